What follows belongs to an exercise in optimizing a design on an open flow for small area, a short achievable clock period and few clock cycles; a production flow would make more cautious choices. Function was checked by simulation only, so behaviour that the tests miss may differ from the original. Order is by start time. A run may have started before the one above it ended, and the first run may already hold edits. Not every run is shown, and edits may drop behaviour that the tests do not exercise.

`flow/run.sh`:
```
#!/bin/bash
# synth_recipe.tcl (not shown) runs the flow's synth.tcl, then flattens the netlist and writes it again
# the make line also repeats each setting of config.mk as NAME=value (left out here)
make -C /OpenROAD-flow-scripts/flow DESIGN_CONFIG=/design/flow/config.mk WORK_HOME=/design/flow/orfs CLKGATE_MAP_FILE= SYNTH_SCRIPT=/design/flow/synth_recipe.tcl finish
```
`flow/config.mk`:
```
export PLATFORM = sky130hd
export DESIGN_NAME = softsynth_core
export DESIGN_NICKNAME = softsynth_core
export VERILOG_FILES = /design/flow/design.v
export SDC_FILE = /design/flow/constraint.sdc
export NUM_CORES = 4
export LEC_CHECK = 0
export CAP_MARGIN = 20
export CORE_MARGIN = 2
export CORE_UTILIZATION = 40
export SLEW_MARGIN = 20
```
`flow/constraint.sdc`:
```
create_clock -name core_clock -period 12.0 [get_ports {clk}]
set_input_delay 2.4000 -clock core_clock [delete_from_list [all_inputs] [get_ports {clk}]]
set_output_delay 2.4000 -clock core_clock [all_outputs]
set_load 0.01 [all_outputs]
```
`flow/design.v`:
```
module ss_voice #(
    parameter RATE = 48000
) (
    input  wire        clk,
    input  wire        clear,       
    input  wire        load_cfg,    
    input  wire [15:0] cfg_attack_ms,
    input  wire [15:0] cfg_decay_ms,
    input  wire [15:0] cfg_release_ms,
    input  wire [15:0] cfg_sustain,
    input  wire        op_set_freq,
    input  wire        op_set_vol,
    input  wire        op_stop,
    input  wire        op_advance,
    input  wire [15:0] arg,
    output wire [15:0] vol,         
    output wire [15:0] sample,      
    output wire        busy
);
    localparam HALF = RATE / 2;
    localparam SPMS = RATE / 1000;
    localparam [2:0] T_STOP    = 3'd0,
                     T_ATTACK  = 3'd1,
                     T_DECAY   = 3'd2,
                     T_SUSTAIN = 3'd3,
                     T_RELEASE = 3'd4;
    reg [15:0] osc_freq;
    reg [15:0] osc_vol;
    reg [15:0] osc_phase;
    reg [15:0] peak_vol;
    reg [15:0] sustain_vol;
    reg [2:0]  tag;
    reg [15:0] from_vol;
    reg [21:0] ticks_rem;
    reg [21:0] attack_ticks;
    reg [21:0] decay_ticks;
    reg [21:0] release_ticks;
    reg [14:0] sustain_num;
    reg        md_busy;
    reg [5:0]  md_cnt;
    reg [31:0] md_q;         
    reg [16:0] md_rem;
    reg [15:0] md_div;
    reg        md_neg;
    reg [15:0] md_base;
    reg        md_to_sustain;
    assign vol  = osc_vol;
    assign busy = md_busy;
    assign sample = (osc_freq == 16'd0)  ? 16'd0 :
                    (osc_phase < HALF)   ? osc_vol : (16'd0 - osc_vol);
    wire [16:0] ph_sum = {1'b0, osc_phase} + {1'b0, osc_freq};
    reg  [16:0] ph_next;
    always @(*) begin
        if (ph_sum >= 2 * RATE)
            ph_next = ph_sum - 2 * RATE;
        else if (ph_sum >= RATE)
            ph_next = ph_sum - RATE;
        else
            ph_next = ph_sum;
    end
    reg [21:0] ramp_total;
    reg [15:0] ramp_from;
    reg [15:0] ramp_to;
    always @(*) begin
        case (tag)
            T_ATTACK: begin
                ramp_total = attack_ticks;
                ramp_from  = from_vol;
                ramp_to    = peak_vol;
            end
            T_DECAY: begin
                ramp_total = decay_ticks;
                ramp_from  = peak_vol;
                ramp_to    = sustain_vol;
            end
            default: begin  
                ramp_total = release_ticks;
                ramp_from  = from_vol;
                ramp_to    = 16'd0;
            end
        endcase
    end
    wire is_ramp = (tag == T_ATTACK) || (tag == T_DECAY) || (tag == T_RELEASE);
    wire [21:0] elapsed = ramp_total - ticks_rem;
    reg  [2:0]  shamt;
    always @(*) begin
        if (ramp_total[21])      shamt = 3'd6;
        else if (ramp_total[20]) shamt = 3'd5;
        else if (ramp_total[19]) shamt = 3'd4;
        else if (ramp_total[18]) shamt = 3'd3;
        else if (ramp_total[17]) shamt = 3'd2;
        else if (ramp_total[16]) shamt = 3'd1;
        else                     shamt = 3'd0;
    end
    wire [21:0] e_sh = elapsed >> shamt;
    wire [21:0] t_sh = ramp_total >> shamt;
    wire signed [16:0] ramp_d   = $signed({1'b0, ramp_to}) - $signed({1'b0, ramp_from});
    wire        [15:0] ramp_mag = ramp_d[16] ? (16'd0 - ramp_d[15:0]) : ramp_d[15:0];
    wire [15:0] clamped_arg = arg[15] ? 16'd0 : arg;
    wire [15:0] mul_a = op_set_vol ? clamped_arg : ramp_mag;
    wire [15:0] mul_b = op_set_vol ? {1'b0, sustain_num} : e_sh[15:0];
    wire [31:0] mul_p = mul_a * mul_b;
    wire [16:0] md_shift = {md_rem[15:0], md_q[31]};
    wire        md_ge    = md_shift >= {1'b0, md_div};
    wire [15:0] md_qfin  = {md_q[14:0], md_ge};    
    wire [15:0] md_res   = md_neg ? (md_base - md_qfin) : (md_base + md_qfin);
    wire start = !md_busy;
    always @(posedge clk) begin
        if (clear) begin
            osc_freq    <= 16'd0;
            osc_vol     <= 16'd0;
            osc_phase   <= 16'd0;
            peak_vol    <= 16'd0;
            sustain_vol <= 16'd0;
            tag         <= T_STOP;
            from_vol    <= 16'd0;
            ticks_rem   <= 22'd0;
            md_busy     <= 1'b0;
            md_cnt      <= 6'd0;
            if (load_cfg) begin
                attack_ticks  <= cfg_attack_ms  * SPMS;
                decay_ticks   <= cfg_decay_ms   * SPMS;
                release_ticks <= cfg_release_ms * SPMS;
                sustain_num   <= cfg_sustain[15] ? 15'd0 : cfg_sustain[14:0];
            end
        end else if (md_busy) begin
            md_rem <= md_ge ? (md_shift - {1'b0, md_div}) : md_shift;
            md_q   <= {md_q[30:0], md_ge};
            md_cnt <= md_cnt + 6'd1;
            if (md_cnt == 6'd31) begin
                md_busy <= 1'b0;
                if (md_to_sustain)
                    sustain_vol <= md_qfin;
                else
                    osc_vol <= md_res;
            end
        end else if (start) begin
            if (op_set_freq) begin
                from_vol  <= osc_vol;
                ticks_rem <= attack_ticks;
                tag       <= T_ATTACK;
                osc_freq  <= arg;
            end else if (op_set_vol) begin
                peak_vol      <= clamped_arg;
                md_q          <= mul_p;
                md_rem        <= 17'd0;
                md_div        <= 16'd32767;
                md_neg        <= 1'b0;
                md_base       <= 16'd0;
                md_to_sustain <= 1'b1;
                md_cnt        <= 6'd0;
                md_busy       <= 1'b1;
            end else if (op_stop) begin
                from_vol  <= osc_vol;
                ticks_rem <= release_ticks;
                tag       <= T_RELEASE;
            end else if (op_advance) begin
                if (is_ramp) begin
                    if (ramp_total == 22'd0) begin
                        osc_vol <= ramp_to;
                    end else begin
                        md_q          <= mul_p;
                        md_rem        <= 17'd0;
                        md_div        <= t_sh[15:0];
                        md_neg        <= ramp_d[16];
                        md_base       <= ramp_from;
                        md_to_sustain <= 1'b0;
                        md_cnt        <= 6'd0;
                        md_busy       <= 1'b1;
                    end
                    if (ticks_rem == 22'd0) begin
                        case (tag)
                            T_ATTACK: begin
                                tag       <= T_DECAY;
                                ticks_rem <= decay_ticks;
                            end
                            T_DECAY: tag <= T_SUSTAIN;
                            default: begin
                                tag      <= T_STOP;
                                osc_freq <= 16'd0;
                            end
                        endcase
                    end else begin
                        ticks_rem <= ticks_rem - 22'd1;
                    end
                end
                if (!(tag == T_RELEASE && ticks_rem == 22'd0))
                    osc_phase <= ph_next[15:0];
            end
        end
    end
endmodule
module softsynth_core (
    input  wire        clk,
    input  wire        rst,             
    input  wire        cmd_valid,
    output wire        cmd_ready,
    input  wire [31:0] cmd,
    input  wire [15:0] cfg_attack_ms0,
    input  wire [15:0] cfg_decay_ms0,
    input  wire [15:0] cfg_release_ms0,
    input  wire [15:0] cfg_sustain0,
    input  wire [15:0] cfg_attack_ms1,
    input  wire [15:0] cfg_decay_ms1,
    input  wire [15:0] cfg_release_ms1,
    input  wire [15:0] cfg_sustain1,
    output reg  [15:0] out_sample,
    output reg         out_valid,
    output reg  [31:0] out_rsp,
    output reg  [7:0]  fault_code,
    output wire        fault
);
    localparam [7:0] OP_SET_FREQ    = 8'h01,
                     OP_SET_VOL     = 8'h02,
                     OP_VOL         = 8'h03,
                     OP_GET         = 8'h04,
                     OP_ADVANCE     = 8'h05,
                     OP_STOP        = 8'h06,
                     OP_STEP        = 8'h07,
                     OP_VOICE_RESET = 8'h08,
                     OP_MOD_SETVOL  = 8'h10,
                     OP_MOD_START   = 8'h11,
                     OP_MOD_STOP    = 8'h12,
                     OP_MIX_LEN     = 8'h30,
                     OP_TICK        = 8'h40,
                     OP_RESET       = 8'h7F;
    localparam [7:0] CV_ILLEGAL_CMD = 8'h06;
    wire [7:0]  op  = cmd[31:24];
    wire [7:0]  tgt = cmd[23:16];
    wire [15:0] arg = cmd[15:0];
    wire busy0, busy1;
    wire [15:0] vol0, vol1, smp0, smp1;
    assign cmd_ready = !busy0 && !busy1;
    assign fault     = (fault_code != 8'd0);
    wire accept = cmd_valid && cmd_ready;
    wire tgt_ok   = (tgt == 8'd0) || (tgt == 8'd1);
    wire arg_zero = (arg == 16'd0);
    reg  legal;
    always @(*) begin
        case (op)
            OP_SET_FREQ, OP_SET_VOL, OP_MOD_SETVOL, OP_MOD_START:
                legal = tgt_ok;
            OP_VOL, OP_GET, OP_ADVANCE, OP_STOP, OP_STEP, OP_VOICE_RESET, OP_MOD_STOP:
                legal = tgt_ok && arg_zero;
            OP_MIX_LEN, OP_TICK, OP_RESET:
                legal = (tgt == 8'd0) && arg_zero;
            default:
                legal = 1'b0;
        endcase
    end
    wire do_cmd   = accept && legal;
    wire is_reset = rst || (do_cmd && op == OP_RESET);
    wire is_tick  = do_cmd && (op == OP_TICK);
    wire sel0 = (tgt[0] == 1'b0);
    wire sel1 = (tgt[0] == 1'b1);
    wire c_set_freq = do_cmd && (op == OP_SET_FREQ || op == OP_MOD_START);
    wire c_set_vol  = do_cmd && (op == OP_SET_VOL  || op == OP_MOD_SETVOL);
    wire c_stop     = do_cmd && (op == OP_STOP     || op == OP_MOD_STOP);
    wire c_advance  = do_cmd && (op == OP_ADVANCE  || op == OP_STEP);
    wire c_vreset   = do_cmd && (op == OP_VOICE_RESET);
    ss_voice u_voice0 (
        .clk           (clk),
        .clear         (is_reset || (c_vreset && sel0)),
        .load_cfg      (is_reset),
        .cfg_attack_ms (cfg_attack_ms0),
        .cfg_decay_ms  (cfg_decay_ms0),
        .cfg_release_ms(cfg_release_ms0),
        .cfg_sustain   (cfg_sustain0),
        .op_set_freq   (c_set_freq && sel0),
        .op_set_vol    (c_set_vol  && sel0),
        .op_stop       (c_stop     && sel0),
        .op_advance    ((c_advance && sel0) || is_tick),
        .arg           (arg),
        .vol           (vol0),
        .sample        (smp0),
        .busy          (busy0)
    );
    ss_voice u_voice1 (
        .clk           (clk),
        .clear         (is_reset || (c_vreset && sel1)),
        .load_cfg      (is_reset),
        .cfg_attack_ms (cfg_attack_ms1),
        .cfg_decay_ms  (cfg_decay_ms1),
        .cfg_release_ms(cfg_release_ms1),
        .cfg_sustain   (cfg_sustain1),
        .op_set_freq   (c_set_freq && sel1),
        .op_set_vol    (c_set_vol  && sel1),
        .op_stop       (c_stop     && sel1),
        .op_advance    ((c_advance && sel1) || is_tick),
        .arg           (arg),
        .vol           (vol1),
        .sample        (smp1),
        .busy          (busy1)
    );
    wire signed [16:0] mix_sum = $signed({smp0[15], smp0}) + $signed({smp1[15], smp1});
    wire        [15:0] mix_sat = (mix_sum > 17'sd32767)  ? 16'h7FFF :
                                 (mix_sum < -17'sd32768) ? 16'h8000 : mix_sum[15:0];
    wire [15:0] sel_vol = sel1 ? vol1 : vol0;
    wire [15:0] sel_smp = sel1 ? smp1 : smp0;
    always @(posedge clk) begin
        if (is_reset) begin
            out_sample <= 16'd0;
            out_valid  <= 1'b0;
            out_rsp    <= 32'd0;
            fault_code <= 8'd0;
        end else if (accept) begin
            if (!legal) begin
                if (fault_code == 8'd0)
                    fault_code <= CV_ILLEGAL_CMD;
            end else begin
                case (op)
                    OP_VOL:            out_rsp <= {16'd0, sel_vol};
                    OP_GET, OP_STEP:   out_rsp <= {16'd0, sel_smp};
                    OP_MIX_LEN:        out_rsp <= 32'hFFFF_FFFF;
                    OP_TICK: begin
                        out_sample <= mix_sat;
                        out_valid  <= 1'b1;
                    end
                    default: ;
                endcase
            end
        end
    end
endmodule
```
==> results of run 1 <==
repair_timing:
action	CTS	global route
endpoints found under the hold margin	0	0
setup endpoints to repair	0	6
resized for setup	0	22
setup buffers	0	2
critical path, delay by kind of cell, from the launching register on:
| family | cells | cell delay, ps |
|---|---|---|
| flops | 1 | 570 |
| simple gates | 6 | 2040 |
| xor+xnor | 2 | 260 |
| mux | 3 | 650 |
| fa+ha+maj | 8 | 3700 |
| compound gates | 13 | 3880 |
| buf+inv | 3 | 210 |
sequential cells by signal (all words and copies together), names as in the netlist, 17 cells and up:
register,flops
u_voice0.md_q,32
u_voice1.md_q,32
u_voice0.ticks_rem,22
u_voice1.ticks_rem,22
u_voice0.attack_ticks,18
u_voice0.decay_ticks,18
u_voice0.release_ticks,18
u_voice1.attack_ticks,18
u_voice1.decay_ticks,18
u_voice1.release_ticks,18
out_rsp,17
per-stage QoR:
step / utilization (%) / cell area (sq um)
global placement: 43.4 / 65800
detailed placement: 43.4 / 65800
floorplan: - / 60900
finish: 45.3 / 68600
CTS: 45.2 / 68500
global route: 45.3 / 68600
metal layers:
metal	up-vias	wire, um	GRT usage [%]
met1	26300	87900	34.4
met4	4	7910	9.00
li1	25500	-	-
met2	1804	93400	42.0
met3	336	13400	3.60
met5	-	27	0
area by class of cell:
cell class              count  share of cell area (%)
multi-input cells        5615                    61.2
repair buffers            425                    5.51
well taps                2030                    3.70
inverters                 731                    4.00
clock buffers             100                    3.18
clock inverters            39                   0.742
flip-flops and latches    591                    21.6
cells by family after synthesis:
group | after synthesis
other | 1
AND/OR/NAND/NOR | 2446
adder cells (fa/ha/maj) | 917
flip-flops | 591
AO/OA/AOI/OAI | 1734
XOR/XNOR | 348
multiplexers | 164
buffers and inverters | 1064
cell usage after synthesis, types with 24 or more instances:
cell type and number:
nand2_1 926, inv_1 727, nor2_1 722, a21oi_1 511, ha_1 499, fa_1 403, o21ai_0 321, edfxtp_1 302
dfxtp_1 289, xnor2_1 253, clkbuf_1 192, nor3_1 142, mux2i_1 117, nand3_1 114, a211oi_1 103, nor2b_1 102
xor2_1 94, a21o_1 91, o21a_1 90, and2_1 80, buf_2 79, nand2b_1 71, o211ai_1 69, nor4_1 61
or3_1 56, a22oi_1 55, a31oi_1 50, a22o_1 42, and3_1 37, o21ai_1 36, a21boi_0 34, buf_1 31
mux2_2 31, nand4_1 30, buf_4 29, o31ai_1 27, o22ai_1 25, o21bai_1 24
worst max-delay path by stage:
| stage | endpoint | start | slack, ps | cells after the start |
|---|---|---|---|---|
| floorplan | u_voice1.md_q[31] | u_voice1.tag[0] | 760 | 45 |
| global placement | u_voice0.md_q[31] | cmd[21] | 260 | 30 |
| detailed placement | u_voice0.md_q[31] | u_voice0.tag[1] | 150 | 37 |
| CTS | u_voice0.md_q[31] | u_voice0.tag[1] | 90 | 37 |
| global route | u_voice0.md_q[31] | u_voice0.tag[1] | -10 | 38 |
| finish | u_voice1.md_q[31] | u_voice1.tag[0] | 430 | 35 |
==> flow_summary.ini, run 1 <==
[timing]
tightestPinTransition_ps = 1120
final_hold_viol_count = 0
timing.fmax_mhz = 86.5
layout_setup_ws_ps = 435
tns_ps = 0
slew_violations = 0
clock_skew_ps = 31.0
maxSlewHeadroom_pct = 25.1
whs_ps = 451
post-route-period-util_pct = 96.4
setup_violations = 0
fin_crit_ps = 11570

[detailed_routing]
drt-initial-drc-count = 4343
ant_nets = 0
route.detailed.drc = 0
drt-wirelength-per-cell_um = 21.3
route.vias.total = 54000
drt_pre_antenna_iters = 9
wl_um = 203000
via_per_inst = 5.66

[critical_path]
crit_arrival_ps = 12000
cp_max_fo = 14
crit_required_ps = 12440
rrSetupSlack_ps = 430
crit_slowest_cell = nor3b_2
end_kind = register
r2r_cells = 35
cp_slowest_stage_delay_ps = 750
start_kind = register
r2r_end = u_voice1.md_q[31]
crit_type = register to register
rr_startpoint = u_voice1.tag[0]
crit_top_cell = fa_1

[final_layout]
layout.nets = 8504
multiInputGateArea_sq_mm = 0.0420
area_growth_pct = 12.8
final-instance-count-excl-fill = 9531
fillCellCount = 15000
drive_gt1_share_pct = 6.73
seqCellArea_sq_mm = 0.0149
final_cell_mix = nand2_1, inv_1, nor2_1
layout_commonest_cell = nand2_1
n_antenna_cell = 0

[place]
dp.cells = 9387
port_buffers = 215
pre_cts_ws_ps = 152
place.gp.congestion = 0.978
dpl.hpwl_um = 161000

[clocking]
cts_root_buf = clkbuf_16
clock_latency_ps = 700
cts_sinks = 591
cts.htree.levels = 3
holdBufCountCts = 0
cts_made_buffers = 75
cts_tree = done
clock_path_buffers = 3
clk_pin_slew_ps = 60

[yosys]
synth-adder-area-share_pct = 23.8
synth-seq-area-share_pct = 24.4
synthFlopType = edfxtp_1
synth_comb_area_leader = adder cells
synth.area.top_cells = edfxtp_1, fa_1, ha_1
yosys.area.top_type = edfxtp_1
synth_compound_area_share_pct = 18.7
synth_edf_count = 302
synth.avg_cell_area_sq_um = 8.37
synth.distinct_cells = 120
ys_ff_latch = 591
synth_top_cell_area_share_pct = 14.9
syn_area_sq_mm = 0.0608
synthSimpleGateAreaFrac_pct = 18.1
yosys_warnings = 2
synth_mux_area_share_pct = 3.09
syn_inst = 7265
synth-xor-area-share_pct = 5.02
async_reset_ff_share_pct = 0

[hold_path]
hold_path_depth = 2
hold_path_class = register to register
hold_start = u_voice1.from_vol[11]
holdPathEnd = u_voice1.from_vol[11]

[outcome]
status = timing/DRC/antenna clean

[grt]
grt_pass1_wl_um = 311000
grt_overflow = 0
grt_pass1_vias = 52400
antenna_found_initial = 6
grt_max_degree = 89
grt_use_total_pct = 25.6

[floorplan]
die_area_sq_mm = 0.155
die_width_um = 394
core_area_sq_mm = 0.152
ios = 222
start_util_pct = 40.1
num_rows = 143
die_y_um = 394

[run]
max_cap_viol_count = 0
Testbench counts, summed over its fixed seeds: cycles 2,079,392.
Power of run 1 is not shown: the default activity estimate is doubtful for this run.
==> inputs of run 2 (changes only) <==
==> flow/design.v (replaced) <==
module ss_voice (
    input  wire        clk,
    input  wire        clear,       
    input  wire        adv,         
    input  wire        sf,          
    input  wire        stop,        
    input  wire        sv,          
    input  wire [15:0] arg,
    input  wire [15:0] ms_a,
    input  wire [15:0] ms_d,
    input  wire [15:0] ms_r,
    input  wire        j_load_T,    
    input  wire        j_setup,     
    input  wire        j_rc,        
    input  wire        j_wr_qm,     
    input  wire        j_wr_sus,    
    input  wire        j_wr_v,      
    input  wire [14:0] md_q,
    input  wire [15:0] md_r,
    output wire [14:0] vol,
    output wire [15:0] smp,
    output wire        trans,       
    output wire        ramp_ad,     
    output wire        t_zero,      
    output wire [15:0] t_out,
    output wire [15:0] e_out,
    output wire [14:0] m_out
);
    localparam [2:0] T_STOP = 3'd0, T_ATTACK = 3'd1, T_DECAY = 3'd2,
                     T_SUSTAIN = 3'd3, T_RELEASE = 3'd4;
    reg [15:0] freq;
    reg [14:0] osc_vol;
    reg [15:0] phase;
    reg [14:0] peak;
    reg [14:0] sus;
    reg [2:0]  tag;
    reg [14:0] from;
    reg [21:0] ticks_rem;
    reg [5:0]  sub;
    reg [2:0]  s;
    reg [15:0] e;
    reg [15:0] t;
    reg        neg;
    reg [14:0] V;
    reg [15:0] r;
    reg [15:0] qs;      
    reg [15:0] rm;
    assign vol = osc_vol;
    assign smp = (freq == 16'd0) ? 16'd0 :
                 (phase < 16'd24000) ? {1'b0, osc_vol} : (16'd0 - {1'b0, osc_vol});
    wire is_a = (tag == T_ATTACK);
    wire is_d = (tag == T_DECAY);
    wire is_r = (tag == T_RELEASE);
    wire is_ramp = is_a | is_d | is_r;
    wire tr_zero = (ticks_rem == 22'd0);
    assign trans   = is_a & tr_zero;
    assign ramp_ad = is_a | is_d;
    assign t_out   = t;
    assign e_out   = e;
    wire [14:0] to_cur   = is_a ? peak : is_d ? sus : 15'd0;
    wire [14:0] from_cur = is_d ? peak : from;
    wire [15:0] diff     = {1'b0, to_cur} - {1'b0, from_cur};
    wire        m_neg    = diff[15];
    assign m_out = m_neg ? (15'd0 - diff[14:0]) : diff[14:0];
    wire [15:0] ms_cur = is_a ? ms_a : is_d ? ms_d : ms_r;
    wire [21:0] T_cur  = {ms_cur, 5'd0} + {1'b0, ms_cur, 4'd0};
    reg [2:0] s_calc;
    always @(*) begin
        if (ticks_rem[21])      s_calc = 3'd6;
        else if (ticks_rem[20]) s_calc = 3'd5;
        else if (ticks_rem[19]) s_calc = 3'd4;
        else if (ticks_rem[18]) s_calc = 3'd3;
        else if (ticks_rem[17]) s_calc = 3'd2;
        else if (ticks_rem[16]) s_calc = 3'd1;
        else                    s_calc = 3'd0;
    end
    wire [21:0] t_calc = ticks_rem >> s_calc;
    assign t_zero = tr_zero;
    wire [5:0] mask = ~(6'h3f << s);
    wire       roll = (sub == mask);
    wire [16:0] r_sum  = {1'b0, r} + {1'b0, rm};
    wire [17:0] r_dif  = {1'b0, r_sum} - {2'b0, t};
    wire        c      = ~r_dif[17];
    wire [15:0] v_a    = {1'b0, V} + qs;
    wire [15:0] v_b    = {1'b0, V} + qs + 16'd1;
    wire [14:0] v_next = (c ^ neg) ? v_b[14:0] : v_a[14:0];
    wire [15:0] r_next = c ? r_dif[15:0] : r_sum[15:0];
    wire [16:0] ph_sum = {1'b0, phase} + {1'b0, freq};
    wire [17:0] ph_s1  = {1'b0, ph_sum} - 18'd48000;
    wire [17:0] ph_s2  = {1'b0, ph_sum} - 18'd96000;
    wire [15:0] ph_next = !ph_s2[17] ? ph_s2[15:0] : !ph_s1[17] ? ph_s1[15:0] : ph_sum[15:0];
    wire [14:0] v_wr = neg ? (from_cur - md_q) : (from_cur + md_q);
    always @(posedge clk) begin
        if (clear) begin
            freq    <= 16'd0;
            osc_vol <= 15'd0;
            phase   <= 16'd0;
            peak    <= 15'd0;
            sus     <= 15'd0;
            tag     <= T_STOP;
        end else begin
            if (sf) begin
                freq  <= arg;
                tag   <= T_ATTACK;
                from  <= osc_vol;
                V     <= osc_vol;
                r     <= 16'd0;
                e     <= 16'd0;
                sub   <= 6'd0;
            end
            if (stop) begin
                tag   <= T_RELEASE;
                from  <= osc_vol;
                V     <= osc_vol;
                r     <= 16'd0;
                e     <= 16'd0;
                sub   <= 6'd0;
            end
            if (sv)
                peak <= arg[15] ? 15'd0 : arg[14:0];
            if (adv) begin
                if (is_ramp) begin
                    osc_vol <= V;
                    if (tr_zero) begin
                        if (is_a) begin
                            tag <= T_DECAY;
                            V   <= peak;
                            r   <= 16'd0;
                            e   <= 16'd0;
                            sub <= 6'd0;
                        end else if (is_d) begin
                            tag <= T_SUSTAIN;
                        end else begin
                            tag  <= T_STOP;
                            freq <= 16'd0;
                        end
                    end else begin
                        ticks_rem <= ticks_rem - 22'd1;
                        if (roll) begin
                            sub <= 6'd0;
                            e   <= e + 16'd1;
                            V   <= v_next;
                            r   <= r_next;
                        end else begin
                            sub <= sub + 6'd1;
                        end
                    end
                end
                if (!(is_r && tr_zero))
                    phase <= ph_next;
            end
            if (j_load_T)
                ticks_rem <= T_cur;
            if (j_setup) begin
                s   <= s_calc;
                t   <= t_calc[15:0];
                neg <= m_neg;
                if (tr_zero)
                    V <= to_cur;
            end
            if (j_rc) begin
                neg <= m_neg;
                if (tr_zero)
                    V <= to_cur;
            end
            if (j_wr_qm) begin
                qs <= neg ? ~{1'b0, md_q} : {1'b0, md_q};
                rm <= md_r;
            end
            if (j_wr_sus)
                sus <= md_q;
            if (j_wr_v) begin
                V <= v_wr;
                r <= md_r;
            end
        end
    end
endmodule
module softsynth_core (
    input  wire        clk,
    input  wire        rst,             
    input  wire        cmd_valid,
    output wire        cmd_ready,
    input  wire [31:0] cmd,
    input  wire [15:0] cfg_attack_ms0,
    input  wire [15:0] cfg_decay_ms0,
    input  wire [15:0] cfg_release_ms0,
    input  wire [15:0] cfg_sustain0,
    input  wire [15:0] cfg_attack_ms1,
    input  wire [15:0] cfg_decay_ms1,
    input  wire [15:0] cfg_release_ms1,
    input  wire [15:0] cfg_sustain1,
    output reg  [15:0] out_sample,
    output reg         out_valid,
    output wire [31:0] out_rsp,
    output wire [7:0]  fault_code,
    output wire        fault
);
    localparam [7:0] OP_SET_FREQ    = 8'h01,
                     OP_SET_VOL     = 8'h02,
                     OP_VOL         = 8'h03,
                     OP_GET         = 8'h04,
                     OP_ADVANCE     = 8'h05,
                     OP_STOP        = 8'h06,
                     OP_STEP        = 8'h07,
                     OP_VOICE_RESET = 8'h08,
                     OP_MOD_SETVOL  = 8'h10,
                     OP_MOD_START   = 8'h11,
                     OP_MOD_STOP    = 8'h12,
                     OP_MIX_LEN     = 8'h30,
                     OP_TICK        = 8'h40,
                     OP_RESET       = 8'h7F;
    wire [7:0]  op  = cmd[31:24];
    wire [7:0]  tgt = cmd[23:16];
    wire [15:0] arg = cmd[15:0];
    reg         ready;
    reg  [15:0] rsp_lo;
    reg         rsp_hi;
    reg         flt;
    assign cmd_ready  = ready;
    assign out_rsp    = {{16{rsp_hi}}, rsp_lo};
    assign fault_code = {5'd0, flt, flt, 1'b0};
    assign fault      = flt;
    wire accept = cmd_valid && ready;
    wire tgt_ok   = (tgt == 8'd0) || (tgt == 8'd1);
    wire arg_zero = (arg == 16'd0);
    reg  legal;
    always @(*) begin
        case (op)
            OP_SET_FREQ, OP_SET_VOL, OP_MOD_SETVOL, OP_MOD_START:
                legal = tgt_ok;
            OP_VOL, OP_GET, OP_ADVANCE, OP_STOP, OP_STEP, OP_VOICE_RESET, OP_MOD_STOP:
                legal = tgt_ok && arg_zero;
            OP_MIX_LEN, OP_TICK, OP_RESET:
                legal = (tgt == 8'd0) && arg_zero;
            default:
                legal = 1'b0;
        endcase
    end
    wire do_cmd   = accept && legal;
    wire is_reset = rst || (do_cmd && op == OP_RESET);
    wire is_tick  = do_cmd && (op == OP_TICK);
    wire sel0 = (tgt[0] == 1'b0);
    wire sel1 = (tgt[0] == 1'b1);
    wire c_set_freq = do_cmd && (op == OP_SET_FREQ || op == OP_MOD_START);
    wire c_set_vol  = do_cmd && (op == OP_SET_VOL  || op == OP_MOD_SETVOL);
    wire c_stop     = do_cmd && (op == OP_STOP     || op == OP_MOD_STOP);
    wire c_advance  = do_cmd && (op == OP_ADVANCE  || op == OP_STEP);
    wire c_vreset   = do_cmd && (op == OP_VOICE_RESET);
    wire adv0 = (c_advance && sel0) || is_tick;
    wire adv1 = (c_advance && sel1) || is_tick;
    localparam [2:0] J_IDLE = 3'd0, J_R1 = 3'd1, J_R2 = 3'd2, J_RUN = 3'd3,
                     J_C1 = 3'd4, J_C2 = 3'd5;
    localparam [1:0] D_QM = 2'd0, D_SUS = 2'd1, D_QMC = 2'd2, D_V = 2'd3;
    reg  [2:0]  jst;
    reg  [1:0]  jdst;
    reg         jv;
    reg         pend1;
    reg  [3:0]  cnt;
    reg  [14:0] mA;
    reg  [15:0] mB;
    reg  [15:0] mR;
    reg  [14:0] mQ;
    wire [15:0] t0, t1, e0, e1;
    wire [14:0] m0, m1;
    wire        tz0, tz1, rad0, rad1, trans0, trans1;
    wire [15:0] tt    = (jdst == D_SUS) ? 16'd32767 : (jv ? t1 : t0);
    wire [17:0] md_s  = {1'b0, mR, 1'b0} + (mA[14] ? {2'b0, mB} : 18'd0);
    wire [18:0] md_d1 = {1'b0, md_s} - {3'b0, tt};
    wire [18:0] md_d2 = {1'b0, md_s} - {2'b0, tt, 1'b0};
    wire [1:0]  md_k  = !md_d2[18] ? 2'd2 : !md_d1[18] ? 2'd1 : 2'd0;
    wire [15:0] md_rn = !md_d2[18] ? md_d2[15:0] : !md_d1[18] ? md_d1[15:0] : md_s[15:0];
    wire [14:0] md_qn = {mQ[13:0], 1'b0} + {13'd0, md_k};
    wire md_last = (jst == J_RUN) && (cnt == 4'd14);
    wire jv_tz   = jv ? tz1 : tz0;
    wire jv_rad  = jv ? rad1 : rad0;
    wire [14:0] jv_m = jv ? m1 : m0;
    wire [15:0] jv_e = jv ? e1 : e0;
    wire st_r1   = (jst == J_R1);
    wire st_r2   = (jst == J_R2);
    wire st_c1   = (jst == J_C1);
    wire wr_qm   = md_last && (jdst == D_QM || jdst == D_QMC);
    wire wr_sus  = md_last && (jdst == D_SUS);
    wire wr_v    = md_last && (jdst == D_V);
    wire job_sv     = c_set_vol;
    wire job_ramp0  = (c_set_freq || c_stop) && sel0 || adv0 && trans0;
    wire job_ramp1  = (c_set_freq || c_stop) && sel1 || adv1 && trans1;
    wire [15:0] sn = sel1 ? (cfg_sustain1[15] ? 16'd0 : cfg_sustain1)
                          : (cfg_sustain0[15] ? 16'd0 : cfg_sustain0);
    wire finish = (st_r2 && jv_tz) || (md_last && (jdst == D_QM || jdst == D_V)) ||
                  (md_last && jdst == D_SUS && !jv_rad) || (st_c1 && jv_tz);
    always @(posedge clk) begin
        if (is_reset) begin
            jst   <= J_IDLE;
            pend1 <= 1'b0;
            ready <= 1'b1;
        end else if (jst == J_IDLE) begin
            if (job_sv) begin
                jst   <= J_RUN;
                jdst  <= D_SUS;
                jv    <= sel1;
                mA    <= arg[15] ? 15'd0 : arg[14:0];
                mB    <= sn;
                mR    <= 16'd0;
                mQ    <= 15'd0;
                cnt   <= 4'd0;
                ready <= 1'b0;
            end else if (job_ramp0) begin
                jst   <= J_R1;
                jv    <= 1'b0;
                pend1 <= job_ramp1;
                ready <= 1'b0;
            end else if (job_ramp1) begin
                jst   <= J_R1;
                jv    <= 1'b1;
                ready <= 1'b0;
            end
        end else begin
            case (jst)
                J_R1: jst <= J_R2;
                J_R2, J_C1, J_C2: begin
                    mA   <= jv_m;
                    mB   <= (jst == J_C2) ? jv_e : 16'd1;
                    mR   <= 16'd0;
                    mQ   <= 15'd0;
                    cnt  <= 4'd0;
                    jdst <= (jst == J_R2) ? D_QM : (jst == J_C1) ? D_QMC : D_V;
                    jst  <= J_RUN;
                end
                default: begin  
                    mA  <= {mA[13:0], 1'b0};
                    mR  <= md_rn;
                    mQ  <= md_qn;
                    cnt <= cnt + 4'd1;
                    if (md_last) begin
                        if (jdst == D_SUS)
                            jst <= J_C1;
                        else if (jdst == D_QMC)
                            jst <= J_C2;
                    end
                end
            endcase
            if (finish) begin
                if (pend1) begin
                    jst   <= J_R1;
                    jv    <= 1'b1;
                    pend1 <= 1'b0;
                end else begin
                    jst   <= J_IDLE;
                    ready <= 1'b1;
                end
            end
        end
    end
    wire [15:0] smp0, smp1;
    wire [14:0] vol0, vol1;
    ss_voice u_voice0 (
        .clk(clk),
        .clear(is_reset || (c_vreset && sel0)),
        .adv(adv0),
        .sf(c_set_freq && sel0),
        .stop(c_stop && sel0),
        .sv(c_set_vol && sel0),
        .arg(arg),
        .ms_a(cfg_attack_ms0), .ms_d(cfg_decay_ms0), .ms_r(cfg_release_ms0),
        .j_load_T(st_r1 && !jv),
        .j_setup(st_r2 && !jv),
        .j_rc(st_c1 && !jv),
        .j_wr_qm(wr_qm && !jv),
        .j_wr_sus(wr_sus && !jv),
        .j_wr_v(wr_v && !jv),
        .md_q(md_qn), .md_r(md_rn),
        .vol(vol0), .smp(smp0), .trans(trans0), .ramp_ad(rad0), .t_zero(tz0),
        .t_out(t0), .e_out(e0), .m_out(m0)
    );
    ss_voice u_voice1 (
        .clk(clk),
        .clear(is_reset || (c_vreset && sel1)),
        .adv(adv1),
        .sf(c_set_freq && sel1),
        .stop(c_stop && sel1),
        .sv(c_set_vol && sel1),
        .arg(arg),
        .ms_a(cfg_attack_ms1), .ms_d(cfg_decay_ms1), .ms_r(cfg_release_ms1),
        .j_load_T(st_r1 && jv),
        .j_setup(st_r2 && jv),
        .j_rc(st_c1 && jv),
        .j_wr_qm(wr_qm && jv),
        .j_wr_sus(wr_sus && jv),
        .j_wr_v(wr_v && jv),
        .md_q(md_qn), .md_r(md_rn),
        .vol(vol1), .smp(smp1), .trans(trans1), .ramp_ad(rad1), .t_zero(tz1),
        .t_out(t1), .e_out(e1), .m_out(m1)
    );
    wire signed [16:0] mix_sum = $signed({smp0[15], smp0}) + $signed({smp1[15], smp1});
    wire        [15:0] mix_sat = (mix_sum > 17'sd32767)  ? 16'h7FFF :
                                 (mix_sum < -17'sd32768) ? 16'h8000 : mix_sum[15:0];
    wire [14:0] sel_vol = sel1 ? vol1 : vol0;
    wire [15:0] sel_smp = sel1 ? smp1 : smp0;
    always @(posedge clk) begin
        if (is_reset) begin
            out_sample <= 16'd0;
            out_valid  <= 1'b0;
            rsp_lo     <= 16'd0;
            rsp_hi     <= 1'b0;
            flt        <= 1'b0;
        end else if (accept) begin
            if (!legal) begin
                flt <= 1'b1;
            end else begin
                case (op)
                    OP_VOL: begin
                        rsp_lo <= {1'b0, sel_vol};
                        rsp_hi <= 1'b0;
                    end
                    OP_GET, OP_STEP: begin
                        rsp_lo <= sel_smp;
                        rsp_hi <= 1'b0;
                    end
                    OP_MIX_LEN: begin
                        rsp_lo <= 16'hFFFF;
                        rsp_hi <= 1'b1;
                    end
                    OP_TICK: begin
                        out_sample <= mix_sat;
                        out_valid  <= 1'b1;
                    end
                    default: ;
                endcase
            end
        end
    end
endmodule
==> run 2 against run 1 <==
  * Critical endpoint is now u_voice1.V[14]
  * Via count is 25% lower
  * Area after synthesis is 27% lower
  * Global-route usage is 0.90 points higher
  * Highest routed layer unchanged
  * Final cell count is 28% lower
  * Clock-buffer cell count is 15 lower
  * Non-clock buffer count is 132 lower
  * Die area is 27% lower
  * Synthesized cell count is 28% lower
==> flow_summary.ini, run 2 <==
[outcome]
status = timing/DRC/antenna clean

[detailed_routing]
drt-wirelength-per-cell_um = 22.4
drt-initial-drc-count = 4216
route.detailed.drc = 0
ant_nets = 0
wl_um = 154000
route.vias.total = 40600
via_per_inst = 5.91
drt_pre_antenna_iters = 7

[grt]
grt_use_total_pct = 26.5
grt_pass1_vias = 37500
grt_pass1_wl_um = 231000
grt_max_degree = 55
grt_overflow = 0
antenna_found_initial = 6

[timing]
slew_violations = 0
tightestPinTransition_ps = 1170
timing.fmax_mhz = 104
rsz0062_at_grt = false
tns_ps = 0
clock_skew_ps = 40.9
setup_violations = 0
post-route-period-util_pct = 79.8
fin_crit_ps = 9580
final_hold_viol_count = 0
maxSlewHeadroom_pct = 22.0

[clocking]
cts.htree.levels = 3
cts_tree = done
clock_path_buffers = 3
holdBufCountCts = 0
post_cts_buffers = 0
clk_pin_slew_ps = 70
cts_resized = 0
cts_made_buffers = 68
cts_root_buf = clkbuf_16
clock_latency_ps = 650
cts_sinks = 550

[place]
port_buffers = 215
place.gp.congestion = 0.952
dpl.hpwl_um = 119000

[yosys]
synthTopCellsByCount = nor2_1, nand2_1, a21oi_1
synth.distinct_cells = 115
async_reset_ff_share_pct = 0
synth_edf_count = 350
syn_area_sq_mm = 0.0443
yosys_warnings = 2
yosys.area.top_type = edfxtp_1
synth-seq-area-share_pct = 32.7
synth_top_cell_area_share_pct = 23.7
synth.most_common_cell = nor2_1
syn_inst = 5210
ys_ff_latch = 550
synth.avg_cell_area_sq_um = 8.51
synth.area.top_cells = edfxtp_1, dfxtp_1, ha_1
synthFlopType = edfxtp_1

[hold_path]
hold_path_class = register to register

[final_layout]
layout_commonest_cell = nor2_1
layout.nets = 5808
seqCellArea_sq_mm = 0.0145
fillCellCount = 10800
final_cell_mix = nor2_1, nand2_1, a21oi_1
top_regs = u_voice0.ticks_rem (22), u_voice1.ticks_rem (22)
area_growth_pct = 13.6
multiInputGateArea_sq_mm = 0.0281
drive_gt1_share_pct = 5.93

[floorplan]
ios = 222
num_rows = 122
core_area_sq_mm = 0.110
die_area_sq_mm = 0.114
start_util_pct = 40.2
die_y_um = 337
die_width_um = 337

[critical_path]
cp_slowest_stage_delay_ps = 850
crit_type = register to register
crit_arrival_ps = 9970
end_kind = register
crit_top_cell = ha_1
cp_max_fo = 19
path_buf_inv = 1
crit_required_ps = 12390
crit_slowest_cell = xnor2_1
path_delay_family = compound AO/OA/AOI/OAI gates
start_kind = register

[run]
max_cap_viol_count = 0
## run 2: cell count changes after synthesis, moves of 48 or more
cell      delta
mux2i_1     +65
xor2_1      +62
dfxtp_1     -89
fa_1       -385
ha_1       -195
inv_1      -528
edfxtp_1    +48
nand2_1    -397
o211ai_1    -49
nor2_1     -167
## run 2: cell type report
type | count | area share (%)
Antenna cell | 5 | 0.0248
Clock buffer | 85 | 3.77
Clock inverter | 40 | 1.03
Inverter | 201 | 1.50
Multi-Input combinational cell | 4209 | 55.8
Sequential cell | 550 | 28.8
Tap cell | 1488 | 3.69
Timing Repair Buffer | 293 | 5.42
## run 2: cell families (layout without fill, tap and decap cells)
family,Yosys count,after routing,share of synthesized area [%]
AND/OR/NAND/NOR,1736,1736,18.3
AO/OA/AOI/OAI,1540,1540,22.4
flip-flops,550,550,32.7
buffers and inverters,456,619,4.21
XOR/XNOR,400,400,7.90
adder cells (fa/ha/maj),323,323,9.41
multiplexers,204,204,5.02
other,1,11,0.00846
## run 2: worst min-delay path: stages, from the launching register on
cell and delay [ps]:
dfxtp_1 310, nand2_1 50, a21oi_1 50
## run 2: routing by layer
layer	up-vias	wire (um)	global-route usage (%)
met5	-	17	0
met4	2	4550	7.61
met3	248	12600	4.23
met2	1536	67300	41.1
met1	19400	69700	37.8
li1	19400	-	-
## run 2: worst paths after layout
check | cells after the start | start | endpoint | slack, ps
setup / recovery | 30 | mA[14] | u_voice1.V[14] | 2420
hold / removal | 2 | u_voice1.phase[4] | u_voice1.phase[4] | 460
setup reg to reg | 30 | mA[14] | u_voice1.V[14] | 2420
hold reg to reg | 2 | u_voice1.phase[4] | u_voice1.phase[4] | 460
## run 2: through the flow
stage               hold WS, ps  setup slack (ps)  util [%]  cell area, sq um  std cells
floorplan                   406              4100         -             44400       5215
global placement            443              2670      43.4             47900       6741
detailed placement          451              2540      43.4             47900       6741
CTS                         459              2520      45.6             50400       6866
global route                480              1780      45.7             50400       6868
finish                      458              2420      45.7             50400       6871
Testbench counts for the RTL of run 2, summed over its fixed seeds: cycles 76,390.
Power of run 2 is not shown: the default activity estimate is doubtful for this run.
==> inputs of run 3 (changes only) <==
==> flow/design.v (replaced) <==
module ss_voice (
    input  wire        clk,
    input  wire        clear,       
    input  wire        adv,         
    input  wire        sf,          
    input  wire        stop,        
    input  wire        sv,          
    input  wire [15:0] arg,
    input  wire        w_T,         
    input  wire        w_ts,        
    input  wire        w_neg,       
    input  wire        w_V,         
    input  wire        w_qr,        
    input  wire        w_r,         
    input  wire [21:0] b_T,
    input  wire [15:0] b_t,
    input  wire [2:0]  b_s,
    input  wire        b_neg,
    input  wire [14:0] b_V,
    input  wire [14:0] b_qs,
    input  wire [15:0] b_rm,
    output wire [2:0]  o_tag,
    output wire [14:0] o_peak,
    output wire [14:0] o_from,
    output wire [21:0] o_ticks,
    output wire [15:0] o_t,
    output wire [2:0]  o_s,
    output wire        trans,       
    output wire [14:0] vol,
    output wire [15:0] smp
);
    localparam [2:0] T_STOP = 3'd0, T_ATTACK = 3'd1, T_DECAY = 3'd2,
                     T_SUSTAIN = 3'd3, T_RELEASE = 3'd4;
    reg [15:0] freq;
    reg [14:0] osc_vol;
    reg [15:0] phase;
    reg [14:0] peak;
    reg [2:0]  tag;
    reg [14:0] from;
    reg [21:0] ticks_rem;
    reg [5:0]  sub;
    reg [2:0]  s;
    reg [15:0] t;
    reg        neg;
    reg [14:0] V;
    reg [15:0] r;
    reg [14:0] qs;      
    reg [15:0] rm;
    assign o_tag   = tag;
    assign o_peak  = peak;
    assign o_from  = from;
    assign o_ticks = ticks_rem;
    assign o_t     = t;
    assign o_s     = s;
    assign vol     = osc_vol;
    wire is_a    = (tag == T_ATTACK);
    wire is_d    = (tag == T_DECAY);
    wire is_r    = (tag == T_RELEASE);
    wire is_ramp = is_a | is_d | is_r;
    wire tr_zero = (ticks_rem == 22'd0);
    assign trans = is_a & tr_zero;
    assign smp = (freq == 16'd0) ? 16'd0 :
                 (phase < 16'd24000) ? {1'b0, osc_vol} : (16'd0 - {1'b0, osc_vol});
    wire [5:0] mask = ~(6'h3f << s);
    wire       roll = (sub == mask);
    wire [16:0] r_sum  = {1'b0, r} + {1'b0, rm};
    wire [17:0] r_dif  = {1'b0, r_sum} - {2'b0, t};
    wire        c      = ~r_dif[17];
    wire [14:0] v_next = V + qs + {14'd0, c ^ neg};
    wire [15:0] r_next = c ? r_dif[15:0] : r_sum[15:0];
    wire [16:0] ph_sum  = {1'b0, phase} + {1'b0, freq};
    wire        ph_ge2  = (ph_sum >= 17'd96000);
    wire        ph_ge1  = (ph_sum >= 17'd48000);
    wire [16:0] ph_sub  = ph_ge2 ? 17'd96000 : ph_ge1 ? 17'd48000 : 17'd0;
    wire [16:0] ph_next = ph_sum - ph_sub;
    always @(posedge clk) begin
        if (clear) begin
            freq    <= 16'd0;
            osc_vol <= 15'd0;
            phase   <= 16'd0;
            peak    <= 15'd0;
            tag     <= T_STOP;
        end else begin
            if (sf) begin
                freq <= arg;
                tag  <= T_ATTACK;
                from <= osc_vol;
                V    <= osc_vol;
                r    <= 16'd0;
                sub  <= 6'd0;
            end
            if (stop) begin
                tag  <= T_RELEASE;
                from <= osc_vol;
                V    <= osc_vol;
                r    <= 16'd0;
                sub  <= 6'd0;
            end
            if (sv)
                peak <= arg[15] ? 15'd0 : arg[14:0];
            if (adv) begin
                if (is_ramp) begin
                    osc_vol <= V;
                    if (tr_zero) begin
                        if (is_a) begin
                            tag <= T_DECAY;
                            V   <= peak;
                            r   <= 16'd0;
                            sub <= 6'd0;
                        end else if (is_d) begin
                            tag <= T_SUSTAIN;
                        end else begin
                            tag  <= T_STOP;
                            freq <= 16'd0;
                        end
                    end else begin
                        ticks_rem <= ticks_rem - 22'd1;
                        if (roll) begin
                            sub <= 6'd0;
                            V   <= v_next;
                            r   <= r_next;
                        end else begin
                            sub <= sub + 6'd1;
                        end
                    end
                end
                if (!(is_r && tr_zero))
                    phase <= ph_next[15:0];
            end
            if (w_T)
                ticks_rem <= b_T;
            if (w_ts) begin
                t <= b_t;
                s <= b_s;
            end
            if (w_neg)
                neg <= b_neg;
            if (w_V)
                V <= b_V;
            if (w_qr) begin
                qs <= b_qs;
                rm <= b_rm;
            end
            if (w_r)
                r <= b_rm;
        end
    end
endmodule
module softsynth_core (
    input  wire        clk,
    input  wire        rst,             
    input  wire        cmd_valid,
    output wire        cmd_ready,
    input  wire [31:0] cmd,
    input  wire [15:0] cfg_attack_ms0,
    input  wire [15:0] cfg_decay_ms0,
    input  wire [15:0] cfg_release_ms0,
    input  wire [15:0] cfg_sustain0,
    input  wire [15:0] cfg_attack_ms1,
    input  wire [15:0] cfg_decay_ms1,
    input  wire [15:0] cfg_release_ms1,
    input  wire [15:0] cfg_sustain1,
    output reg  [15:0] out_sample,
    output reg         out_valid,
    output wire [31:0] out_rsp,
    output wire [7:0]  fault_code,
    output wire        fault
);
    localparam [7:0] OP_SET_FREQ    = 8'h01,
                     OP_SET_VOL     = 8'h02,
                     OP_VOL         = 8'h03,
                     OP_GET         = 8'h04,
                     OP_ADVANCE     = 8'h05,
                     OP_STOP        = 8'h06,
                     OP_STEP        = 8'h07,
                     OP_VOICE_RESET = 8'h08,
                     OP_MOD_SETVOL  = 8'h10,
                     OP_MOD_START   = 8'h11,
                     OP_MOD_STOP    = 8'h12,
                     OP_MIX_LEN     = 8'h30,
                     OP_TICK        = 8'h40,
                     OP_RESET       = 8'h7F;
    localparam [2:0] T_STOP = 3'd0, T_ATTACK = 3'd1, T_DECAY = 3'd2,
                     T_SUSTAIN = 3'd3, T_RELEASE = 3'd4;
    wire [7:0]  op  = cmd[31:24];
    wire [7:0]  tgt = cmd[23:16];
    wire [15:0] arg = cmd[15:0];
    reg         ready;
    reg  [15:0] rsp_lo;
    reg         rsp_hi;
    reg         flt;
    assign cmd_ready  = ready;
    assign out_rsp    = {{16{rsp_hi}}, rsp_lo};
    assign fault_code = {5'd0, flt, flt, 1'b0};
    assign fault      = flt;
    wire accept = cmd_valid && ready;
    wire tgt_ok   = (tgt == 8'd0) || (tgt == 8'd1);
    wire arg_zero = (arg == 16'd0);
    reg  legal;
    always @(*) begin
        case (op)
            OP_SET_FREQ, OP_SET_VOL, OP_MOD_SETVOL, OP_MOD_START:
                legal = tgt_ok;
            OP_VOL, OP_GET, OP_ADVANCE, OP_STOP, OP_STEP, OP_VOICE_RESET, OP_MOD_STOP:
                legal = tgt_ok && arg_zero;
            OP_MIX_LEN, OP_TICK, OP_RESET:
                legal = (tgt == 8'd0) && arg_zero;
            default:
                legal = 1'b0;
        endcase
    end
    wire do_cmd   = accept && legal;
    wire is_reset = rst || (do_cmd && op == OP_RESET);
    wire is_tick  = do_cmd && (op == OP_TICK);
    wire sel0 = (tgt[0] == 1'b0);
    wire sel1 = (tgt[0] == 1'b1);
    wire c_set_freq = do_cmd && (op == OP_SET_FREQ || op == OP_MOD_START);
    wire c_set_vol  = do_cmd && (op == OP_SET_VOL  || op == OP_MOD_SETVOL);
    wire c_stop     = do_cmd && (op == OP_STOP     || op == OP_MOD_STOP);
    wire c_advance  = do_cmd && (op == OP_ADVANCE  || op == OP_STEP);
    wire c_vreset   = do_cmd && (op == OP_VOICE_RESET);
    wire adv0 = (c_advance && sel0) || is_tick;
    wire adv1 = (c_advance && sel1) || is_tick;
    wire [2:0]  tag0, tag1, s0, s1;
    wire [14:0] peak0, peak1, from0, from1, vol0, vol1;
    wire [21:0] ticks0, ticks1;
    wire [15:0] t0, t1, smp0, smp1;
    wire        trans0, trans1;
    localparam [3:0] J_IDLE = 4'd0, J_S1 = 4'd1, J_R1 = 4'd2, J_R2 = 4'd3,
                     J_R3 = 4'd4, J_DIV = 4'd5, J_C1 = 4'd6, J_C2 = 4'd7,
                     J_C3 = 4'd8, J_C5 = 4'd9, J_MUL = 4'd10, J_C6 = 4'd11;
    reg  [3:0]  jst;
    reg         jv;         
    reg         rc;         
    reg         msus;       
    reg         pend1;      
    reg  [3:0]  cnt;
    reg  [2:0]  sreg;
    reg  [14:0] mA;
    reg  [15:0] mB;
    reg  [15:0] mR;
    reg  [14:0] mQ;
    wire [2:0]  tag_j   = jv ? tag1   : tag0;
    wire [14:0] peak_j  = jv ? peak1  : peak0;
    wire [14:0] from_j  = jv ? from1  : from0;
    wire [21:0] ticks_j = jv ? ticks1 : ticks0;
    wire [15:0] t_j     = jv ? t1     : t0;
    wire [2:0]  s_j     = jv ? s1     : s0;
    wire j_a = (tag_j == T_ATTACK);
    wire j_d = (tag_j == T_DECAY);
    wire [14:0] to_j   = j_a ? peak_j : j_d ? mQ : 15'd0;
    wire [14:0] fr_j   = j_d ? peak_j : from_j;
    wire [15:0] diff_j = {1'b0, to_j} - {1'b0, fr_j};
    wire        neg_j  = diff_j[15];
    wire [14:0] M_j    = neg_j ? (15'd0 - diff_j[14:0]) : diff_j[14:0];
    wire [15:0] ms_j = jv ? (j_a ? cfg_attack_ms1 : j_d ? cfg_decay_ms1 : cfg_release_ms1)
                          : (j_a ? cfg_attack_ms0 : j_d ? cfg_decay_ms0 : cfg_release_ms0);
    wire [15:0] sn_j = jv ? (cfg_sustain1[15] ? 16'd0 : cfg_sustain1)
                          : (cfg_sustain0[15] ? 16'd0 : cfg_sustain0);
    wire [21:0] treg   = {mB[5:0], mR};
    wire [21:0] T48    = {mR, 5'd0} + {1'b0, mR, 4'd0};
    wire [21:0] T48e   = {mR, 5'd0} + {1'b0, mR, 4'd0} - ticks_j;
    wire        t_big  = (T48[21:16] != 6'd0);
    wire        tr_big = (treg[21:16] != 6'd0);
    wire        in_div = (jst == J_DIV);
    wire [15:0] tt     = msus ? 16'd32767 : t_j;
    wire [17:0] sA     = in_div ? {1'b0, mR, mA[14]}
                                : ({1'b0, mR, 1'b0} + (mA[14] ? {2'b0, mB} : 18'd0));
    wire [18:0] dA1    = {1'b0, sA} - {3'b0, tt};
    wire [18:0] dA2    = {1'b0, sA} - {2'b0, tt, 1'b0};
    wire        cA1    = ~dA1[18];
    wire        cA2    = ~dA2[18];
    wire [15:0] rA     = cA2 ? dA2[15:0] : cA1 ? dA1[15:0] : sA[15:0];
    wire [16:0] sB     = {rA, mA[13]};
    wire [17:0] dB     = {1'b0, sB} - {2'b0, tt};
    wire        cB     = ~dB[17];
    wire [15:0] rB     = cB ? dB[15:0] : sB[15:0];
    wire [14:0] mQn    = {mQ[13:0], 1'b0} + {13'd0, cA2, cA1 & ~cA2};
    wire [14:0] mAdiv  = {mA[12:0], cA1, cB};
    wire last_div = in_div && (cnt == 4'd4);
    wire last_mul = (jst == J_MUL) && (cnt == 4'd14);
    reg         w_T, w_ts, w_neg, w_V, w_qr, w_r;
    reg  [21:0] b_T;
    reg  [15:0] b_t;
    reg  [14:0] b_V, b_qs;
    reg  [15:0] b_rm;
    wire [2:0]  b_s = (jst == J_R2) ? 3'd0 : sreg;
    wire [14:0] v_wr = neg_j ? (fr_j - mQ) : (fr_j + mQ);
    reg  [3:0]  jnext;
    reg         fin;
    always @(*) begin
        w_T = 1'b0; w_ts = 1'b0; w_neg = 1'b0; w_V = 1'b0; w_qr = 1'b0; w_r = 1'b0;
        b_T  = T48;
        b_t  = (jst == J_R2) ? T48[15:0] : treg[15:0];
        b_V  = to_j;
        b_qs = {15{neg_j}};
        b_rm = {1'b0, M_j};
        jnext = jst;
        fin = 1'b0;
        case (jst)
            J_S1: jnext = J_MUL;
            J_R1: jnext = J_R2;
            J_R2, J_R3: begin
                w_T = (jst == J_R2);
                if ((jst == J_R2) ? t_big : tr_big) begin
                    jnext = J_R3;
                end else begin
                    w_ts  = 1'b1;
                    w_neg = 1'b1;
                    if ((jst == J_R2) && T48 == 22'd0) begin
                        w_V = 1'b1;
                        fin = 1'b1;
                    end else if (jst == J_R3) begin
                        w_qr = 1'b1;
                        fin  = 1'b1;
                    end else begin
                        jnext = J_DIV;
                    end
                end
            end
            J_DIV: if (last_div) begin
                w_qr = 1'b1;
                b_qs = {15{neg_j}} ^ {5'd0, mAdiv[9:0]};
                b_rm = rB;
                if (rc) jnext = J_C5; else fin = 1'b1;
            end
            J_C1: begin
                if (ticks_j == 22'd0) begin
                    w_V = 1'b1;
                    fin = 1'b1;
                end else begin
                    jnext = J_C2;
                end
            end
            J_C2: jnext = J_C3;
            J_C3: if (sreg == 3'd0) begin
                w_neg = 1'b1;
                if (s_j != 3'd0) begin
                    w_qr  = 1'b1;
                    jnext = J_C5;
                end else begin
                    jnext = J_DIV;
                end
            end
            J_C5: jnext = J_MUL;
            J_MUL: if (last_mul) jnext = msus ? (rc ? J_C1 : J_R1) : J_C6;
            J_C6: begin
                w_V  = 1'b1;
                b_V  = v_wr;
                w_r  = 1'b1;
                b_rm = mR;
                fin  = 1'b1;
            end
            default: ;
        endcase
    end
    wire sv_d0 = c_set_vol && sel0 && (tag0 == T_DECAY);
    wire sv_d1 = c_set_vol && sel1 && (tag1 == T_DECAY);
    wire sv_a0 = c_set_vol && sel0 && (tag0 == T_ATTACK);
    wire sv_a1 = c_set_vol && sel1 && (tag1 == T_ATTACK);
    wire ramp0 = (c_set_freq || c_stop) && sel0;
    wire ramp1 = (c_set_freq || c_stop) && sel1;
    wire tr0   = adv0 && trans0;
    wire tr1   = adv1 && trans1;
    always @(posedge clk) begin
        if (is_reset) begin
            jst   <= J_IDLE;
            pend1 <= 1'b0;
            ready <= 1'b1;
        end else if (jst == J_IDLE) begin
            if (sv_d0 || sv_d1 || tr0 || tr1) begin
                jst   <= J_S1;
                jv    <= sv_d1 || (tr1 && !tr0);
                rc    <= sv_d0 || sv_d1;
                pend1 <= tr0 && tr1;
                ready <= 1'b0;
            end else if (sv_a0 || sv_a1) begin
                jst   <= J_C1;
                jv    <= sv_a1;
                rc    <= 1'b1;
                ready <= 1'b0;
            end else if (ramp0 || ramp1) begin
                jst   <= J_R1;
                jv    <= ramp1;
                rc    <= 1'b0;
                ready <= 1'b0;
            end
        end else begin
            jst <= jnext;
            if (fin) begin
                if (pend1) begin
                    jst   <= J_S1;
                    jv    <= 1'b1;
                    rc    <= 1'b0;
                    pend1 <= 1'b0;
                end else begin
                    jst   <= J_IDLE;
                    ready <= 1'b1;
                end
            end
        end
        case (jst)
            J_S1: begin                
                mA   <= peak_j;
                mB   <= sn_j;
                mR   <= 16'd0;
                mQ   <= 15'd0;
                msus <= 1'b1;
                cnt  <= 4'd0;
            end
            J_R1, J_C1: begin          
                mR <= ms_j;
                mB <= 16'd0;
            end
            J_R2, J_R3: begin
                if ((jst == J_R2) ? t_big : tr_big) begin
                    mR <= (jst == J_R2) ? T48[16:1] : treg[16:1];
                    mB[5:0] <= (jst == J_R2) ? {1'b0, T48[21:17]} : {1'b0, treg[21:17]};
                    sreg <= sreg + 3'd1;
                end else begin
                    mR   <= {11'd0, M_j[14:10]};
                    mA   <= {M_j[9:0], 5'd0};
                    msus <= 1'b0;
                    cnt  <= 4'd0;
                end
                if (jst == J_R2) sreg <= t_big ? 3'd1 : 3'd0;
            end
            J_C2: begin                
                mR      <= T48e[15:0];
                mB[5:0] <= T48e[21:16];
                sreg    <= s_j;
            end
            J_C3: begin                
                if (sreg != 3'd0) begin
                    mR      <= treg[16:1];
                    mB[5:0] <= {1'b0, treg[21:17]};
                    sreg    <= sreg - 3'd1;
                end else begin
                    mB   <= mR;
                    mR   <= {11'd0, M_j[14:10]};
                    mA   <= {M_j[9:0], 5'd0};
                    msus <= 1'b0;
                    cnt  <= 4'd0;
                end
            end
            J_C5: begin                
                mA   <= M_j;
                mR   <= 16'd0;
                mQ   <= 15'd0;
                msus <= 1'b0;
                cnt  <= 4'd0;
            end
            J_DIV: begin
                mA  <= mAdiv;
                mR  <= rB;
                cnt <= cnt + 4'd1;
            end
            J_MUL: begin
                mA  <= {mA[13:0], 1'b0};
                mR  <= rA;
                mQ  <= mQn;
                cnt <= cnt + 4'd1;
            end
            default: ;
        endcase
    end
    ss_voice u_voice0 (
        .clk(clk),
        .clear(is_reset || (c_vreset && sel0)),
        .adv(adv0),
        .sf(c_set_freq && sel0),
        .stop(c_stop && sel0),
        .sv(c_set_vol && sel0),
        .arg(arg),
        .w_T(w_T && !jv), .w_ts(w_ts && !jv), .w_neg(w_neg && !jv),
        .w_V(w_V && !jv), .w_qr(w_qr && !jv), .w_r(w_r && !jv),
        .b_T(b_T), .b_t(b_t), .b_s(b_s), .b_neg(neg_j), .b_V(b_V), .b_qs(b_qs), .b_rm(b_rm),
        .o_tag(tag0), .o_peak(peak0), .o_from(from0), .o_ticks(ticks0), .o_t(t0), .o_s(s0),
        .trans(trans0), .vol(vol0), .smp(smp0)
    );
    ss_voice u_voice1 (
        .clk(clk),
        .clear(is_reset || (c_vreset && sel1)),
        .adv(adv1),
        .sf(c_set_freq && sel1),
        .stop(c_stop && sel1),
        .sv(c_set_vol && sel1),
        .arg(arg),
        .w_T(w_T && jv), .w_ts(w_ts && jv), .w_neg(w_neg && jv),
        .w_V(w_V && jv), .w_qr(w_qr && jv), .w_r(w_r && jv),
        .b_T(b_T), .b_t(b_t), .b_s(b_s), .b_neg(neg_j), .b_V(b_V), .b_qs(b_qs), .b_rm(b_rm),
        .o_tag(tag1), .o_peak(peak1), .o_from(from1), .o_ticks(ticks1), .o_t(t1), .o_s(s1),
        .trans(trans1), .vol(vol1), .smp(smp1)
    );
    wire signed [16:0] mix_sum = $signed({smp0[15], smp0}) + $signed({smp1[15], smp1});
    wire        [15:0] mix_sat = (mix_sum > 17'sd32767)  ? 16'h7FFF :
                                 (mix_sum < -17'sd32768) ? 16'h8000 : mix_sum[15:0];
    wire [14:0] sel_vol = sel1 ? vol1 : vol0;
    wire [15:0] sel_smp = sel1 ? smp1 : smp0;
    always @(posedge clk) begin
        if (is_reset) begin
            out_sample <= 16'd0;
            out_valid  <= 1'b0;
            rsp_lo     <= 16'd0;
            rsp_hi     <= 1'b0;
            flt        <= 1'b0;
        end else if (accept) begin
            if (!legal) begin
                flt <= 1'b1;
            end else begin
                case (op)
                    OP_VOL: begin
                        rsp_lo <= {1'b0, sel_vol};
                        rsp_hi <= 1'b0;
                    end
                    OP_GET, OP_STEP: begin
                        rsp_lo <= sel_smp;
                        rsp_hi <= 1'b0;
                    end
                    OP_MIX_LEN: begin
                        rsp_lo <= 16'hFFFF;
                        rsp_hi <= 1'b1;
                    end
                    OP_TICK: begin
                        out_sample <= mix_sat;
                        out_valid  <= 1'b1;
                    end
                    default: ;
                endcase
            end
        end
    end
endmodule
==> run 3 against run 2 <==
  * Still clean
  * Area after synthesis fell by 9.1%
  * Final cell count fell by 11%
  * Non-clock buffer count did not move
  * First-iteration DRC count fell by 10%
  * Sequential share of layout area fell by 0.65 points
  * Final area fell by 9.4%
  * Clock skew rose by 3.4 ps
  * Wire length fell by 8.6%
  * Sequential cell count fell by 65
  * Register-to-register slack improved by 240 ps
  * Die area fell by 9.0%
  * Core utilization barely moved
  * Critical path type unchanged
==> flow_summary.ini, run 3 <==
[final_layout]
area_growth_pct = 13.3
layout.nets = 5278
drive_gt1_share_pct = 6.27
final_cell_mix = nor2_1, nand2_1, a21oi_1
layout_commonest_cell = nor2_1
fillCellCount = 9584
multiInputGateArea_sq_mm = 0.0259
top_regs = u_voice0.ticks_rem (22), u_voice1.ticks_rem (22)
seqCellArea_sq_mm = 0.0129

[yosys]
syn_inst = 4690
synth-seq-area-share_pct = 31.9
synth.area.top_cells = edfxtp_1, ha_1, dfxtp_1
synth_top_cell_area_share_pct = 23.4
synth.distinct_cells = 99
yosys.area.top_type = edfxtp_1
synth.avg_cell_area_sq_um = 8.59
synthTopCellsByCount = nor2_1, nand2_1, a21oi_1
synthFlopType = edfxtp_1
ys_ff_latch = 485
async_reset_ff_share_pct = 0
syn_area_sq_mm = 0.0403
synth_edf_count = 314
yosys_warnings = 2
synth.most_common_cell = nor2_1

[floorplan]
die_y_um = 321
die_area_sq_mm = 0.103
core_area_sq_mm = 0.100
die_width_um = 321
start_util_pct = 40.3
ios = 222
num_rows = 116

[detailed_routing]
route.vias.total = 36900
wl_um = 141000
ant_nets = 0
drt-initial-drc-count = 3780
drt_pre_antenna_iters = 8
drt-wirelength-per-cell_um = 22.9
route.detailed.drc = 0
via_per_inst = 6.01

[outcome]
status = timing/DRC/antenna clean

[timing]
slew_violations = 0
fin_crit_ps = 9340
whs_ps = 457
timing.fmax_mhz = 107
setup_violations = 0
tns_ps = 0
post-route-period-util_pct = 77.8
clock_skew_ps = 44.3
maxSlewHeadroom_pct = 21.5
tightestPinTransition_ps = 1180
final_hold_viol_count = 0
rsz0062_at_grt = false

[clocking]
cts_tree = done
cts_resized = 0
clock_path_buffers = 3
post_cts_buffers = 0
cts_root_buf = clkbuf_16
clk_pin_slew_ps = 70
cts.htree.levels = 2
cts_made_buffers = 56
clock_latency_ps = 670
holdBufCountCts = 0
cts_sinks = 485

[grt]
grt_overflow = 0
antenna_found_initial = 4
grt_pass1_wl_um = 213000
grt_pass1_vias = 34400
grt_use_total_pct = 26.6
grt_max_degree = 61

[run]
max_cap_viol_count = 0

[place]
dpl.hpwl_um = 108000
port_buffers = 215
place.gp.congestion = 0.992

[critical_path]
crit_arrival_ps = 9690
cp_max_fo = 24
cp_slowest_stage_delay_ps = 590
start_kind = register
crit_required_ps = 12350
crit_type = register to register
crit_slowest_cell = o41ai_1
crit_top_cell = a21oi_1
end_kind = register

[hold_path]
hold_path_class = register to register
==> run 3: metal layers <==
layer	track usage, %	vias to the layer above	routed length, um
li1	-	17400	-
met1	37.2	17800	62400
met2	41.2	1487	61200
met3	4.86	241	12300
met4	9.30	4	4970
met5	0	-	30
==> run 3: per-stage QoR <==
| step | utilization, % | std cells | setup slack (ps) | cell area, sq um |
|---|---|---|---|---|
| final | 45.7 | 6145 | 2660 | 45700 |
| after global routing | 45.6 | 6143 | 1830 | 45700 |
| after CTS | 45.6 | 6143 | 2810 | 45600 |
| after floorplan | - | 4695 | 3500 | 40300 |
| after detailed placement | 43.8 | 6039 | 2870 | 43800 |
| after global placement | 43.8 | 6039 | 2930 | 43800 |
==> run 3: kinds of logic after synthesis <==
family | Yosys count | synth area share, %
AO/OA/AOI/OAI | 1355 | 21.6
XOR/XNOR | 326 | 7.09
adder cells (fa/ha/maj) | 317 | 10.2
buffers and inverters | 427 | 4.28
flip-flops | 485 | 31.9
multiplexers | 242 | 7.36
other | 1 | 0.00931
AND/OR/NAND/NOR | 1537 | 17.5
==> run 3: worst paths after layout <==
check	startpoint	endpoint	slack, ps	cells past startpoint
setup / recovery	mA[14]	u_voice0.rm[6]	2660	30
hold / removal	u_voice1.phase[5]	u_voice1.phase[5]	460	2
setup reg to reg	mA[14]	u_voice0.rm[6]	2660	30
hold reg to reg	u_voice1.phase[5]	u_voice1.phase[5]	460	2
==> run 3: area by class of cell <==
cell class	count	area share (%)
Antenna cell	2	0.0110
Clock buffer	68	3.33
Clock inverter	36	0.792
Inverter	180	1.48
Multi-Input combinational cell	3783	56.7
Sequential cell	485	28.2
Tap cell	1298	3.56
Timing Repair Buffer	293	6.00
==> run 3: critical path: cells and delay by family (launching register included) <==
| kind | cells | cell delay, ps |
|---|---|---|
| buf+inv | 1 | 470 |
| compound gates | 21 | 5840 |
| fa+ha+maj | 4 | 1410 |
| xor+xnor | 1 | 70 |
| flops | 1 | 570 |
| simple gates | 3 | 630 |
Testbench counts for the RTL of run 3, summed over its fixed seeds: cycles 71,158.
Power of run 3 is not shown: the default activity estimate is doubtful for this run.
==> inputs of run 4 (changes only) <==
--- a/flow/design.v
+++ b/flow/design.v
@@ -8,2 +8,5 @@
     input  wire [15:0] arg,
+    input  wire [1:0]  ms_a,        
+    input  wire [1:0]  ms_d,
+    input  wire [1:0]  ms_r,
     input  wire        w_T,         
@@ -40,3 +43,2 @@
     reg [21:0] ticks_rem;
-    reg [5:0]  sub;
     reg [2:0]  s;
@@ -63,4 +65,7 @@
                  (phase < 16'd24000) ? {1'b0, osc_vol} : (16'd0 - {1'b0, osc_vol});
-    wire [5:0] mask = ~(6'h3f << s);
-    wire       roll = (sub == mask);
+    wire [1:0]  ms_lo  = is_a ? ms_a : is_d ? ms_d : ms_r;
+    wire [5:0]  T_lo   = {ms_lo[1] ^ ms_lo[0], ms_lo[0], 4'd0};
+    wire [5:0]  mask   = ~(6'h3f << s);
+    wire [21:0] tr_dec = ticks_rem - 22'd1;
+    wire        roll   = (((tr_dec[5:0] ^ T_lo) & mask) == 6'd0);
     wire [16:0] r_sum  = {1'b0, r} + {1'b0, rm};
@@ -89,3 +94,2 @@
                 r    <= 16'd0;
-                sub  <= 6'd0;
             end
@@ -96,3 +100,2 @@
                 r    <= 16'd0;
-                sub  <= 6'd0;
             end
@@ -108,3 +111,2 @@
                             r   <= 16'd0;
-                            sub <= 6'd0;
                         end else if (is_d) begin
@@ -116,9 +118,6 @@
                     end else begin
-                        ticks_rem <= ticks_rem - 22'd1;
+                        ticks_rem <= tr_dec;
                         if (roll) begin
-                            sub <= 6'd0;
-                            V   <= v_next;
-                            r   <= r_next;
-                        end else begin
-                            sub <= sub + 6'd1;
+                            V <= v_next;
+                            r <= r_next;
                         end
@@ -287,3 +286,3 @@
     wire [2:0]  b_s = (jst == J_R2) ? 3'd0 : sreg;
-    wire [14:0] v_wr = neg_j ? (fr_j - mQ) : (fr_j + mQ);
+    wire [14:0] v_wr = fr_j + (mQ ^ {15{neg_j}}) + {14'd0, neg_j};
     reg  [3:0]  jnext;
@@ -474,2 +473,3 @@
         .arg(arg),
+        .ms_a(cfg_attack_ms0[1:0]), .ms_d(cfg_decay_ms0[1:0]), .ms_r(cfg_release_ms0[1:0]),
         .w_T(w_T && !jv), .w_ts(w_ts && !jv), .w_neg(w_neg && !jv),
@@ -488,2 +488,3 @@
         .arg(arg),
+        .ms_a(cfg_attack_ms1[1:0]), .ms_d(cfg_decay_ms1[1:0]), .ms_r(cfg_release_ms1[1:0]),
         .w_T(w_T && jv), .w_ts(w_ts && jv), .w_neg(w_neg && jv),
--- a/flow/config.mk
+++ b/flow/config.mk
@@ -10,2 +10,3 @@
 export CORE_UTILIZATION = 40
+export SETUP_SLACK_MARGIN = 5
 export SLEW_MARGIN = 20
==> run 4 against run 3 <==
  * Still clean on timing, DRC and antenna
  * Worst setup slack better by 2100 ps
  * Final cell count grew 2.8%
  * Synthesized cell count increased by 1.5%
  * Sequential cell count is 12 lower
  * Clock skew fell by 8.7 ps
  * Maximum frequency is 30% higher
  * Die area about the same
  * Sequential share of layout area is 1.9 points lower
  * Clock-buffer cell count rose by 9
  * Critical endpoint is now u_voice0.qs[0]
==> flow_summary.ini, run 4 <==
[outcome]
status = timing/DRC/antenna clean

[timing]
fin_crit_ps = 7200
timing.fmax_mhz = 139
clock_skew_ps = 35.6
final_hold_viol_count = 0
tightestPinTransition_ps = 1110
maxSlewHeadroom_pct = 25.8
rsz0062_at_grt = true
slew_violations = 0
post-route-period-util_pct = 60.0
tns_ps = 0
setup_violations = 0

[hold_path]
hold_path_class = register to register

[critical_path]
end_kind = register
cp_max_fo = 5
crit_required_ps = 12390
crit_arrival_ps = 7600
start_kind = register
crit_type = register to register
crit_top_cell = buf_6
crit_slowest_cell = edfxtp_1
cp_slowest_stage_delay_ps = 510

[floorplan]
num_rows = 116
start_util_pct = 40.3
core_area_sq_mm = 0.100
ios = 222
die_area_sq_mm = 0.103
die_y_um = 321
die_width_um = 321

[place]
place_area_sq_mm = 0.0437
dpl.hpwl_um = 115000
place.gp.congestion = 0.985
port_buffers = 215

[grt]
grt_pass1_wl_um = 226000
antenna_found_initial = 3
grt_use_total_pct = 28.5
grt_overflow = 0
grt_pass1_vias = 36400
grt_max_degree = 56

[yosys]
synth_edf_count = 302
yosys.area.top_type = edfxtp_1
synth.most_common_cell = nand2_1
synth.avg_cell_area_sq_um = 8.46
synthTopCellsByCount = nand2_1, a21oi_1, nor2_1
synth.area.top_cells = edfxtp_1, ha_1, dfxtp_1
ys_ff_latch = 473
synth.distinct_cells = 116
synth_top_cell_area_share_pct = 22.5
synthFlopType = edfxtp_1
synth-seq-area-share_pct = 31.0
yosys_warnings = 2
syn_inst = 4761
syn_area_sq_mm = 0.0403
async_reset_ff_share_pct = 0

[detailed_routing]
route.detailed.drc = 0
wl_met1_um = 63600
ant_nets = 0
drt-wirelength-per-cell_um = 24.3
wl_um = 153000
dr_wl_met3_um = 12500
dr_wl_met2_um = 70300
drt_pre_antenna_iters = 8
route.vias.total = 38400
via_per_inst = 6.08
routed.top_layer = met4
drt-initial-drc-count = 4118

[final_layout]
top_regs = u_voice0.ticks_rem (22), u_voice1.ticks_rem (22)
drive_gt1_share_pct = 11.3
final_cell_mix = nand2_1, a21oi_1, nor2_1
area_growth_pct = 18.1
n_antenna_cell = 0
fillCellCount = 9622
layout_commonest_cell = nand2_1
layout.nets = 5449
final_area_sq_mm = 0.0476

[clocking]
clock_path_buffers = 3
cts.htree.levels = 2
cts_made_buffers = 55
clk_pin_slew_ps = 60
cts_sinks = 473
clock_latency_ps = 670
cts_root_buf = clkbuf_16
cts_tree = done

[run]
max_cap_viol_count = 0
-- run 4: cell types whose count changed in the layout (fill, tap and decap cells not counted), moves of 16 or more --
cell,change
nor2_1,-135
nand2_1,+124
buf_4,+80
a21oi_1,+60
mux2i_1,-43
a21oi_2,+29
ha_1,-25
nor3_1,+21
o21ai_1,+19
ha_4,+16
-- run 4: path summary, 6_finish.rpt --
check | startpoint | to | slack [ps] | cells past startpoint
setup / recovery | mA[14] | u_voice0.qs[0] | 4800 | 35
hold / removal | u_voice0.phase[4] | u_voice0.phase[4] | 460 | 2
setup reg to reg | mA[14] | u_voice0.qs[0] | 4800 | 35
hold reg to reg | u_voice0.phase[4] | u_voice0.phase[4] | 460 | 2
-- run 4: final cells by class --
class	instances	area, sq um	share of cell area, %
Tap cell	1298	1620	3.41
Clock inverter	26	343	0.721
Inverter	177	671	1.41
Sequential cell	473	12500	26.3
Timing Repair Buffer	393	3640	7.64
Clock buffer	77	1520	3.19
Multi-Input combinational cell	3873	27300	57.3
-- run 4: per-stage QoR --
stage / util [%] / instances / setup slack (ps) / hold slack [ps]
after detailed placement: 43.7 / 6113 / 3480 / 455
after global routing: 47.6 / 6317 / 4590 / 492
after global placement: 43.7 / 6113 / 3730 / 442
final: 47.6 / 6317 / 4800 / 462
after CTS: 46.8 / 6277 / 4970 / 464
after floorplan: - / 4766 / 5020 / 406
-- run 4: per-layer routing --
metal / global-route usage (%) / vias to the layer above
met2: 47.2 / 1753
met1: 37.3 / 18400
met3: 3.88 / 325
met5: 0 / -
met4: 12.1 / 0
li1: - / 17900
-- run 4: repair_timing --
| action | CTS | global route |
|---|---|---|
| hold buffers | 0 | 0 |
| pin swaps | 57 | 45 |
| endpoints found under the setup margin | 71 | 71 |
| cloned | 3 | 1 |
| setup buffers | 58 | 37 |
| resized for setup | 148 | 107 |
-- run 4: logic make-up (layout without fill, tap and decap cells) --
logic type | after synthesis | count (layout) | share of synthesized area (%)
buffers and inverters | 422 | 673 | 4.41
other | 1 | 6 | 0.00931
and+or+nand+nor | 1561 | 1561 | 18.0
muxes | 206 | 206 | 6.45
adders and majority gates | 314 | 314 | 10.1
DFF | 473 | 473 | 31.0
AOI/OAI and AO/OA | 1449 | 1451 | 22.7
xor gates and xnor gates | 335 | 335 | 7.35
-- run 4: worst max-delay path: cells and delay by family (launching register included) --
| kind | cells | cell delay [ps] |
|---|---|---|
| XOR/XNOR | 2 | 300 |
| adder cells (fa/ha/maj) | 3 | 830 |
| buffers and inverters | 7 | 1000 |
| AND/OR/NAND/NOR | 7 | 1420 |
| multiplexers | 1 | 160 |
| AO/OA/AOI/OAI | 15 | 2740 |
| flip-flops | 1 | 510 |
Testbench counts for the RTL of run 4, summed over its fixed seeds: cycles 71,158.
Power of run 4 is not shown: the default activity estimate is doubtful for this run.
==> inputs of run 5 (changes only) <==
--- a/flow/design.v
+++ b/flow/design.v
@@ -130,14 +130,4 @@
                 ticks_rem <= b_T;
-            if (w_ts) begin
-                t <= b_t;
-                s <= b_s;
-            end
-            if (w_neg)
-                neg <= b_neg;
             if (w_V)
                 V <= b_V;
-            if (w_qr) begin
-                qs <= b_qs;
-                rm <= b_rm;
-            end
             if (w_r)
@@ -145,2 +135,12 @@
         end
+        if (w_ts) begin
+            t <= b_t;
+            s <= b_s;
+        end
+        if (w_neg)
+            neg <= b_neg;
+        if (w_qr) begin
+            qs <= b_qs;
+            rm <= b_rm;
+        end
     end
@@ -227,6 +227,3 @@
     wire        trans0, trans1;
-    localparam [3:0] J_IDLE = 4'd0, J_S1 = 4'd1, J_R1 = 4'd2, J_R2 = 4'd3,
-                     J_R3 = 4'd4, J_DIV = 4'd5, J_C1 = 4'd6, J_C2 = 4'd7,
-                     J_C3 = 4'd8, J_C5 = 4'd9, J_MUL = 4'd10, J_C6 = 4'd11;
-    reg  [3:0]  jst;
+    reg         st_s1, st_r1, st_r2, st_r3, st_div, st_c1, st_c2, st_c3, st_c5, st_mul, st_c6;
     reg         jv;         
@@ -256,2 +253,4 @@
                           : (j_a ? cfg_attack_ms0 : j_d ? cfg_decay_ms0 : cfg_release_ms0);
+    wire [15:0] ms_c = tgt[0] ? (op[1] ? cfg_release_ms1 : cfg_attack_ms1)
+                              : (op[1] ? cfg_release_ms0 : cfg_attack_ms0);
     wire [15:0] sn_j = jv ? (cfg_sustain1[15] ? 16'd0 : cfg_sustain1)
@@ -263,94 +262,39 @@
     wire        tr_big = (treg[21:16] != 6'd0);
-    wire        in_div = (jst == J_DIV);
-    wire [15:0] tt     = msus ? 16'd32767 : t_j;
-    wire [17:0] sA     = in_div ? {1'b0, mR, mA[14]}
-                                : ({1'b0, mR, 1'b0} + (mA[14] ? {2'b0, mB} : 18'd0));
-    wire [18:0] dA1    = {1'b0, sA} - {3'b0, tt};
-    wire [18:0] dA2    = {1'b0, sA} - {2'b0, tt, 1'b0};
-    wire        cA1    = ~dA1[18];
-    wire        cA2    = ~dA2[18];
-    wire [15:0] rA     = cA2 ? dA2[15:0] : cA1 ? dA1[15:0] : sA[15:0];
-    wire [16:0] sB     = {rA, mA[13]};
-    wire [17:0] dB     = {1'b0, sB} - {2'b0, tt};
-    wire        cB     = ~dB[17];
-    wire [15:0] rB     = cB ? dB[15:0] : sB[15:0];
-    wire [14:0] mQn    = {mQ[13:0], 1'b0} + {13'd0, cA2, cA1 & ~cA2};
-    wire [14:0] mAdiv  = {mA[12:0], cA1, cB};
-    wire last_div = in_div && (cnt == 4'd4);
-    wire last_mul = (jst == J_MUL) && (cnt == 4'd14);
-    reg         w_T, w_ts, w_neg, w_V, w_qr, w_r;
-    reg  [21:0] b_T;
-    reg  [15:0] b_t;
-    reg  [14:0] b_V, b_qs;
-    reg  [15:0] b_rm;
-    wire [2:0]  b_s = (jst == J_R2) ? 3'd0 : sreg;
-    wire [14:0] v_wr = fr_j + (mQ ^ {15{neg_j}}) + {14'd0, neg_j};
-    reg  [3:0]  jnext;
-    reg         fin;
-    always @(*) begin
-        w_T = 1'b0; w_ts = 1'b0; w_neg = 1'b0; w_V = 1'b0; w_qr = 1'b0; w_r = 1'b0;
-        b_T  = T48;
-        b_t  = (jst == J_R2) ? T48[15:0] : treg[15:0];
-        b_V  = to_j;
-        b_qs = {15{neg_j}};
-        b_rm = {1'b0, M_j};
-        jnext = jst;
-        fin = 1'b0;
-        case (jst)
-            J_S1: jnext = J_MUL;
-            J_R1: jnext = J_R2;
-            J_R2, J_R3: begin
-                w_T = (jst == J_R2);
-                if ((jst == J_R2) ? t_big : tr_big) begin
-                    jnext = J_R3;
-                end else begin
-                    w_ts  = 1'b1;
-                    w_neg = 1'b1;
-                    if ((jst == J_R2) && T48 == 22'd0) begin
-                        w_V = 1'b1;
-                        fin = 1'b1;
-                    end else if (jst == J_R3) begin
-                        w_qr = 1'b1;
-                        fin  = 1'b1;
-                    end else begin
-                        jnext = J_DIV;
-                    end
-                end
-            end
-            J_DIV: if (last_div) begin
-                w_qr = 1'b1;
-                b_qs = {15{neg_j}} ^ {5'd0, mAdiv[9:0]};
-                b_rm = rB;
-                if (rc) jnext = J_C5; else fin = 1'b1;
-            end
-            J_C1: begin
-                if (ticks_j == 22'd0) begin
-                    w_V = 1'b1;
-                    fin = 1'b1;
-                end else begin
-                    jnext = J_C2;
-                end
-            end
-            J_C2: jnext = J_C3;
-            J_C3: if (sreg == 3'd0) begin
-                w_neg = 1'b1;
-                if (s_j != 3'd0) begin
-                    w_qr  = 1'b1;
-                    jnext = J_C5;
-                end else begin
-                    jnext = J_DIV;
-                end
-            end
-            J_C5: jnext = J_MUL;
-            J_MUL: if (last_mul) jnext = msus ? (rc ? J_C1 : J_R1) : J_C6;
-            J_C6: begin
-                w_V  = 1'b1;
-                b_V  = v_wr;
-                w_r  = 1'b1;
-                b_rm = mR;
-                fin  = 1'b1;
-            end
-            default: ;
-        endcase
-    end
+    wire [16:0] dsA = {mR, mA[14]};
+    wire [17:0] ddA = {1'b0, dsA} - {2'b0, t_j};
+    wire        dcA = ~ddA[17];
+    wire [15:0] drA = dcA ? ddA[15:0] : dsA[15:0];
+    wire [16:0] dsB = {drA, mA[13]};
+    wire [17:0] ddB = {1'b0, dsB} - {2'b0, t_j};
+    wire        dcB = ~ddB[17];
+    wire [15:0] drB = dcB ? ddB[15:0] : dsB[15:0];
+    wire [14:0] dA  = {mA[12:0], dcA, dcB};
+    wire [15:0] tt  = msus ? 16'd32767 : t_j;
+    wire [17:0] mS  = {1'b0, mR, 1'b0} + (mA[14] ? {2'b0, mB} : 18'd0);
+    wire [18:0] md1 = {1'b0, mS} - {3'b0, tt};
+    wire [18:0] md2 = {1'b0, mS} - {2'b0, tt, 1'b0};
+    wire        mc1 = ~md1[18];
+    wire        mc2 = ~md2[18];
+    wire [15:0] mrn = mc2 ? md2[15:0] : mc1 ? md1[15:0] : mS[15:0];
+    wire [14:0] mqn = {mQ[13:0], 1'b0} + {13'd0, mc2, mc1 & ~mc2};
+    wire last_div = st_div && (cnt == 4'd4);
+    wire last_mul = st_mul && (cnt == 4'd14);
+    wire        rs_big  = st_r2 ? t_big : tr_big;
+    wire        rs_zero = st_r2 && (T48 == 22'd0);
+    wire        rs_go   = (st_r2 || st_r3) && !rs_big;
+    wire        w_T   = st_r2;
+    wire        w_ts  = rs_go;
+    wire        w_neg = rs_go || (st_c3 && sreg == 3'd0);
+    wire        w_V   = (rs_go && rs_zero) || (st_c1 && ticks_j == 22'd0) || st_c6;
+    wire        w_qr  = (rs_go && st_r3) || (st_c3 && sreg == 3'd0 && s_j != 3'd0) || last_div;
+    wire        w_r   = st_c6;
+    wire [21:0] b_T   = T48;
+    wire [15:0] b_t   = st_r2 ? T48[15:0] : treg[15:0];
+    wire [2:0]  b_s   = st_r2 ? 3'd0 : sreg;
+    wire [14:0] v_wr  = fr_j + (mQ ^ {15{neg_j}}) + {14'd0, neg_j};
+    wire [14:0] b_V   = st_c6 ? v_wr : to_j;
+    wire [14:0] b_qs  = {15{neg_j}} ^ (last_div ? {5'd0, dA[9:0]} : 15'd0);
+    wire [15:0] b_rm  = last_div ? drB : st_c6 ? mR : {1'b0, M_j};
+    wire fin = (rs_go && (rs_zero || st_r3)) || (last_div && !rc) ||
+               (st_c1 && ticks_j == 22'd0) || st_c6;
     wire sv_d0 = c_set_vol && sel0 && (tag0 == T_DECAY);
@@ -363,10 +307,11 @@
     wire tr1   = adv1 && trans1;
+    wire idle  = ready;
     always @(posedge clk) begin
         if (is_reset) begin
-            jst   <= J_IDLE;
+            {st_s1, st_r1, st_r2, st_r3, st_div, st_c1, st_c2, st_c3, st_c5, st_mul, st_c6} <= 11'd0;
             pend1 <= 1'b0;
             ready <= 1'b1;
-        end else if (jst == J_IDLE) begin
+        end else if (idle) begin
             if (sv_d0 || sv_d1 || tr0 || tr1) begin
-                jst   <= J_S1;
+                st_s1 <= 1'b1;
                 jv    <= sv_d1 || (tr1 && !tr0);
@@ -376,3 +321,3 @@
             end else if (sv_a0 || sv_a1) begin
-                jst   <= J_C1;
+                st_c1 <= 1'b1;
                 jv    <= sv_a1;
@@ -381,3 +326,3 @@
             end else if (ramp0 || ramp1) begin
-                jst   <= J_R1;
+                st_r2 <= 1'b1;
                 jv    <= ramp1;
@@ -387,6 +332,17 @@
         end else begin
-            jst <= jnext;
+            st_s1  <= 1'b0;
+            st_r1  <= last_mul && msus && !rc;
+            st_r2  <= st_r1;
+            st_r3  <= (st_r2 || st_r3) && rs_big;
+            st_div <= (st_div && !last_div) || (rs_go && !rs_zero && !st_r3) ||
+                      (st_c3 && sreg == 3'd0 && s_j == 3'd0);
+            st_c1  <= last_mul && msus && rc;
+            st_c2  <= st_c1 && ticks_j != 22'd0;
+            st_c3  <= st_c2 || (st_c3 && sreg != 3'd0);
+            st_c5  <= (last_div && rc) || (st_c3 && sreg == 3'd0 && s_j != 3'd0);
+            st_mul <= st_s1 || st_c5 || (st_mul && !last_mul);
+            st_c6  <= last_mul && !msus;
             if (fin) begin
                 if (pend1) begin
-                    jst   <= J_S1;
+                    st_s1 <= 1'b1;
                     jv    <= 1'b1;
@@ -395,3 +351,2 @@
                 end else begin
-                    jst   <= J_IDLE;
                     ready <= 1'b1;
@@ -400,66 +355,61 @@
         end
-        case (jst)
-            J_S1: begin                
-                mA   <= peak_j;
-                mB   <= sn_j;
-                mR   <= 16'd0;
-                mQ   <= 15'd0;
-                msus <= 1'b1;
-                cnt  <= 4'd0;
-            end
-            J_R1, J_C1: begin          
-                mR <= ms_j;
-                mB <= 16'd0;
-            end
-            J_R2, J_R3: begin
-                if ((jst == J_R2) ? t_big : tr_big) begin
-                    mR <= (jst == J_R2) ? T48[16:1] : treg[16:1];
-                    mB[5:0] <= (jst == J_R2) ? {1'b0, T48[21:17]} : {1'b0, treg[21:17]};
-                    sreg <= sreg + 3'd1;
-                end else begin
-                    mR   <= {11'd0, M_j[14:10]};
-                    mA   <= {M_j[9:0], 5'd0};
-                    msus <= 1'b0;
-                    cnt  <= 4'd0;
-                end
-                if (jst == J_R2) sreg <= t_big ? 3'd1 : 3'd0;
-            end
-            J_C2: begin                
-                mR      <= T48e[15:0];
-                mB[5:0] <= T48e[21:16];
-                sreg    <= s_j;
-            end
-            J_C3: begin                
-                if (sreg != 3'd0) begin
-                    mR      <= treg[16:1];
-                    mB[5:0] <= {1'b0, treg[21:17]};
-                    sreg    <= sreg - 3'd1;
-                end else begin
-                    mB   <= mR;
-                    mR   <= {11'd0, M_j[14:10]};
-                    mA   <= {M_j[9:0], 5'd0};
-                    msus <= 1'b0;
-                    cnt  <= 4'd0;
-                end
-            end
-            J_C5: begin                
-                mA   <= M_j;
-                mR   <= 16'd0;
-                mQ   <= 15'd0;
-                msus <= 1'b0;
-                cnt  <= 4'd0;
-            end
-            J_DIV: begin
-                mA  <= mAdiv;
-                mR  <= rB;
-                cnt <= cnt + 4'd1;
+        if (idle) begin
+            mR <= ms_c;                
+        end
+        if (st_s1) begin               
+            mA   <= peak_j;
+            mB   <= sn_j;
+            mR   <= 16'd0;
+            mQ   <= 15'd0;
+            msus <= 1'b1;
+            cnt  <= 4'd0;
+        end
+        if (st_r1 || st_c1)            
+            mR <= ms_j;
+        if (st_r2 || st_r3) begin
+            if (rs_big) begin
+                mR      <= st_r2 ? T48[16:1] : treg[16:1];
+                mB[5:0] <= st_r2 ? {1'b0, T48[21:17]} : {1'b0, treg[21:17]};
+            end else begin
+                mR  <= {11'd0, M_j[14:10]};
+                mA  <= {M_j[9:0], 5'd0};
+                cnt <= 4'd0;
             end
-            J_MUL: begin
-                mA  <= {mA[13:0], 1'b0};
-                mR  <= rA;
-                mQ  <= mQn;
-                cnt <= cnt + 4'd1;
+            sreg <= st_r2 ? {2'b0, t_big} : sreg + {2'b0, rs_big};
+        end
+        if (st_c2) begin               
+            mR      <= T48e[15:0];
+            mB[5:0] <= T48e[21:16];
+            sreg    <= s_j;
+        end
+        if (st_c3) begin               
+            if (sreg != 3'd0) begin
+                mR      <= treg[16:1];
+                mB[5:0] <= {1'b0, treg[21:17]};
+                sreg    <= sreg - 3'd1;
+            end else begin
+                mB  <= mR;
+                mR  <= {11'd0, M_j[14:10]};
+                mA  <= {M_j[9:0], 5'd0};
+                cnt <= 4'd0;
             end
-            default: ;
-        endcase
+        end
+        if (st_c5) begin               
+            mA   <= M_j;
+            mR   <= 16'd0;
+            mQ   <= 15'd0;
+            msus <= 1'b0;
+            cnt  <= 4'd0;
+        end
+        if (st_div) begin
+            mA  <= dA;
+            mR  <= drB;
+            cnt <= cnt + 4'd1;
+        end
+        if (st_mul) begin
+            mA  <= {mA[13:0], 1'b0};
+            mR  <= mrn;
+            mQ  <= mqn;
+            cnt <= cnt + 4'd1;
+        end
     end
==> run 5 against run 4 <==
  * Final cell count up 5.1%
  * Sequential cell count up 7
  * First-iteration DRC count up 3.6%
==> flow_summary.ini, run 5 <==
[outcome]
status = timing/DRC/antenna clean

[yosys]
ys_ff_latch = 480
synth_comb_area_leader = compound AO/OA/AOI/OAI gates
synth.distinct_cells = 106
synth-xor-area-share_pct = 6.60
syn_inst = 5065
async_reset_ff_share_pct = 0
synth-adder-area-share_pct = 10.2
synth.area.top_cells = edfxtp_1, dfxtp_1, ha_1
synth.avg_cell_area_sq_um = 8.38
synthTopCellsByCount = nand2_1, a21oi_1, nor2_1
synth_top_cell_area_share_pct = 18.6
synth-seq-area-share_pct = 28.8
synthSimpleGateAreaFrac_pct = 19.2
syn_area_sq_mm = 0.0425
synth_edf_count = 263
synth_mux_area_share_pct = 8.18
yosys_warnings = 2
yosys.area.top_type = edfxtp_1
synthFlopType = edfxtp_1
synth_compound_area_share_pct = 22.7
synth.most_common_cell = nand2_1

[clocking]
cts_made_buffers = 59
clk_pin_slew_ps = 60
clock_path_buffers = 3
holdBufCountCts = 0
cts_tree = done
clock_latency_ps = 700
cts_sinks = 480
cts_root_buf = clkbuf_16
cts.htree.levels = 2

[critical_path]
crit_type = register to register
crit_arrival_ps = 7210
cp_max_fo = 4
cp_slowest_stage_delay_ps = 460
rrSetupSlack_ps = 5210
path_buf_inv = 0
end_kind = register
path_delay_family = compound AO/OA/AOI/OAI gates
crit_slowest_cell = fa_1
crit_required_ps = 12410
start_kind = register

[grt]
grt_use_total_pct = 28.4
grt_max_degree = 71
grt_overflow = 0
grt_pass1_wl_um = 236000
grt_pass1_vias = 38100
antenna_found_initial = 7

[place]
place.gp.congestion = 1.02
port_buffers = 215
dp.cells = 6495
dpl.hpwl_um = 121000

[floorplan]
die_area_sq_mm = 0.109
num_rows = 119
die_width_um = 330
die_y_um = 330
start_util_pct = 40.3
core_area_sq_mm = 0.105
ios = 222

[detailed_routing]
route.vias.total = 40400
ant_nets = 0
route.detailed.drc = 0
drt-wirelength-per-cell_um = 23.9
wl_um = 159000
drt-initial-drc-count = 4268
drt_pre_antenna_iters = 6
via_per_inst = 6.08

[timing]
fin_crit_ps = 6790
tightestPinTransition_ps = 1020
final_hold_viol_count = 0
rsz0062_at_grt = true
clock_skew_ps = 38.2
tns_ps = 0
post-route-period-util_pct = 56.6
timing.fmax_mhz = 147
setup_violations = 0
slew_violations = 0
maxSlewHeadroom_pct = 32.0

[final_layout]
layout.nets = 5693
drive_gt1_share_pct = 8.76
layout_commonest_cell = nand2_1
fillCellCount = 10200
seqCellArea_sq_mm = 0.0122
final-instance-count-excl-fill = 6642
final_cell_mix = nand2_1, a21oi_1, nor2_1
area_growth_pct = 14.4
top_regs = u_voice0.ticks_rem (22), u_voice1.ticks_rem (22)
multiInputGateArea_sq_mm = 0.0288

[run]
max_cap_viol_count = 0

[hold_path]
hold_path_class = register to register
run 5: logic make-up (layout without fill, tap and decap cells):
group                    count (synthesis)  in the layout
AND/OR/NAND/NOR                       1725           1725
AO/OA/AOI/OAI                         1493           1493
flip-flops                             480            480
buffers and inverters                  446            625
adder cells (fa/ha/maj)                332            332
XOR/XNOR                               320            320
multiplexers                           268            268
other                                    1              8
run 5: cell type report:
type                    instances  share of cell area (%)
multi-input cells            4144                    59.2
flip-flops and latches        480                    25.2
repair buffers                323                    6.37
well taps                    1391                    3.58
clock buffers                  73                    3.33
inverters                     190                    1.47
clock inverters                39                   0.840
diodes                          2                  0.0103
run 5: worst paths after layout:
path	from	to	cells past startpoint
setup / recovery	u_voice0.r[0]	u_voice0.V[14]	28
hold / removal	u_voice0.phase[2]	u_voice0.phase[2]	2
setup reg to reg	u_voice0.r[0]	u_voice0.V[14]	28
hold reg to reg	u_voice0.phase[2]	u_voice0.phase[2]	2
run 5: worst reg2reg max path: cells and delay by family, from the launching register on:
kind                     cells  cell delay (ps)
XOR/XNOR                     3              390
AND/OR/NAND/NOR              1              190
flip-flops                   1              400
adder cells (fa/ha/maj)      5             1770
AO/OA/AOI/OAI               19             3800
run 5: what timing repair did:
item | in CTS | in global routing
endpoints found under the setup margin | 99 | 88
pin swaps | 6 | 21
hold endpoints to repair | 0 | 0
gates cloned | 2 | 2
setup buffers | 5 | 24
resized for setup | 32 | 34
run 5: routing by layer:
layer  wire [um]  global-route usage [%]  share of wire, %  vias to the layer above
li1            -                       -                 -                    19000
met1       67200                    38.4                42                    19300
met2       68900                    43.8                43                     1747
met3       13700                    4.53               8.6                      388
met4        8770                    14.3               5.5                       12
met5          87                       0             0.055                        -
run 5: per-stage QoR:
step                hold slack, ps  area (sq um)  setup slack, ps  util (%)
CTS                            463         48200             4960      45.8
detailed placement             455         45900             3810      43.6
finish                         461         48600             5210      46.2
global placement               442         45900             3890      43.6
global route                   481         48600             4970      46.1
floorplan                      403         42500             5040         -
Testbench counts for the RTL of run 5, summed over its fixed seeds: cycles 70,789.
Power of run 5 is not shown: the default activity estimate is doubtful for this run.
==> inputs of run 6 (changes only) <==
==> flow/design.v: back to that of run 4 <==
==> flow/flow/run.sh (new file) <==
#!/bin/bash
set -euo pipefail
bash standard.sh SETUP_SLACK_MARGIN=7 finish > make_finish.log 2>&1
==> flow/standard.sh (new file) <==
#!/bin/bash
# synth_recipe.tcl (not shown) runs the flow's synth.tcl, then flattens the netlist and writes it again
# the make line also repeats each setting of config.mk as NAME=value (left out here)
make -C /OpenROAD-flow-scripts/flow DESIGN_CONFIG=/design/flow/config.mk WORK_HOME=/design/flow/orfs CLKGATE_MAP_FILE= SYNTH_SCRIPT=/design/flow/synth_recipe.tcl "${@:-finish}"
--- a/flow/config.mk
+++ b/flow/config.mk
@@ -10,3 +10,2 @@
 export CORE_UTILIZATION = 40
-export SETUP_SLACK_MARGIN = 5
 export SLEW_MARGIN = 20
removed: flow/run.sh
==> run 6 against run 5 <==
  * Area after synthesis is 5.1% lower
  * Critical endpoint is now u_voice0.rm[4]
  * Non-clock buffer count rose by 203
  * Critical path type unchanged
  * Maximum frequency shrank 2.5%
  * Highest routed layer unchanged
==> flow_summary.ini, run 6 <==
[grt]
grt_pass1_vias = 37600
grt_pass1_wl_um = 234000
grt_max_degree = 64
antenna_found_initial = 4
grt_use_total_pct = 29.6
grt_overflow = 0

[timing]
fin_crit_ps = 6970
clock_skew_ps = 42.8
tightestPinTransition_ps = 1280
rsz0062_at_grt = true
final_hold_viol_count = 0
maxSlewHeadroom_pct = 14.6
timing.fmax_mhz = 144
slew_violations = 0
tns_ps = 0
whs_ps = 460
post-route-period-util_pct = 58.1
setup_violations = 0

[place]
port_buffers = 215
place_area_sq_mm = 0.0441
dpl.hpwl_um = 113000
dp.cells = 6108
place.gp.congestion = 0.980

[final_layout]
area_growth_pct = 26.3
final_cell_mix = nand2_1, a21oi_1, nor2_1
top_regs = u_voice0.ticks_rem (22), u_voice1.ticks_rem (22)
drive_gt1_share_pct = 18.5
n_antenna_cell = 0
final_area_sq_mm = 0.0509
layout.nets = 5595
layout_commonest_cell = nand2_1
final-instance-count-excl-fill = 6462

[clocking]
cts_sinks = 473
clock_path_buffers = 3
cts.htree.levels = 2
cts_root_buf = clkbuf_16
holdBufCountCts = 0
cts_tree = done
clk_pin_slew_ps = 70
clock_latency_ps = 680
cts_made_buffers = 56

[detailed_routing]
wl_um = 160000
route.vias.total = 39300
via_per_inst = 6.09
route.detailed.drc = 0
drt-initial-drc-count = 4225
drt_pre_antenna_iters = 7
ant_nets = 0
drt-wirelength-per-cell_um = 24.8

[outcome]
status = timing/DRC/antenna clean

[floorplan]
start_util_pct = 40.3
core_area_sq_mm = 0.100
die_width_um = 321
num_rows = 116
die_area_sq_mm = 0.103
die_y_um = 321
ios = 222

[critical_path]
end_kind = register
crit_top_cell = o21a_1
crit_slowest_cell = or4_4
crit_required_ps = 12340
crit_arrival_ps = 7310
rrSetupSlack_ps = 5030
cp_slowest_stage_delay_ps = 530
r2r_end = u_voice0.rm[4]
start_kind = register
crit_type = register to register
rr_startpoint = mA[14]
crit_path_end = u_voice0.rm[4]
crit_start = mA[14]
r2r_cells = 29
cp_max_fo = 8

[yosys]
yosys.area.top_type = edfxtp_1
synth.distinct_cells = 116
synth.avg_cell_area_sq_um = 8.46
synth_top_cell_area_share_pct = 22.5
synth.area.top_cells = edfxtp_1, ha_1, dfxtp_1
syn_inst = 4761
synth_edf_count = 302
ys_ff_latch = 473
async_reset_ff_share_pct = 0
yosys_warnings = 2
synth-seq-area-share_pct = 31.0
syn_area_sq_mm = 0.0403
synth.most_common_cell = nand2_1
synthFlopType = edfxtp_1
synthTopCellsByCount = nand2_1, a21oi_1, nor2_1

[hold_path]
hold_start = u_voice0.phase[5]
hold_path_class = register to register
hold_path_depth = 2

[run]
max_cap_viol_count = 0
run 6: final cells by class:
| class | count | area (sq um) |
|---|---|---|
| multi-input combinational | 3883 | 28900 |
| sequential | 473 | 12500 |
| clock buffer | 66 | 1450 |
| clock inverter | 37 | 551 |
| fill | 9322 | 49100 |
| timing repair buffer | 526 | 5110 |
| tap | 1298 | 1620 |
| timing repair inverter | 2 | 15.0 |
| inverter | 177 | 687 |
run 6: worst min path at each step:
stage | to
floorplan | u_voice0.from[6]
detailed placement | u_voice0.phase[5]
global route | u_voice0.phase[4]
global placement | u_voice0.phase[0]
finish | u_voice0.phase[5]
CTS | u_voice0.phase[5]
run 6: kinds of logic after synthesis:
kind of cell / share of synthesized area [%]
AOI/OAI and AO/OA: 22.7
xor gates and xnor gates: 7.35
adders and majority gates: 10.1
buffers and inverters: 4.41
DFF: 31.0
muxes: 6.45
other: 0.00931
and+or+nand+nor: 18.0
run 6: worst max-delay path, delay by kind of cell (launching register included):
kind	cells	cell delay, ps
AND/OR/NAND/NOR	6	1450
flip-flops	1	520
multiplexers	2	460
AO/OA/AOI/OAI	16	2940
XOR/XNOR	1	190
buffers and inverters	1	200
adder cells (fa/ha/maj)	3	860
run 6: through the flow:
step	utilization [%]	worst slack, ps
6_report	50.9	5030
2_1_floorplan	-	5210
3_5_place_dp	44.1	3730
4_1_cts	49.0	5180
5_1_grt	50.9	4790
3_3_place_gp	44.1	3890
run 6: layer usage:
| layer | up-vias | routed length [um] | global-route usage [%] |
|---|---|---|---|
| li1 | 18200 | - | - |
| met2 | 1828 | 72600 | 48.4 |
| met5 | - | 12 | 0 |
| met4 | 2 | 9510 | 15.5 |
| met1 | 18900 | 64900 | 37.8 |
| met3 | 456 | 13200 | 4.70 |
run 6: what timing repair did:
| item | in CTS | in global routing |
|---|---|---|
| endpoints found under the setup margin | 566 | 347 |
| setup buffers | 166 | 64 |
| cloned | 18 | 3 |
| pin swaps | 144 | 114 |
| resized for setup | 295 | 288 |
Testbench counts for the RTL of run 6, summed over its fixed seeds: cycles 71,158.
Power of run 6 is not shown: the default activity estimate is doubtful for this run.
==> inputs of run 7 (changes only) <==
--- a/flow/design.v
+++ b/flow/design.v
@@ -17,2 +17,3 @@
     input  wire        w_r,         
+    input  wire        w_from,      
     input  wire [21:0] b_T,
@@ -75,7 +76,6 @@
     wire [15:0] r_next = c ? r_dif[15:0] : r_sum[15:0];
-    wire [16:0] ph_sum  = {1'b0, phase} + {1'b0, freq};
-    wire        ph_ge2  = (ph_sum >= 17'd96000);
-    wire        ph_ge1  = (ph_sum >= 17'd48000);
-    wire [16:0] ph_sub  = ph_ge2 ? 17'd96000 : ph_ge1 ? 17'd48000 : 17'd0;
-    wire [16:0] ph_next = ph_sum - ph_sub;
+    wire [16:0] ph_s0   = {1'b0, phase} + {1'b0, freq};
+    wire [17:0] ph_s1   = {2'b0, phase} + {2'b0, freq} - 18'd48000;
+    wire [17:0] ph_s2   = {2'b0, phase} + {2'b0, freq} - 18'd96000;
+    wire [15:0] ph_next = !ph_s2[17] ? ph_s2[15:0] : !ph_s1[17] ? ph_s1[15:0] : ph_s0[15:0];
     always @(posedge clk) begin
@@ -91,12 +91,5 @@
                 tag  <= T_ATTACK;
-                from <= osc_vol;
-                V    <= osc_vol;
-                r    <= 16'd0;
             end
-            if (stop) begin
+            if (stop)
                 tag  <= T_RELEASE;
-                from <= osc_vol;
-                V    <= osc_vol;
-                r    <= 16'd0;
-            end
             if (sv)
@@ -109,4 +102,2 @@
                             tag <= T_DECAY;
-                            V   <= peak;
-                            r   <= 16'd0;
                         end else if (is_d) begin
@@ -130,14 +121,4 @@
                 ticks_rem <= b_T;
-            if (w_ts) begin
-                t <= b_t;
-                s <= b_s;
-            end
-            if (w_neg)
-                neg <= b_neg;
             if (w_V)
                 V <= b_V;
-            if (w_qr) begin
-                qs <= b_qs;
-                rm <= b_rm;
-            end
             if (w_r)
@@ -145,2 +126,14 @@
         end
+        if (w_ts) begin
+            t <= b_t;
+            s <= b_s;
+        end
+        if (w_neg)
+            neg <= b_neg;
+        if (w_from)
+            from <= osc_vol;
+        if (w_qr) begin
+            qs <= b_qs;
+            rm <= b_rm;
+        end
     end
@@ -227,6 +220,3 @@
     wire        trans0, trans1;
-    localparam [3:0] J_IDLE = 4'd0, J_S1 = 4'd1, J_R1 = 4'd2, J_R2 = 4'd3,
-                     J_R3 = 4'd4, J_DIV = 4'd5, J_C1 = 4'd6, J_C2 = 4'd7,
-                     J_C3 = 4'd8, J_C5 = 4'd9, J_MUL = 4'd10, J_C6 = 4'd11;
-    reg  [3:0]  jst;
+    reg         st_s1, st_r1, st_r2, st_r3, st_div, st_c1, st_c2, st_c3, st_c5, st_mul, st_c6;
     reg         jv;         
@@ -250,3 +240,4 @@
     wire [14:0] to_j   = j_a ? peak_j : j_d ? mQ : 15'd0;
-    wire [14:0] fr_j   = j_d ? peak_j : from_j;
+    wire [14:0] vol_j  = jv ? vol1 : vol0;
+    wire [14:0] fr_j   = j_d ? peak_j : st_r2 ? vol_j : from_j;    
     wire [15:0] diff_j = {1'b0, to_j} - {1'b0, fr_j};
@@ -256,2 +247,4 @@
                           : (j_a ? cfg_attack_ms0 : j_d ? cfg_decay_ms0 : cfg_release_ms0);
+    wire [15:0] ms_c = tgt[0] ? (op[1] ? cfg_release_ms1 : cfg_attack_ms1)
+                              : (op[1] ? cfg_release_ms0 : cfg_attack_ms0);
     wire [15:0] sn_j = jv ? (cfg_sustain1[15] ? 16'd0 : cfg_sustain1)
@@ -263,94 +256,39 @@
     wire        tr_big = (treg[21:16] != 6'd0);
-    wire        in_div = (jst == J_DIV);
-    wire [15:0] tt     = msus ? 16'd32767 : t_j;
-    wire [17:0] sA     = in_div ? {1'b0, mR, mA[14]}
-                                : ({1'b0, mR, 1'b0} + (mA[14] ? {2'b0, mB} : 18'd0));
-    wire [18:0] dA1    = {1'b0, sA} - {3'b0, tt};
-    wire [18:0] dA2    = {1'b0, sA} - {2'b0, tt, 1'b0};
-    wire        cA1    = ~dA1[18];
-    wire        cA2    = ~dA2[18];
-    wire [15:0] rA     = cA2 ? dA2[15:0] : cA1 ? dA1[15:0] : sA[15:0];
-    wire [16:0] sB     = {rA, mA[13]};
-    wire [17:0] dB     = {1'b0, sB} - {2'b0, tt};
-    wire        cB     = ~dB[17];
-    wire [15:0] rB     = cB ? dB[15:0] : sB[15:0];
-    wire [14:0] mQn    = {mQ[13:0], 1'b0} + {13'd0, cA2, cA1 & ~cA2};
-    wire [14:0] mAdiv  = {mA[12:0], cA1, cB};
-    wire last_div = in_div && (cnt == 4'd4);
-    wire last_mul = (jst == J_MUL) && (cnt == 4'd14);
-    reg         w_T, w_ts, w_neg, w_V, w_qr, w_r;
-    reg  [21:0] b_T;
-    reg  [15:0] b_t;
-    reg  [14:0] b_V, b_qs;
-    reg  [15:0] b_rm;
-    wire [2:0]  b_s = (jst == J_R2) ? 3'd0 : sreg;
-    wire [14:0] v_wr = fr_j + (mQ ^ {15{neg_j}}) + {14'd0, neg_j};
-    reg  [3:0]  jnext;
-    reg         fin;
-    always @(*) begin
-        w_T = 1'b0; w_ts = 1'b0; w_neg = 1'b0; w_V = 1'b0; w_qr = 1'b0; w_r = 1'b0;
-        b_T  = T48;
-        b_t  = (jst == J_R2) ? T48[15:0] : treg[15:0];
-        b_V  = to_j;
-        b_qs = {15{neg_j}};
-        b_rm = {1'b0, M_j};
-        jnext = jst;
-        fin = 1'b0;
-        case (jst)
-            J_S1: jnext = J_MUL;
-            J_R1: jnext = J_R2;
-            J_R2, J_R3: begin
-                w_T = (jst == J_R2);
-                if ((jst == J_R2) ? t_big : tr_big) begin
-                    jnext = J_R3;
-                end else begin
-                    w_ts  = 1'b1;
-                    w_neg = 1'b1;
-                    if ((jst == J_R2) && T48 == 22'd0) begin
-                        w_V = 1'b1;
-                        fin = 1'b1;
-                    end else if (jst == J_R3) begin
-                        w_qr = 1'b1;
-                        fin  = 1'b1;
-                    end else begin
-                        jnext = J_DIV;
-                    end
-                end
-            end
-            J_DIV: if (last_div) begin
-                w_qr = 1'b1;
-                b_qs = {15{neg_j}} ^ {5'd0, mAdiv[9:0]};
-                b_rm = rB;
-                if (rc) jnext = J_C5; else fin = 1'b1;
-            end
-            J_C1: begin
-                if (ticks_j == 22'd0) begin
-                    w_V = 1'b1;
-                    fin = 1'b1;
-                end else begin
-                    jnext = J_C2;
-                end
-            end
-            J_C2: jnext = J_C3;
-            J_C3: if (sreg == 3'd0) begin
-                w_neg = 1'b1;
-                if (s_j != 3'd0) begin
-                    w_qr  = 1'b1;
-                    jnext = J_C5;
-                end else begin
-                    jnext = J_DIV;
-                end
-            end
-            J_C5: jnext = J_MUL;
-            J_MUL: if (last_mul) jnext = msus ? (rc ? J_C1 : J_R1) : J_C6;
-            J_C6: begin
-                w_V  = 1'b1;
-                b_V  = v_wr;
-                w_r  = 1'b1;
-                b_rm = mR;
-                fin  = 1'b1;
-            end
-            default: ;
-        endcase
-    end
+    wire [16:0] dsA = {mR, mA[14]};
+    wire [17:0] ddA = {1'b0, dsA} - {2'b0, t_j};
+    wire        dcA = ~ddA[17];
+    wire [15:0] drA = dcA ? ddA[15:0] : dsA[15:0];
+    wire [16:0] dsB = {drA, mA[13]};
+    wire [17:0] ddB = {1'b0, dsB} - {2'b0, t_j};
+    wire        dcB = ~ddB[17];
+    wire [15:0] drB = dcB ? ddB[15:0] : dsB[15:0];
+    wire [14:0] dA  = {mA[12:0], dcA, dcB};
+    wire [15:0] tt  = msus ? 16'd32767 : t_j;
+    wire [17:0] mS  = {1'b0, mR, 1'b0} + (mA[14] ? {2'b0, mB} : 18'd0);
+    wire [18:0] md1 = {1'b0, mS} - {3'b0, tt};
+    wire [18:0] md2 = {1'b0, mS} - {2'b0, tt, 1'b0};
+    wire        mc1 = ~md1[18];
+    wire        mc2 = ~md2[18];
+    wire [15:0] mrn = mc2 ? md2[15:0] : mc1 ? md1[15:0] : mS[15:0];
+    wire [14:0] mqn = {mQ[13:0], 1'b0} + {13'd0, mc2, mc1 & ~mc2};
+    wire last_div = st_div && (cnt == 4'd4);
+    wire last_mul = st_mul && (cnt == 4'd14);
+    wire        rs_big  = st_r2 ? t_big : tr_big;
+    wire        rs_zero = st_r2 && (T48 == 22'd0);
+    wire        rs_go   = (st_r2 || st_r3) && !rs_big;
+    wire        w_T   = st_r2;
+    wire        w_ts  = rs_go;
+    wire        w_neg = rs_go || (st_c3 && sreg == 3'd0);
+    wire        w_V   = st_r2 || (st_c1 && ticks_j == 22'd0) || st_c6;
+    wire        w_qr  = (rs_go && st_r3) || (st_c3 && sreg == 3'd0 && s_j != 3'd0) || last_div;
+    wire        w_r   = st_c6 || st_r2;
+    wire [21:0] b_T   = T48;
+    wire [15:0] b_t   = st_r2 ? T48[15:0] : treg[15:0];
+    wire [2:0]  b_s   = st_r2 ? 3'd0 : sreg;
+    wire [14:0] v_wr  = fr_j + (mQ ^ {15{neg_j}}) + {14'd0, neg_j};
+    wire [14:0] b_V   = st_c6 ? v_wr : (st_r2 && !rs_zero) ? vol_j : to_j;
+    wire [14:0] b_qs  = {15{neg_j}} ^ (last_div ? {5'd0, dA[9:0]} : 15'd0);
+    wire [15:0] b_rm  = last_div ? drB : st_c6 ? mR : st_r2 ? 16'd0 : {1'b0, M_j};
+    wire fin = (rs_go && (rs_zero || st_r3)) || (last_div && !rc) ||
+               (st_c1 && ticks_j == 22'd0) || st_c6;
     wire sv_d0 = c_set_vol && sel0 && (tag0 == T_DECAY);
@@ -363,10 +301,11 @@
     wire tr1   = adv1 && trans1;
+    wire idle  = ready;
     always @(posedge clk) begin
         if (is_reset) begin
-            jst   <= J_IDLE;
+            {st_s1, st_r1, st_r2, st_r3, st_div, st_c1, st_c2, st_c3, st_c5, st_mul, st_c6} <= 11'd0;
             pend1 <= 1'b0;
             ready <= 1'b1;
-        end else if (jst == J_IDLE) begin
+        end else if (idle) begin
             if (sv_d0 || sv_d1 || tr0 || tr1) begin
-                jst   <= J_S1;
+                st_s1 <= 1'b1;
                 jv    <= sv_d1 || (tr1 && !tr0);
@@ -376,3 +315,3 @@
             end else if (sv_a0 || sv_a1) begin
-                jst   <= J_C1;
+                st_c1 <= 1'b1;
                 jv    <= sv_a1;
@@ -381,3 +320,3 @@
             end else if (ramp0 || ramp1) begin
-                jst   <= J_R1;
+                st_r2 <= 1'b1;
                 jv    <= ramp1;
@@ -387,6 +326,17 @@
         end else begin
-            jst <= jnext;
+            st_s1  <= 1'b0;
+            st_r1  <= last_mul && msus && !rc;
+            st_r2  <= st_r1;
+            st_r3  <= (st_r2 || st_r3) && rs_big;
+            st_div <= (st_div && !last_div) || (rs_go && !rs_zero && !st_r3) ||
+                      (st_c3 && sreg == 3'd0 && s_j == 3'd0);
+            st_c1  <= last_mul && msus && rc;
+            st_c2  <= st_c1 && ticks_j != 22'd0;
+            st_c3  <= st_c2 || (st_c3 && sreg != 3'd0);
+            st_c5  <= (last_div && rc) || (st_c3 && sreg == 3'd0 && s_j != 3'd0);
+            st_mul <= st_s1 || st_c5 || (st_mul && !last_mul);
+            st_c6  <= last_mul && !msus;
             if (fin) begin
                 if (pend1) begin
-                    jst   <= J_S1;
+                    st_s1 <= 1'b1;
                     jv    <= 1'b1;
@@ -395,3 +345,2 @@
                 end else begin
-                    jst   <= J_IDLE;
                     ready <= 1'b1;
@@ -400,66 +349,61 @@
         end
-        case (jst)
-            J_S1: begin                
-                mA   <= peak_j;
-                mB   <= sn_j;
-                mR   <= 16'd0;
-                mQ   <= 15'd0;
-                msus <= 1'b1;
-                cnt  <= 4'd0;
-            end
-            J_R1, J_C1: begin          
-                mR <= ms_j;
-                mB <= 16'd0;
-            end
-            J_R2, J_R3: begin
-                if ((jst == J_R2) ? t_big : tr_big) begin
-                    mR <= (jst == J_R2) ? T48[16:1] : treg[16:1];
-                    mB[5:0] <= (jst == J_R2) ? {1'b0, T48[21:17]} : {1'b0, treg[21:17]};
-                    sreg <= sreg + 3'd1;
-                end else begin
-                    mR   <= {11'd0, M_j[14:10]};
-                    mA   <= {M_j[9:0], 5'd0};
-                    msus <= 1'b0;
-                    cnt  <= 4'd0;
-                end
-                if (jst == J_R2) sreg <= t_big ? 3'd1 : 3'd0;
-            end
-            J_C2: begin                
-                mR      <= T48e[15:0];
-                mB[5:0] <= T48e[21:16];
-                sreg    <= s_j;
-            end
-            J_C3: begin                
-                if (sreg != 3'd0) begin
-                    mR      <= treg[16:1];
-                    mB[5:0] <= {1'b0, treg[21:17]};
-                    sreg    <= sreg - 3'd1;
-                end else begin
-                    mB   <= mR;
-                    mR   <= {11'd0, M_j[14:10]};
-                    mA   <= {M_j[9:0], 5'd0};
-                    msus <= 1'b0;
-                    cnt  <= 4'd0;
-                end
-            end
-            J_C5: begin                
-                mA   <= M_j;
-                mR   <= 16'd0;
-                mQ   <= 15'd0;
-                msus <= 1'b0;
-                cnt  <= 4'd0;
-            end
-            J_DIV: begin
-                mA  <= mAdiv;
-                mR  <= rB;
-                cnt <= cnt + 4'd1;
+        if (idle) begin
+            mR <= ms_c;                
+        end
+        if (st_s1) begin               
+            mA   <= peak_j;
+            mB   <= sn_j;
+            mR   <= 16'd0;
+            mQ   <= 15'd0;
+            msus <= 1'b1;
+            cnt  <= 4'd0;
+        end
+        if (st_r1 || st_c1)            
+            mR <= ms_j;
+        if (st_r2 || st_r3) begin
+            if (rs_big) begin
+                mR      <= st_r2 ? T48[16:1] : treg[16:1];
+                mB[5:0] <= st_r2 ? {1'b0, T48[21:17]} : {1'b0, treg[21:17]};
+            end else begin
+                mR  <= {11'd0, M_j[14:10]};
+                mA  <= {M_j[9:0], 5'd0};
+                cnt <= 4'd0;
             end
-            J_MUL: begin
-                mA  <= {mA[13:0], 1'b0};
-                mR  <= rA;
-                mQ  <= mQn;
-                cnt <= cnt + 4'd1;
+            sreg <= st_r2 ? {2'b0, t_big} : sreg + {2'b0, rs_big};
+        end
+        if (st_c2) begin               
+            mR      <= T48e[15:0];
+            mB[5:0] <= T48e[21:16];
+            sreg    <= s_j;
+        end
+        if (st_c3) begin               
+            if (sreg != 3'd0) begin
+                mR      <= treg[16:1];
+                mB[5:0] <= {1'b0, treg[21:17]};
+                sreg    <= sreg - 3'd1;
+            end else begin
+                mB  <= mR;
+                mR  <= {11'd0, M_j[14:10]};
+                mA  <= {M_j[9:0], 5'd0};
+                cnt <= 4'd0;
             end
-            default: ;
-        endcase
+        end
+        if (st_c5) begin               
+            mA   <= M_j;
+            mR   <= 16'd0;
+            mQ   <= 15'd0;
+            msus <= 1'b0;
+            cnt  <= 4'd0;
+        end
+        if (st_div) begin
+            mA  <= dA;
+            mR  <= drB;
+            cnt <= cnt + 4'd1;
+        end
+        if (st_mul) begin
+            mA  <= {mA[13:0], 1'b0};
+            mR  <= mrn;
+            mQ  <= mqn;
+            cnt <= cnt + 4'd1;
+        end
     end
@@ -475,3 +419,3 @@
         .w_T(w_T && !jv), .w_ts(w_ts && !jv), .w_neg(w_neg && !jv),
-        .w_V(w_V && !jv), .w_qr(w_qr && !jv), .w_r(w_r && !jv),
+        .w_V(w_V && !jv), .w_qr(w_qr && !jv), .w_r(w_r && !jv), .w_from(st_r2 && !jv),
         .b_T(b_T), .b_t(b_t), .b_s(b_s), .b_neg(neg_j), .b_V(b_V), .b_qs(b_qs), .b_rm(b_rm),
@@ -490,3 +434,3 @@
         .w_T(w_T && jv), .w_ts(w_ts && jv), .w_neg(w_neg && jv),
-        .w_V(w_V && jv), .w_qr(w_qr && jv), .w_r(w_r && jv),
+        .w_V(w_V && jv), .w_qr(w_qr && jv), .w_r(w_r && jv), .w_from(st_r2 && jv),
         .b_T(b_T), .b_t(b_t), .b_s(b_s), .b_neg(neg_j), .b_V(b_V), .b_qs(b_qs), .b_rm(b_rm),
==> flow/run.sh (new file) <==
#!/bin/bash
# synth_recipe.tcl (not shown) runs the flow's synth.tcl, then flattens the netlist and writes it again
# the make line also repeats each setting of config.mk as NAME=value (left out here)
make -C /OpenROAD-flow-scripts/flow DESIGN_CONFIG=/design/flow/config.mk WORK_HOME=/design/flow/orfs CLKGATE_MAP_FILE= SYNTH_SCRIPT=/design/flow/synth_recipe.tcl finish
--- a/flow/config.mk
+++ b/flow/config.mk
@@ -10,2 +10,3 @@
 export CORE_UTILIZATION = 40
+export SETUP_SLACK_MARGIN = 5
 export SLEW_MARGIN = 20
removed: flow/flow/run.sh
removed: flow/standard.sh
==> run 7 against run 6 <==
  * Core utilization shrank 4.6 points
  * Critical path depth down 6
  * Hold slack got worse by 2.2 ps
  * Maximum frequency grew 2.3%
  * Critical endpoint is now u_voice0.r[11]
  * Largest cell class unchanged
==> flow_summary.ini, run 7 <==
[detailed_routing]
ant_nets = 0
via_per_inst = 5.87
wl_um = 138000
drt-initial-drc-count = 3482
route.detailed.drc = 0
drt-wirelength-per-cell_um = 21.9
route.vias.total = 36900
drt_pre_antenna_iters = 6

[floorplan]
die_area_sq_mm = 0.105
die_width_um = 324
start_util_pct = 40.3
die_y_um = 324
core_area_sq_mm = 0.102
ios = 222
num_rows = 117

[critical_path]
cp_slowest_stage_delay_ps = 440
path_delay_family = compound AO/OA/AOI/OAI gates
crit_required_ps = 12390
crit_top_cell = a21oi_1
end_kind = register
path_buf_inv = 2
crit_chain = buf_12, mux2i_2, ha_1, a21o_1, a21o_1, a2111oi_0, a21oi_1, nor2_1, o2111a_2, mux2i_2, ha_1, nor2b_1, o21a_1, o21ai_0, a21oi_1, a21oi_1, o21ai_0, a221oi_4, buf_6, mux2_2, nor2_1, a31oi_1, mux2_2
crit_slowest_cell = edfxtp_1
crit_type = register to register
crit_arrival_ps = 7210
cp_max_fo = 35
start_kind = register

[timing]
maxSlewHeadroom_pct = 17.6
tns_ps = 0
final_hold_viol_count = 0
slew_violations = 0
post-route-period-util_pct = 56.8
fin_crit_ps = 6810
clock_skew_ps = 52.9
timing.fmax_mhz = 147
tightestPinTransition_ps = 1220
setup_violations = 0
rsz0062_at_grt = true

[yosys]
synth.distinct_cells = 104
ys_ff_latch = 480
synth.area.top_cells = edfxtp_1, dfxtp_1, ha_1
synth.most_common_cell = nor2_1
synthTopCellsByCount = nor2_1, nand2_1, a21oi_1
syn_inst = 4740
synth_edf_count = 263
async_reset_ff_share_pct = 0
synth_top_cell_area_share_pct = 19.2
synth.avg_cell_area_sq_um = 8.66
yosys_warnings = 2
syn_area_sq_mm = 0.0410
yosys.area.top_type = edfxtp_1
synthFlopType = edfxtp_1
synth-seq-area-share_pct = 29.8

[final_layout]
layout_commonest_cell = nor2_1
area_growth_pct = 14.7
final_cell_mix = nor2_1, nand2_1, a21oi_1
drive_gt1_share_pct = 8.89
top_regs = u_voice0.ticks_rem (22), u_voice1.ticks_rem (22)
final-instance-count-excl-fill = 6285
layout.nets = 5348

[clocking]
cts_made_buffers = 59
clock_path_buffers = 3
holdBufCountCts = 0
cts_root_buf = clkbuf_16
clk_pin_slew_ps = 60
cts.htree.levels = 2
clock_latency_ps = 690
cts_sinks = 480
cts_tree = done

[place]
dp.cells = 6151
dpl.hpwl_um = 105000
place.gp.congestion = 0.970
port_buffers = 215

[grt]
grt_use_total_pct = 25.1
grt_max_degree = 67
grt_overflow = 0
grt_pass1_wl_um = 208000
antenna_found_initial = 5
grt_pass1_vias = 35000

[run]
max_cap_viol_count = 0

[outcome]
status = timing/DRC/antenna clean

[hold_path]
hold_path_class = register to register
-- run 7: cells by family after synthesis --
| kind of cell | after synthesis | share of synthesized area, % |
|---|---|---|
| flops | 480 | 29.8 |
| buf+inv | 431 | 4.34 |
| other cells | 1 | 0.00914 |
| simple gates | 1461 | 16.6 |
| fa+ha+maj | 325 | 10.2 |
| mux | 379 | 10.9 |
| xor+xnor | 350 | 7.50 |
| compound gates | 1313 | 20.6 |
-- run 7: final timing paths --
check / startpoint / endpoint / slack (ps) / depth (start not counted)
worst max-delay path: jv / u_voice0.r[11] / 5190 / 23
worst max register to register: jv / u_voice0.r[11] / 5190 / 23
worst min register to register: u_voice0.phase[5] / u_voice0.phase[5] / 460 / 2
worst min-delay path: u_voice0.phase[5] / u_voice0.phase[5] / 460 / 2
-- run 7: routing by layer --
metal	GRT usage, %	up-vias	share of wire [%]
li1	-	17700	-
met3	4.01	240	7.5
met4	7.44	4	3.1
met1	34.2	17600	44
met5	0	-	0.022
met2	40.8	1290	46
-- run 7: layout make-up --
class	instances	area, sq um
multi-input cells	3835	27400
clock buffers	68	1560
flip-flops and latches	480	12200
repair buffers	298	2920
inverters	191	717
clock inverters	43	512
well taps	1368	1710
fillers	9948	54700
diodes	2	5.00
-- run 7: timing repair --
action | CTS | global route
gates resized for setup | 24 | 48
setup buffers | 5 | 11
setup endpoints to repair | 104 | 152
cloned | 1 | 3
pin swaps | 5 | 20
-- run 7: through the flow --
stage | hold slack (ps) | instance area, sq um | utilization, % | worst slack, ps
2_1_floorplan | 406 | 41100 | - | 4980
3_3_place_gp | 442 | 44400 | 43.7 | 4290
3_5_place_dp | 452 | 44400 | 43.7 | 4190
4_1_cts | 460 | 46700 | 45.9 | 4880
5_1_grt | 476 | 47100 | 46.2 | 4880
6_report | 458 | 47100 | 46.2 | 5190
-- run 7: worst register-to-register path, stage by stage (launching register included) --
cell and delay (ps):
edfxtp_1 440, buf_12 300, mux2i_2 400, ha_1 340, a21o_1 190, a21o_1 200, a2111oi_0 320, a21oi_1 150
nor2_1 270, o2111a_2 420, mux2i_2 350, ha_1 270, nor2b_1 130, o21a_1 170, o21ai_0 290, a21oi_1 230
a21oi_1 280, o21ai_0 250, a221oi_4 290, buf_6 270, mux2_2 380, nor2_1 120, a31oi_1 130, mux2_2 340
Testbench counts for the RTL of run 7, summed over its fixed seeds: cycles 70,789.
Power of run 7 is not shown: the default activity estimate is doubtful for this run.
==> inputs of run 8 (changes only) <==
--- a/flow/design.v
+++ b/flow/design.v
@@ -33,3 +33,5 @@
     output wire [14:0] vol,
-    output wire [15:0] smp
+    output wire [15:0] smp,
+    output wire        smp_z,       
+    output wire        smp_n        
 );
@@ -64,4 +66,5 @@
     assign trans = is_a & tr_zero;
-    assign smp = (freq == 16'd0) ? 16'd0 :
-                 (phase < 16'd24000) ? {1'b0, osc_vol} : (16'd0 - {1'b0, osc_vol});
+    assign smp_z = (freq == 16'd0);
+    assign smp_n = !smp_z && !(phase < 16'd24000);
+    assign smp = smp_z ? 16'd0 : smp_n ? (16'd0 - {1'b0, osc_vol}) : {1'b0, osc_vol};
     wire [1:0]  ms_lo  = is_a ? ms_a : is_d ? ms_d : ms_r;
@@ -71,6 +74,8 @@
     wire        roll   = (((tr_dec[5:0] ^ T_lo) & mask) == 6'd0);
-    wire [16:0] r_sum  = {1'b0, r} + {1'b0, rm};
-    wire [17:0] r_dif  = {1'b0, r_sum} - {2'b0, t};
+    wire [17:0] r_sum  = {2'b0, r} + {2'b0, rm};
+    wire [17:0] r_dif  = {2'b0, r} + {2'b0, rm} - {2'b0, t};
     wire        c      = ~r_dif[17];
-    wire [14:0] v_next = V + qs + {14'd0, c ^ neg};
+    wire [14:0] v_a    = V + qs;
+    wire [14:0] v_b    = V + qs + 15'd1;
+    wire [14:0] v_next = (c ^ neg) ? v_b : v_a;
     wire [15:0] r_next = c ? r_dif[15:0] : r_sum[15:0];
@@ -243,4 +248,5 @@
     wire [15:0] diff_j = {1'b0, to_j} - {1'b0, fr_j};
+    wire [15:0] difn_j = {1'b0, fr_j} - {1'b0, to_j};
     wire        neg_j  = diff_j[15];
-    wire [14:0] M_j    = neg_j ? (15'd0 - diff_j[14:0]) : diff_j[14:0];
+    wire [14:0] M_j    = neg_j ? difn_j[14:0] : diff_j[14:0];
     wire [15:0] ms_j = jv ? (j_a ? cfg_attack_ms1 : j_d ? cfg_decay_ms1 : cfg_release_ms1)
@@ -257,3 +263,3 @@
     wire [16:0] dsA = {mR, mA[14]};
-    wire [17:0] ddA = {1'b0, dsA} - {2'b0, t_j};
+    wire [17:0] ddA = {1'b0, dsA} - {2'b0, tt};
     wire        dcA = ~ddA[17];
@@ -261,3 +267,3 @@
     wire [16:0] dsB = {drA, mA[13]};
-    wire [17:0] ddB = {1'b0, dsB} - {2'b0, t_j};
+    wire [17:0] ddB = {1'b0, dsB} - {2'b0, tt};
     wire        dcB = ~ddB[17];
@@ -265,6 +271,7 @@
     wire [14:0] dA  = {mA[12:0], dcA, dcB};
-    wire [15:0] tt  = msus ? 16'd32767 : t_j;
-    wire [17:0] mS  = {1'b0, mR, 1'b0} + (mA[14] ? {2'b0, mB} : 18'd0);
-    wire [18:0] md1 = {1'b0, mS} - {3'b0, tt};
-    wire [18:0] md2 = {1'b0, mS} - {2'b0, tt, 1'b0};
+    reg  [15:0] tt;
+    wire [17:0] mBa = mA[14] ? {2'b0, mB} : 18'd0;
+    wire [17:0] mS  = {1'b0, mR, 1'b0} + mBa;
+    wire [18:0] md1 = {2'b0, mR, 1'b0} + {1'b0, mBa} - {3'b0, tt};
+    wire [18:0] md2 = {2'b0, mR, 1'b0} + {1'b0, mBa} - {2'b0, tt, 1'b0};
     wire        mc1 = ~md1[18];
@@ -358,2 +365,3 @@
             msus <= 1'b1;
+            tt   <= 16'd32767;
             cnt  <= 4'd0;
@@ -362,2 +370,6 @@
             mR <= ms_j;
+        if (st_c1 || st_c5)
+            tt <= t_j;
+        if (w_ts)
+            tt <= b_t;
         if (st_r2 || st_r3) begin
@@ -422,3 +434,3 @@
         .o_tag(tag0), .o_peak(peak0), .o_from(from0), .o_ticks(ticks0), .o_t(t0), .o_s(s0),
-        .trans(trans0), .vol(vol0), .smp(smp0)
+        .trans(trans0), .vol(vol0), .smp(smp0), .smp_z(sz0), .smp_n(sn0)
     );
@@ -437,5 +449,8 @@
         .o_tag(tag1), .o_peak(peak1), .o_from(from1), .o_ticks(ticks1), .o_t(t1), .o_s(s1),
-        .trans(trans1), .vol(vol1), .smp(smp1)
+        .trans(trans1), .vol(vol1), .smp(smp1), .smp_z(sz1), .smp_n(sn1)
     );
-    wire signed [16:0] mix_sum = $signed({smp0[15], smp0}) + $signed({smp1[15], smp1});
+    wire        sz0, sn0, sz1, sn1;
+    wire [16:0] mx0 = sz0 ? 17'd0 : sn0 ? {2'b11, ~vol0} : {2'b00, vol0};
+    wire [16:0] mx1 = sz1 ? 17'd0 : sn1 ? {2'b11, ~vol1} : {2'b00, vol1};
+    wire signed [16:0] mix_sum = mx0 + mx1 + {16'd0, sn0} + {16'd0, sn1};
     wire        [15:0] mix_sat = (mix_sum > 17'sd32767)  ? 16'h7FFF :
==> flow/flow/run.sh (new file) <==
#!/bin/bash
set -euo pipefail
bash standard.sh SETUP_SLACK_MARGIN=7 finish > make_finish.log 2>&1
==> flow/standard.sh (new file) <==
#!/bin/bash
# synth_recipe.tcl (not shown) runs the flow's synth.tcl, then flattens the netlist and writes it again
# the make line also repeats each setting of config.mk as NAME=value (left out here)
make -C /OpenROAD-flow-scripts/flow DESIGN_CONFIG=/design/flow/config.mk WORK_HOME=/design/flow/orfs CLKGATE_MAP_FILE= SYNTH_SCRIPT=/design/flow/synth_recipe.tcl "${@:-finish}"
--- a/flow/config.mk
+++ b/flow/config.mk
@@ -10,3 +10,2 @@
 export CORE_UTILIZATION = 40
-export SETUP_SLACK_MARGIN = 5
 export SLEW_MARGIN = 20
removed: flow/run.sh
==> run 8 against run 7 <==
  * Sequential share of layout area down 2.5 points
  * Maximum frequency increased by 25%
  * Synthesized cell count is 9.3% higher
  * First-iteration DRC count grew 26%
  * Global-route usage increased by 2.9 points
  * Area after synthesis is 5.4% higher
  * Clock skew fell by 16 ps
  * Register-to-register slack improved by 1400 ps
  * Via count grew 15%
  * Worst setup slack improved by 1400 ps
  * Highest routed layer unchanged
==> flow_summary.ini, run 8 <==
[grt]
grt_overflow = 0
grt_use_total_pct = 28.0
grt_max_degree = 66
antenna_found_initial = 5
grt_pass1_wl_um = 241000
grt_pass1_vias = 39400

[clocking]
clock_path_buffers = 3
cts_made_buffers = 60
cts.htree.levels = 2
holdBufCountCts = 0
clock_latency_ps = 710
cts_tree = done
cts_root_buf = clkbuf_16
clk_pin_slew_ps = 70
cts_sinks = 496

[critical_path]
crit_required_ps = 12460
cp_slowest_stage_delay_ps = 490
crit_top_cell = a21oi_2
crit_arrival_ps = 5890
start_kind = register
cp_max_fo = 6
crit_type = register to register
path_delay_family = compound AO/OA/AOI/OAI gates
crit_slowest_cell = edfxtp_1
path_buf_inv = 7
end_kind = register

[final_layout]
drive_gt1_share_pct = 18.0
layout_commonest_cell = nand2_1
multiInputGateArea_sq_mm = 0.0312
top_regs = u_voice0.ticks_rem (22), u_voice1.ticks_rem (22)
n_antenna_cell = 0
layout.nets = 6032
area_growth_pct = 25.3
fillCellCount = 9981
seqCellArea_sq_mm = 0.0127
final_cell_mix = nand2_1, nor2_1, a21oi_1

[floorplan]
die_area_sq_mm = 0.111
ios = 222
die_width_um = 333
core_area_sq_mm = 0.107
start_util_pct = 40.4
num_rows = 120
die_y_um = 333

[yosys]
synth.most_common_cell = nand2_1
syn_area_sq_mm = 0.0433
synth.distinct_cells = 105
yosys_warnings = 2
syn_inst = 5181
synth_edf_count = 279
synth.avg_cell_area_sq_um = 8.35
yosys.area.top_type = edfxtp_1
synth_top_cell_area_share_pct = 19.4
synth.area.top_cells = edfxtp_1, dfxtp_1, ha_1
async_reset_ff_share_pct = 0
synth-seq-area-share_pct = 29.4
ys_ff_latch = 496
synthFlopType = edfxtp_1
synthTopCellsByCount = nand2_1, nor2_1, a21oi_1

[timing]
clock_skew_ps = 37.2
rsz0062_at_grt = true
post-route-period-util_pct = 45.2
fin_crit_ps = 5430
timing.fmax_mhz = 184
maxSlewHeadroom_pct = 26.4
layout_setup_ws_ps = 6570
tightestPinTransition_ps = 1100
setup_violations = 0
tns_ps = 0
slew_violations = 0
final_hold_viol_count = 0
whs_ps = 464

[run]
max_cap_viol_count = 0

[detailed_routing]
ant_nets = 0
drt-wirelength-per-cell_um = 23.6
route.vias.total = 42300
drt-initial-drc-count = 4403
via_per_inst = 6.07
drt_pre_antenna_iters = 12
route.detailed.drc = 0
wl_um = 165000

[hold_path]
hold_path_class = register to register

[place]
pre_cts_ws_ps = 4610
dpl.hpwl_um = 116000
port_buffers = 215
place.gp.congestion = 0.977

[outcome]
status = timing/DRC/antenna clean
[run 8: routing by layer]
metal	wire length, um	track usage (%)	part of all wire [%]
met5	13	0	0.0079
met4	7050	10.7	4.3
met3	14400	4.72	8.7
met2	74200	44.9	45
met1	69100	37.7	42
[run 8: kinds of logic (layout without fill, tap and decap cells)]
group	count (synthesis)	count (layout)	share of synthesized area, %
multiplexers	263	269	7.31
buffers and inverters	498	866	4.74
AND/OR/NAND/NOR	1659	1662	18.0
flip-flops	496	496	29.4
AO/OA/AOI/OAI	1549	1554	22.7
other	1	6	0.00867
XOR/XNOR	363	364	7.35
adder cells (fa/ha/maj)	352	352	10.5
[run 8: worst min-delay path: cells and delay by family (launching register included)]
| kind | cells | cell delay, ps |
|---|---|---|
| AOI/OAI and AO/OA | 1 | 40 |
| DFF | 1 | 310 |
| and+or+nand+nor | 1 | 70 |
[run 8: stage by stage]
step / util (%) / cells / area (sq um)
finish: 50.6 / 6972 / 54200
global route: 50.6 / 6972 / 54200
CTS: 48.7 / 6863 / 52200
detailed placement: 43.9 / 6581 / 47100
global placement: 43.9 / 6581 / 47000
floorplan: - / 5186 / 44100
[run 8: final timing paths]
path	from	to	slack, ps	depth (start not counted)
setup reg to reg	tt[1]	mR[3]	6570	27
setup / recovery	tt[1]	mR[3]	6570	27
hold / removal	u_voice1.phase[4]	u_voice1.phase[4]	460	2
hold reg to reg	u_voice1.phase[4]	u_voice1.phase[4]	460	2
[run 8: layout make-up]
class / count / area share, %
clock buffers: 72 / 3.00
inverters: 222 / 1.56
well taps: 1403 / 3.24
repair buffers: 530 / 10.4
clock inverters: 42 / 0.690
flip-flops and latches: 496 / 23.5
multi-input cells: 4207 / 57.6
[run 8: timing repair]
| action | CTS | global route |
|---|---|---|
| gates resized for setup | 361 | 207 |
| cloned | 25 | 10 |
| pin swaps | 102 | 95 |
| endpoints found under the setup margin | 520 | 373 |
| setup buffers | 143 | 96 |
Testbench counts for the RTL of run 8, summed over its fixed seeds: cycles 70,789.
Power of run 8 is not shown: the default activity estimate is doubtful for this run.
==> inputs of run 9 (changes only) <==
--- a/flow/design.v
+++ b/flow/design.v
@@ -31,2 +31,3 @@
     output wire [2:0]  o_s,
+    output wire        o_neg,
     output wire        trans,       
@@ -59,2 +60,3 @@
     assign o_s     = s;
+    assign o_neg   = neg;
     assign vol     = osc_vol;
@@ -221,2 +223,3 @@
     wire [2:0]  tag0, tag1, s0, s1;
+    wire        neg0, neg1;
     wire [14:0] peak0, peak1, from0, from1, vol0, vol1;
@@ -225,3 +228,3 @@
     wire        trans0, trans1;
-    reg         st_s1, st_r1, st_r2, st_r3, st_div, st_c1, st_c2, st_c3, st_c5, st_mul, st_c6;
+    reg         st_s1, st_r1, st_r2, st_r3, st_div, st_dw, st_c1, st_c2, st_c3, st_c5, st_mul, st_c6;
     reg         jv;         
@@ -266,7 +269,3 @@
     wire [15:0] drA = dcA ? ddA[15:0] : dsA[15:0];
-    wire [16:0] dsB = {drA, mA[13]};
-    wire [17:0] ddB = {1'b0, dsB} - {2'b0, tt};
-    wire        dcB = ~ddB[17];
-    wire [15:0] drB = dcB ? ddB[15:0] : dsB[15:0];
-    wire [14:0] dA  = {mA[12:0], dcA, dcB};
+    wire [14:0] dA  = {mA[13:0], dcA};
     reg  [15:0] tt;
@@ -279,4 +278,5 @@
     wire [15:0] mrn = mc2 ? md2[15:0] : mc1 ? md1[15:0] : mS[15:0];
-    wire [14:0] mqn = {mQ[13:0], 1'b0} + {13'd0, mc2, mc1 & ~mc2};
-    wire last_div = st_div && (cnt == 4'd4);
+    wire [13:0] mQ1 = mQ[13:0] + 14'd1;        
+    wire [14:0] mqn = {(mc2 ? mQ1 : mQ[13:0]), mc1 & ~mc2};
+    wire last_div = st_div && (cnt == 4'd9);
     wire last_mul = st_mul && (cnt == 4'd14);
@@ -289,3 +289,3 @@
     wire        w_V   = st_r2 || (st_c1 && ticks_j == 22'd0) || st_c6;
-    wire        w_qr  = (rs_go && st_r3) || (st_c3 && sreg == 3'd0 && s_j != 3'd0) || last_div;
+    wire        w_qr  = (rs_go && st_r3) || (st_c3 && sreg == 3'd0 && s_j != 3'd0) || st_dw;
     wire        w_r   = st_c6 || st_r2;
@@ -294,7 +294,8 @@
     wire [2:0]  b_s   = st_r2 ? 3'd0 : sreg;
-    wire [14:0] v_wr  = fr_j + (mQ ^ {15{neg_j}}) + {14'd0, neg_j};
+    wire [14:0] v_wr  = fr_j + (mQ ^ {15{neg_v}}) + {14'd0, neg_v};
     wire [14:0] b_V   = st_c6 ? v_wr : (st_r2 && !rs_zero) ? vol_j : to_j;
-    wire [14:0] b_qs  = {15{neg_j}} ^ (last_div ? {5'd0, dA[9:0]} : 15'd0);
-    wire [15:0] b_rm  = last_div ? drB : st_c6 ? mR : st_r2 ? 16'd0 : {1'b0, M_j};
-    wire fin = (rs_go && (rs_zero || st_r3)) || (last_div && !rc) ||
+    wire        neg_v = jv ? neg1 : neg0;
+    wire [14:0] b_qs  = st_dw ? ({15{neg_v}} ^ {5'd0, mA[9:0]}) : {15{neg_j}};
+    wire [15:0] b_rm  = (st_dw || st_c6) ? mR : st_r2 ? 16'd0 : {1'b0, M_j};
+    wire fin = (rs_go && (rs_zero || st_r3)) || (st_dw && !rc) ||
                (st_c1 && ticks_j == 22'd0) || st_c6;
@@ -311,3 +312,3 @@
         if (is_reset) begin
-            {st_s1, st_r1, st_r2, st_r3, st_div, st_c1, st_c2, st_c3, st_c5, st_mul, st_c6} <= 11'd0;
+            {st_s1, st_r1, st_r2, st_r3, st_div, st_dw, st_c1, st_c2, st_c3, st_c5, st_mul, st_c6} <= 12'd0;
             pend1 <= 1'b0;
@@ -339,2 +340,3 @@
                       (st_c3 && sreg == 3'd0 && s_j == 3'd0);
+            st_dw  <= last_div;
             st_c1  <= last_mul && msus && rc;
@@ -342,3 +344,3 @@
             st_c3  <= st_c2 || (st_c3 && sreg != 3'd0);
-            st_c5  <= (last_div && rc) || (st_c3 && sreg == 3'd0 && s_j != 3'd0);
+            st_c5  <= (st_dw && rc) || (st_c3 && sreg == 3'd0 && s_j != 3'd0);
             st_mul <= st_s1 || st_c5 || (st_mul && !last_mul);
@@ -411,3 +413,3 @@
             mA  <= dA;
-            mR  <= drB;
+            mR  <= drA;
             cnt <= cnt + 4'd1;
@@ -433,3 +435,3 @@
         .b_T(b_T), .b_t(b_t), .b_s(b_s), .b_neg(neg_j), .b_V(b_V), .b_qs(b_qs), .b_rm(b_rm),
-        .o_tag(tag0), .o_peak(peak0), .o_from(from0), .o_ticks(ticks0), .o_t(t0), .o_s(s0),
+        .o_tag(tag0), .o_peak(peak0), .o_from(from0), .o_ticks(ticks0), .o_t(t0), .o_s(s0), .o_neg(neg0),
         .trans(trans0), .vol(vol0), .smp(smp0), .smp_z(sz0), .smp_n(sn0)
@@ -448,3 +450,3 @@
         .b_T(b_T), .b_t(b_t), .b_s(b_s), .b_neg(neg_j), .b_V(b_V), .b_qs(b_qs), .b_rm(b_rm),
-        .o_tag(tag1), .o_peak(peak1), .o_from(from1), .o_ticks(ticks1), .o_t(t1), .o_s(s1),
+        .o_tag(tag1), .o_peak(peak1), .o_from(from1), .o_ticks(ticks1), .o_t(t1), .o_s(s1), .o_neg(neg1),
         .trans(trans1), .vol(vol1), .smp(smp1), .smp_z(sz1), .smp_n(sn1)
==> flow/flow/run.sh (replaced) <==
#!/bin/bash
set -euo pipefail
bash standard.sh SETUP_SLACK_MARGIN=7 "BUFFER_PORTS_ARGS=-buffer_cell sky130_fd_sc_hd__buf_4" finish > make_finish.log 2>&1
==> run 9 against run 8 <==
  * Register-to-register slack better by 530 ps
  * Area after synthesis fell by 2.0%
  * Sequential cell count up 1
  * Die area shrank 1.9%
  * Wire length is 8.9% lower
  * Still clean on timing, DRC and antenna
  * Maximum frequency rose by 10%
  * Critical path depth is 15 lower
  * Critical endpoint is now u_voice0.V[4]
  * Worst setup slack improved by 500 ps
  * Final cell count is 5.2% lower
  * Clock skew rose by 39 ps
  * Global-route usage down 1.7 points
==> flow_summary.ini, run 9 <==
[floorplan]
start_util_pct = 40.3
num_rows = 119
core_area_sq_mm = 0.105
die_width_um = 330
die_area_sq_mm = 0.109
die_y_um = 330
ios = 222

[final_layout]
fillCellCount = 10200
multiInputGateArea_sq_mm = 0.0285
final_cell_mix = nand2_1, nor2_1, a21oi_1
n_antenna_cell = 0
drive_gt1_share_pct = 14.5
final-instance-count-excl-fill = 6611
layout_commonest_cell = nand2_1
area_growth_pct = 15.3
top_regs = u_voice0.ticks_rem (22), u_voice1.ticks_rem (22)
layout.nets = 5668
seqCellArea_sq_mm = 0.0128

[detailed_routing]
via_per_inst = 5.95
drt_pre_antenna_iters = 6
drt-wirelength-per-cell_um = 22.7
wl_um = 150000
drt-initial-drc-count = 4040
route.detailed.drc = 0
route.vias.total = 39300
ant_nets = 0

[timing]
slew_violations = 0
clock_skew_ps = 76.7
post-route-period-util_pct = 41.1
whs_ps = 410
fin_crit_ps = 4930
tightestPinTransition_ps = 1240
tns_ps = 0
rsz0062_at_grt = true
maxSlewHeadroom_pct = 16.1
final_hold_viol_count = 0
setup_violations = 0
timing.fmax_mhz = 203
layout_setup_ws_ps = 7070

[yosys]
synthFlopType = edfxtp_1
syn_area_sq_mm = 0.0424
synth_edf_count = 279
yosys_warnings = 2
synth_mux_area_share_pct = 7.21
synth-adder-area-share_pct = 10.2
ys_ff_latch = 497
synth_compound_area_share_pct = 22.4
synth_comb_area_leader = compound AO/OA/AOI/OAI gates
synth-seq-area-share_pct = 30.0
synth.distinct_cells = 121
async_reset_ff_share_pct = 0
synth.avg_cell_area_sq_um = 8.44
synthTopCellsByCount = nand2_1, nor2_1, a21oi_1
synthSimpleGateAreaFrac_pct = 17.9
synth-xor-area-share_pct = 7.41
syn_inst = 5025
yosys.area.top_type = edfxtp_1
synth.most_common_cell = nand2_1
synth_top_cell_area_share_pct = 19.8
synth.area.top_cells = edfxtp_1, dfxtp_1, ha_1

[critical_path]
rr_startpoint = mR[1]
crit_arrival_ps = 5280
r2r_end = u_voice1.V[11]
crit_required_ps = 12350
r2r_cells = 15
rrSetupSlack_ps = 7100
crit_type = input port to register
start_kind = input port
cp_max_fo = 25
end_kind = register

[hold_path]
hold_start = mA[11]
hold_path_depth = 2
holdPathEnd = mA[12]
hold_path_class = register to register

[place]
place.gp.congestion = 0.940
pre_cts_ws_ps = 5410
dpl.hpwl_um = 112000
port_buffers = 215
dp.cells = 6411

[clocking]
cts_root_buf = clkbuf_16
clock_path_buffers = 3
cts_tree = done
cts_sinks = 497
cts.htree.levels = 2
clock_latency_ps = 670
cts_made_buffers = 59
clk_pin_slew_ps = 70

[grt]
grt_pass1_vias = 36100
grt_use_total_pct = 26.3
grt_pass1_wl_um = 221000
grt_max_degree = 66
grt_overflow = 0
antenna_found_initial = 2

[run]
max_cap_viol_count = 0

[outcome]
status = timing/DRC/antenna clean
## run 9: kinds of logic (layout without fill, tap and decap cells)
kind of cell,count (synthesis),count (layout)
buf+inv,475,661
xor+xnor,358,359
other cells,1,6
flops,497,497
fa+ha+maj,335,335
mux,261,261
simple gates,1618,1621
compound gates,1480,1480
## run 9: stage by stage
stage | util, % | instance area (sq um)
finish | 46.4 | 48900
floorplan | - | 42600
global route | 46.4 | 48900
global placement | 42.9 | 45100
CTS | 45.5 | 47900
detailed placement | 42.9 | 45100
## run 9: worst max-delay path by stage
stage | slack, ps | end | depth (start not counted) | from
finish | 7070 | u_voice0.V[4] | 12 | cmd[25]
global route | 6860 | mR[2] | 17 | jv
CTS | 6850 | mR[2] | 19 | u_voice0.tag[0]
detailed placement | 5410 | u_voice0.r[15] | 10 | cmd[25]
global placement | 5520 | u_voice0.freq[14] | 10 | cmd[25]
floorplan | 6820 | u_voice1.r[0] | 12 | cmd[25]
## run 9: repair_timing
action	CTS	global route
hold buffers	0	0
endpoints found under the setup margin	345	194
endpoints found under the hold margin	0	0
pin swaps	22	48
gates cloned	7	7
resized for setup	68	104
setup buffers	30	46
## run 9: layer usage
| layer | part of all wire [%] | wire length (um) | GRT usage, % | vias up |
|---|---|---|---|---|
| met5 | 0.015 | 22 | 0 | - |
| met4 | 4.0 | 5950 | 9.64 | 4 |
| met3 | 8.0 | 11900 | 3.73 | 286 |
| met2 | 44 | 65600 | 41.1 | 1687 |
| met1 | 44 | 66500 | 36.7 | 18700 |
| li1 | - | - | - | 18700 |
## run 9: critical path, cell delays in order
cell      delay, ps
buf_4           260
or4_4           480
mux2i_1         140
a31oi_1         120
o31ai_2         330
nand3_2         250
a21o_1          330
nor2_4          220
o211ai_1        200
buf_4           230
a21oi_4         140
buf_12          170
## run 9: area by class of cell
class	instances	share of cell area [%]
sequential	497	26.1
inverter	194	1.49
tap	1391	3.56
timing repair buffer	357	6.24
clock inverter	22	0.438
multi-input combinational	4062	58.4
clock buffer	88	3.83
Testbench counts for the RTL of run 9, summed over its fixed seeds: cycles 74,029.
Power of run 9 is not shown: the default activity estimate is doubtful for this run.
==> inputs of run 10 (changes only) <==
--- a/flow/design.v
+++ b/flow/design.v
@@ -280,2 +280,8 @@
     wire [14:0] mqn = {(mc2 ? mQ1 : mQ[13:0]), mc1 & ~mc2};
+    wire [15:0] dv_t   = st_r2 ? T48[15:0] : tt;
+    wire        dv_b10 = (dv_t[15:10] != 6'd0);
+    wire        dv_b8  = (dv_t[15:8] != 8'd0);
+    wire [15:0] dv_R   = dv_b10 ? {6'd0, M_j[14:5]} : dv_b8 ? {8'd0, M_j[14:7]} : {11'd0, M_j[14:10]};
+    wire [14:0] dv_A   = dv_b10 ? {M_j[4:0], 10'd0} : dv_b8 ? {M_j[6:0], 8'd0} : {M_j[9:0], 5'd0};
+    wire [3:0]  dv_c   = dv_b10 ? 4'd5 : dv_b8 ? 4'd3 : 4'd0;
     wire last_div = st_div && (cnt == 4'd9);
@@ -381,5 +387,5 @@
             end else begin
-                mR  <= {11'd0, M_j[14:10]};
-                mA  <= {M_j[9:0], 5'd0};
-                cnt <= 4'd0;
+                mR  <= dv_R;
+                mA  <= dv_A;
+                cnt <= dv_c;
             end
@@ -399,5 +405,5 @@
                 mB  <= mR;
-                mR  <= {11'd0, M_j[14:10]};
-                mA  <= {M_j[9:0], 5'd0};
-                cnt <= 4'd0;
+                mR  <= dv_R;
+                mA  <= dv_A;
+                cnt <= dv_c;
             end
==> run 10 against run 9 <==
  * Hold slack improved by 44 ps
  * Die area is 0.63% higher
  * Wire length rose by 5.8%
  * Critical path depth up 11
  * Global-route usage is 1.6 points higher
  * Final area increased by 3.3%
  * Still clean
  * Clock-buffer cell count down 2
  * First-iteration DRC count is 7.8% lower
  * Register-to-register slack lost 660 ps
==> flow_summary.ini, run 10 <==
[detailed_routing]
ant_nets = 0
drt-initial-drc-count = 3725
route.detailed.drc = 0
drt_pre_antenna_iters = 6
route.vias.total = 40500
wl_um = 159000
via_per_inst = 5.99
drt-wirelength-per-cell_um = 23.5

[timing]
post-route-period-util_pct = 46.3
setup_violations = 0
tns_ps = 0
fin_crit_ps = 5560
slew_violations = 0
clock_skew_ps = 17.5
rsz0062_at_grt = true
tightestPinTransition_ps = 1080
timing.fmax_mhz = 180
final_hold_viol_count = 0
maxSlewHeadroom_pct = 27.4

[final_layout]
postLayoutCoreUtil_pct = 47.8
top_regs = u_voice0.ticks_rem (22), u_voice1.ticks_rem (22)
layout.nets = 5820
layout_commonest_cell = nand2_1
drive_gt1_share_pct = 16.3
final_cell_mix = nand2_1, a21oi_1, nor2_1
area_growth_pct = 18.3

[yosys]
yosys_warnings = 2
ys_ff_latch = 497
async_reset_ff_share_pct = 0
yosys.area.top_type = edfxtp_1
synth_edf_count = 279
syn_area_sq_mm = 0.0427
synth.avg_cell_area_sq_um = 8.35
synthFlopType = edfxtp_1
synth.distinct_cells = 107
synth.area.top_cells = edfxtp_1, dfxtp_1, ha_1
syn_inst = 5108
synth-seq-area-share_pct = 29.9
synth_top_cell_area_share_pct = 19.6
synthTopCellsByCount = nand2_1, a21oi_1, nor2_1
synth.most_common_cell = nand2_1

[clocking]
clock_path_buffers = 3
clk_pin_slew_ps = 60
cts_made_buffers = 58
cts.htree.levels = 2
cts_root_buf = clkbuf_16
cts_tree = done
clock_latency_ps = 640
cts_sinks = 497

[critical_path]
crit_start = u_voice0.rm[0]
end_kind = register
rr_startpoint = u_voice0.rm[0]
rrSetupSlack_ps = 6440
crit_type = register to register
start_kind = register
cp_max_fo = 4
crit_required_ps = 12360
crit_arrival_ps = 5920
r2r_cells = 23
r2r_end = u_voice0.V[13]

[floorplan]
core_area_sq_mm = 0.106
die_y_um = 331
die_width_um = 331
num_rows = 119
die_area_sq_mm = 0.109
ios = 222
start_util_pct = 40.4

[place]
dpl.hpwl_um = 118000
place.gp.congestion = 0.962
port_buffers = 215

[hold_path]
holdPathEnd = u_voice0.peak[13]
hold_start = u_voice0.peak[13]
hold_path_class = register to register
hold_path_depth = 2

[grt]
grt_max_degree = 51
antenna_found_initial = 7
grt_pass1_wl_um = 234000
grt_pass1_vias = 37700
grt_use_total_pct = 27.9
grt_overflow = 0

[outcome]
status = timing/DRC/antenna clean

[run]
max_cap_viol_count = 0
-- run 10: layout make-up --
type	instances	area (sq um)
clock inverters	24	407
fillers	10100	55100
multi-input cells	4127	29400
clock buffers	86	1720
diodes	1	2.50
inverters	204	768
repair buffers	435	3700
well taps	1391	1740
flip-flops and latches	497	12800
-- run 10: how the worst max path moves through the flow --
stage,end,slack (ps),cells after the start
3_5_place_dp,u_voice1.ticks_rem[20],5240,11
3_3_place_gp,u_voice1.ticks_rem[19],5330,11
6_report,u_voice0.V[13],6440,23
2_1_floorplan,u_voice1.r[0],6780,12
4_1_cts,u_voice0.V[13],6570,21
5_1_grt,u_voice0.r[13],6100,33
-- run 10: stage by stage --
| step | hold WS [ps] | setup slack (ps) | cell area [sq um] | std cells |
|---|---|---|---|---|
| floorplan | 406 | 6780 | 43000 | 5113 |
| global route | 465 | 6100 | 50500 | 6764 |
| detailed placement | 443 | 5240 | 45600 | 6488 |
| finish | 454 | 6440 | 50500 | 6765 |
| global placement | 438 | 5330 | 45500 | 6488 |
| CTS | 452 | 6570 | 49100 | 6682 |
-- run 10: layer usage --
layer  wire length, um  GRT usage (%)  vias to the layer above
met4              6260           9.72                        0
met5                 0              0                        -
met3             12700           5.15                      297
met2             71100           44.4                     1557
met1             68700           37.7                    19500
li1                  -              -                    19100
-- run 10: cells by family after synthesis --
family | Yosys count | share of synthesized area, %
simple gates | 1624 | 17.6
compound gates | 1522 | 22.9
flops | 497 | 29.9
buf+inv | 494 | 4.70
xor+xnor | 378 | 7.76
fa+ha+maj | 336 | 10.2
mux | 256 | 7.04
other cells | 1 | 0.00879
-- run 10: worst max-delay path, stage by stage (launching register included) --
cell,delay [ps]
edfxtp_1,370
ha_2,210
fa_2,340
a21o_1,180
a21oi_2,190
nor2_2,70
o41a_1,340
a41o_1,220
nor2_1,120
xnor2_1,110
ha_1,370
buf_4,130
nand4_1,110
o21bai_1,210
o211ai_1,180
o22ai_2,290
o41ai_4,120
buf_4,160
buf_6,120
nand3b_1,270
or3b_4,440
or4_4,510
xnor2_2,140
mux2i_1,80
-- run 10: repair_timing --
item | in CTS | in global routing
setup buffers | 76 | 76
endpoints found under the hold margin | 0 | 0
resized for setup | 149 | 170
hold buffers | 0 | 0
setup endpoints to repair | 519 | 349
pin swaps | 34 | 55
gates cloned | 8 | 5
Testbench counts for the RTL of run 10, summed over its fixed seeds: cycles 72,633.
Power of run 10 is not shown: the default activity estimate is doubtful for this run.
==> inputs of run 11 (changes only) <==
--- a/flow/design.v
+++ b/flow/design.v
@@ -316,2 +316,12 @@
     wire idle  = ready;
+    reg  bg_arm, bg_run, bg_ok, bg_v;
+    wire att0     = (tag0 == T_ATTACK);
+    wire att1     = (tag1 == T_ATTACK);
+    wire bg_start = idle && !bg_arm && !bg_run && !bg_ok && (att0 || att1);
+    wire bg_busy  = bg_arm || bg_run || bg_start;
+    wire bg_use0  = bg_ok && !bg_v;
+    wire bg_use1  = bg_ok && bg_v;
+    wire job_go   = sv_d0 || sv_d1 || tr0 || tr1 || sv_a0 || sv_a1 || ramp0 || ramp1;
+    wire bg_kill  = is_reset || job_go || c_set_vol || c_set_freq || c_stop || c_vreset;
+    wire bg_last  = bg_run && (cnt == 4'd14);
     always @(posedge clk) begin
@@ -322,3 +332,9 @@
         end else if (idle) begin
-            if (sv_d0 || sv_d1 || tr0 || tr1) begin
+            if ((tr0 && bg_use0) || (tr1 && !tr0 && bg_use1)) begin
+                st_r1 <= 1'b1;         
+                jv    <= !tr0;
+                rc    <= 1'b0;
+                pend1 <= tr0 && tr1;
+                ready <= 1'b0;
+            end else if (sv_d0 || sv_d1 || tr0 || tr1) begin
                 st_s1 <= 1'b1;
@@ -334,3 +350,4 @@
             end else if (ramp0 || ramp1) begin
-                st_r2 <= 1'b1;
+                st_r2 <= !bg_busy;     
+                st_r1 <= bg_busy;
                 jv    <= ramp1;
@@ -364,5 +381,29 @@
         end
-        if (idle) begin
+        if (idle && !bg_busy) begin
             mR <= ms_c;                
         end
+        if (bg_kill) begin
+            bg_arm <= 1'b0;
+            bg_run <= 1'b0;
+            bg_ok  <= 1'b0;
+        end else if (bg_start) begin
+            bg_arm <= 1'b1;
+            jv     <= !att0;
+        end else if (bg_arm) begin
+            bg_arm <= 1'b0;
+            bg_run <= 1'b1;
+            bg_v   <= jv;
+        end else if (bg_last) begin
+            bg_run <= 1'b0;
+            bg_ok  <= 1'b1;
+        end
+        if (bg_arm) begin              
+            mA   <= peak_j;
+            mB   <= sn_j;
+            mR   <= 16'd0;
+            mQ   <= 15'd0;
+            msus <= 1'b1;
+            tt   <= 16'd32767;
+            cnt  <= 4'd0;
+        end
         if (st_s1) begin               
@@ -422,3 +463,3 @@
         end
-        if (st_mul) begin
+        if (st_mul || bg_run) begin
             mA  <= {mA[13:0], 1'b0};
==> run 11 against run 10 <==
  * Register-to-register slack gained 610 ps
  * Hold slack worse by 1.1 ps
  * Die area rose by 0.21%
  * Wire length fell by 1.5%
  * Final area down 2.0%
  * Via count decreased by 0.16%
  * Sequential share of layout area up 0.66 points
  * Sequential cell count grew 4
  * Clock skew increased by 27 ps
  * Final cell count down 1.3%
  * Worst setup slack better by 610 ps
==> flow_summary.ini, run 11 <==
[yosys]
synth.most_common_cell = nor2_1
synth.distinct_cells = 102
yosys.area.top_type = edfxtp_1
ys_ff_latch = 501
synth_edf_count = 279
synthTopCellsByCount = nor2_1, a21oi_1, nand2_1
async_reset_ff_share_pct = 0
syn_area_sq_mm = 0.0428
synthFlopType = edfxtp_1
yosys_warnings = 2
synth_top_cell_area_share_pct = 19.6
synth.avg_cell_area_sq_um = 8.44
syn_inst = 5069
synth.area.top_cells = edfxtp_1, dfxtp_1, ha_1
synth-seq-area-share_pct = 30.0

[clocking]
cts_tree = done
cts_made_buffers = 57
cts.htree.levels = 2
clock_latency_ps = 670
clk_pin_slew_ps = 60
cts_root_buf = clkbuf_16
cts_sinks = 501
clock_path_buffers = 3

[floorplan]
die_y_um = 331
num_rows = 119
die_width_um = 331
die_area_sq_mm = 0.110
core_area_sq_mm = 0.106
ios = 222
start_util_pct = 40.5

[detailed_routing]
drt-initial-drc-count = 3785
ant_nets = 0
via_per_inst = 6.06
wl_um = 156000
route.vias.total = 40400
drt_pre_antenna_iters = 6
route.detailed.drc = 0
drt-wirelength-per-cell_um = 23.4

[final_layout]
area_growth_pct = 15.7
drive_gt1_share_pct = 14.7
final_cell_mix = nor2_1, nand2_1, a21oi_1
top_regs = u_voice0.ticks_rem (22), u_voice1.ticks_rem (22)
layout.nets = 5733
layout_commonest_cell = nor2_1

[critical_path]
crit_type = register to register
end_kind = register
cp_max_fo = 5
start_kind = register
crit_arrival_ps = 5340
crit_required_ps = 12390
rrSetupSlack_ps = 7050

[timing]
fin_crit_ps = 4950
slew_violations = 0
final_hold_viol_count = 0
maxSlewHeadroom_pct = 18.4
timing.fmax_mhz = 202
tightestPinTransition_ps = 1210
post-route-period-util_pct = 41.3
tns_ps = 0
layout_setup_ws_ps = 7050
clock_skew_ps = 44.3
rsz0062_at_grt = true
setup_violations = 0

[place]
dpl.hpwl_um = 116000
pre_cts_ws_ps = 5470
port_buffers = 215
place.gp.congestion = 0.954

[grt]
antenna_found_initial = 1
grt_max_degree = 58
grt_overflow = 0
grt_use_total_pct = 27.5
grt_pass1_wl_um = 232000
grt_pass1_vias = 37900

[outcome]
status = timing/DRC/antenna clean

[hold_path]
hold_path_class = register to register

[run]
max_cap_viol_count = 0
[run 11: cell types whose count changed after synthesis, sizes merged, moves of 14 or more]
cell / delta
nand2: -165
nor2: +116
a21oi: -45
o21ai: +40
xnor2: -31
mux2i: +25
xor2: +21
nand4: +18
nand3: +17
o21a: -16
a22oi: +14
[run 11: metrics by stage]
stage | cell area (sq um) | cells | hold WS [ps] | util, %
after floorplan | 43000 | 5074 | 403 | -
after global placement | 45800 | 6486 | 440 | 43.3
after detailed placement | 45800 | 6487 | 447 | 43.3
after CTS | 48600 | 6630 | 455 | 46.0
after global routing | 49500 | 6673 | 473 | 46.8
final | 49500 | 6674 | 453 | 46.8
[run 11: cell families (layout without fill, tap and decap cells)]
| group | after synthesis | count (layout) | share of synthesized area (%) |
|---|---|---|---|
| compound gates | 1485 | 1491 | 22.3 |
| xor+xnor | 368 | 368 | 7.54 |
| fa+ha+maj | 334 | 334 | 10.1 |
| buf+inv | 480 | 678 | 4.53 |
| flops | 501 | 501 | 30.0 |
| mux | 292 | 292 | 8.13 |
| other cells | 1 | 7 | 0.00877 |
| simple gates | 1608 | 1612 | 17.4 |
[run 11: worst paths after layout]
kind | start | to | cells after the start
worst max-delay path | mR[0] | mR[4] | 20
worst min-delay path | mB[15] | mB[15] | 2
worst max register to register | mR[0] | mR[4] | 20
worst min register to register | mB[15] | mB[15] | 2
[run 11: routing by layer]
metal | track usage [%] | vias to the layer above | wire length, um
li1 | - | 19000 | -
met1 | 36.1 | 19400 | 65400
met2 | 45.6 | 1649 | 72200
met3 | 3.46 | 357 | 11200
met4 | 11.5 | 2 | 7470
met5 | 0 | - | 13
[run 11: final cells by class]
class                           count  area, sq um
Tap cell                         1391         1740
Inverter                          204          771
Timing Repair Buffer              369         3090
Clock buffer                       73         1580
Antenna cell                        1         2.50
Fill cell                       10300        56200
Sequential cell                   501        12800
Clock inverter                     32          340
Multi-Input combinational cell   4103        29100
[run 11: what timing repair did]
item                       in CTS  in global routing
pin swaps                      23                 40
setup endpoints to repair     489                330
setup buffers                  30                 37
hold buffers                    0                  0
gates resized for setup       114                137
cloned                          8                  5
[run 11: critical path: stages, from the launching register on]
cell,delay [ps]
edfxtp_1,440
buf_4,180
ha_2,190
fa_2,360
a21o_1,230
a21oi_4,230
o21bai_1,110
a21oi_2,180
xnor2_2,170
ha_2,380
o21a_1,120
nor2_1,60
o31a_1,320
a21oi_2,170
nand4_1,130
a21boi_2,290
a2111o_2,270
mux2_2,370
o21ai_2,160
o22ai_1,140
a21o_1,190
Testbench counts for the RTL of run 11, summed over its fixed seeds: cycles 71,491.
Power of run 11 is not shown: the default activity estimate is doubtful for this run.
==> inputs of run 12 (changes only) <==
--- a/flow/design.v
+++ b/flow/design.v
@@ -19,3 +19,4 @@
     input  wire [21:0] b_T,
-    input  wire [15:0] b_t,
+    input  wire [16:0] b_rmt,
+    input  wire        b_c,
     input  wire [2:0]  b_s,
@@ -29,3 +30,4 @@
     output wire [21:0] o_ticks,
-    output wire [15:0] o_t,
+    output wire [15:0] o_rm,
+    output wire [16:0] o_rmt,
     output wire [2:0]  o_s,
@@ -48,3 +50,4 @@
     reg [2:0]  s;
-    reg [15:0] t;
+    reg [16:0] rmt;     
+    reg        cr;      
     reg        neg;
@@ -58,3 +61,4 @@
     assign o_ticks = ticks_rem;
-    assign o_t     = t;
+    assign o_rm    = rm;
+    assign o_rmt   = rmt;
     assign o_s     = s;
@@ -76,9 +80,8 @@
     wire        roll   = (((tr_dec[5:0] ^ T_lo) & mask) == 6'd0);
-    wire [17:0] r_sum  = {2'b0, r} + {2'b0, rm};
-    wire [17:0] r_dif  = {2'b0, r} + {2'b0, rm} - {2'b0, t};
-    wire        c      = ~r_dif[17];
-    wire [14:0] v_a    = V + qs;
-    wire [14:0] v_b    = V + qs + 15'd1;
-    wire [14:0] v_next = (c ^ neg) ? v_b : v_a;
-    wire [15:0] r_next = c ? r_dif[15:0] : r_sum[15:0];
+    wire [16:0] r_add  = cr ? rmt : {1'b0, rm};
+    wire [16:0] r_nx   = {1'b0, r} + r_add;
+    wire [15:0] r_next = r_nx[15:0];
+    wire [17:0] c_chk  = {2'b0, r_next} + {rmt[16], rmt};
+    wire        c_next = ~c_chk[17];
+    wire [14:0] v_next = V + qs + {14'd0, cr ^ neg};
     wire [16:0] ph_s0   = {1'b0, phase} + {1'b0, freq};
@@ -119,3 +122,4 @@
                             V <= v_next;
-                            r <= r_next;
+                            r  <= r_next;
+                            cr <= c_next;
                         end
@@ -130,9 +134,9 @@
                 V <= b_V;
-            if (w_r)
-                r <= b_rm;
+            if (w_r) begin
+                r  <= b_rm;
+                cr <= b_c;
+            end
         end
-        if (w_ts) begin
-            t <= b_t;
+        if (w_ts)
             s <= b_s;
-        end
         if (w_neg)
@@ -143,3 +147,4 @@
             qs <= b_qs;
-            rm <= b_rm;
+            rm  <= b_rm;
+            rmt <= b_rmt;
         end
@@ -226,3 +231,4 @@
     wire [21:0] ticks0, ticks1;
-    wire [15:0] t0, t1, smp0, smp1;
+    wire [15:0] rm0, rm1, smp0, smp1;
+    wire [16:0] rmt0, rmt1;
     wire        trans0, trans1;
@@ -243,3 +249,6 @@
     wire [21:0] ticks_j = jv ? ticks1 : ticks0;
-    wire [15:0] t_j     = jv ? t1     : t0;
+    wire [15:0] rm_j    = jv ? rm1    : rm0;
+    wire [16:0] rmt_j   = jv ? rmt1   : rmt0;
+    wire [16:0] t_jx    = {1'b0, rm_j} - rmt_j;
+    wire [15:0] t_j     = t_jx[15:0];
     wire [2:0]  s_j     = jv ? s1     : s0;
@@ -299,2 +308,6 @@
     wire [15:0] b_t   = st_r2 ? T48[15:0] : treg[15:0];
+    wire [15:0] b_tsb = st_r3 ? b_t : tt;
+    wire [16:0] b_rmt = {1'b0, b_rm} - {1'b0, b_tsb};
+    wire [17:0] c_chk = {2'b0, mR} + {rmt_j[16], rmt_j};
+    wire        b_c   = st_c6 && !c_chk[17];
     wire [2:0]  b_s   = st_r2 ? 3'd0 : sreg;
@@ -481,4 +494,4 @@
         .w_V(w_V && !jv), .w_qr(w_qr && !jv), .w_r(w_r && !jv), .w_from(st_r2 && !jv),
-        .b_T(b_T), .b_t(b_t), .b_s(b_s), .b_neg(neg_j), .b_V(b_V), .b_qs(b_qs), .b_rm(b_rm),
-        .o_tag(tag0), .o_peak(peak0), .o_from(from0), .o_ticks(ticks0), .o_t(t0), .o_s(s0), .o_neg(neg0),
+        .b_T(b_T), .b_rmt(b_rmt), .b_c(b_c), .b_s(b_s), .b_neg(neg_j), .b_V(b_V), .b_qs(b_qs), .b_rm(b_rm),
+        .o_tag(tag0), .o_peak(peak0), .o_from(from0), .o_ticks(ticks0), .o_rm(rm0), .o_rmt(rmt0), .o_s(s0), .o_neg(neg0),
         .trans(trans0), .vol(vol0), .smp(smp0), .smp_z(sz0), .smp_n(sn0)
@@ -496,4 +509,4 @@
         .w_V(w_V && jv), .w_qr(w_qr && jv), .w_r(w_r && jv), .w_from(st_r2 && jv),
-        .b_T(b_T), .b_t(b_t), .b_s(b_s), .b_neg(neg_j), .b_V(b_V), .b_qs(b_qs), .b_rm(b_rm),
-        .o_tag(tag1), .o_peak(peak1), .o_from(from1), .o_ticks(ticks1), .o_t(t1), .o_s(s1), .o_neg(neg1),
+        .b_T(b_T), .b_rmt(b_rmt), .b_c(b_c), .b_s(b_s), .b_neg(neg_j), .b_V(b_V), .b_qs(b_qs), .b_rm(b_rm),
+        .o_tag(tag1), .o_peak(peak1), .o_from(from1), .o_ticks(ticks1), .o_rm(rm1), .o_rmt(rmt1), .o_s(s1), .o_neg(neg1),
         .trans(trans1), .vol(vol1), .smp(smp1), .smp_z(sz1), .smp_n(sn1)
==> run 12 against run 11 <==
  * Final area increased by 4.8%
  * Clock-buffer cell count rose by 1
  * Global-route usage increased by 0.55 points
  * Core utilization increased by 1.0 points
  * Synthesized cell count rose by 1.2%
  * Critical path type unchanged
  * Critical endpoint is now u_voice0.rmt[14]
  * Highest routed layer unchanged
==> flow_summary.ini, run 12 <==
[timing]
maxSlewHeadroom_pct = 29.6
layout_setup_ws_ps = 6360
rsz0062_at_grt = true
setup_violations = 0
clock_skew_ps = 53.4
tightestPinTransition_ps = 1060
post-route-period-util_pct = 47.0
slew_violations = 0
tns_ps = 0
timing.fmax_mhz = 177
final_hold_viol_count = 0
fin_crit_ps = 5640

[floorplan]
start_util_pct = 40.2
num_rows = 121
core_area_sq_mm = 0.108
die_y_um = 334
ios = 222
die_width_um = 334
die_area_sq_mm = 0.112

[critical_path]
crit_slowest_cell = or3b_4
r2r_end = u_voice0.rmt[14]
crit_required_ps = 12380
end_kind = register
crit_start = u_voice0.tag[2]
rr_startpoint = u_voice0.tag[2]
cp_slowest_stage_delay_ps = 420
start_kind = register
crit_arrival_ps = 6020
cp_max_fo = 8
crit_type = register to register
r2r_cells = 27
rrSetupSlack_ps = 6360
crit_path_end = u_voice0.rmt[14]

[yosys]
syn_area_sq_mm = 0.0436
syn_inst = 5129
async_reset_ff_share_pct = 0
ys_ff_latch = 505
synthFlopType = edfxtp_1
synth.most_common_cell = nor2_1
synth_top_cell_area_share_pct = 19.5
synthTopCellsByCount = nor2_1, nand2_1, a21oi_1
synth.distinct_cells = 101
synth.area.top_cells = edfxtp_1, dfxtp_1, ha_1
yosys_warnings = 2
synth-seq-area-share_pct = 29.7
synth.avg_cell_area_sq_um = 8.50
yosys.area.top_type = edfxtp_1
synth_edf_count = 283

[place]
dp.cells = 6563
place.gp.congestion = 0.958
port_buffers = 215
pre_cts_ws_ps = 4560
dpl.hpwl_um = 120000

[final_layout]
drive_gt1_share_pct = 17.9
final-instance-count-excl-fill = 6824
layout_commonest_cell = nor2_1
area_growth_pct = 19.0
final_cell_mix = nor2_1, nand2_1, buf_4
fillCellCount = 10400
top_regs = u_voice0.ticks_rem (22), u_voice1.ticks_rem (22)
layout.nets = 5895
n_antenna_cell = 0

[clocking]
cts.htree.levels = 2
cts_sinks = 505
cts_root_buf = clkbuf_16
clock_path_buffers = 3
cts_tree = done
holdBufCountCts = 0
cts_made_buffers = 60
clock_latency_ps = 700
clk_pin_slew_ps = 60

[grt]
grt_overflow = 0
grt_pass1_vias = 38700
grt_use_total_pct = 28.0
grt_max_degree = 46
antenna_found_initial = 7
grt_pass1_wl_um = 242000

[detailed_routing]
route.vias.total = 41400
ant_nets = 0
via_per_inst = 6.07
drt-initial-drc-count = 3823
wl_um = 163000
drt_pre_antenna_iters = 6
route.detailed.drc = 0
drt-wirelength-per-cell_um = 23.9

[run]
max_cap_viol_count = 0

[hold_path]
hold_path_depth = 2
hold_path_class = register to register

[outcome]
status = timing/DRC/antenna clean
==> run 12: through the flow <==
stage | area (sq um) | hold slack (ps) | util, %
global placement | 46800 | 443 | 43.2
finish | 51900 | 457 | 47.8
global route | 51900 | 461 | 47.8
floorplan | 44000 | 406 | -
detailed placement | 46800 | 452 | 43.2
CTS | 50900 | 442 | 47.0
==> run 12: critical path: cells and delay by family (launching register included) <==
kind	cells	cell delay, ps
AO/OA/AOI/OAI	12	2310
AND/OR/NAND/NOR	6	980
buffers and inverters	4	580
XOR/XNOR	2	480
adder cells (fa/ha/maj)	2	410
flip-flops	1	350
multiplexers	1	220
==> run 12: logic make-up after synthesis <==
logic type	Yosys count	synth area share, %
AO/OA/AOI/OAI	1450	21.7
XOR/XNOR	332	6.67
adder cells (fa/ha/maj)	375	11.1
buffers and inverters	465	4.31
flip-flops	505	29.7
multiplexers	325	8.74
other	1	0.00860
AND/OR/NAND/NOR	1676	17.8
==> run 12: per-layer routing <==
metal  up-vias  track usage (%)  wire, um
met5         -                0        13
met4         2             11.5      7500
met3       378             4.14     12200
met2      1708             45.9     74600
met1     19900             36.9     68600
li1      19400                -         -
==> run 12: layout make-up <==
class,instances,area (sq um),share of cell area (%)
Clock inverter,40,539,1.04
Multi-Input combinational cell,4166,30200,58.3
Clock buffer,74,1660,3.19
Inverter,174,668,1.29
Timing Repair inverter,2,10.0,0.0193
Sequential cell,505,13000,25.0
Timing Repair Buffer,449,4010,7.74
Tap cell,1414,1770,3.41
==> run 12: how the worst min path moves through the flow <==
stage / startpoint / to / slack (ps)
after global routing: mA[11] / mA[12] / 460
after detailed placement: u_voice0.phase[2] / u_voice0.phase[2] / 450
after global placement: mB[15] / mB[15] / 440
after floorplan: u_voice0.osc_vol[10] / u_voice0.from[10] / 410
final: u_voice1.phase[0] / u_voice1.phase[0] / 460
after CTS: mA[11] / mA[12] / 440
==> run 12: what timing repair did <==
item,CTS,global route
resized for setup,201,134
gates cloned,12,5
setup buffers,101,29
setup endpoints to repair,532,276
pin swaps,72,49
Testbench counts for the RTL of run 12, summed over its fixed seeds: cycles 71,491.
Power of run 12 is not shown: the default activity estimate is doubtful for this run.
==> inputs of run 13 (changes only) <==
--- a/flow/design.v
+++ b/flow/design.v
@@ -304,3 +304,3 @@
     wire        w_V   = st_r2 || (st_c1 && ticks_j == 22'd0) || st_c6;
-    wire        w_qr  = (rs_go && st_r3) || (st_c3 && sreg == 3'd0 && s_j != 3'd0) || st_dw;
+    wire        w_qr  = st_dw;
     wire        w_r   = st_c6 || st_r2;
@@ -308,4 +308,3 @@
     wire [15:0] b_t   = st_r2 ? T48[15:0] : treg[15:0];
-    wire [15:0] b_tsb = st_r3 ? b_t : tt;
-    wire [16:0] b_rmt = {1'b0, b_rm} - {1'b0, b_tsb};
+    wire [16:0] b_rmt = {1'b0, mR} - {1'b0, tt};
     wire [17:0] c_chk = {2'b0, mR} + {rmt_j[16], rmt_j};
@@ -316,5 +315,5 @@
     wire        neg_v = jv ? neg1 : neg0;
-    wire [14:0] b_qs  = st_dw ? ({15{neg_v}} ^ {5'd0, mA[9:0]}) : {15{neg_j}};
-    wire [15:0] b_rm  = (st_dw || st_c6) ? mR : st_r2 ? 16'd0 : {1'b0, M_j};
-    wire fin = (rs_go && (rs_zero || st_r3)) || (st_dw && !rc) ||
+    wire [14:0] b_qs  = {15{neg_v}} ^ {5'd0, mA[9:0]};
+    wire [15:0] b_rm  = st_r2 ? 16'd0 : mR;
+    wire fin = (rs_go && rs_zero) || (st_dw && !rc) ||
                (st_c1 && ticks_j == 22'd0) || st_c6;
@@ -376,3 +375,3 @@
                       (st_c3 && sreg == 3'd0 && s_j == 3'd0);
-            st_dw  <= last_div;
+            st_dw  <= last_div || (rs_go && st_r3) || (st_c3 && sreg == 3'd0 && s_j != 3'd0);
             st_c1  <= last_mul && msus && rc;
@@ -380,3 +379,3 @@
             st_c3  <= st_c2 || (st_c3 && sreg != 3'd0);
-            st_c5  <= (st_dw && rc) || (st_c3 && sreg == 3'd0 && s_j != 3'd0);
+            st_c5  <= st_dw && rc;
             st_mul <= st_s1 || st_c5 || (st_mul && !last_mul);
@@ -441,4 +440,4 @@
             end else begin
-                mR  <= dv_R;
-                mA  <= dv_A;
+                mR  <= st_r3 ? {1'b0, M_j} : dv_R;
+                mA  <= st_r3 ? 15'd0 : dv_A;
                 cnt <= dv_c;
@@ -459,4 +458,4 @@
                 mB  <= mR;
-                mR  <= dv_R;
-                mA  <= dv_A;
+                mR  <= (s_j != 3'd0) ? {1'b0, M_j} : dv_R;
+                mA  <= (s_j != 3'd0) ? 15'd0 : dv_A;
                 cnt <= dv_c;
==> run 13 against run 12 <==
  * Die area down 1.1%
  * Hold slack worse by 3.5 ps
  * First-iteration DRC count up 10%
  * Global-route usage up 0.51 points
  * Wire length up 1.4%
  * Worst setup slack better by 670 ps
  * Critical path type unchanged
  * Critical endpoint is now u_voice1.V[14]
  * Highest routed layer unchanged
==> flow_summary.ini, run 13 <==
[timing]
final_hold_viol_count = 0
slew_violations = 0
maxSlewHeadroom_pct = 16.1
timing.fmax_mhz = 201
post-route-period-util_pct = 41.4
rsz0062_at_grt = true
clock_skew_ps = 41.5
fin_crit_ps = 4970
tightestPinTransition_ps = 1260
setup_violations = 0
tns_ps = 0

[hold_path]
hold_path_depth = 2
hold_start = u_voice0.peak[14]
holdPathEnd = u_voice0.peak[14]
hold_path_class = register to register

[final_layout]
area_growth_pct = 16.5
multiInputGateArea_sq_mm = 0.0294
layout.nets = 5872
layout_commonest_cell = nand2_1
drive_gt1_share_pct = 15.6
final_cell_mix = nand2_1, nor2_1, a21oi_1
top_regs = u_voice0.ticks_rem (22), u_voice1.ticks_rem (22)
seqCellArea_sq_mm = 0.0130
fillCellCount = 10500

[critical_path]
start_kind = register
crit_slowest_cell = or4_4
crit_arrival_ps = 5360
end_kind = register
cp_max_fo = 28
crit_required_ps = 12390
rr_startpoint = mR[0]
crit_top_cell = or4_4
r2r_end = u_voice1.V[14]
rrSetupSlack_ps = 7030
r2r_cells = 15
crit_type = register to register
crit_chain = ha_2, fa_2, a211oi_4, o21ai_2, a31oi_4, xnor2_1, buf_4, or4_4, or4_4, o41a_1, buf_6, mux2_4, nor2_2, a21oi_1, mux2_2
cp_slowest_stage_delay_ps = 580

[grt]
antenna_found_initial = 9
grt_pass1_wl_um = 244000
grt_use_total_pct = 28.5
grt_overflow = 0
grt_pass1_vias = 38600
grt_max_degree = 64

[clocking]
cts.htree.levels = 2
cts_made_buffers = 60
clk_pin_slew_ps = 70
clock_path_buffers = 3
holdBufCountCts = 0
cts_tree = done
cts_sinks = 505
cts_root_buf = clkbuf_16
clock_latency_ps = 680

[floorplan]
die_width_um = 332
core_area_sq_mm = 0.107
ios = 222
die_y_um = 332
num_rows = 120
die_area_sq_mm = 0.110
start_util_pct = 40.3

[yosys]
synth.most_common_cell = nand2_1
synth.distinct_cells = 92
yosys_warnings = 2
synth-seq-area-share_pct = 30.0
synthTopCellsByCount = nand2_1, nor2_1, a21oi_1
synth_top_cell_area_share_pct = 19.7
syn_inst = 5168
yosys.area.top_type = edfxtp_1
synth.avg_cell_area_sq_um = 8.34
synth.area.top_cells = edfxtp_1, dfxtp_1, ha_1
synthFlopType = edfxtp_1
ys_ff_latch = 505
syn_area_sq_mm = 0.0431
synth_edf_count = 283
async_reset_ff_share_pct = 0

[detailed_routing]
drt-wirelength-per-cell_um = 24.3
route.vias.total = 41500
ant_nets = 0
route.detailed.drc = 0
via_per_inst = 6.11
drt_pre_antenna_iters = 6
wl_um = 165000
drt-initial-drc-count = 4217

[outcome]
status = timing/DRC/antenna clean

[place]
dpl.hpwl_um = 123000
port_buffers = 215
place.gp.congestion = 0.976

[run]
max_cap_viol_count = 0
## run 13: cell count changes in the layout (fill, tap and decap cells not counted), moves of 11 or more
cell | previous run | this run
inv_1 | 161 | 196
o21ai_2 | 30 | 8
mux2i_1 | 212 | 116
o22ai_1 | 7 | 20
a21oi_1 | 356 | 454
nand2_1 | 445 | 586
a211oi_1 | 85 | 97
buf_6 | 19 | 8
nor2_1 | 584 | 494
o21ai_0 | 325 | 314
nand4_1 | 35 | 20
buf_4 | 391 | 346
xor2_1 | 107 | 93
## run 13: routing by layer
layer / global-route usage, % / vias to the layer above / wire length [um]
met5: 0 / - / 40
met4: 12.4 / 6 / 8370
met3: 4.80 / 424 / 13000
met1: 37.8 / 19800 / 69500
met2: 45.7 / 1820 / 74400
li1: - / 19400 / -
## run 13: metrics by stage
stage | hold WS [ps] | utilization, % | instance area, sq um | cells | setup WS (ps)
2_1_floorplan | 406 | - | 43400 | 5173 | 6830
3_3_place_gp | 438 | 43.2 | 46200 | 6591 | 5150
3_5_place_dp | 444 | 43.3 | 46300 | 6591 | 5100
4_1_cts | 451 | 45.9 | 49100 | 6744 | 6940
5_1_grt | 465 | 47.0 | 50200 | 6788 | 6900
6_report | 453 | 47.0 | 50200 | 6790 | 7030
## run 13: final cells by class
type | count | area share (%)
clock buffer | 85 | 3.66
sequential | 505 | 25.8
tap | 1403 | 3.50
clock inverter | 26 | 0.421
inverter | 197 | 1.47
timing repair buffer | 383 | 6.59
multi-input combinational | 4188 | 58.5
antenna | 3 | 0.0150
## run 13: kinds of logic after synthesis
logic type	count (synthesis)	share of synthesized area, %
other	1	0.00870
muxes	227	6.44
adders and majority gates	376	11.3
and+or+nand+nor	1697	18.0
buffers and inverters	481	4.47
DFF	505	30.0
AOI/OAI and AO/OA	1555	23.2
xor gates and xnor gates	326	6.63
## run 13: critical path, delay by kind of cell (launching register included)
family | cells | cell delay [ps]
buf+inv | 2 | 410
flops | 1 | 560
simple gates | 3 | 1150
xor+xnor | 1 | 90
mux | 2 | 670
fa+ha+maj | 2 | 680
compound gates | 5 | 1110
## run 13: worst max-delay path by stage
stage / startpoint / endpoint / cells after the start
after floorplan: jv / mR[0] / 24
after global placement: jv / mR[0] / 18
after global routing: mA[14] / mR[0] / 21
final: mR[0] / u_voice1.V[14] / 15
after CTS: u_voice0.tag[2] / mR[0] / 20
after detailed placement: jv / mR[0] / 18
## run 13: timing repair
action,4_1_cts,5_1_grt
endpoints found under the setup margin,241,259
endpoints found under the hold margin,0,0
gates resized for setup,70,179
setup buffers,39,36
cloned,3,7
pin swaps,14,52
Testbench counts for the RTL of run 13, summed over its fixed seeds: cycles 71,491.
Power of run 13 is not shown: the default activity estimate is doubtful for this run.
==> inputs of run 14 (changes only) <==
--- a/flow/design.v
+++ b/flow/design.v
@@ -272,3 +272,3 @@
     wire [21:0] T48e   = {mR, 5'd0} + {1'b0, mR, 4'd0} - ticks_j;
-    wire        t_big  = (T48[21:16] != 6'd0);
+    wire        t_big  = (mR >= 16'd1366);        
     wire        tr_big = (treg[21:16] != 6'd0);
@@ -289,5 +289,4 @@
     wire [14:0] mqn = {(mc2 ? mQ1 : mQ[13:0]), mc1 & ~mc2};
-    wire [15:0] dv_t   = st_r2 ? T48[15:0] : tt;
-    wire        dv_b10 = (dv_t[15:10] != 6'd0);
-    wire        dv_b8  = (dv_t[15:8] != 8'd0);
+    wire        dv_b10 = st_r2 ? (mR >= 16'd22) : (tt[15:10] != 6'd0);    
+    wire        dv_b8  = st_r2 ? (mR >= 16'd6)  : (tt[15:8] != 8'd0);     
     wire [15:0] dv_R   = dv_b10 ? {6'd0, M_j[14:5]} : dv_b8 ? {8'd0, M_j[14:7]} : {11'd0, M_j[14:10]};
@@ -298,3 +297,3 @@
     wire        rs_big  = st_r2 ? t_big : tr_big;
-    wire        rs_zero = st_r2 && (T48 == 22'd0);
+    wire        rs_zero = st_r2 && (mR == 16'd0);
     wire        rs_go   = (st_r2 || st_r3) && !rs_big;
==> flow/flow/run.sh (replaced) <==
#!/bin/bash
set -euo pipefail
bash standard.sh SETUP_SLACK_MARGIN=7 CORE_UTILIZATION=60 "BUFFER_PORTS_ARGS=-buffer_cell sky130_fd_sc_hd__buf_4" finish > make_finish.log 2>&1
==> run 14 against run 13 <==
  * Largest cell class unchanged
  * Non-clock buffer count is 42 lower
  * Register-to-register slack better by 110 ps
  * Via count is 1.2% lower
  * Hold slack better by 3.4 ps
==> flow_summary.ini, run 14 <==
[detailed_routing]
ant_nets = 0
drt_pre_antenna_iters = 7
route.vias.total = 41000
drt-initial-drc-count = 4521
wl_um = 152000
route.detailed.drc = 0
drt-wirelength-per-cell_um = 24.4
via_per_inst = 6.59

[timing]
tightestPinTransition_ps = 1170
setup_violations = 0
final_hold_viol_count = 0
slew_violations = 0
maxSlewHeadroom_pct = 21.0
fin_crit_ps = 5020
post-route-period-util_pct = 41.8
tns_ps = 0
timing.fmax_mhz = 199
clock_skew_ps = 20.0
rsz0062_at_grt = true
layout_setup_ws_ps = 6980

[yosys]
synth.area.top_cells = edfxtp_1, ha_1, dfxtp_1
ys_ff_latch = 505
synthFlopType = edfxtp_1
synth.avg_cell_area_sq_um = 8.54
synthTopCellsByCount = nor2_1, a21oi_1, nand2_1
yosys_warnings = 2
syn_area_sq_mm = 0.0434
synth.distinct_cells = 112
synth.most_common_cell = nor2_1
yosys.area.top_type = edfxtp_1
synth-seq-area-share_pct = 29.8
synth_top_cell_area_share_pct = 19.6
syn_inst = 5082
async_reset_ff_share_pct = 0
synth_edf_count = 283

[clocking]
cts_tree = done
clock_path_buffers = 3
holdBufCountCts = 0
cts_sinks = 505
clock_latency_ps = 650
cts.htree.levels = 2
clk_pin_slew_ps = 60
cts_root_buf = clkbuf_16
cts_made_buffers = 58

[critical_path]
path_buf_inv = 6
crit_top_cell = buf_12
path_depth = 16
end_kind = register
crit_arrival_ps = 5370
crit_type = input port to register
r2r_end = mR[12]
path_delay_family = buffers and inverters
crit_path_end = u_voice1.r[0]
start_kind = input port
crit_slowest_cell = or4_4
rr_startpoint = jv
r2r_cells = 15
crit_required_ps = 12350
crit_start = cmd[24]
crit_chain = buf_4, or4_4, mux2_4, o22ai_2, a21oi_1, o32ai_2, and4_4, buf_12, nand2_2, a21oi_4, buf_12, o211ai_1, buf_4, a21oi_4, buf_12, clkbuf_16
rrSetupSlack_ps = 7140
cp_slowest_stage_delay_ps = 550
cp_max_fo = 15

[grt]
grt_pass1_vias = 37900
grt_max_degree = 63
antenna_found_initial = 2
grt_use_total_pct = 38.8
grt_overflow = 0
grt_pass1_wl_um = 224000

[final_layout]
drive_gt1_share_pct = 14.6
layout.nets = 5775
top_regs = u_voice0.ticks_rem (22), u_voice1.ticks_rem (22)
final_area_sq_mm = 0.0491
multiInputGateArea_sq_mm = 0.0292
final_cell_mix = nor2_1, a21oi_1, nand2_1
seqCellArea_sq_mm = 0.0130
layout_commonest_cell = nor2_1
area_growth_pct = 13.1
fillCellCount = 5925

[floorplan]
die_width_um = 273
core_area_sq_mm = 0.0715
ios = 222
start_util_pct = 60.7
die_y_um = 273
die_area_sq_mm = 0.0745
num_rows = 98

[place]
place_area_sq_mm = 0.0456
dpl.hpwl_um = 112000
place.gp.congestion = 1.00
port_buffers = 215
pre_cts_ws_ps = 5490

[outcome]
status = timing/DRC/antenna clean

[hold_path]
hold_path_class = register to register

[run]
max_cap_viol_count = 0
[run 14: changes by cell type in the layout (fill, tap and decap cells not counted), moves of 18 or more]
| cell | delta |
|---|---|
| a211oi_1 | -24 |
| buf_4 | -39 |
| ha_1 | +36 |
| mux2_2 | +27 |
| mux2i_1 | +34 |
| nand2_1 | -133 |
| nand3b_1 | +18 |
| nor2b_1 | -21 |
| o21ai_0 | +31 |
[run 14: through the flow]
stage	cells	util, %	hold slack (ps)
floorplan	5087	-	403
global placement	6044	63.8	441
detailed placement	6044	63.8	447
CTS	6174	67.5	455
global route	6215	68.6	483
finish	6217	68.6	456
[run 14: worst register-to-register path, stage by stage, from the launching register on]
cell      delay (ps)
dfxtp_4          460
buf_16           220
mux2i_1          850
nand2_1          120
o21a_1           190
ha_1             430
and4_1           230
o21ai_0          140
a31oi_1          370
nor2_1           130
o211ai_1         280
a21oi_1          110
nand3b_1         230
a221o_1          370
a221oi_2         360
a221oi_1          90
[run 14: per-layer routing]
metal,vias up,routed length [um],GRT usage [%]
li1,18900,-,-
met1,19500,59400,49.8
met2,2100,69100,63.3
met3,471,13400,5.80
met4,2,9700,20.1
met5,-,13,0
[run 14: cell type report]
cell class	count	share of cell area [%]
Multi-Input combinational cell	4108	59.4
Sequential cell	505	26.4
Timing Repair Buffer	341	6.10
Clock buffer	82	3.59
Tap cell	950	2.42
Inverter	203	1.56
Clock inverter	26	0.495
Antenna cell	2	0.0102
[run 14: worst min-delay path by stage]
| stage | slack (ps) | cells past startpoint | to | from |
|---|---|---|---|---|
| final | 460 | 2 | u_voice1.peak[6] | u_voice1.peak[6] |
| after global routing | 480 | 2 | u_voice1.phase[0] | u_voice1.phase[0] |
| after floorplan | 400 | 0 | bg_v | jv |
| after detailed placement | 450 | 2 | u_voice1.peak[1] | u_voice1.peak[1] |
| after global placement | 440 | 2 | u_voice1.peak[7] | u_voice1.peak[7] |
| after CTS | 460 | 2 | u_voice1.peak[1] | u_voice1.peak[1] |
[run 14: repair_timing]
action,CTS,global route
cloned,4,13
pin swaps,11,13
gates resized for setup,70,91
setup buffers,18,27
setup endpoints to repair,293,226
[run 14: logic make-up after synthesis]
| group | count (synthesis) | synth area share, % |
|---|---|---|
| compound gates | 1519 | 22.3 |
| xor+xnor | 346 | 7.06 |
| fa+ha+maj | 397 | 11.8 |
| buf+inv | 482 | 4.64 |
| flops | 505 | 29.8 |
| mux | 286 | 7.78 |
| other cells | 1 | 0.00865 |
| simple gates | 1546 | 16.6 |
Testbench counts for the RTL of run 14, summed over its fixed seeds: cycles 71,491.
Power of run 14 is not shown: the default activity estimate is doubtful for this run.
==> inputs of run 15 (changes only) <==
==> flow/design.v: back to that of run 11 <==
==> run 15 against run 14 <==
  * Largest cell class unchanged
  * Final area about the same
  * Die area is 1.4% lower
  * Area after synthesis is 1.4% lower
  * Sequential cell count is 4 lower
  * Via count up 0.58%
  * Hold slack worse by 1.4 ps
==> flow_summary.ini, run 15 <==
[yosys]
async_reset_ff_share_pct = 0
synth_edf_count = 279
syn_inst = 5069
synth.avg_cell_area_sq_um = 8.44
synthTopCellsByCount = nor2_1, a21oi_1, nand2_1
synth.distinct_cells = 102
yosys_warnings = 2
synth_top_cell_area_share_pct = 19.6
syn_area_sq_mm = 0.0428
yosys.area.top_type = edfxtp_1
ys_ff_latch = 501
synthFlopType = edfxtp_1
synth-seq-area-share_pct = 30.0
synth.most_common_cell = nor2_1
synth.area.top_cells = edfxtp_1, dfxtp_1, ha_1

[detailed_routing]
route.detailed.drc = 0
route.vias.total = 41200
drt-initial-drc-count = 4500
drt-wirelength-per-cell_um = 24.3
drt_pre_antenna_iters = 10
wl_um = 152000
via_per_inst = 6.61
ant_nets = 0

[timing]
slew_violations = 0
final_hold_viol_count = 0
setup_violations = 0
timing.fmax_mhz = 200
post-route-period-util_pct = 41.7
tns_ps = 0
rsz0062_at_grt = true
fin_crit_ps = 5000
clock_skew_ps = 21.5
maxSlewHeadroom_pct = 23.6
tightestPinTransition_ps = 1140

[clocking]
cts_sinks = 501
cts.htree.levels = 2
cts_tree = done
cts_root_buf = clkbuf_16
clk_pin_slew_ps = 60
cts_made_buffers = 56
holdBufCountCts = 0
clock_path_buffers = 3
clock_latency_ps = 640

[final_layout]
fillCellCount = 5759
area_growth_pct = 14.8
layout.nets = 5742
top_regs = u_voice0.ticks_rem (22), u_voice1.ticks_rem (22)
drive_gt1_share_pct = 14.9
layout_commonest_cell = nor2_1
final_cell_mix = nor2_1, nand2_1, a21oi_1
seqCellArea_sq_mm = 0.0128
multiInputGateArea_sq_mm = 0.0291

[hold_path]
hold_path_depth = 2
hold_path_class = register to register

[place]
port_buffers = 215
place.gp.congestion = 0.991
dpl.hpwl_um = 111000

[floorplan]
start_util_pct = 60.9
num_rows = 97
die_area_sq_mm = 0.0734
die_width_um = 271
die_y_um = 271
ios = 222
core_area_sq_mm = 0.0703

[critical_path]
cp_max_fo = 25
crit_arrival_ps = 5370
r2r_cells = 14
end_kind = register
crit_required_ps = 12370
crit_type = register to register
start_kind = register

[grt]
antenna_found_initial = 4
grt_use_total_pct = 39.5
grt_overflow = 0
grt_max_degree = 55
grt_pass1_wl_um = 228000
grt_pass1_vias = 38400

[outcome]
status = timing/DRC/antenna clean

[run]
max_cap_viol_count = 0
[run 15: cell count changes after synthesis, sizes merged, moves of 49 or more]
cell / before / now
nor2: 513 / 572
ha: 375 / 316
mux2: 95 / 34
a21oi: 481 / 426
mux2i: 160 / 217
nand2: 461 / 412
[run 15: cell families (layout without fill, tap and decap cells)]
logic type	after synthesis	count (layout)	synth area share, %
other cells	1	7	0.00877
simple gates	1608	1612	17.4
fa+ha+maj	334	334	10.1
flops	501	501	30.0
xor+xnor	368	368	7.54
mux	292	292	8.13
compound gates	1485	1487	22.3
buf+inv	480	692	4.53
[run 15: area by class of cell]
class	instances	area share, %
well taps	940	2.40
repair buffers	383	6.53
multi-input cells	4099	59.2
flip-flops and latches	501	26.1
clock buffers	75	3.27
diodes	1	0.00510
inverters	204	1.58
clock inverters	30	0.861
[run 15: critical path: stages (launching register included)]
cell	delay [ps]
edfxtp_1	530
ha_1	320
fa_1	430
a21oi_1	240
o21ai_1	180
a2111oi_2	410
nor3_1	100
buf_4	190
nor4_4	360
or4b_4	560
o41ai_4	300
buf_12	240
mux2i_1	280
o21ai_1	230
mux2_2	350
[run 15: final timing paths]
kind,startpoint,to,slack [ps]
worst max register to register,mR[0],u_voice0.V[5],7000
worst min register to register,u_voice0.phase[5],u_voice0.phase[5],460
worst max-delay path,mR[0],u_voice0.V[5],7000
worst min-delay path,u_voice0.phase[5],u_voice0.phase[5],460
[run 15: per-stage QoR]
stage / utilization [%] / cell area, sq um / hold WS [ps] / worst slack, ps / std cells
2_1_floorplan: - / 43000 / 403 / 7010 / 5074
3_3_place_gp: 64.2 / 45100 / 436 / 4980 / 6028
3_5_place_dp: 64.3 / 45200 / 447 / 4960 / 6028
4_1_cts: 68.6 / 48200 / 455 / 7000 / 6180
5_1_grt: 69.9 / 49100 / 488 / 6880 / 6233
6_report: 69.9 / 49100 / 455 / 7000 / 6233
[run 15: timing repair]
item | CTS | global route
pin swaps | 22 | 34
resized for setup | 111 | 106
setup buffers | 41 | 48
gates cloned | 6 | 4
endpoints found under the setup margin | 487 | 340
[run 15: layer usage]
| metal | track usage, % | wire [um] | part of all wire [%] | vias to the layer above |
|---|---|---|---|---|
| li1 | - | - | - | 19000 |
| met1 | 50.7 | 59600 | 39 | 19600 |
| met2 | 64.7 | 69700 | 46 | 2115 |
| met3 | 5.88 | 13000 | 8.6 | 498 |
| met4 | 20.3 | 9290 | 6.1 | 0 |
| met5 | 0 | 0 | 0 | - |
Testbench counts for the RTL of run 15, summed over its fixed seeds: cycles 71,491.
Power of run 15 is not shown: the default activity estimate is doubtful for this run.

afterwards: timing with drivers on the ports:
How much do the figures lean on ideal ports? The routed layouts below were timed once more, with nothing changed but the port constraints. Step 1 assumes that a clkbuf_16 drives the clock port and a buf_2 every other input. Step 2 moves the port delays by t, midway between the first and last clock arrival at a register: inputs arrive t later, outputs are due t later. That takes back most of the time a late clock gives input paths. Slacks: ideal / step 1 / step 2; pairs: ideal / step 1.
run | t (ns) | setup WS [ns] | cell pins on the clock port's net
run 1 | 0.763 | 0.435 / 0.435 / 0.215 | 1
run 2 | 0.707 | 2.419 / 2.419 / 2.419 | 1
run 3 | 0.714 | 2.658 / 2.658 / 2.658 | 1
run 4 | 0.730 | 4.798 / 4.798 / 4.758 | 1
run 5 | 0.751 | 5.205 / 5.205 / 4.608 | 1
run 6 | 0.728 | 5.033 / 5.033 / 5.033 | 1
run 7 | 0.730 | 5.189 / 5.189 / 4.711 | 1
run 8 | 0.768 | 6.571 / 6.571 / 6.222 | 1
run 9 | 0.709 | 7.068 / 7.102 / 6.408 | 1
run 10 | 0.700 | 6.439 / 6.439 / 6.401 | 1
run 11 | 0.714 | 7.049 / 7.049 / 6.499 | 1
run 12 | 0.742 | 6.363 / 6.363 / 6.363 | 1
run 13 | 0.732 | 7.034 / 7.034 / 6.443 | 1
run 14 | 0.710 | 6.978 / 7.016 / 6.307 | 1
run 15 | 0.694 | 6.995 / 6.995 / 6.425 | 1
After both steps setup and hold are still met in every run listed. For run 14, which loses most, drivers alone change the setup slack by +0.038 ns; drivers and shift together by -0.671 ns.
